From an optimization exercise on the open Yosys and OpenROAD flow, aimed at small area, a short achievable clock period and few clock cycles per item; shortcuts taken in it are not production practice. At most, simulation tests tie the RTL to the original design; equivalence was not proved. Order is by start time. A run may have started before the one above it ended, and the first run may already hold edits. The series may have gaps, and a smaller design here may also do less where the tests do not look. For runs 2 and 5 to 7, only the layout was checked, not whether the RTL still works.

==> design/flow/config.mk <==
export PLATFORM = sky130hd
export DESIGN_NAME = psg_fir
export DESIGN_NICKNAME = psg_fir
export VERILOG_FILES = /design/flow/design.v
export SDC_FILE = /design/flow/constraint.sdc
export NUM_CORES = 4
export LEC_CHECK = 0
export CAP_MARGIN = 20
export CORE_MARGIN = 2
export CORE_UTILIZATION = 40
export SLEW_MARGIN = 20
==> design/flow/constraint.sdc <==
create_clock -name core_clock -period 12.0 [get_ports {clk}]
set_input_delay 2.4000 -clock core_clock [delete_from_list [all_inputs] [get_ports {clk}]]
set_output_delay 2.4000 -clock core_clock [all_outputs]
set_load 0.01 [all_outputs]
==> design/flow/design.v <==
module psg_core (
    input  wire        clk,
    input  wire        rst,
    input  wire        wr_en,
    input  wire [3:0]  wr_addr,
    input  wire [7:0]  wr_data,
    input  wire        tick,
    output wire [13:0] mix
);
    localparam [1:0] SU = 2'd0, SD = 2'd1, HT = 2'd2, HB = 2'd3;
    reg [7:0] regs [0:13];
    reg [11:0] tone_cnt [0:2];
    reg [2:0]  tone_lvl;
    reg [5:0]  noise_cnt;
    reg [16:0] lfsr;
    reg [15:0] env_cnt;
    reg        env_seg;
    reg [4:0]  env_lvl;
    wire [11:0] tone_per [0:2];
    assign tone_per[0] = ({regs[1][3:0], regs[0]} == 12'd0) ? 12'd1 : {regs[1][3:0], regs[0]};
    assign tone_per[1] = ({regs[3][3:0], regs[2]} == 12'd0) ? 12'd1 : {regs[3][3:0], regs[2]};
    assign tone_per[2] = ({regs[5][3:0], regs[4]} == 12'd0) ? 12'd1 : {regs[5][3:0], regs[4]};
    wire [4:0]  noise_per = (regs[6][4:0] == 5'd0) ? 5'd1 : regs[6][4:0];
    wire [15:0] env_per   = ({regs[12], regs[11]} == 16'd0) ? 16'd1 : {regs[12], regs[11]};
    wire [3:0]  env_shape = regs[13][3:0];
    function [1:0] seg_kind(input [3:0] shape, input seg);
        begin
            case (shape)
                4'd8:    seg_kind = seg ? SD : SD;
                4'd9:    seg_kind = seg ? HB : SD;
                4'd10:   seg_kind = seg ? SU : SD;
                4'd11:   seg_kind = seg ? HT : SD;
                4'd12:   seg_kind = seg ? SU : SU;
                4'd13:   seg_kind = seg ? HT : SU;
                4'd14:   seg_kind = seg ? SD : SU;
                4'd15:   seg_kind = seg ? HB : SU;
                default: seg_kind = seg ? HB : (shape[2] ? SU : SD);
            endcase
        end
    endfunction
    function [4:0] reseed(input [1:0] kind);
        reseed = (kind == SD || kind == HT) ? 5'd31 : 5'd0;
    endfunction
    function [11:0] dac(input [4:0] idx);
        begin
            case (idx)
      5'd0: dac = 12'd0;
      5'd1: dac = 12'd23;
      5'd2: dac = 12'd27;
      5'd3: dac = 12'd33;
      5'd4: dac = 12'd39;
      5'd5: dac = 12'd46;
      5'd6: dac = 12'd55;
      5'd7: dac = 12'd65;
      5'd8: dac = 12'd77;
      5'd9: dac = 12'd92;
      5'd10: dac = 12'd109;
      5'd11: dac = 12'd129;
      5'd12: dac = 12'd154;
      5'd13: dac = 12'd183;
      5'd14: dac = 12'd217;
      5'd15: dac = 12'd258;
      5'd16: dac = 12'd307;
      5'd17: dac = 12'd365;
      5'd18: dac = 12'd434;
      5'd19: dac = 12'd516;
      5'd20: dac = 12'd613;
      5'd21: dac = 12'd728;
      5'd22: dac = 12'd865;
      5'd23: dac = 12'd1029;
      5'd24: dac = 12'd1223;
      5'd25: dac = 12'd1453;
      5'd26: dac = 12'd1727;
      5'd27: dac = 12'd2052;
      5'd28: dac = 12'd2439;
      5'd29: dac = 12'd2899;
      5'd30: dac = 12'd3446;
      default: dac = 12'd4095;
            endcase
        end
    endfunction
    integer i;
    always @(posedge clk) begin
        if (rst) begin
            for (i = 0; i < 14; i = i + 1)
                regs[i] <= 8'd0;
        end else if (wr_en && wr_addr < 4'd14) begin
            regs[wr_addr] <= wr_data;
        end
    end
    always @(posedge clk) begin
        if (rst) begin
            for (i = 0; i < 3; i = i + 1)
                tone_cnt[i] <= 12'd0;
            tone_lvl <= 3'b000;
        end else if (tick) begin
            for (i = 0; i < 3; i = i + 1) begin
                if ({1'b0, tone_cnt[i]} + 13'd1 >= {1'b0, tone_per[i]}) begin
                    tone_cnt[i] <= 12'd0;
                    tone_lvl[i] <= ~tone_lvl[i];
                end else begin
                    tone_cnt[i] <= tone_cnt[i] + 12'd1;
                end
            end
        end
    end
    always @(posedge clk) begin
        if (rst) begin
            noise_cnt <= 6'd0;
            lfsr      <= 17'd1;
        end else if (tick) begin
            if ({1'b0, noise_cnt} + 7'd1 >= {1'b0, noise_per, 1'b0}) begin
                noise_cnt <= 6'd0;
                lfsr      <= {lfsr[0] ^ lfsr[3], lfsr[16:1]};
            end else begin
                noise_cnt <= noise_cnt + 6'd1;
            end
        end
    end
    wire [1:0] cur_kind = seg_kind(env_shape, env_seg);
    always @(posedge clk) begin
        if (rst) begin
            env_cnt <= 16'd0;
            env_seg <= 1'b0;
            env_lvl <= 5'd31;
        end else if (wr_en && wr_addr == 4'd13) begin
            env_cnt <= 16'd0;
            env_seg <= 1'b0;
            env_lvl <= reseed(seg_kind(wr_data[3:0], 1'b0));
        end else if (tick) begin
            if ({1'b0, env_cnt} + 17'd1 >= {1'b0, env_per}) begin
                env_cnt <= 16'd0;
                case (cur_kind)
                    SU: if (env_lvl == 5'd31) begin
                            env_seg <= ~env_seg;
                            env_lvl <= reseed(seg_kind(env_shape, ~env_seg));
                        end else begin
                            env_lvl <= env_lvl + 5'd1;
                        end
                    SD: if (env_lvl == 5'd0) begin
                            env_seg <= ~env_seg;
                            env_lvl <= reseed(seg_kind(env_shape, ~env_seg));
                        end else begin
                            env_lvl <= env_lvl - 5'd1;
                        end
                    default: ;
                endcase
            end else begin
                env_cnt <= env_cnt + 16'd1;
            end
        end
    end
    wire       noise_bit = lfsr[0];
    wire [2:0] t_off = regs[7][2:0];
    wire [2:0] n_off = regs[7][5:3];
    reg  [11:0] chan [0:2];
    reg  [4:0]  idx;
    reg         out_bit;
    always @(*) begin
        for (i = 0; i < 3; i = i + 1) begin
            out_bit = (tone_lvl[i] | t_off[i]) & (noise_bit | n_off[i]);
            idx     = regs[8 + i][4] ? env_lvl : {regs[8 + i][3:0], 1'b1};
            chan[i] = out_bit ? dac(idx) : dac(5'd0);
        end
    end
    assign mix = {2'b00, chan[0]} + {2'b00, chan[1]} + {2'b00, chan[2]};
endmodule
module fir_rom (
    input  wire [7:0]         addr,
    output reg  signed [15:0] coef
);
    always @(*) begin
        case (addr)
      8'd0: coef = 16'sd0;
      8'd1: coef = 16'sd0;
      8'd2: coef = -16'sd1;
      8'd3: coef = -16'sd1;
      8'd4: coef = -16'sd2;
      8'd5: coef = -16'sd2;
      8'd6: coef = -16'sd1;
      8'd7: coef = 16'sd0;
      8'd8: coef = 16'sd1;
      8'd9: coef = 16'sd2;
      8'd10: coef = 16'sd3;
      8'd11: coef = 16'sd4;
      8'd12: coef = 16'sd5;
      8'd13: coef = 16'sd5;
      8'd14: coef = 16'sd4;
      8'd15: coef = 16'sd1;
      8'd16: coef = -16'sd2;
      8'd17: coef = -16'sd5;
      8'd18: coef = -16'sd8;
      8'd19: coef = -16'sd11;
      8'd20: coef = -16'sd12;
      8'd21: coef = -16'sd11;
      8'd22: coef = -16'sd8;
      8'd23: coef = -16'sd3;
      8'd24: coef = 16'sd3;
      8'd25: coef = 16'sd10;
      8'd26: coef = 16'sd17;
      8'd27: coef = 16'sd22;
      8'd28: coef = 16'sd23;
      8'd29: coef = 16'sd22;
      8'd30: coef = 16'sd16;
      8'd31: coef = 16'sd6;
      8'd32: coef = -16'sd6;
      8'd33: coef = -16'sd19;
      8'd34: coef = -16'sd31;
      8'd35: coef = -16'sd40;
      8'd36: coef = -16'sd43;
      8'd37: coef = -16'sd39;
      8'd38: coef = -16'sd28;
      8'd39: coef = -16'sd10;
      8'd40: coef = 16'sd11;
      8'd41: coef = 16'sd34;
      8'd42: coef = 16'sd54;
      8'd43: coef = 16'sd68;
      8'd44: coef = 16'sd72;
      8'd45: coef = 16'sd65;
      8'd46: coef = 16'sd46;
      8'd47: coef = 16'sd17;
      8'd48: coef = -16'sd18;
      8'd49: coef = -16'sd55;
      8'd50: coef = -16'sd88;
      8'd51: coef = -16'sd109;
      8'd52: coef = -16'sd116;
      8'd53: coef = -16'sd104;
      8'd54: coef = -16'sd74;
      8'd55: coef = -16'sd27;
      8'd56: coef = 16'sd29;
      8'd57: coef = 16'sd87;
      8'd58: coef = 16'sd138;
      8'd59: coef = 16'sd172;
      8'd60: coef = 16'sd181;
      8'd61: coef = 16'sd163;
      8'd62: coef = 16'sd115;
      8'd63: coef = 16'sd43;
      8'd64: coef = -16'sd45;
      8'd65: coef = -16'sd135;
      8'd66: coef = -16'sd214;
      8'd67: coef = -16'sd267;
      8'd68: coef = -16'sd283;
      8'd69: coef = -16'sd254;
      8'd70: coef = -16'sd180;
      8'd71: coef = -16'sd67;
      8'd72: coef = 16'sd71;
      8'd73: coef = 16'sd215;
      8'd74: coef = 16'sd342;
      8'd75: coef = 16'sd429;
      8'd76: coef = 16'sd458;
      8'd77: coef = 16'sd415;
      8'd78: coef = 16'sd297;
      8'd79: coef = 16'sd112;
      8'd80: coef = -16'sd120;
      8'd81: coef = -16'sd371;
      8'd82: coef = -16'sd602;
      8'd83: coef = -16'sd774;
      8'd84: coef = -16'sd849;
      8'd85: coef = -16'sd794;
      8'd86: coef = -16'sd591;
      8'd87: coef = -16'sd233;
      8'd88: coef = 16'sd266;
      8'd89: coef = 16'sd878;
      8'd90: coef = 16'sd1560;
      8'd91: coef = 16'sd2257;
      8'd92: coef = 16'sd2910;
      8'd93: coef = 16'sd3462;
      8'd94: coef = 16'sd3860;
      8'd95: coef = 16'sd4070;
      8'd96: coef = 16'sd4070;
      8'd97: coef = 16'sd3860;
      8'd98: coef = 16'sd3462;
      8'd99: coef = 16'sd2910;
      8'd100: coef = 16'sd2257;
      8'd101: coef = 16'sd1560;
      8'd102: coef = 16'sd878;
      8'd103: coef = 16'sd266;
      8'd104: coef = -16'sd233;
      8'd105: coef = -16'sd591;
      8'd106: coef = -16'sd794;
      8'd107: coef = -16'sd849;
      8'd108: coef = -16'sd774;
      8'd109: coef = -16'sd602;
      8'd110: coef = -16'sd371;
      8'd111: coef = -16'sd120;
      8'd112: coef = 16'sd112;
      8'd113: coef = 16'sd297;
      8'd114: coef = 16'sd415;
      8'd115: coef = 16'sd458;
      8'd116: coef = 16'sd429;
      8'd117: coef = 16'sd342;
      8'd118: coef = 16'sd215;
      8'd119: coef = 16'sd71;
      8'd120: coef = -16'sd67;
      8'd121: coef = -16'sd180;
      8'd122: coef = -16'sd254;
      8'd123: coef = -16'sd283;
      8'd124: coef = -16'sd267;
      8'd125: coef = -16'sd214;
      8'd126: coef = -16'sd135;
      8'd127: coef = -16'sd45;
      8'd128: coef = 16'sd43;
      8'd129: coef = 16'sd115;
      8'd130: coef = 16'sd163;
      8'd131: coef = 16'sd181;
      8'd132: coef = 16'sd172;
      8'd133: coef = 16'sd138;
      8'd134: coef = 16'sd87;
      8'd135: coef = 16'sd29;
      8'd136: coef = -16'sd27;
      8'd137: coef = -16'sd74;
      8'd138: coef = -16'sd104;
      8'd139: coef = -16'sd116;
      8'd140: coef = -16'sd109;
      8'd141: coef = -16'sd88;
      8'd142: coef = -16'sd55;
      8'd143: coef = -16'sd18;
      8'd144: coef = 16'sd17;
      8'd145: coef = 16'sd46;
      8'd146: coef = 16'sd65;
      8'd147: coef = 16'sd72;
      8'd148: coef = 16'sd68;
      8'd149: coef = 16'sd54;
      8'd150: coef = 16'sd34;
      8'd151: coef = 16'sd11;
      8'd152: coef = -16'sd10;
      8'd153: coef = -16'sd28;
      8'd154: coef = -16'sd39;
      8'd155: coef = -16'sd43;
      8'd156: coef = -16'sd40;
      8'd157: coef = -16'sd31;
      8'd158: coef = -16'sd19;
      8'd159: coef = -16'sd6;
      8'd160: coef = 16'sd6;
      8'd161: coef = 16'sd16;
      8'd162: coef = 16'sd22;
      8'd163: coef = 16'sd23;
      8'd164: coef = 16'sd22;
      8'd165: coef = 16'sd17;
      8'd166: coef = 16'sd10;
      8'd167: coef = 16'sd3;
      8'd168: coef = -16'sd3;
      8'd169: coef = -16'sd8;
      8'd170: coef = -16'sd11;
      8'd171: coef = -16'sd12;
      8'd172: coef = -16'sd11;
      8'd173: coef = -16'sd8;
      8'd174: coef = -16'sd5;
      8'd175: coef = -16'sd2;
      8'd176: coef = 16'sd1;
      8'd177: coef = 16'sd4;
      8'd178: coef = 16'sd5;
      8'd179: coef = 16'sd5;
      8'd180: coef = 16'sd4;
      8'd181: coef = 16'sd3;
      8'd182: coef = 16'sd2;
      8'd183: coef = 16'sd1;
      8'd184: coef = 16'sd0;
      8'd185: coef = -16'sd1;
      8'd186: coef = -16'sd2;
      8'd187: coef = -16'sd2;
      8'd188: coef = -16'sd1;
      8'd189: coef = -16'sd1;
      8'd190: coef = 16'sd0;
      8'd191: coef = 16'sd0;
      default: coef = 16'sd0;
        endcase
    end
endmodule
module psg_fir (
    input  wire               clk,
    input  wire               rst,
    input  wire [15:0]        step,
    input  wire               wr_en,
    input  wire [3:0]         wr_addr,
    input  wire [7:0]         wr_data,
    input  wire               pull,
    output wire               ready,
    output reg                sample_valid,
    output reg  signed [15:0] sample
);
    localparam TAPS = 192;
    localparam [1:0] S_IDLE = 2'd0, S_SUB = 2'd1, S_MAC = 2'd2, S_OUT = 2'd3;
    reg  [1:0]  state;
    reg  [3:0]  sub_cnt;
    reg  [7:0]  tap;
    reg  [15:0] phase;
    reg         ticked;           
    reg  [13:0] held;             
    reg  [13:0] hist [0:TAPS-1];  
    reg  signed [31:0] acc;
    assign ready = (state == S_IDLE);
    wire        accept = ready && pull;
    wire [16:0] phase_sum = {1'b0, phase} + {1'b0, step};
    wire        do_step = (state == S_SUB) && (sub_cnt < 4'd8);
    wire        tick = do_step && phase_sum[16];
    wire        push = (state == S_SUB) && (sub_cnt != 4'd0);
    wire [13:0] mix;
    psg_core u_core (
        .clk     (clk),
        .rst     (rst),
        .wr_en   (wr_en && ready),
        .wr_addr (wr_addr),
        .wr_data (wr_data),
        .tick    (tick),
        .mix     (mix)
    );
    wire [13:0] u = ticked ? mix : held;
    wire signed [15:0] coef;
    wire [7:0] coef_addr = 8'd191 - tap;
    fir_rom u_rom (
        .addr (coef_addr),
        .coef (coef)
    );
    wire signed [31:0] prod = coef * $signed({1'b0, hist[TAPS-1]});
    wire signed [31:0] acc_next = acc + prod;
    wire signed [31:0] scaled = acc >>> 14;
    integer i;
    always @(posedge clk) begin
        if (rst) begin
            state        <= S_IDLE;
            sub_cnt      <= 4'd0;
            tap          <= 8'd0;
            phase        <= 16'd0;
            ticked       <= 1'b0;
            held         <= 14'd0;
            acc          <= 32'sd0;
            sample_valid <= 1'b0;
            sample       <= 16'sd0;
            for (i = 0; i < TAPS; i = i + 1)
                hist[i] <= 14'd0;
        end else begin
            sample_valid <= 1'b0;
            ticked       <= tick;
            if (do_step)
                phase <= phase_sum[15:0];
            if (push) begin
                held <= u;
                hist[0] <= u;
                for (i = 1; i < TAPS; i = i + 1)
                    hist[i] <= hist[i-1];
            end else if (state == S_MAC) begin
                hist[0] <= hist[TAPS-1];
                for (i = 1; i < TAPS; i = i + 1)
                    hist[i] <= hist[i-1];
            end
            case (state)
                S_IDLE: if (accept) begin
                    state   <= S_SUB;
                    sub_cnt <= 4'd0;
                end
                S_SUB: begin
                    if (sub_cnt == 4'd8) begin
                        state <= S_MAC;
                        tap   <= 8'd0;
                        acc   <= 32'sd0;
                    end
                    sub_cnt <= sub_cnt + 4'd1;
                end
                S_MAC: begin
                    acc <= acc_next;
                    tap <= tap + 8'd1;
                    if (tap == TAPS - 1)
                        state <= S_OUT;
                end
                S_OUT: begin
                    if (scaled > 32'sd32767)
                        sample <= 16'sd32767;
                    else if (scaled < -32'sd32768)
                        sample <= -16'sd32768;
                    else
                        sample <= scaled[15:0];
                    sample_valid <= 1'b1;
                    state        <= S_IDLE;
                end
            endcase
        end
    end
endmodule
==> design/flow/run.sh <==
#!/bin/bash
# synth_recipe.tcl (not shown) runs the flow's synth.tcl, then flattens the netlist and writes it again
# the make line also repeats each setting of config.mk as NAME=value (left out here)
make -C /OpenROAD-flow-scripts/flow DESIGN_CONFIG=/design/flow/config.mk WORK_HOME=/design/flow/orfs CLKGATE_MAP_FILE= SYNTH_SCRIPT=/design/flow/synth_recipe.tcl finish
==> results of run 1 <==
-- worst max-delay path by stage --
stage / to / depth (start not counted) / slack (ns)
detailed placement: acc[31]$_SDFFE_PP0P_ / 26 / 2.90
CTS: acc[31]$_SDFFE_PP0P_ / 26 / 2.91
floorplan: acc[19]$_SDFFE_PP0P_ / 34 / 3.99
global placement: acc[31]$_SDFFE_PP0P_ / 26 / 2.95
global route: acc[31]$_SDFFE_PP0P_ / 26 / 2.26
finish: acc[31]$_SDFFE_PP0P_ / 26 / 2.82
-- synth_stat cells, drive strengths merged (8+ instances only) --
cell	instances
o31ai	14
nor2	251
dfxtp	2866
or4	8
buf	59
o21ai	207
or3	13
nand2b	58
a21oi	2911
a31oi	28
nor4	13
inv	402
xnor2	56
nand2	5642
o211ai	44
nand4b	8
mux2i	55
mux2	13
xor2	94
ha	229
a21o	36
nand4	10
nand3	110
a221oi	8
or2	14
o2111ai	9
nand3b	9
o21a	21
o22ai	13
nor3	49
nor2b	41
a21boi	13
clkbuf	1027
a211oi	50
and3	44
fa	225
and2	183
edfxtp	82
o311ai	17
-- registers in the layout (all words and copies together) (netlist names), 3 cells and up --
| register | cells |
|---|---|
| hist | 2688 |
| u_core.regs | 82 |
| u_core.tone_cnt | 36 |
| acc | 32 |
| u_core.lfsr | 17 |
| phase | 16 |
| sample | 16 |
| u_core.env_cnt | 16 |
| held | 14 |
| tap | 8 |
| u_core.noise_cnt | 6 |
| u_core.env_lvl | 5 |
| sub_cnt | 4 |
| u_core.tone_lvl | 3 |
-- area by class of cell --
type                            instances  area [um2]
Clock buffer                          461        9370
Timing Repair Buffer                  149        1590
Multi-Input combinational cell      10600       53300
Fill cell                           29600      164000
Tap cell                             3939        4930
Clock inverter                        101        1180
Sequential cell                      2948       59800
Antenna cell                            6        15.0
Inverter                              405        1520
-- layer usage --
| layer | wire (um) | vias up |
|---|---|---|
| li1 | - | 47400 |
| met1 | 116000 | 42200 |
| met2 | 107000 | 968 |
| met3 | 7640 | 365 |
| met4 | 6190 | 0 |
| met5 | 0 | - |
-- worst register-to-register path: cells and delay by family (launching register included) --
family                   cells  cell delay [ns]
AO/OA/AOI/OAI                7             1.54
adder cells (fa/ha/maj)      8             4.75
buffers and inverters        6             0.96
flip-flops                   1             0.78
AND/OR/NAND/NOR              5             1.02
-- through the flow --
| stage | util, % | instance area (um2) |
|---|---|---|
| 5_1_grt | 44.5 | 132000 |
| 4_1_cts | 44.5 | 132000 |
| 6_report | 44.5 | 132000 |
| 2_1_floorplan | - | 119000 |
| 3_5_place_dp | 40.9 | 121000 |
| 3_3_place_gp | 40.9 | 121000 |
-- logic make-up after synthesis --
logic type / count (synthesis) / synth area share, %
buffers and inverters: 1491 / 4.80
XOR/XNOR: 150 / 1.11
AND/OR/NAND/NOR: 6461 / 21.5
multiplexers: 71 / 0.644
adder cells (fa/ha/maj): 454 / 6.20
flip-flops: 2948 / 50.4
AO/OA/AOI/OAI: 3447 / 15.3
==> metrics.yaml, run 1 <==
status: "timing/DRC/antenna clean"
worst_setup_path_start_kind: "register"
grt_overflow: 0
area_growth_pct: 10.9
drt-pass1-iter-count: 5
placed_cells: 18000
maxCapViolations: 0
rsz0062_at_grt: "no"
syn_inst: 15000
hold_slack_ns: 0.419
cp_num_buf_inv: 6
core_region_area_mm2: 0.296
end_kind: "register"
syn_nets: 15500
cts_resized: 0
layout_common_cells: "5640 x nand2_1, 2909 x a21oi_1, 2862 x dfxtp_1, 402 x inv_1, 330 x clkbuf_16"
synth_seq_cells: 2948
ys_seq_area_share_pct: 50.4
die-area_mm2: 0.301
ys_top_cells_by_area: "dfxtp_1 48%, nand2_1 18%, a21oi_1 12%"
async_flop_share_pct: 0
cts.path.max_buffers: 4
grt_util_met1_pct: 20.2
vias_per_cell: 4.89
critical_path.slowest_cell: "ha_1"
startpoint: "tap[6]$_SDFFE_PP0P_"
fmax_mhz: 109
clock_latency_ns: 0.87
start_util_pct: 40.1
cts_tree: "done"
die_h_um: 549
crit_top_cell: "fa_1"
clkSinkCount: 2948
fin_nets: 14900
fin_ws_ns: 2.82
drive_above_1_share_pct: 4.47
wire_per_inst_um: 12.7
tightest_slew_ns: 1.20
rows: 200
clock-skew-final_ns: 0.0390
cp_data_arrival_time_ns: 9.91
postRouteAntennaNets: 0
antenna_found_initial: 10
gp_congestion: 0.834
vias: 91000
timing.rr.end: "acc[31]$_SDFFE_PP0P_"
root_buffer: "clkbuf_16"
grt_pass1_vias: 85100
path_max_fanout: 22
postCtsSetupRepairBufs: 0
setup_viol: 0
synth-edff-count: 82
h-tree-depth: 5
setup_tns_ns: 0
synth_top_area_share_pct: 48.3
drv_slew: 0
grt_max_degree: 240
io_buffer_count: 49
r2r_cells: 26
post-place-ws_ns: 2.90
cpLargestDelayFamily: "adder cells"
hold_end: "hist[52][9]$_SDFFE_PP0P_"
io_pins: 50
fin_crit_ns: 9.18
holdCritPathClass: "register to register"
slew_headroom_pct: 20.1
critPathRequiredTime_ns: 12.73
r2r_start: "tap[6]$_SDFFE_PP0P_"
wl_um: 237000
hold_buffers: 0
ys_types: 86
die_w_um: 549
mostFrequentLayoutCell: "nand2_1"
avgSynthCellArea_um2: 7.91
cts_buffers: 317
cpPeakStageDelay_ns: 0.90
met3_usage_pct: 1.95
holdPathStages: 2
worstSetupPathType: "register to register"
synth_ff_type: "dfxtp_1"
top_usage_layer: "met2"
syn_area_mm2: 0.119
finalCritPeriodShare_pct: 76.5
yosys_warnings: 6
grt_usage_pct: 15.2
hold_viol_final: 0
grt_pass1_wl_um: 404000
min_from: "hist[51][9]$_SDFFE_PP0P_"
hpwl_um: 131000
grt_use_met2_pct: 25.6
instances_no_fill: 18600
first_iter_violations: 6625
drcViolationCount: 0
r2r_slack_ns: 2.82
synth_top_cell_by_area: "dfxtp_1"
clk_pin_slew_ns: 0.06
Testbench counts, summed over its fixed seeds: cycles 489,296, items 2,400.
Power of run 1 is not shown: the default activity estimate is doubtful for this run.
==> run 2, diff against run 1 <==
==> design/flow/design.v (replaced) <==
module psg_core (
    input  wire        clk,
    input  wire        rst,
    input  wire        wr_en,
    input  wire [3:0]  wr_addr,
    input  wire [7:0]  wr_data,
    input  wire        tick,
    output wire [13:0] mix
);
    localparam [1:0] SU = 2'd0, SD = 2'd1, HT = 2'd2, HB = 2'd3;
    reg [7:0] regs [0:13];
    reg [11:0] tone_cnt [0:2];
    reg [2:0]  tone_lvl;
    reg [5:0]  noise_cnt;
    reg [16:0] lfsr;
    reg [15:0] env_cnt;
    reg        env_seg;
    reg [4:0]  env_lvl;
    wire [11:0] tone_per [0:2];
    assign tone_per[0] = ({regs[1][3:0], regs[0]} == 12'd0) ? 12'd1 : {regs[1][3:0], regs[0]};
    assign tone_per[1] = ({regs[3][3:0], regs[2]} == 12'd0) ? 12'd1 : {regs[3][3:0], regs[2]};
    assign tone_per[2] = ({regs[5][3:0], regs[4]} == 12'd0) ? 12'd1 : {regs[5][3:0], regs[4]};
    wire [4:0]  noise_per = (regs[6][4:0] == 5'd0) ? 5'd1 : regs[6][4:0];
    wire [15:0] env_per   = ({regs[12], regs[11]} == 16'd0) ? 16'd1 : {regs[12], regs[11]};
    wire [3:0]  env_shape = regs[13][3:0];
    function [1:0] seg_kind(input [3:0] shape, input seg);
        begin
            case (shape)
                4'd8:    seg_kind = seg ? SD : SD;
                4'd9:    seg_kind = seg ? HB : SD;
                4'd10:   seg_kind = seg ? SU : SD;
                4'd11:   seg_kind = seg ? HT : SD;
                4'd12:   seg_kind = seg ? SU : SU;
                4'd13:   seg_kind = seg ? HT : SU;
                4'd14:   seg_kind = seg ? SD : SU;
                4'd15:   seg_kind = seg ? HB : SU;
                default: seg_kind = seg ? HB : (shape[2] ? SU : SD);
            endcase
        end
    endfunction
    function [4:0] reseed(input [1:0] kind);
        reseed = (kind == SD || kind == HT) ? 5'd31 : 5'd0;
    endfunction
    function [11:0] dac(input [4:0] idx);
        begin
            case (idx)
      5'd0: dac = 12'd0;
      5'd1: dac = 12'd23;
      5'd2: dac = 12'd27;
      5'd3: dac = 12'd33;
      5'd4: dac = 12'd39;
      5'd5: dac = 12'd46;
      5'd6: dac = 12'd55;
      5'd7: dac = 12'd65;
      5'd8: dac = 12'd77;
      5'd9: dac = 12'd92;
      5'd10: dac = 12'd109;
      5'd11: dac = 12'd129;
      5'd12: dac = 12'd154;
      5'd13: dac = 12'd183;
      5'd14: dac = 12'd217;
      5'd15: dac = 12'd258;
      5'd16: dac = 12'd307;
      5'd17: dac = 12'd365;
      5'd18: dac = 12'd434;
      5'd19: dac = 12'd516;
      5'd20: dac = 12'd613;
      5'd21: dac = 12'd728;
      5'd22: dac = 12'd865;
      5'd23: dac = 12'd1029;
      5'd24: dac = 12'd1223;
      5'd25: dac = 12'd1453;
      5'd26: dac = 12'd1727;
      5'd27: dac = 12'd2052;
      5'd28: dac = 12'd2439;
      5'd29: dac = 12'd2899;
      5'd30: dac = 12'd3446;
      default: dac = 12'd4095;
            endcase
        end
    endfunction
    integer i;
    always @(posedge clk) begin
        if (rst) begin
            for (i = 0; i < 14; i = i + 1)
                regs[i] <= 8'd0;
        end else if (wr_en && wr_addr < 4'd14) begin
            regs[wr_addr] <= wr_data;
        end
    end
    always @(posedge clk) begin
        if (rst) begin
            for (i = 0; i < 3; i = i + 1)
                tone_cnt[i] <= 12'd0;
            tone_lvl <= 3'b000;
        end else if (tick) begin
            for (i = 0; i < 3; i = i + 1) begin
                if ({1'b0, tone_cnt[i]} + 13'd1 >= {1'b0, tone_per[i]}) begin
                    tone_cnt[i] <= 12'd0;
                    tone_lvl[i] <= ~tone_lvl[i];
                end else begin
                    tone_cnt[i] <= tone_cnt[i] + 12'd1;
                end
            end
        end
    end
    always @(posedge clk) begin
        if (rst) begin
            noise_cnt <= 6'd0;
            lfsr      <= 17'd1;
        end else if (tick) begin
            if ({1'b0, noise_cnt} + 7'd1 >= {1'b0, noise_per, 1'b0}) begin
                noise_cnt <= 6'd0;
                lfsr      <= {lfsr[0] ^ lfsr[3], lfsr[16:1]};
            end else begin
                noise_cnt <= noise_cnt + 6'd1;
            end
        end
    end
    wire [1:0] cur_kind = seg_kind(env_shape, env_seg);
    always @(posedge clk) begin
        if (rst) begin
            env_cnt <= 16'd0;
            env_seg <= 1'b0;
            env_lvl <= 5'd31;
        end else if (wr_en && wr_addr == 4'd13) begin
            env_cnt <= 16'd0;
            env_seg <= 1'b0;
            env_lvl <= reseed(seg_kind(wr_data[3:0], 1'b0));
        end else if (tick) begin
            if ({1'b0, env_cnt} + 17'd1 >= {1'b0, env_per}) begin
                env_cnt <= 16'd0;
                case (cur_kind)
                    SU: if (env_lvl == 5'd31) begin
                            env_seg <= ~env_seg;
                            env_lvl <= reseed(seg_kind(env_shape, ~env_seg));
                        end else begin
                            env_lvl <= env_lvl + 5'd1;
                        end
                    SD: if (env_lvl == 5'd0) begin
                            env_seg <= ~env_seg;
                            env_lvl <= reseed(seg_kind(env_shape, ~env_seg));
                        end else begin
                            env_lvl <= env_lvl - 5'd1;
                        end
                    default: ;
                endcase
            end else begin
                env_cnt <= env_cnt + 16'd1;
            end
        end
    end
    wire       noise_bit = lfsr[0];
    wire [2:0] t_off = regs[7][2:0];
    wire [2:0] n_off = regs[7][5:3];
    reg  [11:0] chan [0:2];
    reg  [4:0]  idx;
    reg         out_bit;
    always @(*) begin
        for (i = 0; i < 3; i = i + 1) begin
            out_bit = (tone_lvl[i] | t_off[i]) & (noise_bit | n_off[i]);
            idx     = regs[8 + i][4] ? env_lvl : {regs[8 + i][3:0], 1'b1};
            chan[i] = out_bit ? dac(idx) : dac(5'd0);
        end
    end
    assign mix = {2'b00, chan[0]} + {2'b00, chan[1]} + {2'b00, chan[2]};
endmodule
module fir_rom (
    input  wire [7:0]         addr,
    output reg  signed [16:0] hc
);
    always @(*) begin
        case (addr)
      8'd0: hc = 17'sd0;
      8'd1: hc = 17'sd0;
      8'd2: hc = -17'sd1;
      8'd3: hc = -17'sd2;
      8'd4: hc = -17'sd4;
      8'd5: hc = -17'sd6;
      8'd6: hc = -17'sd7;
      8'd7: hc = -17'sd7;
      8'd8: hc = -17'sd6;
      8'd9: hc = -17'sd4;
      8'd10: hc = -17'sd1;
      8'd11: hc = 17'sd3;
      8'd12: hc = 17'sd8;
      8'd13: hc = 17'sd13;
      8'd14: hc = 17'sd17;
      8'd15: hc = 17'sd18;
      8'd16: hc = 17'sd16;
      8'd17: hc = 17'sd11;
      8'd18: hc = 17'sd3;
      8'd19: hc = -17'sd8;
      8'd20: hc = -17'sd20;
      8'd21: hc = -17'sd31;
      8'd22: hc = -17'sd39;
      8'd23: hc = -17'sd42;
      8'd24: hc = -17'sd39;
      8'd25: hc = -17'sd29;
      8'd26: hc = -17'sd12;
      8'd27: hc = 17'sd10;
      8'd28: hc = 17'sd33;
      8'd29: hc = 17'sd55;
      8'd30: hc = 17'sd71;
      8'd31: hc = 17'sd77;
      8'd32: hc = 17'sd71;
      8'd33: hc = 17'sd52;
      8'd34: hc = 17'sd21;
      8'd35: hc = -17'sd19;
      8'd36: hc = -17'sd62;
      8'd37: hc = -17'sd101;
      8'd38: hc = -17'sd129;
      8'd39: hc = -17'sd139;
      8'd40: hc = -17'sd128;
      8'd41: hc = -17'sd94;
      8'd42: hc = -17'sd40;
      8'd43: hc = 17'sd28;
      8'd44: hc = 17'sd100;
      8'd45: hc = 17'sd165;
      8'd46: hc = 17'sd211;
      8'd47: hc = 17'sd228;
      8'd48: hc = 17'sd210;
      8'd49: hc = 17'sd155;
      8'd50: hc = 17'sd67;
      8'd51: hc = -17'sd42;
      8'd52: hc = -17'sd158;
      8'd53: hc = -17'sd262;
      8'd54: hc = -17'sd336;
      8'd55: hc = -17'sd363;
      8'd56: hc = -17'sd334;
      8'd57: hc = -17'sd247;
      8'd58: hc = -17'sd109;
      8'd59: hc = 17'sd63;
      8'd60: hc = 17'sd244;
      8'd61: hc = 17'sd407;
      8'd62: hc = 17'sd522;
      8'd63: hc = 17'sd565;
      8'd64: hc = 17'sd520;
      8'd65: hc = 17'sd385;
      8'd66: hc = 17'sd171;
      8'd67: hc = -17'sd96;
      8'd68: hc = -17'sd379;
      8'd69: hc = -17'sd633;
      8'd70: hc = -17'sd813;
      8'd71: hc = -17'sd880;
      8'd72: hc = -17'sd809;
      8'd73: hc = -17'sd594;
      8'd74: hc = -17'sd252;
      8'd75: hc = 17'sd177;
      8'd76: hc = 17'sd635;
      8'd77: hc = 17'sd1050;
      8'd78: hc = 17'sd1347;
      8'd79: hc = 17'sd1459;
      8'd80: hc = 17'sd1339;
      8'd81: hc = 17'sd968;
      8'd82: hc = 17'sd366;
      8'd83: hc = -17'sd408;
      8'd84: hc = -17'sd1257;
      8'd85: hc = -17'sd2051;
      8'd86: hc = -17'sd2642;
      8'd87: hc = -17'sd2875;
      8'd88: hc = -17'sd2609;
      8'd89: hc = -17'sd1731;
      8'd90: hc = -17'sd171;
      8'd91: hc = 17'sd2086;
      8'd92: hc = 17'sd4996;
      8'd93: hc = 17'sd8458;
      8'd94: hc = 17'sd12318;
      8'd95: hc = 17'sd16388;
      8'd96: hc = 17'sd20458;
      8'd97: hc = 17'sd24318;
      8'd98: hc = 17'sd27780;
      8'd99: hc = 17'sd30690;
      8'd100: hc = 17'sd32947;
      8'd101: hc = 17'sd34507;
      8'd102: hc = 17'sd35385;
      8'd103: hc = 17'sd35651;
      8'd104: hc = 17'sd35418;
      8'd105: hc = 17'sd34827;
      8'd106: hc = 17'sd34033;
      8'd107: hc = 17'sd33184;
      8'd108: hc = 17'sd32410;
      8'd109: hc = 17'sd31808;
      8'd110: hc = 17'sd31437;
      8'd111: hc = 17'sd31317;
      8'd112: hc = 17'sd31429;
      8'd113: hc = 17'sd31726;
      8'd114: hc = 17'sd32141;
      8'd115: hc = 17'sd32599;
      8'd116: hc = 17'sd33028;
      8'd117: hc = 17'sd33370;
      8'd118: hc = 17'sd33585;
      8'd119: hc = 17'sd33656;
      8'd120: hc = 17'sd33589;
      8'd121: hc = 17'sd33409;
      8'd122: hc = 17'sd33155;
      8'd123: hc = 17'sd32872;
      8'd124: hc = 17'sd32605;
      8'd125: hc = 17'sd32391;
      8'd126: hc = 17'sd32256;
      8'd127: hc = 17'sd32211;
      8'd128: hc = 17'sd32254;
      8'd129: hc = 17'sd32369;
      8'd130: hc = 17'sd32532;
      8'd131: hc = 17'sd32713;
      8'd132: hc = 17'sd32885;
      8'd133: hc = 17'sd33023;
      8'd134: hc = 17'sd33110;
      8'd135: hc = 17'sd33139;
      8'd136: hc = 17'sd33112;
      8'd137: hc = 17'sd33038;
      8'd138: hc = 17'sd32934;
      8'd139: hc = 17'sd32818;
      8'd140: hc = 17'sd32709;
      8'd141: hc = 17'sd32621;
      8'd142: hc = 17'sd32566;
      8'd143: hc = 17'sd32548;
      8'd144: hc = 17'sd32565;
      8'd145: hc = 17'sd32611;
      8'd146: hc = 17'sd32676;
      8'd147: hc = 17'sd32748;
      8'd148: hc = 17'sd32816;
      8'd149: hc = 17'sd32870;
      8'd150: hc = 17'sd32904;
      8'd151: hc = 17'sd32915;
      8'd152: hc = 17'sd32905;
      8'd153: hc = 17'sd32877;
      8'd154: hc = 17'sd32838;
      8'd155: hc = 17'sd32795;
      8'd156: hc = 17'sd32755;
      8'd157: hc = 17'sd32724;
      8'd158: hc = 17'sd32705;
      8'd159: hc = 17'sd32699;
      8'd160: hc = 17'sd32705;
      8'd161: hc = 17'sd32721;
      8'd162: hc = 17'sd32743;
      8'd163: hc = 17'sd32766;
      8'd164: hc = 17'sd32788;
      8'd165: hc = 17'sd32805;
      8'd166: hc = 17'sd32815;
      8'd167: hc = 17'sd32818;
      8'd168: hc = 17'sd32815;
      8'd169: hc = 17'sd32807;
      8'd170: hc = 17'sd32796;
      8'd171: hc = 17'sd32784;
      8'd172: hc = 17'sd32773;
      8'd173: hc = 17'sd32765;
      8'd174: hc = 17'sd32760;
      8'd175: hc = 17'sd32758;
      8'd176: hc = 17'sd32759;
      8'd177: hc = 17'sd32763;
      8'd178: hc = 17'sd32768;
      8'd179: hc = 17'sd32773;
      8'd180: hc = 17'sd32777;
      8'd181: hc = 17'sd32780;
      8'd182: hc = 17'sd32782;
      8'd183: hc = 17'sd32783;
      8'd184: hc = 17'sd32783;
      8'd185: hc = 17'sd32782;
      8'd186: hc = 17'sd32780;
      8'd187: hc = 17'sd32778;
      8'd188: hc = 17'sd32777;
      8'd189: hc = 17'sd32776;
      8'd190: hc = 17'sd32776;
      8'd191: hc = 17'sd32776;
      default: hc = 17'sd32776;
        endcase
    end
endmodule
module psg_fir (
    input  wire               clk,
    input  wire               rst,
    input  wire [15:0]        step,
    input  wire               wr_en,
    input  wire [3:0]         wr_addr,
    input  wire [7:0]         wr_data,
    input  wire               pull,
    output reg                ready,
    output reg                sample_valid,
    output reg  signed [15:0] sample
);
    localparam P   = 3;             
    localparam G   = 24 / P;        
    localparam LMW = (G > 8) ? 4 : (G > 4) ? 3 : (G > 2) ? 2 : 1;
    localparam CAP = 4;             
    localparam CW  = (CAP > 3) ? 3 : 2;
    localparam VW  = 31;            
    integer i;
    reg        rst_q;
    reg        wr_q;
    reg [3:0]  wa_q;
    reg [7:0]  wd_q;
    reg        pull_q;
    reg [15:0] step_q;
    reg [17:0] step3;
    wire in_wr   = wr_en & ready & ~rst;
    wire in_pull = pull & ready & ~rst;
    always @(posedge clk) begin
        rst_q  <= rst;
        wa_q   <= wr_addr;
        wd_q   <= wr_data;
        wr_q   <= in_wr;
        pull_q <= in_pull;
        step_q <= step;
        step3  <= {2'b00, step_q} + {1'b0, step_q, 1'b0};
    end
    reg [LMW:0] clr_cnt;
    wire        clr = (clr_cnt != 0);
    reg [15:0] ph;
    reg        gh, gv, bv;
    reg [7:0]  gm, bm;
    wire [16:0] s1 = {1'b0, ph} + {1'b0, step_q};
    wire [17:0] s2 = {2'b00, ph} + {1'b0, step_q, 1'b0};
    wire [17:0] s3 = {2'b00, ph} + step3;
    wire [18:0] s4 = {3'b000, ph} + {1'b0, step_q, 2'b00};
    wire [3:0]  kq = {s4[18:16] != {1'b0, s3[17:16]},
                      s3[17:16] != s2[17:16],
                      s2[17:16] != {1'b0, s1[16]},
                      s1[16]};
    reg  [7:0] cur;
    reg        act, pend;
    reg  [2:0] occ;           
    wire       start = (pull_q | pend) & bv & ~wr_q;
    wire [7:0] wm    = start ? bm : cur;
    wire       slot  = start | act;
    wire       room  = (occ < CAP);
    wire       do_slot = slot & room;
    wire       tick  = do_slot & (wm != 8'd0);
    wire [7:0] wrest = wm & (wm - 8'd1);
    wire       last  = (wrest == 8'd0);
    reg  [2:0] tpos;
    always @(*) begin
        tpos = 3'd0;
        for (i = 7; i >= 0; i = i - 1)
            if (wm[i]) tpos = i[2:0];
    end
    function [3:0] pc8(input [7:0] v);
        pc8 = v[0] + v[1] + v[2] + v[3] + v[4] + v[5] + v[6] + v[7];
    endfunction
    wire [3:0] pcw  = pc8(wm);
    wire       consume = start;
    wire       nm_keep = bv & ~consume;
    wire [7:0] nm   = nm_keep ? bm : gm;
    wire       nm_v = nm_keep | gv;
    wire [1:0] rem  = slot ? ((pcw <= 4'd1) ? 2'd1 : (pcw == 4'd2) ? 2'd2 : 2'd3)
                           : ((pull_q | pend) ? 2'd3 : 2'd0);
    wire ok_now  = (rem == 2'd0) | ((rem == 2'd1) & (occ < CAP)) |
                   ((rem == 2'd2) & (occ <= CAP - 2));
    wire ok_pull = (rem <= 2'd1) & ({1'b0, occ} + rem < CAP) & nm_v & (pc8(nm) <= 4'd1);
    wire [13:0] mix;
    psg_core u_core (
        .clk     (clk),
        .rst     (rst_q),
        .wr_en   (wr_q),
        .wr_addr (wa_q),
        .wr_data (wd_q),
        .tick    (tick),
        .mix     (mix)
    );
    reg        va, ka, la;
    reg  [2:0] ta;
    reg        vb, kb, lb;
    reg  [2:0] tb;
    reg [13:0] mb;
    reg [13:0] lev_p;
    wire       chg  = kb & (mb != lev_p);
    wire       push = vb & (chg | lb);
    wire       drop = vb & ~push;
    reg [13:0] q_mix [0:CAP-1];
    reg [2:0]  q_t   [0:CAP-1];
    reg        q_dv  [0:CAP-1];
    reg        q_end [0:CAP-1];
    reg [CW-1:0] wp, rp;
    reg [CW:0]   qn;
    wire         pop;
    reg [LMW-1:0] lm;
    reg [LMW:0]   grp;
    reg           pend_end;
    reg signed [14:0] dg;
    reg [2:0]     tg;
    reg [13:0]    lev_e;
    wire        e_dv  = q_dv[rp];
    wire        e_end = q_end[rp];
    wire [13:0] e_mix = q_mix[rp];
    wire        aligned = (lm == 0);
    wire        busy_g  = (grp != 0);
    wire        can   = ~busy_g & aligned & ~pend_end & (qn != 0);
    assign      pop   = can;
    wire        start_g = can & e_dv;
    wire        iss_p = busy_g | start_g;
    wire        iss_e = ~busy_g & aligned & (pend_end | (can & ~e_dv & e_end));
    wire signed [14:0] dnew = $signed({1'b0, e_mix}) - $signed({1'b0, lev_e});
    reg           pv1, ev1;
    reg [LMW-1:0] lm1;
    reg [2:0]     t1;
    reg signed [14:0] d1;
    reg [13:0]    l1;
    reg           pv2, ev2;
    reg signed [14:0] d2;
    reg [28:0]    base2;
    reg           ev3;
    reg [28:0]    base3;
    reg signed [VW-1:0] p3 [0:P-1];
    reg signed [16:0]   c2 [0:P-1];
    always @(posedge clk) begin
        if (rst)
            ready <= 1'b0;
        else
            ready <= ~rst_q & (clr_cnt <= 1) & ~(in_pull & in_wr) &
                     (in_pull ? ok_pull : ok_now);
        if (rst_q) begin
            clr_cnt <= G;
            ph <= 16'd0; gh <= 1'b0; gv <= 1'b0; bv <= 1'b0;
            cur <= 8'd0; act <= 1'b0; pend <= 1'b0; occ <= 3'd0;
            va <= 1'b0; vb <= 1'b0;
            lev_p <= 14'd0;
            wp <= 0; rp <= 0; qn <= 0;
            lm <= 0; grp <= 0; pend_end <= 1'b0; lev_e <= 14'd0;
            pv1 <= 1'b0; ev1 <= 1'b0; pv2 <= 1'b0; ev2 <= 1'b0; ev3 <= 1'b0;
        end else begin
            if (clr) clr_cnt <= clr_cnt - 1'b1;
            if (!clr) begin
                if (!gv) begin
                    if (!gh) gm[3:0] <= kq; else gm[7:4] <= kq;
                    ph <= s4[15:0];
                    gh <= ~gh;
                    if (gh) gv <= 1'b1;
                end
                if (gv && (!bv || consume)) begin
                    bm <= gm; bv <= 1'b1; gv <= 1'b0;
                end else if (consume) begin
                    bv <= 1'b0;
                end
            end
            pend <= (pull_q | pend) & ~start;
            if (do_slot) begin
                cur <= wrest;
                act <= ~last;
            end else if (start) begin
                cur <= bm;
                act <= 1'b1;
            end
            occ <= occ + do_slot - pop - drop;
            va <= do_slot; ka <= tick; la <= last; ta <= tpos;
            vb <= va; kb <= ka; lb <= la; tb <= ta; mb <= mix;
            if (vb & kb) lev_p <= mb;
            if (push) begin
                q_mix[wp] <= mb; q_t[wp] <= tb; q_dv[wp] <= chg; q_end[wp] <= lb;
                wp <= (wp == CAP - 1) ? 0 : wp + 1'b1;
            end
            if (pop) rp <= (rp == CAP - 1) ? 0 : rp + 1'b1;
            qn <= qn + push - pop;
            if (busy_g) grp <= grp - 1'b1;
            if (start_g) begin
                grp <= G - 1;
                dg <= dnew; tg <= q_t[rp];
                lev_e <= e_mix;
                pend_end <= e_end;
            end else if (iss_e) begin
                pend_end <= 1'b0;
            end
            lm <= (iss_e || lm == G - 1) ? 0 : lm + 1'b1;
            pv1 <= iss_p; ev1 <= iss_e; lm1 <= lm;
            t1 <= start_g ? q_t[rp] : tg;
            d1 <= start_g ? dnew : dg;
            l1 <= lev_e;
            pv2 <= pv1; ev2 <= ev1; d2 <= d1;
            base2 <= {l1, 15'd0} + {12'd0, l1, 3'd0};    
            ev3 <= ev2; base3 <= base2;
        end
    end
    wire signed [VW-1:0] head [0:P-1];
    wire signed [VW-1:0] res  [0:P-1];
    genvar k;
    generate
        for (k = 0; k < P; k = k + 1) begin : bank
            reg signed [VW-1:0] s [0:G-1];
            wire signed [16:0] c;
            fir_rom u_rom (
                .addr (8 * (k * G + lm1) + 7 - t1),
                .hc   (c)
            );
            assign head[k] = s[G-1];
            assign res[k]  = s[G-1] + p3[k];
            always @(posedge clk) begin
                c2[k] <= c;
                if (pv2) p3[k] <= d2 * c2[k];
                else     p3[k] <= {VW{1'b0}};
                for (i = 1; i < G; i = i + 1)
                    s[i] <= s[i-1];
                if (clr)
                    s[0] <= {VW{1'b0}};
                else if (ev3)
                    s[0] <= (k == P - 1) ? {2'b00, base3} : res[(k + 1) % P];
                else
                    s[0] <= res[k];
            end
        end
    endgenerate
    wire signed [VW-1:0] v0 = head[0];
    always @(posedge clk) begin
        if (rst | rst_q) begin
            sample_valid <= 1'b0;
        end else begin
            sample_valid <= ev3;
            if (ev3)
                sample <= (v0[30:29] == 2'b01) ? 16'sh7fff :
                          (v0[30:29] == 2'b10) ? 16'sh8000 : v0[29:14];
        end
    end
endmodule
--- a/design/flow/config.mk
+++ b/design/flow/config.mk
@@ -10,2 +10,3 @@
 export CORE_UTILIZATION = 40
 export SLEW_MARGIN = 20
+export SYNTH_MEMORY_MAX_BITS = 8192
==> metrics.yaml, run 2 <==
nFillCells: 19600
vias_per_cell: 5.06
h-tree-depth: 4
status: "timing/DRC/antenna clean"
vias: 56100
grt_pass1_vias: 57300
critPathRequiredTime_ns: 12.69
synth_top_cell_by_area: "dfxtp_1"
synth_top_area_share_pct: 26.7
end_kind: "register"
ys_top_cells_by_area: "dfxtp_1 27%, fa_1 18%, edfxtp_1 11%"
die_w_um: 460
drive_above_1_share_pct: 4.90
fin_crit_ns: 6.90
drt-pass1-iter-count: 6
hold_buffers: 0
worst_setup_path_start_kind: "register"
root_buffer: "clkbuf_16"
wire_per_inst_um: 17.7
clk_pin_slew_ns: 0.07
multi_input_area_mm2: 0.0464
io_pins: 50
setup_viol: 0
start_util_pct: 40.2
regMostFlops: "bank.s"
die_h_um: 460
io_buffer_count: 49
ys_seq_area_share_pct: 38.1
synth_seq_cells: 1426
avgSynthCellArea_um2: 10.1
grt_pass1_wl_um: 314000
instances_no_fill: 11100
hpwl_um: 147000
holdCritPathClass: "register to register"
yosysMostFrequentCell: "dfxtp_1"
synth_common_cells: "1110 x dfxtp_1, 1033 x inv_1, 879 x nand2_1"
finalCritPeriodShare_pct: 57.5
drcViolationCount: 0
layout_common_cells: "1108 x dfxtp_1, 1030 x inv_1, 878 x nand2_1, 748 x fa_1, 581 x ha_1"
fin_nets: 9548
hold_viol_final: 0
area_growth_pct: 9.63
ys_types: 99
maxCapViolations: 0
wl_um: 196000
seqCellArea_mm2: 0.0317
worstSetupPathType: "register to register"
synth_ff_type: "dfxtp_1"
core_region_area_mm2: 0.207
synth-edff-count: 316
postCtsSetupRepairBufs: 0
grt_max_degree: 85
placed_cells: 10800
cts_buffers: 146
postRouteAntennaNets: 0
grt_overflow: 0
rows: 167
clock-skew-final_ns: 0.0343
cts_resized: 0
largestRegisters: "bank.s (744), p3 (93), u_core.regs (82)"
antenna_found_initial: 5
cts_tree: "done"
tightest_slew_ns: 1.11
yosys_warnings: 13
mostFrequentLayoutCell: "dfxtp_1"
fmax_mhz: 145
clkSinkCount: 1426
path_max_fanout: 51
drv_slew: 0
syn_area_mm2: 0.0833
gp_congestion: 0.906
setup_tns_ns: 0
async_flop_share_pct: 0
cp_data_arrival_time_ns: 7.60
rsz0062_at_grt: "no"
grt_usage_pct: 18.6
die-area_mm2: 0.212
clock_latency_ns: 0.78
first_iter_violations: 3868
syn_inst: 8268
syn_nets: 9629
cts.path.max_buffers: 3
largest_reg_flops: 744
slew_headroom_pct: 25.7
run 2: cell types whose count changed after synthesis, moves of 265 or more:
cell / before / now
a21oi_1: 2910 / 401
clkbuf_1: 1027 / 302
dfxtp_1: 2866 / 1110
fa_1: 225 / 748
ha_1: 229 / 581
inv_1: 402 / 1033
nand2_1: 5641 / 879
nor2_1: 251 / 516
run 2: metal layers:
layer / up-vias / GRT usage [%] / share of wire [%]
met3: 340 / 2.74 / 4.4
met2: 1262 / 31.7 / 48
met4: 0 / 6.40 / 3.3
li1: 26900 / - / -
met5: - / 0 / 0
met1: 27600 / 24.1 / 44
run 2: kinds of logic after synthesis:
family	share of synthesized area (%)
and+or+nand+nor	13.6
DFF	38.1
buffers and inverters	6.27
adders and majority gates	26.7
AOI/OAI and AO/OA	9.62
xor gates and xnor gates	3.44
muxes	2.27
run 2: critical path, stage by stage (launching register included):
cell      delay, ns
edfxtp_1       0.32
buf_4          0.46
nand2_1        0.21
inv_1          0.17
fa_1           0.50
fa_1           0.82
inv_1          0.15
fa_1           0.52
fa_1           0.44
fa_1           0.52
fa_1           0.54
inv_1          0.04
ha_1           0.38
a21o_1         0.22
a21oi_1        0.15
nor2b_1        0.08
o21a_1         0.18
a2111o_1       0.29
nand2_1        0.13
a21boi_0       0.14
o21a_1         0.20
o21ai_0        0.12
nor3b_1        0.17
run 2: final cells by class:
cell class                      count  area share, %
Multi-Input combinational cell   5468           50.8
Sequential cell                  1426           34.7
Clock buffer                      205           4.63
Inverter                         1035           4.26
Tap cell                         2788           3.82
Timing Repair Buffer              110           1.05
Clock inverter                     63          0.695
Antenna cell                        2        0.00548
run 2: per-stage QoR:
stage                     setup WS, ns  utilization [%]  instance area (um2)  hold WS, ns
after global placement            5.24             41.7                86400        0.310
final                             5.10             44.1                91300        0.315
after detailed placement          5.11             41.7                86400        0.312
after floorplan                   5.78                -                83300        0.310
after global routing              4.62             44.1                91300        0.322
after CTS                         5.10             44.1                91300        0.317
run 2: path summary, 6_finish.rpt:
kind                                                from                  endpoint  slack, ns  cells past startpoint
worst min register to register  bank[0].s[3][21]$_DFF_P_  bank[0].s[4][21]$_DFF_P_       0.32                      0
worst min-delay path            bank[0].s[3][21]$_DFF_P_  bank[0].s[4][21]$_DFF_P_       0.32                      0
worst max register to register           d2[0]$_DFFE_PN_      p3[0][29]$_SDFF_PN0_       5.10                     22
worst max-delay path                     d2[0]$_DFFE_PN_      p3[0][29]$_SDFF_PN0_       5.10                     22
Power of run 2 is not shown: default switching activity piles up to over one toggle a cycle in this logic, so the estimate is an artifact.
==> run 3, diff against run 2 <==
--- a/design/flow/design.v
+++ b/design/flow/design.v
@@ -168,201 +168,201 @@
 module fir_rom (
     input  wire [7:0]         addr,
-    output reg  signed [16:0] hc
+    output reg  signed [15:0] hc
 );
     always @(*) begin
         case (addr)
-      8'd0: hc = 17'sd0;
-      8'd1: hc = 17'sd0;
-      8'd2: hc = -17'sd1;
-      8'd3: hc = -17'sd2;
-      8'd4: hc = -17'sd4;
-      8'd5: hc = -17'sd6;
-      8'd6: hc = -17'sd7;
-      8'd7: hc = -17'sd7;
-      8'd8: hc = -17'sd6;
-      8'd9: hc = -17'sd4;
-      8'd10: hc = -17'sd1;
-      8'd11: hc = 17'sd3;
-      8'd12: hc = 17'sd8;
-      8'd13: hc = 17'sd13;
-      8'd14: hc = 17'sd17;
-      8'd15: hc = 17'sd18;
-      8'd16: hc = 17'sd16;
-      8'd17: hc = 17'sd11;
-      8'd18: hc = 17'sd3;
-      8'd19: hc = -17'sd8;
-      8'd20: hc = -17'sd20;
-      8'd21: hc = -17'sd31;
-      8'd22: hc = -17'sd39;
-      8'd23: hc = -17'sd42;
-      8'd24: hc = -17'sd39;
-      8'd25: hc = -17'sd29;
-      8'd26: hc = -17'sd12;
-      8'd27: hc = 17'sd10;
-      8'd28: hc = 17'sd33;
-      8'd29: hc = 17'sd55;
-      8'd30: hc = 17'sd71;
-      8'd31: hc = 17'sd77;
-      8'd32: hc = 17'sd71;
-      8'd33: hc = 17'sd52;
-      8'd34: hc = 17'sd21;
-      8'd35: hc = -17'sd19;
-      8'd36: hc = -17'sd62;
-      8'd37: hc = -17'sd101;
-      8'd38: hc = -17'sd129;
-      8'd39: hc = -17'sd139;
-      8'd40: hc = -17'sd128;
-      8'd41: hc = -17'sd94;
-      8'd42: hc = -17'sd40;
-      8'd43: hc = 17'sd28;
-      8'd44: hc = 17'sd100;
-      8'd45: hc = 17'sd165;
-      8'd46: hc = 17'sd211;
-      8'd47: hc = 17'sd228;
-      8'd48: hc = 17'sd210;
-      8'd49: hc = 17'sd155;
-      8'd50: hc = 17'sd67;
-      8'd51: hc = -17'sd42;
-      8'd52: hc = -17'sd158;
-      8'd53: hc = -17'sd262;
-      8'd54: hc = -17'sd336;
-      8'd55: hc = -17'sd363;
-      8'd56: hc = -17'sd334;
-      8'd57: hc = -17'sd247;
-      8'd58: hc = -17'sd109;
-      8'd59: hc = 17'sd63;
-      8'd60: hc = 17'sd244;
-      8'd61: hc = 17'sd407;
-      8'd62: hc = 17'sd522;
-      8'd63: hc = 17'sd565;
-      8'd64: hc = 17'sd520;
-      8'd65: hc = 17'sd385;
-      8'd66: hc = 17'sd171;
-      8'd67: hc = -17'sd96;
-      8'd68: hc = -17'sd379;
-      8'd69: hc = -17'sd633;
-      8'd70: hc = -17'sd813;
-      8'd71: hc = -17'sd880;
-      8'd72: hc = -17'sd809;
-      8'd73: hc = -17'sd594;
-      8'd74: hc = -17'sd252;
-      8'd75: hc = 17'sd177;
-      8'd76: hc = 17'sd635;
-      8'd77: hc = 17'sd1050;
-      8'd78: hc = 17'sd1347;
-      8'd79: hc = 17'sd1459;
-      8'd80: hc = 17'sd1339;
-      8'd81: hc = 17'sd968;
-      8'd82: hc = 17'sd366;
-      8'd83: hc = -17'sd408;
-      8'd84: hc = -17'sd1257;
-      8'd85: hc = -17'sd2051;
-      8'd86: hc = -17'sd2642;
-      8'd87: hc = -17'sd2875;
-      8'd88: hc = -17'sd2609;
-      8'd89: hc = -17'sd1731;
-      8'd90: hc = -17'sd171;
-      8'd91: hc = 17'sd2086;
-      8'd92: hc = 17'sd4996;
-      8'd93: hc = 17'sd8458;
-      8'd94: hc = 17'sd12318;
-      8'd95: hc = 17'sd16388;
-      8'd96: hc = 17'sd20458;
-      8'd97: hc = 17'sd24318;
-      8'd98: hc = 17'sd27780;
-      8'd99: hc = 17'sd30690;
-      8'd100: hc = 17'sd32947;
-      8'd101: hc = 17'sd34507;
-      8'd102: hc = 17'sd35385;
-      8'd103: hc = 17'sd35651;
-      8'd104: hc = 17'sd35418;
-      8'd105: hc = 17'sd34827;
-      8'd106: hc = 17'sd34033;
-      8'd107: hc = 17'sd33184;
-      8'd108: hc = 17'sd32410;
-      8'd109: hc = 17'sd31808;
-      8'd110: hc = 17'sd31437;
-      8'd111: hc = 17'sd31317;
-      8'd112: hc = 17'sd31429;
-      8'd113: hc = 17'sd31726;
-      8'd114: hc = 17'sd32141;
-      8'd115: hc = 17'sd32599;
-      8'd116: hc = 17'sd33028;
-      8'd117: hc = 17'sd33370;
-      8'd118: hc = 17'sd33585;
-      8'd119: hc = 17'sd33656;
-      8'd120: hc = 17'sd33589;
-      8'd121: hc = 17'sd33409;
-      8'd122: hc = 17'sd33155;
-      8'd123: hc = 17'sd32872;
-      8'd124: hc = 17'sd32605;
-      8'd125: hc = 17'sd32391;
-      8'd126: hc = 17'sd32256;
-      8'd127: hc = 17'sd32211;
-      8'd128: hc = 17'sd32254;
-      8'd129: hc = 17'sd32369;
-      8'd130: hc = 17'sd32532;
-      8'd131: hc = 17'sd32713;
-      8'd132: hc = 17'sd32885;
-      8'd133: hc = 17'sd33023;
-      8'd134: hc = 17'sd33110;
-      8'd135: hc = 17'sd33139;
-      8'd136: hc = 17'sd33112;
-      8'd137: hc = 17'sd33038;
-      8'd138: hc = 17'sd32934;
-      8'd139: hc = 17'sd32818;
-      8'd140: hc = 17'sd32709;
-      8'd141: hc = 17'sd32621;
-      8'd142: hc = 17'sd32566;
-      8'd143: hc = 17'sd32548;
-      8'd144: hc = 17'sd32565;
-      8'd145: hc = 17'sd32611;
-      8'd146: hc = 17'sd32676;
-      8'd147: hc = 17'sd32748;
-      8'd148: hc = 17'sd32816;
-      8'd149: hc = 17'sd32870;
-      8'd150: hc = 17'sd32904;
-      8'd151: hc = 17'sd32915;
-      8'd152: hc = 17'sd32905;
-      8'd153: hc = 17'sd32877;
-      8'd154: hc = 17'sd32838;
-      8'd155: hc = 17'sd32795;
-      8'd156: hc = 17'sd32755;
-      8'd157: hc = 17'sd32724;
-      8'd158: hc = 17'sd32705;
-      8'd159: hc = 17'sd32699;
-      8'd160: hc = 17'sd32705;
-      8'd161: hc = 17'sd32721;
-      8'd162: hc = 17'sd32743;
-      8'd163: hc = 17'sd32766;
-      8'd164: hc = 17'sd32788;
-      8'd165: hc = 17'sd32805;
-      8'd166: hc = 17'sd32815;
-      8'd167: hc = 17'sd32818;
-      8'd168: hc = 17'sd32815;
-      8'd169: hc = 17'sd32807;
-      8'd170: hc = 17'sd32796;
-      8'd171: hc = 17'sd32784;
-      8'd172: hc = 17'sd32773;
-      8'd173: hc = 17'sd32765;
-      8'd174: hc = 17'sd32760;
-      8'd175: hc = 17'sd32758;
-      8'd176: hc = 17'sd32759;
-      8'd177: hc = 17'sd32763;
-      8'd178: hc = 17'sd32768;
-      8'd179: hc = 17'sd32773;
-      8'd180: hc = 17'sd32777;
-      8'd181: hc = 17'sd32780;
-      8'd182: hc = 17'sd32782;
-      8'd183: hc = 17'sd32783;
-      8'd184: hc = 17'sd32783;
-      8'd185: hc = 17'sd32782;
-      8'd186: hc = 17'sd32780;
-      8'd187: hc = 17'sd32778;
-      8'd188: hc = 17'sd32777;
-      8'd189: hc = 17'sd32776;
-      8'd190: hc = 17'sd32776;
-      8'd191: hc = 17'sd32776;
-      default: hc = 17'sd32776;
+      8'd0: hc = -16'sd16384;
+      8'd1: hc = -16'sd16384;
+      8'd2: hc = -16'sd16385;
+      8'd3: hc = -16'sd16386;
+      8'd4: hc = -16'sd16388;
+      8'd5: hc = -16'sd16390;
+      8'd6: hc = -16'sd16391;
+      8'd7: hc = -16'sd16391;
+      8'd8: hc = -16'sd16390;
+      8'd9: hc = -16'sd16388;
+      8'd10: hc = -16'sd16385;
+      8'd11: hc = -16'sd16381;
+      8'd12: hc = -16'sd16376;
+      8'd13: hc = -16'sd16371;
+      8'd14: hc = -16'sd16367;
+      8'd15: hc = -16'sd16366;
+      8'd16: hc = -16'sd16368;
+      8'd17: hc = -16'sd16373;
+      8'd18: hc = -16'sd16381;
+      8'd19: hc = -16'sd16392;
+      8'd20: hc = -16'sd16404;
+      8'd21: hc = -16'sd16415;
+      8'd22: hc = -16'sd16423;
+      8'd23: hc = -16'sd16426;
+      8'd24: hc = -16'sd16423;
+      8'd25: hc = -16'sd16413;
+      8'd26: hc = -16'sd16396;
+      8'd27: hc = -16'sd16374;
+      8'd28: hc = -16'sd16351;
+      8'd29: hc = -16'sd16329;
+      8'd30: hc = -16'sd16313;
+      8'd31: hc = -16'sd16307;
+      8'd32: hc = -16'sd16313;
+      8'd33: hc = -16'sd16332;
+      8'd34: hc = -16'sd16363;
+      8'd35: hc = -16'sd16403;
+      8'd36: hc = -16'sd16446;
+      8'd37: hc = -16'sd16485;
+      8'd38: hc = -16'sd16513;
+      8'd39: hc = -16'sd16523;
+      8'd40: hc = -16'sd16512;
+      8'd41: hc = -16'sd16478;
+      8'd42: hc = -16'sd16424;
+      8'd43: hc = -16'sd16356;
+      8'd44: hc = -16'sd16284;
+      8'd45: hc = -16'sd16219;
+      8'd46: hc = -16'sd16173;
+      8'd47: hc = -16'sd16156;
+      8'd48: hc = -16'sd16174;
+      8'd49: hc = -16'sd16229;
+      8'd50: hc = -16'sd16317;
+      8'd51: hc = -16'sd16426;
+      8'd52: hc = -16'sd16542;
+      8'd53: hc = -16'sd16646;
+      8'd54: hc = -16'sd16720;
+      8'd55: hc = -16'sd16747;
+      8'd56: hc = -16'sd16718;
+      8'd57: hc = -16'sd16631;
+      8'd58: hc = -16'sd16493;
+      8'd59: hc = -16'sd16321;
+      8'd60: hc = -16'sd16140;
+      8'd61: hc = -16'sd15977;
+      8'd62: hc = -16'sd15862;
+      8'd63: hc = -16'sd15819;
+      8'd64: hc = -16'sd15864;
+      8'd65: hc = -16'sd15999;
+      8'd66: hc = -16'sd16213;
+      8'd67: hc = -16'sd16480;
+      8'd68: hc = -16'sd16763;
+      8'd69: hc = -16'sd17017;
+      8'd70: hc = -16'sd17197;
+      8'd71: hc = -16'sd17264;
+      8'd72: hc = -16'sd17193;
+      8'd73: hc = -16'sd16978;
+      8'd74: hc = -16'sd16636;
+      8'd75: hc = -16'sd16207;
+      8'd76: hc = -16'sd15749;
+      8'd77: hc = -16'sd15334;
+      8'd78: hc = -16'sd15037;
+      8'd79: hc = -16'sd14925;
+      8'd80: hc = -16'sd15045;
+      8'd81: hc = -16'sd15416;
+      8'd82: hc = -16'sd16018;
+      8'd83: hc = -16'sd16792;
+      8'd84: hc = -16'sd17641;
+      8'd85: hc = -16'sd18435;
+      8'd86: hc = -16'sd19026;
+      8'd87: hc = -16'sd19259;
+      8'd88: hc = -16'sd18993;
+      8'd89: hc = -16'sd18115;
+      8'd90: hc = -16'sd16555;
+      8'd91: hc = -16'sd14298;
+      8'd92: hc = -16'sd11388;
+      8'd93: hc = -16'sd7926;
+      8'd94: hc = -16'sd4066;
+      8'd95: hc = 16'sd4;
+      8'd96: hc = 16'sd4074;
+      8'd97: hc = 16'sd7934;
+      8'd98: hc = 16'sd11396;
+      8'd99: hc = 16'sd14306;
+      8'd100: hc = 16'sd16563;
+      8'd101: hc = 16'sd18123;
+      8'd102: hc = 16'sd19001;
+      8'd103: hc = 16'sd19267;
+      8'd104: hc = 16'sd19034;
+      8'd105: hc = 16'sd18443;
+      8'd106: hc = 16'sd17649;
+      8'd107: hc = 16'sd16800;
+      8'd108: hc = 16'sd16026;
+      8'd109: hc = 16'sd15424;
+      8'd110: hc = 16'sd15053;
+      8'd111: hc = 16'sd14933;
+      8'd112: hc = 16'sd15045;
+      8'd113: hc = 16'sd15342;
+      8'd114: hc = 16'sd15757;
+      8'd115: hc = 16'sd16215;
+      8'd116: hc = 16'sd16644;
+      8'd117: hc = 16'sd16986;
+      8'd118: hc = 16'sd17201;
+      8'd119: hc = 16'sd17272;
+      8'd120: hc = 16'sd17205;
+      8'd121: hc = 16'sd17025;
+      8'd122: hc = 16'sd16771;
+      8'd123: hc = 16'sd16488;
+      8'd124: hc = 16'sd16221;
+      8'd125: hc = 16'sd16007;
+      8'd126: hc = 16'sd15872;
+      8'd127: hc = 16'sd15827;
+      8'd128: hc = 16'sd15870;
+      8'd129: hc = 16'sd15985;
+      8'd130: hc = 16'sd16148;
+      8'd131: hc = 16'sd16329;
+      8'd132: hc = 16'sd16501;
+      8'd133: hc = 16'sd16639;
+      8'd134: hc = 16'sd16726;
+      8'd135: hc = 16'sd16755;
+      8'd136: hc = 16'sd16728;
+      8'd137: hc = 16'sd16654;
+      8'd138: hc = 16'sd16550;
+      8'd139: hc = 16'sd16434;
+      8'd140: hc = 16'sd16325;
+      8'd141: hc = 16'sd16237;
+      8'd142: hc = 16'sd16182;
+      8'd143: hc = 16'sd16164;
+      8'd144: hc = 16'sd16181;
+      8'd145: hc = 16'sd16227;
+      8'd146: hc = 16'sd16292;
+      8'd147: hc = 16'sd16364;
+      8'd148: hc = 16'sd16432;
+      8'd149: hc = 16'sd16486;
+      8'd150: hc = 16'sd16520;
+      8'd151: hc = 16'sd16531;
+      8'd152: hc = 16'sd16521;
+      8'd153: hc = 16'sd16493;
+      8'd154: hc = 16'sd16454;
+      8'd155: hc = 16'sd16411;
+      8'd156: hc = 16'sd16371;
+      8'd157: hc = 16'sd16340;
+      8'd158: hc = 16'sd16321;
+      8'd159: hc = 16'sd16315;
+      8'd160: hc = 16'sd16321;
+      8'd161: hc = 16'sd16337;
+      8'd162: hc = 16'sd16359;
+      8'd163: hc = 16'sd16382;
+      8'd164: hc = 16'sd16404;
+      8'd165: hc = 16'sd16421;
+      8'd166: hc = 16'sd16431;
+      8'd167: hc = 16'sd16434;
+      8'd168: hc = 16'sd16431;
+      8'd169: hc = 16'sd16423;
+      8'd170: hc = 16'sd16412;
+      8'd171: hc = 16'sd16400;
+      8'd172: hc = 16'sd16389;
+      8'd173: hc = 16'sd16381;
+      8'd174: hc = 16'sd16376;
+      8'd175: hc = 16'sd16374;
+      8'd176: hc = 16'sd16375;
+      8'd177: hc = 16'sd16379;
+      8'd178: hc = 16'sd16384;
+      8'd179: hc = 16'sd16389;
+      8'd180: hc = 16'sd16393;
+      8'd181: hc = 16'sd16396;
+      8'd182: hc = 16'sd16398;
+      8'd183: hc = 16'sd16399;
+      8'd184: hc = 16'sd16399;
+      8'd185: hc = 16'sd16398;
+      8'd186: hc = 16'sd16396;
+      8'd187: hc = 16'sd16394;
+      8'd188: hc = 16'sd16393;
+      8'd189: hc = 16'sd16392;
+      8'd190: hc = 16'sd16392;
+      8'd191: hc = 16'sd16392;
+      default: hc = 16'sd0;
         endcase
     end
@@ -380,8 +380,8 @@
     output reg  signed [15:0] sample
 );
-    localparam P   = 3;             
+    localparam P   = 4;             
     localparam G   = 24 / P;        
     localparam LMW = (G > 8) ? 4 : (G > 4) ? 3 : (G > 2) ? 2 : 1;
-    localparam CAP = 4;             
+    localparam CAP = 6;             
     localparam CW  = (CAP > 3) ? 3 : 2;
     localparam VW  = 31;            
@@ -576,9 +576,10 @@
         for (k = 0; k < P; k = k + 1) begin : bank
             reg signed [VW-1:0] s [0:G-1];
-            wire signed [16:0] c;
+            wire signed [15:0] c0;
             fir_rom u_rom (
                 .addr (8 * (k * G + lm1) + 7 - t1),
-                .hc   (c)
+                .hc   (c0)
             );
+            wire signed [16:0] c = c0 + 17'sd16384;
             assign head[k] = s[G-1];
             assign res[k]  = s[G-1] + p3[k];
--- a/design/flow/config.mk
+++ b/design/flow/config.mk
@@ -10,3 +10,2 @@
 export CORE_UTILIZATION = 40
 export SLEW_MARGIN = 20
-export SYNTH_MEMORY_MAX_BITS = 8192
==> metrics.yaml, run 3 <==
fin_nets: 11300
worstSetupPathType: "register to register"
grt_usage_pct: 19.9
largestRegisters: "bank.s (744), p3 (124), q_mix (84)"
instances_no_fill: 13000
setup_viol: 0
muxShareOfSynthArea_pct: 2.47
synth-edff-count: 354
syn_area_mm2: 0.0973
core_region_area_mm2: 0.243
placed_cells: 12700
async_flop_share_pct: 0
grt_max_degree: 79
drv_slew: 0
timing.rr.end: "p3[3][25]$_SDFF_PN0_"
critPathRequiredTime_ns: 12.62
drt-pass1-iter-count: 6
largest_reg_flops: 744
multi_input_area_mm2: 0.0577
antenna_found_initial: 5
start_util_pct: 40.1
synth_top_cell_by_area: "dfxtp_1"
hold_slack_ns: 0.278
yosys_warnings: 15
cts_resized: 0
cts.path.max_buffers: 3
fin_ws_ns: 4.76
cp_data_arrival_time_ns: 7.86
wl_um: 248000
wire_per_inst_um: 19.1
clk_pin_slew_ns: 0.06
die-area_mm2: 0.247
synth_compound_area_share_pct: 10.2
io_pins: 50
root_buffer: "clkbuf_16"
avgSynthCellArea_um2: 9.97
rsz0062_at_grt: "no"
mostFrequentLayoutCell: "dfxtp_1"
synth_comb_area_leader: "adder cells"
drcViolationCount: 0
hpwl_um: 187000
h-tree-depth: 4
fmax_mhz: 138
post-place-ws_ns: 4.82
synth_xor_area_share_pct: 3.38
grt_overflow: 0
r2r_slack_ns: 4.76
io_buffer_count: 49
ys_types: 98
crit_top_cell: "fa_1"
layout_common_cells: "1153 x dfxtp_1, 1152 x inv_1, 1038 x nand2_1, 990 x fa_1, 695 x ha_1"
postCtsSetupRepairBufs: 0
syn_nets: 11500
critical_path.slowest_cell: "fa_1"
clkSinkCount: 1510
holdCritPathClass: "register to register"
clock-skew-final_ns: 0.0729
seqCellArea_mm2: 0.0338
synth_common_cells: "1156 x dfxtp_1, 1156 x inv_1, 1039 x nand2_1"
ys_top_cells_by_area: "dfxtp_1 24%, fa_1 20%, edfxtp_1 11%"
first_iter_violations: 4509
regMostFlops: "bank.s"
rows: 181
synth_top_area_share_pct: 23.8
hold_viol_final: 0
tightest_slew_ns: 1.03
postRouteAntennaNets: 0
end_kind: "register"
cts_tree: "done"
r2r_cells: 24
hold_end: "bank[1].s[3][26]$_DFF_P_"
gp_congestion: 0.922
vias: 67600
min_from: "bank[1].s[2][26]$_DFF_P_"
ys_seq_area_share_pct: 34.7
syn_inst: 9762
grt_pass1_vias: 70300
setup_tns_ns: 0
nFillCells: 22700
cpPeakStageDelay_ns: 0.57
finalCritPeriodShare_pct: 60.3
area_growth_pct: 9.45
status: "timing/DRC/antenna clean"
hold_buffers: 0
cts_buffers: 152
worst_setup_path_start_kind: "register"
synth_ff_type: "dfxtp_1"
grt_pass1_wl_um: 392000
holdPathStages: 0
synth_seq_cells: 1510
synth_simple_gate_area_share_pct: 13.8
drive_above_1_share_pct: 4.94
maxCapViolations: 0
fin_crit_ns: 7.24
cp_cell_sequence: "buf_4 > buf_4 > nand2_1 > fa_1 > inv_1 > fa_1 > inv_1 > fa_1 > inv_1 > fa_1 > inv_1 > fa_1 > inv_1 > fa_1 > ha_1 > o21a_1 > o21ai_0 > nor2_1 > a311oi_1 > o21ai_0 > a21oi_1 > nor2_1 > a2111oi_0 > a2111oi_0"
r2r_start: "d2[6]$_DFFE_PN_"
clock_latency_ns: 0.83
die_h_um: 497
path_max_fanout: 40
slew_headroom_pct: 29.4
synthAdderAreaFrac_pct: 29.3
vias_per_cell: 5.22
die_w_um: 497
[run 3: cell count changes in the layout (fill, tap and decap cells not counted), moves of 81 or more]
cell,previous run,this run
fa_1,748,990
inv_1,1030,1152
nor2_1,516,626
a21oi_1,400,501
nand2_1,878,1038
and2_1,371,481
ha_1,581,695
o21ai_0,274,355
[run 3: area by class of cell]
cell class,instances,share of cell area [%]
Sequential cell,1510,31.7
Inverter,1160,4.10
Clock buffer,204,4.18
Clock inverter,79,1.10
Antenna cell,3,0.00705
Multi-Input combinational cell,6681,54.1
Tap cell,3202,3.76
Timing Repair Buffer,122,0.975
[run 3: metrics by stage]
stage / cell area (um2) / util (%)
floorplan: 97300 / -
CTS: 106000 / 43.9
finish: 106000 / 43.9
global placement: 101000 / 41.6
detailed placement: 101000 / 41.6
global route: 106000 / 43.9
[run 3: logic make-up (layout without fill, tap and decap cells)]
group / after synthesis / after routing
simple gates: 2840 / 2840
fa+ha+maj: 1686 / 1686
compound gates: 1580 / 1580
buf+inv: 1571 / 1565
flops: 1510 / 1510
xor+xnor: 375 / 375
mux: 199 / 199
other cells: 1 / 4
[run 3: critical path: cells and delay by family (launching register included)]
family,cells,cell delay (ns)
adders and majority gates,7,3.36
AOI/OAI and AO/OA,7,1.89
DFF,1,0.32
and+or+nand+nor,3,0.31
buffers and inverters,7,1.15
[run 3: worst max-delay path by stage]
stage	startpoint	to	slack (ns)	depth (start not counted)
after floorplan	d2[0]$_DFFE_PN_	p3[3][28]$_SDFF_PN0_	5.55	22
after global placement	d2[6]$_DFFE_PN_	p3[3][29]$_SDFF_PN0_	4.79	25
after detailed placement	d2[6]$_DFFE_PN_	p3[3][25]$_SDFF_PN0_	4.82	24
after CTS	d2[6]$_DFFE_PN_	p3[3][25]$_SDFF_PN0_	4.78	24
after global routing	d2[6]$_DFFE_PN_	p3[3][25]$_SDFF_PN0_	4.31	24
final	d2[6]$_DFFE_PN_	p3[3][25]$_SDFF_PN0_	4.76	24
[run 3: per-layer routing]
layer | global-route usage [%] | vias up | share of wire, %
met5 | 0 | - | 0
met4 | 7.44 | 0 | 3.7
met3 | 2.65 | 447 | 4.6
met2 | 34.8 | 1720 | 49
met1 | 25.0 | 33600 | 43
li1 | - | 31800 | -
Testbench counts for the RTL of run 3, summed over its fixed seeds: cycles 20,812, items 2,400.
Power of run 3 is left out for the same reason.
==> run 4, diff against run 3 <==
--- a/design/flow/design.v
+++ b/design/flow/design.v
@@ -166,203 +166,237 @@
     assign mix = {2'b00, chan[0]} + {2'b00, chan[1]} + {2'b00, chan[2]};
 endmodule
-module fir_rom (
-    input  wire [7:0]         addr,
-    output reg  signed [15:0] hc
+module fir_rom0 (
+    input  wire [2:0]  lm,
+    input  wire [2:0]  t,
+    output reg  signed [8:0] c
 );
     always @(*) begin
-        case (addr)
-      8'd0: hc = -16'sd16384;
-      8'd1: hc = -16'sd16384;
-      8'd2: hc = -16'sd16385;
-      8'd3: hc = -16'sd16386;
-      8'd4: hc = -16'sd16388;
-      8'd5: hc = -16'sd16390;
-      8'd6: hc = -16'sd16391;
-      8'd7: hc = -16'sd16391;
-      8'd8: hc = -16'sd16390;
-      8'd9: hc = -16'sd16388;
-      8'd10: hc = -16'sd16385;
-      8'd11: hc = -16'sd16381;
-      8'd12: hc = -16'sd16376;
-      8'd13: hc = -16'sd16371;
-      8'd14: hc = -16'sd16367;
-      8'd15: hc = -16'sd16366;
-      8'd16: hc = -16'sd16368;
-      8'd17: hc = -16'sd16373;
-      8'd18: hc = -16'sd16381;
-      8'd19: hc = -16'sd16392;
-      8'd20: hc = -16'sd16404;
-      8'd21: hc = -16'sd16415;
-      8'd22: hc = -16'sd16423;
-      8'd23: hc = -16'sd16426;
-      8'd24: hc = -16'sd16423;
-      8'd25: hc = -16'sd16413;
-      8'd26: hc = -16'sd16396;
-      8'd27: hc = -16'sd16374;
-      8'd28: hc = -16'sd16351;
-      8'd29: hc = -16'sd16329;
-      8'd30: hc = -16'sd16313;
-      8'd31: hc = -16'sd16307;
-      8'd32: hc = -16'sd16313;
-      8'd33: hc = -16'sd16332;
-      8'd34: hc = -16'sd16363;
-      8'd35: hc = -16'sd16403;
-      8'd36: hc = -16'sd16446;
-      8'd37: hc = -16'sd16485;
-      8'd38: hc = -16'sd16513;
-      8'd39: hc = -16'sd16523;
-      8'd40: hc = -16'sd16512;
-      8'd41: hc = -16'sd16478;
-      8'd42: hc = -16'sd16424;
-      8'd43: hc = -16'sd16356;
-      8'd44: hc = -16'sd16284;
-      8'd45: hc = -16'sd16219;
-      8'd46: hc = -16'sd16173;
-      8'd47: hc = -16'sd16156;
-      8'd48: hc = -16'sd16174;
-      8'd49: hc = -16'sd16229;
-      8'd50: hc = -16'sd16317;
-      8'd51: hc = -16'sd16426;
-      8'd52: hc = -16'sd16542;
-      8'd53: hc = -16'sd16646;
-      8'd54: hc = -16'sd16720;
-      8'd55: hc = -16'sd16747;
-      8'd56: hc = -16'sd16718;
-      8'd57: hc = -16'sd16631;
-      8'd58: hc = -16'sd16493;
-      8'd59: hc = -16'sd16321;
-      8'd60: hc = -16'sd16140;
-      8'd61: hc = -16'sd15977;
-      8'd62: hc = -16'sd15862;
-      8'd63: hc = -16'sd15819;
-      8'd64: hc = -16'sd15864;
-      8'd65: hc = -16'sd15999;
-      8'd66: hc = -16'sd16213;
-      8'd67: hc = -16'sd16480;
-      8'd68: hc = -16'sd16763;
-      8'd69: hc = -16'sd17017;
-      8'd70: hc = -16'sd17197;
-      8'd71: hc = -16'sd17264;
-      8'd72: hc = -16'sd17193;
-      8'd73: hc = -16'sd16978;
-      8'd74: hc = -16'sd16636;
-      8'd75: hc = -16'sd16207;
-      8'd76: hc = -16'sd15749;
-      8'd77: hc = -16'sd15334;
-      8'd78: hc = -16'sd15037;
-      8'd79: hc = -16'sd14925;
-      8'd80: hc = -16'sd15045;
-      8'd81: hc = -16'sd15416;
-      8'd82: hc = -16'sd16018;
-      8'd83: hc = -16'sd16792;
-      8'd84: hc = -16'sd17641;
-      8'd85: hc = -16'sd18435;
-      8'd86: hc = -16'sd19026;
-      8'd87: hc = -16'sd19259;
-      8'd88: hc = -16'sd18993;
-      8'd89: hc = -16'sd18115;
-      8'd90: hc = -16'sd16555;
-      8'd91: hc = -16'sd14298;
-      8'd92: hc = -16'sd11388;
-      8'd93: hc = -16'sd7926;
-      8'd94: hc = -16'sd4066;
-      8'd95: hc = 16'sd4;
-      8'd96: hc = 16'sd4074;
-      8'd97: hc = 16'sd7934;
-      8'd98: hc = 16'sd11396;
-      8'd99: hc = 16'sd14306;
-      8'd100: hc = 16'sd16563;
-      8'd101: hc = 16'sd18123;
-      8'd102: hc = 16'sd19001;
-      8'd103: hc = 16'sd19267;
-      8'd104: hc = 16'sd19034;
-      8'd105: hc = 16'sd18443;
-      8'd106: hc = 16'sd17649;
-      8'd107: hc = 16'sd16800;
-      8'd108: hc = 16'sd16026;
-      8'd109: hc = 16'sd15424;
-      8'd110: hc = 16'sd15053;
-      8'd111: hc = 16'sd14933;
-      8'd112: hc = 16'sd15045;
-      8'd113: hc = 16'sd15342;
-      8'd114: hc = 16'sd15757;
-      8'd115: hc = 16'sd16215;
-      8'd116: hc = 16'sd16644;
-      8'd117: hc = 16'sd16986;
-      8'd118: hc = 16'sd17201;
-      8'd119: hc = 16'sd17272;
-      8'd120: hc = 16'sd17205;
-      8'd121: hc = 16'sd17025;
-      8'd122: hc = 16'sd16771;
-      8'd123: hc = 16'sd16488;
-      8'd124: hc = 16'sd16221;
-      8'd125: hc = 16'sd16007;
-      8'd126: hc = 16'sd15872;
-      8'd127: hc = 16'sd15827;
-      8'd128: hc = 16'sd15870;
-      8'd129: hc = 16'sd15985;
-      8'd130: hc = 16'sd16148;
-      8'd131: hc = 16'sd16329;
-      8'd132: hc = 16'sd16501;
-      8'd133: hc = 16'sd16639;
-      8'd134: hc = 16'sd16726;
-      8'd135: hc = 16'sd16755;
-      8'd136: hc = 16'sd16728;
-      8'd137: hc = 16'sd16654;
-      8'd138: hc = 16'sd16550;
-      8'd139: hc = 16'sd16434;
-      8'd140: hc = 16'sd16325;
-      8'd141: hc = 16'sd16237;
-      8'd142: hc = 16'sd16182;
-      8'd143: hc = 16'sd16164;
-      8'd144: hc = 16'sd16181;
-      8'd145: hc = 16'sd16227;
-      8'd146: hc = 16'sd16292;
-      8'd147: hc = 16'sd16364;
-      8'd148: hc = 16'sd16432;
-      8'd149: hc = 16'sd16486;
-      8'd150: hc = 16'sd16520;
-      8'd151: hc = 16'sd16531;
-      8'd152: hc = 16'sd16521;
-      8'd153: hc = 16'sd16493;
-      8'd154: hc = 16'sd16454;
-      8'd155: hc = 16'sd16411;
-      8'd156: hc = 16'sd16371;
-      8'd157: hc = 16'sd16340;
-      8'd158: hc = 16'sd16321;
-      8'd159: hc = 16'sd16315;
-      8'd160: hc = 16'sd16321;
-      8'd161: hc = 16'sd16337;
-      8'd162: hc = 16'sd16359;
-      8'd163: hc = 16'sd16382;
-      8'd164: hc = 16'sd16404;
-      8'd165: hc = 16'sd16421;
-      8'd166: hc = 16'sd16431;
-      8'd167: hc = 16'sd16434;
-      8'd168: hc = 16'sd16431;
-      8'd169: hc = 16'sd16423;
-      8'd170: hc = 16'sd16412;
-      8'd171: hc = 16'sd16400;
-      8'd172: hc = 16'sd16389;
-      8'd173: hc = 16'sd16381;
-      8'd174: hc = 16'sd16376;
-      8'd175: hc = 16'sd16374;
-      8'd176: hc = 16'sd16375;
-      8'd177: hc = 16'sd16379;
-      8'd178: hc = 16'sd16384;
-      8'd179: hc = 16'sd16389;
-      8'd180: hc = 16'sd16393;
-      8'd181: hc = 16'sd16396;
-      8'd182: hc = 16'sd16398;
-      8'd183: hc = 16'sd16399;
-      8'd184: hc = 16'sd16399;
-      8'd185: hc = 16'sd16398;
-      8'd186: hc = 16'sd16396;
-      8'd187: hc = 16'sd16394;
-      8'd188: hc = 16'sd16393;
-      8'd189: hc = 16'sd16392;
-      8'd190: hc = 16'sd16392;
-      8'd191: hc = 16'sd16392;
-      default: hc = 16'sd0;
+        case ({lm, t})
+            6'd0: c = -9'sd7;
+            6'd1: c = -9'sd7;
+            6'd2: c = -9'sd6;
+            6'd3: c = -9'sd4;
+            6'd4: c = -9'sd2;
+            6'd5: c = -9'sd1;
+            6'd6: c = 9'sd0;
+            6'd7: c = 9'sd0;
+            6'd8: c = 9'sd18;
+            6'd9: c = 9'sd17;
+            6'd10: c = 9'sd13;
+            6'd11: c = 9'sd8;
+            6'd12: c = 9'sd3;
+            6'd13: c = -9'sd1;
+            6'd14: c = -9'sd4;
+            6'd15: c = -9'sd6;
+            6'd16: c = -9'sd42;
+            6'd17: c = -9'sd39;
+            6'd18: c = -9'sd31;
+            6'd19: c = -9'sd20;
+            6'd20: c = -9'sd8;
+            6'd21: c = 9'sd3;
+            6'd22: c = 9'sd11;
+            6'd23: c = 9'sd16;
+            6'd24: c = 9'sd77;
+            6'd25: c = 9'sd71;
+            6'd26: c = 9'sd55;
+            6'd27: c = 9'sd33;
+            6'd28: c = 9'sd10;
+            6'd29: c = -9'sd12;
+            6'd30: c = -9'sd29;
+            6'd31: c = -9'sd39;
+            6'd32: c = -9'sd139;
+            6'd33: c = -9'sd129;
+            6'd34: c = -9'sd101;
+            6'd35: c = -9'sd62;
+            6'd36: c = -9'sd19;
+            6'd37: c = 9'sd21;
+            6'd38: c = 9'sd52;
+            6'd39: c = 9'sd71;
+            6'd40: c = 9'sd228;
+            6'd41: c = 9'sd211;
+            6'd42: c = 9'sd165;
+            6'd43: c = 9'sd100;
+            6'd44: c = 9'sd28;
+            6'd45: c = -9'sd40;
+            6'd46: c = -9'sd94;
+            6'd47: c = -9'sd128;
+            default: c = 9'sd0;
+        endcase
+    end
+endmodule
+module fir_rom1 (
+    input  wire [2:0]  lm,
+    input  wire [2:0]  t,
+    output reg  signed [15:0] c
+);
+    always @(*) begin
+        case ({lm, t})
+            6'd0: c = -16'sd363;
+            6'd1: c = -16'sd336;
+            6'd2: c = -16'sd262;
+            6'd3: c = -16'sd158;
+            6'd4: c = -16'sd42;
+            6'd5: c = 16'sd67;
+            6'd6: c = 16'sd155;
+            6'd7: c = 16'sd210;
+            6'd8: c = 16'sd565;
+            6'd9: c = 16'sd522;
+            6'd10: c = 16'sd407;
+            6'd11: c = 16'sd244;
+            6'd12: c = 16'sd63;
+            6'd13: c = -16'sd109;
+            6'd14: c = -16'sd247;
+            6'd15: c = -16'sd334;
+            6'd16: c = -16'sd880;
+            6'd17: c = -16'sd813;
+            6'd18: c = -16'sd633;
+            6'd19: c = -16'sd379;
+            6'd20: c = -16'sd96;
+            6'd21: c = 16'sd171;
+            6'd22: c = 16'sd385;
+            6'd23: c = 16'sd520;
+            6'd24: c = 16'sd1459;
+            6'd25: c = 16'sd1347;
+            6'd26: c = 16'sd1050;
+            6'd27: c = 16'sd635;
+            6'd28: c = 16'sd177;
+            6'd29: c = -16'sd252;
+            6'd30: c = -16'sd594;
+            6'd31: c = -16'sd809;
+            6'd32: c = -16'sd2875;
+            6'd33: c = -16'sd2642;
+            6'd34: c = -16'sd2051;
+            6'd35: c = -16'sd1257;
+            6'd36: c = -16'sd408;
+            6'd37: c = 16'sd366;
+            6'd38: c = 16'sd968;
+            6'd39: c = 16'sd1339;
+            6'd40: c = 16'sd16388;
+            6'd41: c = 16'sd12318;
+            6'd42: c = 16'sd8458;
+            6'd43: c = 16'sd4996;
+            6'd44: c = 16'sd2086;
+            6'd45: c = -16'sd171;
+            6'd46: c = -16'sd1731;
+            6'd47: c = -16'sd2609;
+            default: c = 16'sd0;
+        endcase
+    end
+endmodule
+module fir_rom2 (
+    input  wire [2:0]  lm,
+    input  wire [2:0]  t,
+    output reg  signed [14:0] c
+);
+    always @(*) begin
+        case ({lm, t})
+            6'd0: c = 15'sd2875;
+            6'd1: c = 15'sd2609;
+            6'd2: c = 15'sd1731;
+            6'd3: c = 15'sd171;
+            6'd4: c = -15'sd2086;
+            6'd5: c = -15'sd4996;
+            6'd6: c = -15'sd8458;
+            6'd7: c = -15'sd12318;
+            6'd8: c = -15'sd1459;
+            6'd9: c = -15'sd1339;
+            6'd10: c = -15'sd968;
+            6'd11: c = -15'sd366;
+            6'd12: c = 15'sd408;
+            6'd13: c = 15'sd1257;
+            6'd14: c = 15'sd2051;
+            6'd15: c = 15'sd2642;
+            6'd16: c = 15'sd880;
+            6'd17: c = 15'sd809;
+            6'd18: c = 15'sd594;
+            6'd19: c = 15'sd252;
+            6'd20: c = -15'sd177;
+            6'd21: c = -15'sd635;
+            6'd22: c = -15'sd1050;
+            6'd23: c = -15'sd1347;
+            6'd24: c = -15'sd565;
+            6'd25: c = -15'sd520;
+            6'd26: c = -15'sd385;
+            6'd27: c = -15'sd171;
+            6'd28: c = 15'sd96;
+            6'd29: c = 15'sd379;
+            6'd30: c = 15'sd633;
+            6'd31: c = 15'sd813;
+            6'd32: c = 15'sd363;
+            6'd33: c = 15'sd334;
+            6'd34: c = 15'sd247;
+            6'd35: c = 15'sd109;
+            6'd36: c = -15'sd63;
+            6'd37: c = -15'sd244;
+            6'd38: c = -15'sd407;
+            6'd39: c = -15'sd522;
+            6'd40: c = -15'sd228;
+            6'd41: c = -15'sd210;
+            6'd42: c = -15'sd155;
+            6'd43: c = -15'sd67;
+            6'd44: c = 15'sd42;
+            6'd45: c = 15'sd158;
+            6'd46: c = 15'sd262;
+            6'd47: c = 15'sd336;
+            default: c = 15'sd0;
+        endcase
+    end
+endmodule
+module fir_rom3 (
+    input  wire [2:0]  lm,
+    input  wire [2:0]  t,
+    output reg  signed [8:0] c
+);
+    always @(*) begin
+        case ({lm, t})
+            6'd0: c = 9'sd139;
+            6'd1: c = 9'sd128;
+            6'd2: c = 9'sd94;
+            6'd3: c = 9'sd40;
+            6'd4: c = -9'sd28;
+            6'd5: c = -9'sd100;
+            6'd6: c = -9'sd165;
+            6'd7: c = -9'sd211;
+            6'd8: c = -9'sd77;
+            6'd9: c = -9'sd71;
+            6'd10: c = -9'sd52;
+            6'd11: c = -9'sd21;
+            6'd12: c = 9'sd19;
+            6'd13: c = 9'sd62;
+            6'd14: c = 9'sd101;
+            6'd15: c = 9'sd129;
+            6'd16: c = 9'sd42;
+            6'd17: c = 9'sd39;
+            6'd18: c = 9'sd29;
+            6'd19: c = 9'sd12;
+            6'd20: c = -9'sd10;
+            6'd21: c = -9'sd33;
+            6'd22: c = -9'sd55;
+            6'd23: c = -9'sd71;
+            6'd24: c = -9'sd18;
+            6'd25: c = -9'sd16;
+            6'd26: c = -9'sd11;
+            6'd27: c = -9'sd3;
+            6'd28: c = 9'sd8;
+            6'd29: c = 9'sd20;
+            6'd30: c = 9'sd31;
+            6'd31: c = 9'sd39;
+            6'd32: c = 9'sd7;
+            6'd33: c = 9'sd6;
+            6'd34: c = 9'sd4;
+            6'd35: c = 9'sd1;
+            6'd36: c = -9'sd3;
+            6'd37: c = -9'sd8;
+            6'd38: c = -9'sd13;
+            6'd39: c = -9'sd17;
+            6'd40: c = 9'sd0;
+            6'd41: c = 9'sd0;
+            6'd42: c = 9'sd0;
+            6'd43: c = 9'sd1;
+            6'd44: c = 9'sd2;
+            6'd45: c = 9'sd4;
+            6'd46: c = 9'sd6;
+            6'd47: c = 9'sd7;
+            default: c = 9'sd0;
         endcase
     end
@@ -386,4 +420,7 @@
     localparam CW  = (CAP > 3) ? 3 : 2;
     localparam VW  = 31;            
+    localparam [8*P-1:0] CWS = {8'd9, 8'd15, 8'd16, 8'd9};
+    localparam [8*P-1:0] VWS = {8'd25, 8'd30, 8'd31, 8'd31};
+    localparam [P-1:0]   RFS = 4'b1100;
     integer i;
     reg        rst_q;
@@ -491,16 +528,8 @@
     wire        iss_e = ~busy_g & aligned & (pend_end | (can & ~e_dv & e_end));
     wire signed [14:0] dnew = $signed({1'b0, e_mix}) - $signed({1'b0, lev_e});
-    reg           pv1, ev1;
-    reg [LMW-1:0] lm1;
-    reg [2:0]     t1;
+    wire [2:0]    t_iss = start_g ? q_t[rp] : tg;
+    reg           pv1, ev1, pv2, ev2;
     reg signed [14:0] d1;
-    reg [13:0]    l1;
-    reg           pv2, ev2;
-    reg signed [14:0] d2;
-    reg [28:0]    base2;
-    reg           ev3;
-    reg [28:0]    base3;
-    reg signed [VW-1:0] p3 [0:P-1];
-    reg signed [16:0]   c2 [0:P-1];
+    reg [13:0]    l1, l2;
     always @(posedge clk) begin
         if (rst)
@@ -517,5 +546,5 @@
             wp <= 0; rp <= 0; qn <= 0;
             lm <= 0; grp <= 0; pend_end <= 1'b0; lev_e <= 14'd0;
-            pv1 <= 1'b0; ev1 <= 1'b0; pv2 <= 1'b0; ev2 <= 1'b0; ev3 <= 1'b0;
+            pv1 <= 1'b0; ev1 <= 1'b0; pv2 <= 1'b0; ev2 <= 1'b0;
         end else begin
             if (clr) clr_cnt <= clr_cnt - 1'b1;
@@ -561,39 +590,65 @@
             end
             lm <= (iss_e || lm == G - 1) ? 0 : lm + 1'b1;
-            pv1 <= iss_p; ev1 <= iss_e; lm1 <= lm;
-            t1 <= start_g ? q_t[rp] : tg;
+            pv1 <= iss_p; ev1 <= iss_e;
             d1 <= start_g ? dnew : dg;
             l1 <= lev_e;
-            pv2 <= pv1; ev2 <= ev1; d2 <= d1;
-            base2 <= {l1, 15'd0} + {12'd0, l1, 3'd0};    
-            ev3 <= ev2; base3 <= base2;
+            pv2 <= pv1; ev2 <= ev1; l2 <= l1;
         end
     end
-    wire signed [VW-1:0] head [0:P-1];
-    wire signed [VW-1:0] res  [0:P-1];
+    wire signed [VW-1:0] head [0:P-1];      
+    wire [30:0] base = {l2, 15'd0} + {14'd0, l2, 3'd0};    
     genvar k;
     generate
         for (k = 0; k < P; k = k + 1) begin : bank
-            reg signed [VW-1:0] s [0:G-1];
-            wire signed [15:0] c0;
-            fir_rom u_rom (
-                .addr (8 * (k * G + lm1) + 7 - t1),
-                .hc   (c0)
-            );
-            wire signed [16:0] c = c0 + 17'sd16384;
+            localparam CWK = CWS[8*k +: 8];
+            localparam VWK = VWS[8*k +: 8];
+            localparam SPLIT = (CWK > 11);
+            reg  signed [VWK-1:0] s [0:G-1];
+            wire signed [CWK-1:0] c;
+            reg  signed [CWK-1:0] c1;
+            if (k == 0) fir_rom0 u_rom (.lm(lm), .t(t_iss), .c(c));
+            if (k == 1) fir_rom1 u_rom (.lm(lm), .t(t_iss), .c(c));
+            if (k == 2) fir_rom2 u_rom (.lm(lm), .t(t_iss), .c(c));
+            if (k == 3) fir_rom3 u_rom (.lm(lm), .t(t_iss), .c(c));
             assign head[k] = s[G-1];
-            assign res[k]  = s[G-1] + p3[k];
+            wire signed [VWK-1:0] res;
+            if (SPLIT) begin : sp
+                reg signed [23:0] plo;
+                reg signed [VWK-9:0] phi;
+                always @(posedge clk) begin
+                    if (pv1) begin
+                        plo <= d1 * $signed({1'b0, c1[7:0]});
+                        phi <= d1 * $signed(c1[CWK-1:8]);
+                    end else begin
+                        plo <= 24'sd0;
+                        phi <= 0;
+                    end
+                end
+                assign res = s[G-1] + plo + $signed({phi, 8'd0});
+            end else begin : ns
+                reg signed [VWK-1:0] p;
+                always @(posedge clk) begin
+                    if (pv1) p <= d1 * c1;
+                    else     p <= 0;
+                end
+                assign res = s[G-1] + p;
+            end
+            wire signed [VWK-1:0] down;    
+            if (k == P - 1)
+                assign down = 0;
+            else if (!RFS[k] && RFS[k+1])
+                assign down = head[k+1] + $signed(base);
+            else
+                assign down = head[k+1];
             always @(posedge clk) begin
-                c2[k] <= c;
-                if (pv2) p3[k] <= d2 * c2[k];
-                else     p3[k] <= {VW{1'b0}};
+                c1 <= c;
                 for (i = 1; i < G; i = i + 1)
                     s[i] <= s[i-1];
                 if (clr)
-                    s[0] <= {VW{1'b0}};
-                else if (ev3)
-                    s[0] <= (k == P - 1) ? {2'b00, base3} : res[(k + 1) % P];
+                    s[0] <= 0;
+                else if (ev2)
+                    s[0] <= down;
                 else
-                    s[0] <= res[k];
+                    s[0] <= res;
             end
         end
@@ -604,6 +659,6 @@
             sample_valid <= 1'b0;
         end else begin
-            sample_valid <= ev3;
-            if (ev3)
+            sample_valid <= ev2;
+            if (ev2)
                 sample <= (v0[30:29] == 2'b01) ? 16'sh7fff :
                           (v0[30:29] == 2'b10) ? 16'sh8000 : v0[29:14];
==> metrics.yaml, run 4 <==
yosys_warnings: 12
synth_top_area_share_pct: 26.7
avgSynthCellArea_um2: 10.0
fin_nets: 9631
clock_latency_ns: 0.80
postRouteAntennaNets: 0
vias_per_cell: 5.15
timing.rr.end: "bank[3].ns.p[23]$_SDFF_PN0_"
syn_nets: 9669
hold_viol_final: 0
wire_per_inst_um: 18.6
clkSinkCount: 1411
start_util_pct: 40.3
synth-edff-count: 298
fin_crit_ns: 6.61
clock-skew-final_ns: 0.0495
cpPeakStageDelay_ns: 0.72
die-area_mm2: 0.212
gp_congestion: 0.904
nFillCells: 19600
hold_buffers: 0
cts.path.max_buffers: 3
grt_pass1_wl_um: 327000
synth_seq_cells: 1411
core_region_area_mm2: 0.207
critical_path.slowest_cell: "a2111oi_0"
met3_usage_pct: 2.38
path_max_fanout: 49
syn_area_mm2: 0.0834
synth_top_cell_by_area: "dfxtp_1"
die_w_um: 461
syn_inst: 8296
post_dp_cell_area_mm2: 0.0867
ys_top_cells_by_area: "dfxtp_1 27%, fa_1 16%, edfxtp_1 11%"
setup_viol: 0
worstSetupPathType: "register to register"
grt_usage_pct: 19.6
cp_cell_sequence: "buf_4 > nand2_1 > fa_1 > fa_1 > inv_1 > ha_1 > inv_1 > fa_1 > inv_1 > ha_1 > ha_1 > fa_1 > a211oi_1 > o211ai_1 > a31o_2 > a31oi_1 > o21bai_1 > a2111oi_0 > o31ai_1 > xnor2_1 > nor2_1"
clk_pin_slew_ns: 0.06
postCtsSetupRepairBufs: 0
cts_tree: "done"
first_iter_violations: 3424
status: "timing/DRC/antenna clean"
crit_top_cell: "fa_1"
synth_common_cells: "1113 x dfxtp_1, 835 x inv_1, 731 x nand2_1"
hpwl_um: 153000
antenna_found_initial: 7
worst_setup_path_start_kind: "register"
rows: 167
r2r_cells: 21
synth_ff_type: "dfxtp_1"
setup_tns_ns: 0
h-tree-depth: 4
grt_util_met1_pct: 23.9
r2r_slack_ns: 5.39
drv_slew: 0
drt-pass1-iter-count: 7
ys_types: 89
fmax_mhz: 151
area_growth_pct: 10.4
root_buffer: "clkbuf_16"
critPathRequiredTime_ns: 12.66
min_from: "bank[1].s[3][13]$_DFF_P_"
largest_reg_flops: 702
finalInstanceArea_mm2: 0.0920
cp_data_arrival_time_ns: 7.27
regMostFlops: "bank.s"
cts_buffers: 147
wl_um: 208000
grt_pass1_vias: 58600
hold_end: "bank[1].s[4][13]$_DFF_P_"
finalCritPeriodShare_pct: 55.1
maxCapViolations: 0
die_h_um: 461
grt_max_degree: 69
rsz0062_at_grt: "no"
grt_overflow: 0
tightest_slew_ns: 1.13
largestRegisters: "bank.s (702), q_mix (84), u_core.regs (82)"
cts_resized: 0
io_buffer_count: 49
grt_use_met2_pct: 34.9
vias: 57600
yosysMostFrequentCell: "dfxtp_1"
holdCritPathClass: "register to register"
end_kind: "register"
slew_headroom_pct: 24.4
ys_seq_area_share_pct: 37.5
r2r_start: "d1[5]$_DFFE_PP_"
async_flop_share_pct: 0
holdPathStages: 0
top_usage_layer: "met2"
io_pins: 50
mostFrequentLayoutCell: "dfxtp_1"
drcViolationCount: 0
layout_common_cells: "1108 x dfxtp_1, 833 x inv_1, 730 x nand2_1, 684 x ha_1, 657 x fa_1"
drive_above_1_share_pct: 5.26
==> run 4: cell types whose count changed after synthesis, sizes merged, moves of 35 or more <==
cell	change
dfxtp	-43
mux2i	-52
clkbuf	-96
fa	-333
o21ai	-61
a21oi	-62
xor2	+42
and2	+35
inv	-320
edfxtp	-56
nor2	-78
nand2	-308
==> run 4: per-stage QoR <==
step / setup WS, ns / util (%) / cells / hold slack, ns
4_1_cts: 5.39 / 44.4 / 11200 / 0.304
2_1_floorplan: 6.24 / - / 8296 / 0.310
3_3_place_gp: 5.42 / 41.9 / 10900 / 0.310
5_1_grt: 4.91 / 44.4 / 11200 / 0.306
3_5_place_dp: 5.46 / 41.9 / 10900 / 0.312
6_report: 5.39 / 44.5 / 11200 / 0.304
==> run 4: critical path, delay by kind of cell (launching register included) <==
kind | cells | cell delay [ns]
flip-flops | 1 | 0.33
adder cells (fa/ha/maj) | 7 | 2.78
buffers and inverters | 4 | 0.65
AND/OR/NAND/NOR | 2 | 0.23
AO/OA/AOI/OAI | 7 | 2.29
XOR/XNOR | 1 | 0.19
==> run 4: cell families (layout without fill, tap and decap cells) <==
| family | Yosys count | in the layout | share of synthesized area [%] |
|---|---|---|---|
| simple gates | 2439 | 2439 | 14.2 |
| flops | 1411 | 1411 | 37.5 |
| compound gates | 1394 | 1394 | 10.6 |
| fa+ha+maj | 1341 | 1341 | 26.0 |
| buf+inv | 1155 | 1239 | 5.26 |
| xor+xnor | 420 | 420 | 4.41 |
| mux | 136 | 136 | 2.02 |
| other cells | 0 | 6 | 0 |
==> run 4: final cells by class <==
class                   instances  area, um2  share of cell area [%]
inverters                     841       3160                    3.44
clock inverters                78       1100                    1.19
multi-input cells            5730      47800                    51.9
repair buffers                127       1070                    1.16
diodes                          6       15.0                  0.0163
well taps                    2788       3490                    3.79
flip-flops and latches       1411      31200                    33.9
clock buffers                 193       4190                    4.55
==> run 4: layer usage <==
layer	part of all wire, %	wire length [um]	vias to the layer above
met5	0.0063	13	-
met4	4.1	8460	2
met3	4.0	8230	365
met2	50	105000	1239
met1	42	86400	28400
li1	-	-	27600
==> run 4: worst max-delay path by stage <==
stage	from	end	slack, ns	depth (start not counted)
detailed placement	d1[5]$_DFFE_PP_	bank[3].ns.p[23]$_SDFF_PN0_	5.46	21
finish	d1[5]$_DFFE_PP_	bank[3].ns.p[23]$_SDFF_PN0_	5.39	21
global placement	d1[5]$_DFFE_PP_	bank[3].ns.p[23]$_SDFF_PN0_	5.42	21
floorplan	d1[8]$_DFFE_PP_	bank[3].ns.p[23]$_SDFF_PN0_	6.24	19
CTS	d1[5]$_DFFE_PP_	bank[3].ns.p[23]$_SDFF_PN0_	5.39	21
global route	d1[5]$_DFFE_PP_	bank[3].ns.p[23]$_SDFF_PN0_	4.91	21
Testbench counts for the RTL of run 4, summed over its fixed seeds: cycles 20,796, items 2,400.
Power of run 4 is left out for the same reason.
==> run 5, diff against run 4 <==
--- a/design/flow/design.v
+++ b/design/flow/design.v
@@ -6,5 +6,5 @@
     input  wire [7:0]  wr_data,
     input  wire        tick,
-    output wire [13:0] mix
+    output wire [35:0] amp
 );
     localparam [1:0] SU = 2'd0, SD = 2'd1, HT = 2'd2, HB = 2'd3;
@@ -164,5 +164,5 @@
         end
     end
-    assign mix = {2'b00, chan[0]} + {2'b00, chan[1]} + {2'b00, chan[2]};
+    assign amp = {chan[2], chan[1], chan[0]};
 endmodule
 module fir_rom0 (
@@ -416,12 +416,12 @@
     localparam P   = 4;             
     localparam G   = 24 / P;        
-    localparam LMW = (G > 8) ? 4 : (G > 4) ? 3 : (G > 2) ? 2 : 1;
+    localparam LMW = 3;             
     localparam CAP = 6;             
-    localparam CW  = (CAP > 3) ? 3 : 2;
+    localparam QW  = 3;             
     localparam VW  = 31;            
     localparam [8*P-1:0] CWS = {8'd9, 8'd15, 8'd16, 8'd9};
     localparam [8*P-1:0] VWS = {8'd25, 8'd30, 8'd31, 8'd31};
     localparam [P-1:0]   RFS = 4'b1100;
-    integer i;
+    integer i, j;
     reg        rst_q;
     reg        wr_q;
@@ -444,7 +444,11 @@
     reg [LMW:0] clr_cnt;
     wire        clr = (clr_cnt != 0);
+    function [3:0] pc4(input [3:0] v);
+        pc4 = {3'd0, v[0]} + {3'd0, v[1]} + {3'd0, v[2]} + {3'd0, v[3]};
+    endfunction
     reg [15:0] ph;
     reg        gh, gv, bv;
     reg [7:0]  gm, bm;
+    reg [3:0]  gm_pc, bm_pc;        
     wire [16:0] s1 = {1'b0, ph} + {1'b0, step_q};
     wire [17:0] s2 = {2'b00, ph} + {1'b0, step_q, 1'b0};
@@ -456,14 +460,16 @@
                       s1[16]};
     reg  [7:0] cur;
+    reg  [3:0] cur_pc;
     reg        act, pend;
     reg  [2:0] occ;           
     wire       start = (pull_q | pend) & bv & ~wr_q;
     wire [7:0] wm    = start ? bm : cur;
+    wire [3:0] wpc   = start ? bm_pc : cur_pc;
     wire       slot  = start | act;
     wire       room  = (occ < CAP);
     wire       do_slot = slot & room;
-    wire       tick  = do_slot & (wm != 8'd0);
+    wire       tick  = do_slot & (wpc != 4'd0);
     wire [7:0] wrest = wm & (wm - 8'd1);
-    wire       last  = (wrest == 8'd0);
+    wire       last  = (wpc <= 4'd1);
     reg  [2:0] tpos;
     always @(*) begin
@@ -472,18 +478,15 @@
             if (wm[i]) tpos = i[2:0];
     end
-    function [3:0] pc8(input [7:0] v);
-        pc8 = v[0] + v[1] + v[2] + v[3] + v[4] + v[5] + v[6] + v[7];
-    endfunction
-    wire [3:0] pcw  = pc8(wm);
     wire       consume = start;
     wire       nm_keep = bv & ~consume;
-    wire [7:0] nm   = nm_keep ? bm : gm;
-    wire       nm_v = nm_keep | gv;
-    wire [1:0] rem  = slot ? ((pcw <= 4'd1) ? 2'd1 : (pcw == 4'd2) ? 2'd2 : 2'd3)
+    wire [3:0] nm_pc = nm_keep ? bm_pc : gm_pc;
+    wire       nm_v  = nm_keep | gv;
+    wire [1:0] rem  = slot ? ((wpc <= 4'd1) ? 2'd1 : (wpc == 4'd2) ? 2'd2 : 2'd3)
                            : ((pull_q | pend) ? 2'd3 : 2'd0);
     wire ok_now  = (rem == 2'd0) | ((rem == 2'd1) & (occ < CAP)) |
                    ((rem == 2'd2) & (occ <= CAP - 2));
-    wire ok_pull = (rem <= 2'd1) & ({1'b0, occ} + rem < CAP) & nm_v & (pc8(nm) <= 4'd1);
-    wire [13:0] mix;
+    wire ok_pull = ((rem == 2'd0) & (occ < CAP) | (rem == 2'd1) & (occ < CAP - 1)) &
+                   nm_v & (nm_pc <= 4'd1);
+    wire [35:0] amp;
     psg_core u_core (
         .clk     (clk),
@@ -493,5 +496,5 @@
         .wr_data (wd_q),
         .tick    (tick),
-        .mix     (mix)
+        .amp     (amp)
     );
     reg        va, ka, la;
@@ -499,7 +502,8 @@
     reg        vb, kb, lb;
     reg  [2:0] tb;
-    reg [13:0] mb;
+    reg [35:0] ab;
     reg [13:0] lev_p;
-    wire       chg  = kb & (mb != lev_p);
+    wire [13:0] mixc = {2'b00, ab[11:0]} + {2'b00, ab[23:12]} + {2'b00, ab[35:24]};
+    wire       chg  = kb & (mixc != lev_p);
     wire       push = vb & (chg | lb);
     wire       drop = vb & ~push;
@@ -508,10 +512,9 @@
     reg        q_dv  [0:CAP-1];
     reg        q_end [0:CAP-1];
-    reg [CW-1:0] wp, rp;
-    reg [CW:0]   qn;
-    wire         pop;
-    reg [LMW-1:0] lm;
-    reg [LMW:0]   grp;
-    reg           pend_end;
+    reg [QW-1:0] wp, rp;
+    reg [QW:0]   qn;
+    reg [LMW-1:0] lm;               
+    reg [LMW:0]   grp;              
+    reg           pend_end;         
     reg signed [14:0] dg;
     reg [2:0]     tg;
@@ -520,13 +523,7 @@
     wire        e_end = q_end[rp];
     wire [13:0] e_mix = q_mix[rp];
-    wire        aligned = (lm == 0);
-    wire        busy_g  = (grp != 0);
-    wire        can   = ~busy_g & aligned & ~pend_end & (qn != 0);
-    assign      pop   = can;
-    wire        start_g = can & e_dv;
-    wire        iss_p = busy_g | start_g;
-    wire        iss_e = ~busy_g & aligned & (pend_end | (can & ~e_dv & e_end));
+    wire        do_end = (grp == 0) & pend_end & (lm == 0);
+    wire        pop   = (qn != 0) & (((grp <= 1) & ~pend_end) | do_end);
     wire signed [14:0] dnew = $signed({1'b0, e_mix}) - $signed({1'b0, lev_e});
-    wire [2:0]    t_iss = start_g ? q_t[rp] : tg;
     reg           pv1, ev1, pv2, ev2;
     reg signed [14:0] d1;
@@ -541,5 +538,5 @@
             clr_cnt <= G;
             ph <= 16'd0; gh <= 1'b0; gv <= 1'b0; bv <= 1'b0;
-            cur <= 8'd0; act <= 1'b0; pend <= 1'b0; occ <= 3'd0;
+            cur <= 8'd0; cur_pc <= 4'd0; act <= 1'b0; pend <= 1'b0; occ <= 3'd0;
             va <= 1'b0; vb <= 1'b0;
             lev_p <= 14'd0;
@@ -552,4 +549,5 @@
                 if (!gv) begin
                     if (!gh) gm[3:0] <= kq; else gm[7:4] <= kq;
+                    gm_pc <= (gh ? gm_pc : 4'd0) + pc4(kq);
                     ph <= s4[15:0];
                     gh <= ~gh;
@@ -557,5 +555,5 @@
                 end
                 if (gv && (!bv || consume)) begin
-                    bm <= gm; bv <= 1'b1; gv <= 1'b0;
+                    bm <= gm; bm_pc <= gm_pc; bv <= 1'b1; gv <= 1'b0;
                 end else if (consume) begin
                     bv <= 1'b0;
@@ -564,38 +562,51 @@
             pend <= (pull_q | pend) & ~start;
             if (do_slot) begin
-                cur <= wrest;
-                act <= ~last;
+                cur    <= wrest;
+                cur_pc <= (wpc == 4'd0) ? 4'd0 : wpc - 4'd1;
+                act    <= ~last;
             end else if (start) begin
-                cur <= bm;
-                act <= 1'b1;
+                cur    <= bm;
+                cur_pc <= bm_pc;
+                act    <= 1'b1;
             end
             occ <= occ + do_slot - pop - drop;
             va <= do_slot; ka <= tick; la <= last; ta <= tpos;
-            vb <= va; kb <= ka; lb <= la; tb <= ta; mb <= mix;
-            if (vb & kb) lev_p <= mb;
+            vb <= va; kb <= ka; lb <= la; tb <= ta; ab <= amp;
+            if (vb & kb) lev_p <= mixc;
             if (push) begin
-                q_mix[wp] <= mb; q_t[wp] <= tb; q_dv[wp] <= chg; q_end[wp] <= lb;
+                q_mix[wp] <= mixc; q_t[wp] <= tb; q_dv[wp] <= chg; q_end[wp] <= lb;
                 wp <= (wp == CAP - 1) ? 0 : wp + 1'b1;
             end
             if (pop) rp <= (rp == CAP - 1) ? 0 : rp + 1'b1;
             qn <= qn + push - pop;
-            if (busy_g) grp <= grp - 1'b1;
-            if (start_g) begin
-                grp <= G - 1;
-                dg <= dnew; tg <= q_t[rp];
-                lev_e <= e_mix;
+            if (grp != 0) grp <= grp - 1'b1;
+            if (do_end) pend_end <= 1'b0;
+            if (pop) begin
+                if (e_dv) begin
+                    grp   <= G;
+                    dg    <= dnew;
+                    tg    <= q_t[rp];
+                    lev_e <= e_mix;
+                end
                 pend_end <= e_end;
-            end else if (iss_e) begin
-                pend_end <= 1'b0;
             end
-            lm <= (iss_e || lm == G - 1) ? 0 : lm + 1'b1;
-            pv1 <= iss_p; ev1 <= iss_e;
-            d1 <= start_g ? dnew : dg;
-            l1 <= lev_e;
+            lm <= (do_end || lm == G - 1) ? 0 : lm + 1'b1;
+            pv1 <= (grp != 0); ev1 <= do_end;
+            d1  <= dg;
+            l1  <= lev_e;
             pv2 <= pv1; ev2 <= ev1; l2 <= l1;
         end
     end
+    function [31:0] booth_k(input integer nd);    
+        integer q;
+        reg [31:0] s;
+        begin
+            s = 32'd0;
+            for (q = 0; q < nd; q = q + 1)
+                s = s + (32'd1 << (15 + 2 * q));
+            booth_k = ~s + 32'd1;
+        end
+    endfunction
     wire signed [VW-1:0] head [0:P-1];      
-    wire [30:0] base = {l2, 15'd0} + {14'd0, l2, 3'd0};    
     genvar k;
     generate
@@ -603,44 +614,86 @@
             localparam CWK = CWS[8*k +: 8];
             localparam VWK = VWS[8*k +: 8];
-            localparam SPLIT = (CWK > 11);
+            localparam ND  = (CWK + 1) / 2;      
+            localparam [31:0] KC = booth_k(ND);
             reg  signed [VWK-1:0] s [0:G-1];
             wire signed [CWK-1:0] c;
             reg  signed [CWK-1:0] c1;
-            if (k == 0) fir_rom0 u_rom (.lm(lm), .t(t_iss), .c(c));
-            if (k == 1) fir_rom1 u_rom (.lm(lm), .t(t_iss), .c(c));
-            if (k == 2) fir_rom2 u_rom (.lm(lm), .t(t_iss), .c(c));
-            if (k == 3) fir_rom3 u_rom (.lm(lm), .t(t_iss), .c(c));
+            if (k == 0) fir_rom0 u_rom (.lm(lm), .t(tg), .c(c));
+            if (k == 1) fir_rom1 u_rom (.lm(lm), .t(tg), .c(c));
+            if (k == 2) fir_rom2 u_rom (.lm(lm), .t(tg), .c(c));
+            if (k == 3) fir_rom3 u_rom (.lm(lm), .t(tg), .c(c));
             assign head[k] = s[G-1];
-            wire signed [VWK-1:0] res;
-            if (SPLIT) begin : sp
-                reg signed [23:0] plo;
-                reg signed [VWK-9:0] phi;
-                always @(posedge clk) begin
-                    if (pv1) begin
-                        plo <= d1 * $signed({1'b0, c1[7:0]});
-                        phi <= d1 * $signed(c1[CWK-1:8]);
-                    end else begin
-                        plo <= 24'sd0;
-                        phi <= 0;
-                    end
-                end
-                assign res = s[G-1] + plo + $signed({phi, 8'd0});
-            end else begin : ns
-                reg signed [VWK-1:0] p;
-                always @(posedge clk) begin
-                    if (pv1) p <= d1 * c1;
-                    else     p <= 0;
+            wire [2*ND:0] ce = {{(2*ND-CWK){c1[CWK-1]}}, c1, 1'b0};
+            reg  [VWK-1:0] r [0:8];
+            reg  [15:0]    m;
+            reg            one, two, neg;
+            always @(*) begin
+                for (j = 0; j < 9; j = j + 1)
+                    r[j] = {VWK{1'b0}};
+                r[ND] = KC[VWK-1:0];
+                for (j = 0; j < ND; j = j + 1) begin
+                    one = ce[2*j+1] ^ ce[2*j];
+                    two = (ce[2*j+2] & ~ce[2*j+1] & ~ce[2*j]) |
+                          (~ce[2*j+2] & ce[2*j+1] & ce[2*j]);
+                    neg = ce[2*j+2];
+                    m = two ? {d1, 1'b0} : one ? {d1[14], d1} : 16'd0;
+                    m = m ^ {16{neg}};
+                    r[j] = {{(VWK-16){1'b0}}, ~m[15], m[14:0]} << (2 * j);
+                    r[ND][2*j] = neg;
                 end
-                assign res = s[G-1] + p;
             end
-            wire signed [VWK-1:0] down;    
-            if (k == P - 1)
+            wire [VWK-1:0] ps, pc;
+            if (ND == 5) begin : t6
+                wire [VWK-1:0] a0 = r[0] ^ r[1] ^ r[2];
+                wire [VWK-1:0] a1 = ((r[0] & r[1]) | (r[0] & r[2]) | (r[1] & r[2])) << 1;
+                wire [VWK-1:0] a2 = r[3] ^ r[4] ^ r[5];
+                wire [VWK-1:0] a3 = ((r[3] & r[4]) | (r[3] & r[5]) | (r[4] & r[5])) << 1;
+                wire [VWK-1:0] b0 = a0 ^ a1 ^ a2;
+                wire [VWK-1:0] b1 = ((a0 & a1) | (a0 & a2) | (a1 & a2)) << 1;
+                assign ps = b0 ^ b1 ^ a3;
+                assign pc = ((b0 & b1) | (b0 & a3) | (b1 & a3)) << 1;
+            end else begin : t9
+                wire [VWK-1:0] a0 = r[0] ^ r[1] ^ r[2];
+                wire [VWK-1:0] a1 = ((r[0] & r[1]) | (r[0] & r[2]) | (r[1] & r[2])) << 1;
+                wire [VWK-1:0] a2 = r[3] ^ r[4] ^ r[5];
+                wire [VWK-1:0] a3 = ((r[3] & r[4]) | (r[3] & r[5]) | (r[4] & r[5])) << 1;
+                wire [VWK-1:0] a4 = r[6] ^ r[7] ^ r[8];
+                wire [VWK-1:0] a5 = ((r[6] & r[7]) | (r[6] & r[8]) | (r[7] & r[8])) << 1;
+                wire [VWK-1:0] b0 = a0 ^ a1 ^ a2;
+                wire [VWK-1:0] b1 = ((a0 & a1) | (a0 & a2) | (a1 & a2)) << 1;
+                wire [VWK-1:0] b2 = a3 ^ a4 ^ a5;
+                wire [VWK-1:0] b3 = ((a3 & a4) | (a3 & a5) | (a4 & a5)) << 1;
+                wire [VWK-1:0] e0 = b0 ^ b1 ^ b2;
+                wire [VWK-1:0] e1 = ((b0 & b1) | (b0 & b2) | (b1 & b2)) << 1;
+                assign ps = e0 ^ e1 ^ b3;
+                assign pc = ((e0 & e1) | (e0 & b3) | (e1 & b3)) << 1;
+            end
+            reg  [VWK-1:0] p_s, p_c;
+            wire [VWK-1:0] hs = s[G-1];
+            wire [VWK-1:0] x0 = hs ^ p_s ^ p_c;
+            wire [VWK-1:0] x1 = ((hs & p_s) | (hs & p_c) | (p_s & p_c)) << 1;
+            wire signed [VWK-1:0] res = x0 + x1;
+            wire signed [VWK-1:0] down;
+            if (k == P - 1) begin : top
                 assign down = 0;
-            else if (!RFS[k] && RFS[k+1])
-                assign down = head[k+1] + $signed(base);
-            else
+            end else if (!RFS[k] && RFS[k+1]) begin : conv
+                wire [VWK-1:0] hu = head[k+1];
+                wire [VWK-1:0] b15 = {l2, 15'd0};
+                wire [VWK-1:0] b3  = {l2, 3'd0};
+                wire [VWK-1:0] y0 = hu ^ b15 ^ b3;
+                wire [VWK-1:0] y1 = ((hu & b15) | (hu & b3) | (b15 & b3)) << 1;
+                assign down = y0 + y1;
+            end else begin : pass
                 assign down = head[k+1];
+            end
             always @(posedge clk) begin
                 c1 <= c;
+                if (pv1) begin
+                    p_s <= ps;
+                    p_c <= pc;
+                end else begin
+                    p_s <= {VWK{1'b0}};
+                    p_c <= {VWK{1'b0}};
+                end
                 for (i = 1; i < G; i = i + 1)
                     s[i] <= s[i-1];
==> metrics.yaml, run 5 <==
status: "timing/DRC/antenna clean"
drive_above_1_share_pct: 5.86
grt_pass1_vias: 57800
avgSynthCellArea_um2: 9.77
cp_cell_sequence: "fa_1 > ha_1 > inv_1 > fa_1 > xor2_1 > o2111ai_1 > a2111oi_0 > nand4_1 > nor4_2 > nand4_1 > o31a_1 > nor2_1 > nand2_1 > fa_1 > ha_1 > ha_1 > xnor2_1 > nor2_1"
clock_latency_ns: 0.82
die_w_um: 454
holdCritPathClass: "register to register"
syn_nets: 9256
hold_buffers: 0
grt_pass1_wl_um: 341000
antenna_found_initial: 11
h-tree-depth: 4
die_h_um: 454
fin_crit_ns: 4.98
vias: 59500
holdPathStages: 0
cp_data_arrival_time_ns: 5.64
ys_seq_area_share_pct: 41.8
hold_viol_final: 0
clk_pin_slew_ns: 0.07
area_growth_pct: 10.0
cts_tree: "done"
synth_top_cell_by_area: "dfxtp_1"
wire_per_inst_um: 20.2
r2r_cells: 18
end_kind: "register"
mostFrequentLayoutCell: "dfxtp_1"
core_region_area_mm2: 0.202
setup_tns_ns: 0
wl_um: 219000
slew_headroom_pct: 26.6
finalInstanceArea_mm2: 0.0891
finalCritPeriodShare_pct: 41.5
drv_slew: 0
clock-skew-final_ns: 0.0300
async_flop_share_pct: 0
syn_inst: 8296
start_util_pct: 40.2
synth_common_cells: "1179 x dfxtp_1, 709 x nor2_1, 653 x nand2_1"
layout_common_cells: "1167 x dfxtp_1, 705 x nor2_1, 651 x nand2_1, 574 x ha_1, 573 x a21oi_1"
critPathRequiredTime_ns: 12.66
first_iter_violations: 5820
ys_types: 95
rsz0062_at_grt: "no"
cp_num_buf_inv: 1
grt_usage_pct: 21.1
io_buffer_count: 49
cts_buffers: 154
io_pins: 50
regMostFlops: "bank.s"
clkSinkCount: 1522
yosys_warnings: 16
drcViolationCount: 0
fmax_mhz: 201
cpPeakStageDelay_ns: 0.59
gp_congestion: 0.921
largest_reg_flops: 702
path_max_fanout: 7
cts.path.max_buffers: 3
synth_seq_cells: 1522
cpLargestDelayFamily: "adder cells"
yosysMostFrequentCell: "dfxtp_1"
grt_overflow: 0
die-area_mm2: 0.206
postCtsSetupRepairBufs: 0
root_buffer: "clkbuf_16"
postRouteAntennaNets: 0
rows: 165
placed_cells: 10600
synth_top_area_share_pct: 29.1
setup_viol: 0
drt-pass1-iter-count: 6
post_dp_cell_area_mm2: 0.0837
worst_setup_path_start_kind: "register"
grt_max_degree: 107
tightest_slew_ns: 1.10
maxCapViolations: 0
fin_nets: 9026
cp.depth: 18
synth-edff-count: 343
synth_ff_type: "dfxtp_1"
largestRegisters: "bank.s (702), bank.p_s (108), bank.p_c (95)"
syn_area_mm2: 0.0810
vias_per_cell: 5.47
worstSetupPathType: "register to register"
instances_no_fill: 10900
hpwl_um: 156000
cts_resized: 0
critical_path.slowest_cell: "fa_1"
ys_top_cells_by_area: "dfxtp_1 29%, edfxtp_1 13%, ha_1 8.9%"
run 5: changes by cell type in the layout (fill, tap and decap cells not counted), moves of 70 or more:
| cell | previous run | this run |
|---|---|---|
| a221oi_1 | 12 | 114 |
| xnor2_1 | 262 | 171 |
| nand2_1 | 730 | 651 |
| inv_1 | 833 | 445 |
| fa_1 | 657 | 354 |
| a21oi_1 | 438 | 573 |
| nor2_1 | 547 | 705 |
| a211oi_1 | 76 | 177 |
| and2_1 | 518 | 325 |
| a22oi_1 | 12 | 139 |
| mux2i_1 | 88 | 158 |
| ha_1 | 684 | 574 |
| o21ai_0 | 299 | 446 |
run 5: final timing paths:
| check | start | to | slack [ns] |
|---|---|---|---|
| worst max-delay path | ab[1]$_SDFFCE_PN0N_ | occ[2]$_SDFF_PP0_ | 7.02 |
| worst min-delay path | bank[3].s[2][12]$_DFF_P_ | bank[3].s[3][12]$_DFF_P_ | 0.31 |
| worst max register to register | ab[1]$_SDFFCE_PN0N_ | occ[2]$_SDFF_PP0_ | 7.02 |
| worst min register to register | bank[3].s[2][12]$_DFF_P_ | bank[3].s[3][12]$_DFF_P_ | 0.31 |
run 5: kinds of logic (layout without fill, tap and decap cells):
family / count (synthesis) / in the layout / synth area share [%]
flip-flops: 1522 / 1522 / 41.8
adder cells (fa/ha/maj): 961 / 961 / 18.0
AO/OA/AOI/OAI: 2028 / 2028 / 16.0
other: 0 / 3 / 0
multiplexers: 210 / 210 / 3.03
AND/OR/NAND/NOR: 2253 / 2253 / 12.9
buffers and inverters: 1000 / 899 / 4.66
XOR/XNOR: 322 / 322 / 3.50
run 5: area by class of cell:
class	count	area [um2]
fillers	19000	113000
multi-input cells	5774	43400
flip-flops and latches	1522	33900
clock buffers	204	4300
well taps	2672	3340
inverters	454	1710
repair buffers	160	1330
clock inverters	81	1100
diodes	3	7.51
run 5: per-layer routing:
layer	vias up	track usage, %	part of all wire (%)
li1	28500	-	-
met1	28400	27.9	43
met2	2078	33.5	45
met3	452	3.48	6.3
met4	12	10.0	5.0
met5	-	0	0.034
run 5: through the flow:
| step | util (%) | hold slack, ns | setup slack [ns] |
|---|---|---|---|
| 3_5_place_dp | 41.5 | 0.312 | 7.07 |
| 4_1_cts | 44.2 | 0.307 | 7.02 |
| 5_1_grt | 44.2 | 0.308 | 6.71 |
| 6_report | 44.2 | 0.307 | 7.02 |
| 3_3_place_gp | 41.5 | 0.309 | 6.97 |
| 2_1_floorplan | - | 0.310 | 6.81 |
Power of run 5 is not shown: the default activity estimate is doubtful for this run.
==> run 6, diff against run 5 <==
--- a/design/flow/design.v
+++ b/design/flow/design.v
@@ -167,236 +167,258 @@
 endmodule
 module fir_rom0 (
-    input  wire [2:0]  lm,
+    input  wire [1:0]  lm,
     input  wire [2:0]  t,
-    output reg  signed [8:0] c
+    output reg  [11:0] c
 );
     always @(*) begin
         case ({lm, t})
-            6'd0: c = -9'sd7;
-            6'd1: c = -9'sd7;
-            6'd2: c = -9'sd6;
-            6'd3: c = -9'sd4;
-            6'd4: c = -9'sd2;
-            6'd5: c = -9'sd1;
-            6'd6: c = 9'sd0;
-            6'd7: c = 9'sd0;
-            6'd8: c = 9'sd18;
-            6'd9: c = 9'sd17;
-            6'd10: c = 9'sd13;
-            6'd11: c = 9'sd8;
-            6'd12: c = 9'sd3;
-            6'd13: c = -9'sd1;
-            6'd14: c = -9'sd4;
-            6'd15: c = -9'sd6;
-            6'd16: c = -9'sd42;
-            6'd17: c = -9'sd39;
-            6'd18: c = -9'sd31;
-            6'd19: c = -9'sd20;
-            6'd20: c = -9'sd8;
-            6'd21: c = 9'sd3;
-            6'd22: c = 9'sd11;
-            6'd23: c = 9'sd16;
-            6'd24: c = 9'sd77;
-            6'd25: c = 9'sd71;
-            6'd26: c = 9'sd55;
-            6'd27: c = 9'sd33;
-            6'd28: c = 9'sd10;
-            6'd29: c = -9'sd12;
-            6'd30: c = -9'sd29;
-            6'd31: c = -9'sd39;
-            6'd32: c = -9'sd139;
-            6'd33: c = -9'sd129;
-            6'd34: c = -9'sd101;
-            6'd35: c = -9'sd62;
-            6'd36: c = -9'sd19;
-            6'd37: c = 9'sd21;
-            6'd38: c = 9'sd52;
-            6'd39: c = 9'sd71;
-            6'd40: c = 9'sd228;
-            6'd41: c = 9'sd211;
-            6'd42: c = 9'sd165;
-            6'd43: c = 9'sd100;
-            6'd44: c = 9'sd28;
-            6'd45: c = -9'sd40;
-            6'd46: c = -9'sd94;
-            6'd47: c = -9'sd128;
-            default: c = 9'sd0;
+            5'd0: c = 12'h31;    
+            5'd1: c = 12'h31;    
+            5'd2: c = 12'h2e;    
+            5'd3: c = 12'h28;    
+            5'd4: c = 12'h6;    
+            5'd5: c = 12'h5;    
+            5'd6: c = 12'h0;    
+            5'd7: c = 12'h0;    
+            5'd8: c = 12'h4e;    
+            5'd9: c = 12'h41;    
+            5'd10: c = 12'h69;    
+            5'd11: c = 12'h70;    
+            5'd12: c = 12'hd;    
+            5'd13: c = 12'h5;    
+            5'd14: c = 12'h28;    
+            5'd15: c = 12'h2e;    
+            5'd16: c = 12'ha56;    
+            5'd17: c = 12'hab1;    
+            5'd18: c = 12'h181;    
+            5'd19: c = 12'h168;    
+            5'd20: c = 12'h30;    
+            5'd21: c = 12'hd;    
+            5'd22: c = 12'h6d;    
+            5'd23: c = 12'h40;    
+            5'd24: c = 12'h269;    
+            5'd25: c = 12'h215;    
+            5'd26: c = 12'h355;    
+            5'd27: c = 12'h381;    
+            5'd28: c = 12'h6e;    
+            5'd29: c = 12'h148;    
+            5'd30: c = 12'h18d;    
+            5'd31: c = 12'hab1;    
+            default: c = 12'h0;
         endcase
     end
 endmodule
 module fir_rom1 (
-    input  wire [2:0]  lm,
+    input  wire [1:0]  lm,
     input  wire [2:0]  t,
-    output reg  signed [15:0] c
+    output reg  [17:0] c
 );
     always @(*) begin
         case ({lm, t})
-            6'd0: c = -16'sd363;
-            6'd1: c = -16'sd336;
-            6'd2: c = -16'sd262;
-            6'd3: c = -16'sd158;
-            6'd4: c = -16'sd42;
-            6'd5: c = 16'sd67;
-            6'd6: c = 16'sd155;
-            6'd7: c = 16'sd210;
-            6'd8: c = 16'sd565;
-            6'd9: c = 16'sd522;
-            6'd10: c = 16'sd407;
-            6'd11: c = 16'sd244;
-            6'd12: c = 16'sd63;
-            6'd13: c = -16'sd109;
-            6'd14: c = -16'sd247;
-            6'd15: c = -16'sd334;
-            6'd16: c = -16'sd880;
-            6'd17: c = -16'sd813;
-            6'd18: c = -16'sd633;
-            6'd19: c = -16'sd379;
-            6'd20: c = -16'sd96;
-            6'd21: c = 16'sd171;
-            6'd22: c = 16'sd385;
-            6'd23: c = 16'sd520;
-            6'd24: c = 16'sd1459;
-            6'd25: c = 16'sd1347;
-            6'd26: c = 16'sd1050;
-            6'd27: c = 16'sd635;
-            6'd28: c = 16'sd177;
-            6'd29: c = -16'sd252;
-            6'd30: c = -16'sd594;
-            6'd31: c = -16'sd809;
-            6'd32: c = -16'sd2875;
-            6'd33: c = -16'sd2642;
-            6'd34: c = -16'sd2051;
-            6'd35: c = -16'sd1257;
-            6'd36: c = -16'sd408;
-            6'd37: c = 16'sd366;
-            6'd38: c = 16'sd968;
-            6'd39: c = 16'sd1339;
-            6'd40: c = 16'sd16388;
-            6'd41: c = 16'sd12318;
-            6'd42: c = 16'sd8458;
-            6'd43: c = 16'sd4996;
-            6'd44: c = 16'sd2086;
-            6'd45: c = -16'sd171;
-            6'd46: c = -16'sd1731;
-            6'd47: c = -16'sd2609;
-            default: c = 16'sd0;
+            5'd0: c = 18'h5549;    
+            5'd1: c = 18'h5405;    
+            5'd2: c = 18'hcad;    
+            5'd3: c = 18'ha0e;    
+            5'd4: c = 18'h169;    
+            5'd5: c = 18'h49;    
+            5'd6: c = 18'h348;    
+            5'd7: c = 18'h215;    
+            5'd8: c = 18'h1188;    
+            5'd9: c = 18'h1a4d;    
+            5'd10: c = 18'h1b89;    
+            5'd11: c = 18'h588;    
+            5'd12: c = 18'ha8;    
+            5'd13: c = 18'hab0;    
+            5'd14: c = 18'hb8e;    
+            5'd15: c = 18'hc00;    
+            5'd16: c = 18'h5c49;    
+            5'd17: c = 18'h5b40;    
+            5'd18: c = 18'h502e;    
+            5'd19: c = 18'h558e;    
+            5'd20: c = 18'ha56;    
+            5'd21: c = 18'h20d;    
+            5'd22: c = 18'h1cad;    
+            5'd23: c = 18'h1a4e;    
+            5'd24: c = 18'he349;    
+            5'd25: c = 18'he06e;    
+            5'd26: c = 18'h2c55;    
+            5'd27: c = 18'h1148;    
+            5'd28: c = 18'h205;    
+            5'd29: c = 18'hc4d;    
+            5'd30: c = 18'h5071;    
+            5'd31: c = 18'h5b4e;    
+            default: c = 18'h0;
         endcase
     end
 endmodule
 module fir_rom2 (
-    input  wire [2:0]  lm,
+    input  wire [1:0]  lm,
     input  wire [2:0]  t,
-    output reg  signed [14:0] c
+    output reg  [23:0] c
 );
     always @(*) begin
         case ({lm, t})
-            6'd0: c = 15'sd2875;
-            6'd1: c = 15'sd2609;
-            6'd2: c = 15'sd1731;
-            6'd3: c = 15'sd171;
-            6'd4: c = -15'sd2086;
-            6'd5: c = -15'sd4996;
-            6'd6: c = -15'sd8458;
-            6'd7: c = -15'sd12318;
-            6'd8: c = -15'sd1459;
-            6'd9: c = -15'sd1339;
-            6'd10: c = -15'sd968;
-            6'd11: c = -15'sd366;
-            6'd12: c = 15'sd408;
-            6'd13: c = 15'sd1257;
-            6'd14: c = 15'sd2051;
-            6'd15: c = 15'sd2642;
-            6'd16: c = 15'sd880;
-            6'd17: c = 15'sd809;
-            6'd18: c = 15'sd594;
-            6'd19: c = 15'sd252;
-            6'd20: c = -15'sd177;
-            6'd21: c = -15'sd635;
-            6'd22: c = -15'sd1050;
-            6'd23: c = -15'sd1347;
-            6'd24: c = -15'sd565;
-            6'd25: c = -15'sd520;
-            6'd26: c = -15'sd385;
-            6'd27: c = -15'sd171;
-            6'd28: c = 15'sd96;
-            6'd29: c = 15'sd379;
-            6'd30: c = 15'sd633;
-            6'd31: c = 15'sd813;
-            6'd32: c = 15'sd363;
-            6'd33: c = 15'sd334;
-            6'd34: c = 15'sd247;
-            6'd35: c = 15'sd109;
-            6'd36: c = -15'sd63;
-            6'd37: c = -15'sd244;
-            6'd38: c = -15'sd407;
-            6'd39: c = -15'sd522;
-            6'd40: c = -15'sd228;
-            6'd41: c = -15'sd210;
-            6'd42: c = -15'sd155;
-            6'd43: c = -15'sd67;
-            6'd44: c = 15'sd42;
-            6'd45: c = 15'sd158;
-            6'd46: c = 15'sd262;
-            6'd47: c = 15'sd336;
-            default: c = 15'sd0;
+            5'd0: c = 24'h29c40;    
+            5'd1: c = 24'h29a4d;    
+            5'd2: c = 24'h2ac15;    
+            5'd3: c = 24'h5c09;    
+            5'd4: c = 24'hb80;    
+            5'd5: c = 24'h1b6d;    
+            5'd6: c = 24'h2c01;    
+            5'd7: c = 24'he070;    
+            5'd8: c = 24'hab4d;    
+            5'd9: c = 24'h920d;    
+            5'd10: c = 24'h80ae;    
+            5'd11: c = 24'he42d;    
+            5'd12: c = 24'h1b41;    
+            5'd13: c = 24'h5008;    
+            5'd14: c = 24'h2ab46;    
+            5'd15: c = 24'h29a55;    
+            5'd16: c = 24'h149a09;    
+            5'd17: c = 24'h14ab46;    
+            5'd18: c = 24'h150029;    
+            5'd19: c = 24'h2d055;    
+            5'd20: c = 24'h6570;    
+            5'd21: c = 24'h1546;    
+            5'd22: c = 24'h8a70;    
+            5'd23: c = 24'h922d;    
+            5'd24: c = 24'h200008;    
+            5'd25: c = 24'h340086;    
+            5'd26: c = 24'h38106e;    
+            5'd27: c = 24'h48c08;    
+            5'd28: c = 24'h70396;    
+            5'd29: c = 24'h5249;    
+            5'd30: c = 24'h31229;    
+            5'd31: c = 24'h14aa45;    
+            default: c = 24'h0;
         endcase
     end
 endmodule
 module fir_rom3 (
-    input  wire [2:0]  lm,
+    input  wire [1:0]  lm,
     input  wire [2:0]  t,
-    output reg  signed [8:0] c
+    output reg  [23:0] c
 );
     always @(*) begin
         case ({lm, t})
-            6'd0: c = 9'sd139;
-            6'd1: c = 9'sd128;
-            6'd2: c = 9'sd94;
-            6'd3: c = 9'sd40;
-            6'd4: c = -9'sd28;
-            6'd5: c = -9'sd100;
-            6'd6: c = -9'sd165;
-            6'd7: c = -9'sd211;
-            6'd8: c = -9'sd77;
-            6'd9: c = -9'sd71;
-            6'd10: c = -9'sd52;
-            6'd11: c = -9'sd21;
-            6'd12: c = 9'sd19;
-            6'd13: c = 9'sd62;
-            6'd14: c = 9'sd101;
-            6'd15: c = 9'sd129;
-            6'd16: c = 9'sd42;
-            6'd17: c = 9'sd39;
-            6'd18: c = 9'sd29;
-            6'd19: c = 9'sd12;
-            6'd20: c = -9'sd10;
-            6'd21: c = -9'sd33;
-            6'd22: c = -9'sd55;
-            6'd23: c = -9'sd71;
-            6'd24: c = -9'sd18;
-            6'd25: c = -9'sd16;
-            6'd26: c = -9'sd11;
-            6'd27: c = -9'sd3;
-            6'd28: c = 9'sd8;
-            6'd29: c = 9'sd20;
-            6'd30: c = 9'sd31;
-            6'd31: c = 9'sd39;
-            6'd32: c = 9'sd7;
-            6'd33: c = 9'sd6;
-            6'd34: c = 9'sd4;
-            6'd35: c = 9'sd1;
-            6'd36: c = -9'sd3;
-            6'd37: c = -9'sd8;
-            6'd38: c = -9'sd13;
-            6'd39: c = -9'sd17;
-            6'd40: c = 9'sd0;
-            6'd41: c = 9'sd0;
-            6'd42: c = 9'sd0;
-            6'd43: c = 9'sd1;
-            6'd44: c = 9'sd2;
-            6'd45: c = 9'sd4;
-            6'd46: c = 9'sd6;
-            6'd47: c = 9'sd7;
-            default: c = 9'sd0;
+            5'd0: c = 24'h6d22d;    
+            5'd1: c = 24'h6e341;    
+            5'd2: c = 24'h15a0d;    
+            5'd3: c = 24'h1b6d;    
+            5'd4: c = 24'h150aae;    
+            5'd5: c = 24'h168428;    
+            5'd6: c = 24'ha85156;    
+            5'd7: c = 24'ha4018e;    
+            5'd8: c = 24'h2e269;    
+            5'd9: c = 24'h2da09;    
+            5'd10: c = 24'h28230;    
+            5'd11: c = 24'h5c4e;    
+            5'd12: c = 24'h2cb0;    
+            5'd13: c = 24'h9171;    
+            5'd14: c = 24'h7000d;    
+            5'd15: c = 24'h6e24e;    
+            5'd16: c = 24'hd540;    
+            5'd17: c = 24'hd371;    
+            5'd18: c = 24'he24e;    
+            5'd19: c = 24'h1028;    
+            5'd20: c = 24'h5245;    
+            5'd21: c = 24'h2ac09;    
+            5'd22: c = 24'h28196;    
+            5'd23: c = 24'h2da29;    
+            5'd24: c = 24'h2aa6d;    
+            5'd25: c = 24'h2a030;    
+            5'd26: c = 24'h6405;    
+            5'd27: c = 24'h5249;    
+            5'd28: c = 24'h580;    
+            5'd29: c = 24'h142d;    
+            5'd30: c = 24'he431;    
+            5'd31: c = 24'hd369;    
+            default: c = 24'h0;
+        endcase
+    end
+endmodule
+module fir_rom4 (
+    input  wire [1:0]  lm,
+    input  wire [2:0]  t,
+    output reg  [17:0] c
+);
+    always @(*) begin
+        case ({lm, t})
+            5'd0: c = 18'h156d;    
+            5'd1: c = 18'h1246;    
+            5'd2: c = 18'h1155;    
+            5'd3: c = 18'h569;    
+            5'd4: c = 18'ha01;    
+            5'd5: c = 18'h5068;    
+            5'd6: c = 18'h6571;    
+            5'd7: c = 18'h2a156;    
+            5'd8: c = 18'h50a8;    
+            5'd9: c = 18'h5346;    
+            5'd10: c = 18'h5589;    
+            5'd11: c = 18'ha29;    
+            5'd12: c = 18'h36e;    
+            5'd13: c = 18'h1c86;    
+            5'd14: c = 18'h1016;    
+            5'd15: c = 18'h1240;    
+            5'd16: c = 18'h1c6d;    
+            5'd17: c = 18'h1c00;    
+            5'd18: c = 18'h286;    
+            5'd19: c = 18'h370;    
+            5'd20: c = 18'h188;    
+            5'd21: c = 18'hca8;    
+            5'd22: c = 18'h52ad;    
+            5'd23: c = 18'h5369;    
+            5'd24: c = 18'hb4d;    
+            5'd25: c = 18'ha31;    
+            5'd26: c = 18'ha68;    
+            5'd27: c = 18'h16d;    
+            5'd28: c = 18'h4d;    
+            5'd29: c = 18'h206;    
+            5'd30: c = 18'h589;    
+            5'd31: c = 18'h1c01;    
+            default: c = 18'h0;
+        endcase
+    end
+endmodule
+module fir_rom5 (
+    input  wire [1:0]  lm,
+    input  wire [2:0]  t,
+    output reg  [11:0] c
+);
+    always @(*) begin
+        case ({lm, t})
+            5'd0: c = 12'h36e;    
+            5'd1: c = 12'h395;    
+            5'd2: c = 12'ha9;    
+            5'd3: c = 12'h68;    
+            5'd4: c = 12'h156;    
+            5'd5: c = 12'ha85;    
+            5'd6: c = 12'ha71;    
+            5'd7: c = 12'ha31;    
+            5'd8: c = 12'h146;    
+            5'd9: c = 12'h140;    
+            5'd10: c = 12'h149;    
+            5'd11: c = 12'h29;    
+            5'd12: c = 12'h70;    
+            5'd13: c = 12'h48;    
+            5'd14: c = 12'h85;    
+            5'd15: c = 12'h395;    
+            5'd16: c = 12'h15;    
+            5'd17: c = 12'h16;    
+            5'd18: c = 12'h8;    
+            5'd19: c = 12'h1;    
+            5'd20: c = 12'h29;    
+            5'd21: c = 12'h30;    
+            5'd22: c = 12'h14d;    
+            5'd23: c = 12'h145;    
+            5'd24: c = 12'h0;    
+            5'd25: c = 12'h0;    
+            5'd26: c = 12'h0;    
+            5'd27: c = 12'h1;    
+            5'd28: c = 12'he;    
+            5'd29: c = 12'h8;    
+            5'd30: c = 12'h16;    
+            5'd31: c = 12'h15;    
+            default: c = 12'h0;
         endcase
     end
@@ -414,13 +436,13 @@
     output reg  signed [15:0] sample
 );
-    localparam P   = 4;             
+    localparam P   = 6;             
     localparam G   = 24 / P;        
-    localparam LMW = 3;             
+    localparam LMW = 2;             
     localparam CAP = 6;             
     localparam QW  = 3;             
     localparam VW  = 31;            
-    localparam [8*P-1:0] CWS = {8'd9, 8'd15, 8'd16, 8'd9};
-    localparam [8*P-1:0] VWS = {8'd25, 8'd30, 8'd31, 8'd31};
-    localparam [P-1:0]   RFS = 4'b1100;
+    localparam [8*P-1:0] CWS = {8'd8, 8'd11, 8'd15, 8'd16, 8'd11, 8'd8};
+    localparam [8*P-1:0] VWS = {8'd23, 8'd26, 8'd30, 8'd31, 8'd31, 8'd31};
+    localparam [P-1:0]   RFS = 6'b111000;
     integer i, j;
     reg        rst_q;
@@ -574,8 +596,8 @@
             vb <= va; kb <= ka; lb <= la; tb <= ta; ab <= amp;
             if (vb & kb) lev_p <= mixc;
-            if (push) begin
+            if (vb) begin       
                 q_mix[wp] <= mixc; q_t[wp] <= tb; q_dv[wp] <= chg; q_end[wp] <= lb;
-                wp <= (wp == CAP - 1) ? 0 : wp + 1'b1;
             end
+            if (push) wp <= (wp == CAP - 1) ? 0 : wp + 1'b1;
             if (pop) rp <= (rp == CAP - 1) ? 0 : rp + 1'b1;
             qn <= qn + push - pop;
@@ -617,12 +639,13 @@
             localparam [31:0] KC = booth_k(ND);
             reg  signed [VWK-1:0] s [0:G-1];
-            wire signed [CWK-1:0] c;
-            reg  signed [CWK-1:0] c1;
+            wire [3*ND-1:0] c;             
+            reg  [3*ND-1:0] c1;
             if (k == 0) fir_rom0 u_rom (.lm(lm), .t(tg), .c(c));
             if (k == 1) fir_rom1 u_rom (.lm(lm), .t(tg), .c(c));
             if (k == 2) fir_rom2 u_rom (.lm(lm), .t(tg), .c(c));
             if (k == 3) fir_rom3 u_rom (.lm(lm), .t(tg), .c(c));
+            if (k == 4) fir_rom4 u_rom (.lm(lm), .t(tg), .c(c));
+            if (k == 5) fir_rom5 u_rom (.lm(lm), .t(tg), .c(c));
             assign head[k] = s[G-1];
-            wire [2*ND:0] ce = {{(2*ND-CWK){c1[CWK-1]}}, c1, 1'b0};
             reg  [VWK-1:0] r [0:8];
             reg  [15:0]    m;
@@ -633,8 +656,7 @@
                 r[ND] = KC[VWK-1:0];
                 for (j = 0; j < ND; j = j + 1) begin
-                    one = ce[2*j+1] ^ ce[2*j];
-                    two = (ce[2*j+2] & ~ce[2*j+1] & ~ce[2*j]) |
-                          (~ce[2*j+2] & ce[2*j+1] & ce[2*j]);
-                    neg = ce[2*j+2];
+                    one = c1[3*j];
+                    two = c1[3*j+1];
+                    neg = c1[3*j+2];
                     m = two ? {d1, 1'b0} : one ? {d1[14], d1} : 16'd0;
                     m = m ^ {16{neg}};
@@ -644,5 +666,23 @@
             end
             wire [VWK-1:0] ps, pc;
-            if (ND == 5) begin : t6
+            if (ND == 4) begin : t5
+                wire [VWK-1:0] a0 = r[0] ^ r[1] ^ r[2];
+                wire [VWK-1:0] a1 = ((r[0] & r[1]) | (r[0] & r[2]) | (r[1] & r[2])) << 1;
+                wire [VWK-1:0] b0 = a0 ^ a1 ^ r[3];
+                wire [VWK-1:0] b1 = ((a0 & a1) | (a0 & r[3]) | (a1 & r[3])) << 1;
+                assign ps = b0 ^ b1 ^ r[4];
+                assign pc = ((b0 & b1) | (b0 & r[4]) | (b1 & r[4])) << 1;
+            end else if (ND == 6) begin : t7
+                wire [VWK-1:0] a0 = r[0] ^ r[1] ^ r[2];
+                wire [VWK-1:0] a1 = ((r[0] & r[1]) | (r[0] & r[2]) | (r[1] & r[2])) << 1;
+                wire [VWK-1:0] a2 = r[3] ^ r[4] ^ r[5];
+                wire [VWK-1:0] a3 = ((r[3] & r[4]) | (r[3] & r[5]) | (r[4] & r[5])) << 1;
+                wire [VWK-1:0] b0 = a0 ^ a1 ^ a2;
+                wire [VWK-1:0] b1 = ((a0 & a1) | (a0 & a2) | (a1 & a2)) << 1;
+                wire [VWK-1:0] e0 = a3 ^ r[6] ^ b0;
+                wire [VWK-1:0] e1 = ((a3 & r[6]) | (a3 & b0) | (r[6] & b0)) << 1;
+                assign ps = e0 ^ e1 ^ b1;
+                assign pc = ((e0 & e1) | (e0 & b1) | (e1 & b1)) << 1;
+            end else if (ND == 5) begin : t6
                 wire [VWK-1:0] a0 = r[0] ^ r[1] ^ r[2];
                 wire [VWK-1:0] a1 = ((r[0] & r[1]) | (r[0] & r[2]) | (r[1] & r[2])) << 1;
==> metrics.yaml, run 6 <==
die_w_um: 481
highest_layer: "met5"
core_region_area_mm2: 0.225
hold_viol_final: 0
wire_per_inst_um: 18.9
ys_seq_area_share_pct: 40.0
startpoint: "ab[13]$_SDFFCE_PN0N_"
ys_types: 96
clk_pin_slew_ns: 0.06
grt_pass1_vias: 64500
drive_above_1_share_pct: 5.40
setup_viol: 0
timing.rr.end: "occ[2]$_SDFF_PP0_"
finalCritPeriodShare_pct: 42.8
grt_max_degree: 126
synth-edff-count: 343
postCtsSetupRepairBufs: 0
yosys_warnings: 22
synth_ff_type: "dfxtp_1"
async_flop_share_pct: 0
grt_usage_pct: 20.0
postRouteAntennaNets: 0
wl_met3_um: 13200
fin_nets: 10300
worst_setup_path_start_kind: "register"
regMostFlops: "bank.s"
rsz0062_at_grt: "no"
io_buffer_count: 49
vias: 64000
die-area_mm2: 0.231
rows: 174
r2r_start: "ab[13]$_SDFFCE_PN0N_"
status: "timing/DRC/antenna clean"
crit_top_cell: "inv_1"
mostFrequentLayoutCell: "dfxtp_1"
maxCapViolations: 0
nFillCells: 21100
avgSynthCellArea_um2: 9.76
cts_tree: "done"
start_util_pct: 40.3
drcViolationCount: 0
drv_slew: 0
tightest_slew_ns: 1.12
critical_path.slowest_cell: "fa_1"
clock-skew-final_ns: 0.0653
seqCellArea_mm2: 0.0364
hpwl_um: 167000
routed-wl-met2_um: 111000
drt-met1-wl_um: 98000
drt-pass1-iter-count: 6
end_kind: "register"
holdCritPathClass: "register to register"
critPathRequiredTime_ns: 12.70
gp_congestion: 0.892
cts_buffers: 178
clkSinkCount: 1645
endpoint: "occ[2]$_SDFF_PP0_"
hold_buffers: 0
cp_data_arrival_time_ns: 5.84
slew_headroom_pct: 25.1
fin_crit_ns: 5.14
cts_resized: 0
largest_reg_flops: 688
setup_tns_ns: 0
synth_seq_cells: 1645
path_max_fanout: 7
grt_overflow: 0
syn_nets: 10500
h-tree-depth: 4
ys_top_cells_by_area: "dfxtp_1 29%, edfxtp_1 11%, fa_1 11%"
synth_common_cells: "1302 x dfxtp_1, 1070 x nand2_1, 698 x ha_1"
worstSetupPathType: "register to register"
yosysMostFrequentCell: "dfxtp_1"
synth_top_area_share_pct: 28.7
vias_per_cell: 5.24
cpPeakStageDelay_ns: 0.46
area_growth_pct: 10.1
cts.path.max_buffers: 3
syn_area_mm2: 0.0909
syn_inst: 9309
synth_top_cell_by_area: "dfxtp_1"
grt_pass1_wl_um: 365000
wl_um: 231000
r2r_slack_ns: 6.86
root_buffer: "clkbuf_16"
antenna_found_initial: 6
largestRegisters: "bank.s (688), bank.p_s (157), bank.p_c (138)"
r2r_cells: 22
layout_common_cells: "1294 x dfxtp_1, 1069 x nand2_1, 698 x ha_1, 624 x o21ai_0, 587 x nor2_1"
clock_latency_ns: 0.85
cp_cell_sequence: "inv_1 > fa_1 > inv_1 > ha_1 > inv_1 > fa_1 > nor2b_1 > o21a_1 > o21a_1 > nor3_1 > nor4b_1 > o2111ai_1 > a2111oi_4 > a21boi_0 > nor3b_1 > fa_1 > inv_1 > ha_1 > ha_1 > xor2_1 > xnor2_1 > nor2_1"
multi_input_area_mm2: 0.0505
io_pins: 50
first_iter_violations: 3969
die_h_um: 481
fmax_mhz: 195
[run 6: cell types whose count changed after synthesis, sizes merged, moves of 124 or more]
| cell | before | now |
|---|---|---|
| a21oi | 574 | 433 |
| ha | 574 | 698 |
| nand2 | 653 | 1070 |
| o21ai | 454 | 629 |
| xnor2 | 171 | 456 |
| xor2 | 150 | 352 |
[run 6: cells by family after synthesis]
kind of cell / share of synthesized area [%]
xor gates and xnor gates: 7.81
muxes: 2.01
and+or+nand+nor: 13.7
AOI/OAI and AO/OA: 11.9
adders and majority gates: 20.1
buffers and inverters: 4.49
DFF: 40.0
[run 6: final cells by class]
class | instances | area share (%)
Clock inverter | 88 | 1.15
Inverter | 536 | 2.01
Sequential cell | 1645 | 36.4
Timing Repair Buffer | 134 | 1.15
Tap cell | 2992 | 3.74
Clock buffer | 244 | 5.07
Multi-Input combinational cell | 6581 | 50.5
Antenna cell | 6 | 0.0150
[run 6: per-layer routing]
| layer | global-route usage, % | vias up |
|---|---|---|
| met4 | 8.45 | 4 |
| li1 | - | 30900 |
| met5 | 0 | - |
| met3 | 3.45 | 498 |
| met2 | 33.9 | 1751 |
| met1 | 25.0 | 30900 |
[run 6: how the worst min path moves through the flow]
stage	startpoint	to	cells past startpoint
detailed placement	bank[0].s[2][7]$_DFF_P_	bank[0].s[3][7]$_DFF_P_	0
global placement	bank[5].s[0][11]$_SDFF_PP0_	bank[5].s[1][11]$_DFF_P_	0
CTS	bank[4].s[0][13]$_SDFF_PP0_	bank[4].s[1][13]$_DFF_P_	0
finish	bank[5].s[2][8]$_DFF_P_	bank[5].s[3][8]$_DFF_P_	0
floorplan	bank[0].s[0][0]$_SDFF_PP0_	bank[0].s[1][0]$_DFF_P_	0
global route	bank[4].s[0][13]$_SDFF_PP0_	bank[4].s[1][13]$_DFF_P_	0
[run 6: through the flow]
step                      worst slack [ns]  util (%)  hold slack (ns)  area [um2]  instances
after floorplan                       7.00         -            0.310       90900       9309
after global placement                6.72      41.6            0.309       93800      11900
after detailed placement              6.89      41.6            0.312       93800      11900
after CTS                             6.86      44.4            0.268      100000      12200
after global routing                  6.51      44.4            0.276      100000      12200
final                                 6.86      44.4            0.272      100000      12200
[run 6: worst max-delay path, delay by kind of cell, from the launching register on]
kind | cells | cell delay [ns]
AO/OA/AOI/OAI | 5 | 1.33
flip-flops | 1 | 0.37
AND/OR/NAND/NOR | 5 | 0.94
XOR/XNOR | 2 | 0.32
buffers and inverters | 4 | 0.30
adder cells (fa/ha/maj) | 6 | 1.80
Power of run 6 is not shown: the default activity estimate is doubtful for this run.
==> run 7, diff against run 6 <==
--- a/design/flow/design.v
+++ b/design/flow/design.v
@@ -18,9 +18,9 @@
     reg [4:0]  env_lvl;
     wire [11:0] tone_per [0:2];
-    assign tone_per[0] = ({regs[1][3:0], regs[0]} == 12'd0) ? 12'd1 : {regs[1][3:0], regs[0]};
-    assign tone_per[1] = ({regs[3][3:0], regs[2]} == 12'd0) ? 12'd1 : {regs[3][3:0], regs[2]};
-    assign tone_per[2] = ({regs[5][3:0], regs[4]} == 12'd0) ? 12'd1 : {regs[5][3:0], regs[4]};
+    assign tone_per[0] = {regs[1][3:0], regs[0]};
+    assign tone_per[1] = {regs[3][3:0], regs[2]};
+    assign tone_per[2] = {regs[5][3:0], regs[4]};
     wire [4:0]  noise_per = (regs[6][4:0] == 5'd0) ? 5'd1 : regs[6][4:0];
-    wire [15:0] env_per   = ({regs[12], regs[11]} == 16'd0) ? 16'd1 : {regs[12], regs[11]};
+    wire [15:0] env_per   = {regs[12], regs[11]};
     wire [3:0]  env_shape = regs[13][3:0];
     function [1:0] seg_kind(input [3:0] shape, input seg);
@@ -439,5 +439,5 @@
     localparam G   = 24 / P;        
     localparam LMW = 2;             
-    localparam CAP = 6;             
+    localparam CAP = 7;             
     localparam QW  = 3;             
     localparam VW  = 31;            
@@ -447,5 +447,5 @@
     integer i, j;
     reg        rst_q;
-    reg        wr_q;
+    reg        wr_q;            
     reg [3:0]  wa_q;
     reg [7:0]  wd_q;
@@ -455,9 +455,12 @@
     wire in_wr   = wr_en & ready & ~rst;
     wire in_pull = pull & ready & ~rst;
+    wire apply;                 
     always @(posedge clk) begin
         rst_q  <= rst;
-        wa_q   <= wr_addr;
-        wd_q   <= wr_data;
-        wr_q   <= in_wr;
+        if (in_wr) begin
+            wa_q <= wr_addr;
+            wd_q <= wr_data;
+        end
+        wr_q   <= ~rst & (in_wr | (wr_q & ~apply));
         pull_q <= in_pull;
         step_q <= step;
@@ -466,11 +469,7 @@
     reg [LMW:0] clr_cnt;
     wire        clr = (clr_cnt != 0);
-    function [3:0] pc4(input [3:0] v);
-        pc4 = {3'd0, v[0]} + {3'd0, v[1]} + {3'd0, v[2]} + {3'd0, v[3]};
-    endfunction
     reg [15:0] ph;
     reg        gh, gv, bv;
     reg [7:0]  gm, bm;
-    reg [3:0]  gm_pc, bm_pc;        
     wire [16:0] s1 = {1'b0, ph} + {1'b0, step_q};
     wire [17:0] s2 = {2'b00, ph} + {1'b0, step_q, 1'b0};
@@ -482,16 +481,15 @@
                       s1[16]};
     reg  [7:0] cur;
-    reg  [3:0] cur_pc;
     reg        act, pend;
     reg  [2:0] occ;           
-    wire       start = (pull_q | pend) & bv & ~wr_q;
+    wire       start = (pull_q | pend) & bv & ~wr_q & ~act;
+    assign     apply = wr_q & ~act;
     wire [7:0] wm    = start ? bm : cur;
-    wire [3:0] wpc   = start ? bm_pc : cur_pc;
     wire       slot  = start | act;
     wire       room  = (occ < CAP);
     wire       do_slot = slot & room;
-    wire       tick  = do_slot & (wpc != 4'd0);
+    wire       tick  = do_slot & (wm != 8'd0);
     wire [7:0] wrest = wm & (wm - 8'd1);
-    wire       last  = (wpc <= 4'd1);
+    wire       last  = (wrest == 8'd0);
     reg  [2:0] tpos;
     always @(*) begin
@@ -501,18 +499,15 @@
     end
     wire       consume = start;
-    wire       nm_keep = bv & ~consume;
-    wire [3:0] nm_pc = nm_keep ? bm_pc : gm_pc;
-    wire       nm_v  = nm_keep | gv;
-    wire [1:0] rem  = slot ? ((wpc <= 4'd1) ? 2'd1 : (wpc == 4'd2) ? 2'd2 : 2'd3)
-                           : ((pull_q | pend) ? 2'd3 : 2'd0);
-    wire ok_now  = (rem == 2'd0) | ((rem == 2'd1) & (occ < CAP)) |
-                   ((rem == 2'd2) & (occ <= CAP - 2));
-    wire ok_pull = ((rem == 2'd0) & (occ < CAP) | (rem == 2'd1) & (occ < CAP - 1)) &
-                   nm_v & (nm_pc <= 4'd1);
+    wire       act_n = do_slot ? ~last : (start | act);
+    wire       wrq_n = in_wr | (wr_q & ~apply);
+    wire       unst_n = in_pull | ((pull_q | pend) & ~start);
+    wire       bv_n  = clr ? bv : ((gv & (~bv | consume)) | (bv & ~consume));
+    wire       start_n = unst_n & bv_n & ~wrq_n & ~act_n;
+    wire       ok_next = (~unst_n | start_n) & (~wrq_n | ~act_n);
     wire [35:0] amp;
     psg_core u_core (
         .clk     (clk),
         .rst     (rst_q),
-        .wr_en   (wr_q),
+        .wr_en   (apply),
         .wr_addr (wa_q),
         .wr_data (wd_q),
@@ -526,6 +521,12 @@
     reg [35:0] ab;
     reg [13:0] lev_p;
-    wire [13:0] mixc = {2'b00, ab[11:0]} + {2'b00, ab[23:12]} + {2'b00, ab[35:24]};
-    wire       chg  = kb & (mixc != lev_p);
+    wire [13:0] ma = {2'b00, ab[11:0]}, mbb = {2'b00, ab[23:12]}, mcc = {2'b00, ab[35:24]};
+    wire [13:0] xs = ma ^ mbb ^ mcc;
+    wire [13:0] xc = ((ma & mbb) | (ma & mcc) | (mbb & mcc)) << 1;
+    wire [13:0] mixc = xs + xc;
+    wire [13:0] cin  = xs ^ xc ^ lev_p;
+    wire [13:0] cout = (xs & xc) | (xs & cin) | (xc & cin);
+    wire       same = ~cin[0] & (cin[13:1] == cout[12:0]);
+    wire       chg  = kb & ~same;
     wire       push = vb & (chg | lb);
     wire       drop = vb & ~push;
@@ -555,10 +556,9 @@
             ready <= 1'b0;
         else
-            ready <= ~rst_q & (clr_cnt <= 1) & ~(in_pull & in_wr) &
-                     (in_pull ? ok_pull : ok_now);
+            ready <= ~rst_q & (clr_cnt <= 1) & ok_next;
         if (rst_q) begin
             clr_cnt <= G;
             ph <= 16'd0; gh <= 1'b0; gv <= 1'b0; bv <= 1'b0;
-            cur <= 8'd0; cur_pc <= 4'd0; act <= 1'b0; pend <= 1'b0; occ <= 3'd0;
+            cur <= 8'd0; act <= 1'b0; pend <= 1'b0; occ <= 3'd0;
             va <= 1'b0; vb <= 1'b0;
             lev_p <= 14'd0;
@@ -571,5 +571,4 @@
                 if (!gv) begin
                     if (!gh) gm[3:0] <= kq; else gm[7:4] <= kq;
-                    gm_pc <= (gh ? gm_pc : 4'd0) + pc4(kq);
                     ph <= s4[15:0];
                     gh <= ~gh;
@@ -577,5 +576,5 @@
                 end
                 if (gv && (!bv || consume)) begin
-                    bm <= gm; bm_pc <= gm_pc; bv <= 1'b1; gv <= 1'b0;
+                    bm <= gm; bv <= 1'b1; gv <= 1'b0;
                 end else if (consume) begin
                     bv <= 1'b0;
@@ -585,9 +584,7 @@
             if (do_slot) begin
                 cur    <= wrest;
-                cur_pc <= (wpc == 4'd0) ? 4'd0 : wpc - 4'd1;
                 act    <= ~last;
             end else if (start) begin
                 cur    <= bm;
-                cur_pc <= bm_pc;
                 act    <= 1'b1;
             end
--- a/design/flow/config.mk
+++ b/design/flow/config.mk
@@ -8,4 +8,4 @@
 export CAP_MARGIN = 20
 export CORE_MARGIN = 2
-export CORE_UTILIZATION = 40
+export CORE_UTILIZATION = 60
 export SLEW_MARGIN = 20
==> metrics.yaml, run 7 <==
cpPeakStageDelay_ns: 0.63
fin_nets: 10200
synth-edff-count: 366
layout_common_cells: "1276 x dfxtp_1, 1076 x nand2_1, 697 x ha_1, 610 x o21ai_0, 589 x nor2_1"
setup_tns_ns: 0
startpoint: "u_core.env_cnt[0]$_SDFFE_PP0P_"
largestRegisters: "bank.s (688), bank.p_s (157), bank.p_c (138)"
routed-wl-met2_um: 112000
syn_inst: 9235
syn_area_mm2: 0.0909
area_growth_pct: 8.41
finalInstanceArea_mm2: 0.0986
path_max_fanout: 15
h-tree-depth: 4
clock_latency_ns: 0.82
setup_viol: 0
seqCellArea_mm2: 0.0368
fmax_mhz: 202
io_buffer_count: 49
syn_nets: 10500
highest_layer: "met5"
io_pins: 50
antenna_found_initial: 8
postRouteAntennaNets: 0
cts_resized: 0
die_w_um: 393
mostFrequentLayoutCell: "dfxtp_1"
hold_viol_final: 0
die-area_mm2: 0.155
post_dp_cell_area_mm2: 0.0927
finalCritPeriodShare_pct: 41.2
first_iter_violations: 4612
synth_top_area_share_pct: 28.3
endpoint: "u_core.env_lvl[1]$_SDFFE_PP1P_"
postCtsSetupRepairBufs: 0
end_kind: "register"
gp_congestion: 1.02
cts_tree: "done"
grt_pass1_vias: 63600
root_buffer: "clkbuf_16"
rsz0062_at_grt: "no"
worstSetupPathType: "register to register"
tightest_slew_ns: 1.18
ys_types: 85
synth_seq_cells: 1652
hold_buffers: 0
fin_crit_ns: 4.94
rows: 142
wl_um: 237000
ys_top_cells_by_area: "dfxtp_1 28%, edfxtp_1 12%, fa_1 11%"
largest_reg_flops: 688
clkSinkCount: 1652
yosys_warnings: 22
crit_top_cell: "nand2_1"
wl_met3_um: 13100
start_util_pct: 60.6
cts.path.max_buffers: 3
synth_top_cell_by_area: "dfxtp_1"
status: "timing/DRC/antenna clean"
vias_per_cell: 5.72
clock-skew-final_ns: 0.0332
die_h_um: 393
timing.rr.end: "u_core.env_lvl[1]$_SDFFE_PP1P_"
maxCapViolations: 0
regMostFlops: "bank.s"
core_region_area_mm2: 0.150
ys_seq_area_share_pct: 40.4
async_flop_share_pct: 0
synth_ff_type: "dfxtp_1"
drv_slew: 0
wire_per_inst_um: 21.2
drt-pass1-iter-count: 6
cp_data_arrival_time_ns: 5.68
slew_headroom_pct: 21.4
drt-met1-wl_um: 99400
drcViolationCount: 0
drive_above_1_share_pct: 5.37
critPathRequiredTime_ns: 12.74
grt_max_degree: 130
final_core_util_pct: 65.7
grt_overflow: 0
r2r_slack_ns: 7.06
synth_common_cells: "1286 x dfxtp_1, 1076 x nand2_1, 697 x ha_1"
r2r_cells: 15
hpwl_um: 170000
nFillCells: 12100
clk_pin_slew_ns: 0.06
r2r_start: "u_core.env_cnt[0]$_SDFFE_PP0P_"
yosysMostFrequentCell: "dfxtp_1"
grt_usage_pct: 31.0
post-place-ws_ns: 7.15
avgSynthCellArea_um2: 9.85
cts_buffers: 173
vias: 63900
holdCritPathClass: "register to register"
fin_ws_ns: 7.06
multi_input_area_mm2: 0.0501
worst_setup_path_start_kind: "register"
grt_pass1_wl_um: 369000
cp_cell_sequence: "ha_1 > and3_1 > nand3_1 > nor3_1 > and3_1 > nand3_1 > xnor2_1 > ha_1 > a2111oi_0 > nand2_1 > o21ai_0 > nand2_1 > a31oi_1 > a22oi_1 > nand2_1"
critical_path.slowest_cell: "a2111oi_0"
## run 7: cell count changes in the layout (fill, tap and decap cells not counted), sizes merged, moves of 19 or more
cell | before | now
nand3 | 108 | 84
inv | 544 | 590
xor2 | 352 | 374
nor3 | 137 | 118
a21oi | 433 | 395
edfxtp | 343 | 366
## run 7: layout make-up
type | count | share of cell area [%]
multi-input cells | 6475 | 50.8
flip-flops and latches | 1652 | 37.3
clock buffers | 234 | 4.97
well taps | 2016 | 2.56
inverters | 575 | 2.19
repair buffers | 140 | 1.21
clock inverters | 85 | 0.952
diodes | 3 | 0.00762
## run 7: through the flow
| stage | hold WS [ns] | cells |
|---|---|---|
| floorplan | 0.310 | 9235 |
| global placement | 0.310 | 10900 |
| detailed placement | 0.312 | 10900 |
| CTS | 0.302 | 11200 |
| global route | 0.311 | 11200 |
| finish | 0.311 | 11200 |
## run 7: worst min-delay path by stage
stage / from / endpoint / slack (ns) / cells after the start
2_1_floorplan: bank[0].s[0][0]$_SDFF_PP0_ / bank[0].s[1][0]$_DFF_P_ / 0.31 / 0
3_3_place_gp: bank[2].s[1][0]$_DFF_P_ / bank[2].s[2][0]$_DFF_P_ / 0.31 / 0
3_5_place_dp: bank[0].s[2][10]$_DFF_P_ / bank[0].s[3][10]$_DFF_P_ / 0.31 / 0
4_1_cts: bank[1].s[0][28]$_SDFF_PP0_ / bank[1].s[1][28]$_DFF_P_ / 0.30 / 0
5_1_grt: bank[1].s[0][28]$_SDFF_PP0_ / bank[1].s[1][28]$_DFF_P_ / 0.31 / 0
6_report: bank[1].s[0][28]$_SDFF_PP0_ / bank[1].s[1][28]$_DFF_P_ / 0.31 / 0
## run 7: per-layer routing
layer  vias up  global-route usage, %
met1     30900                   39.6
met2      1970                   51.6
met5         -                      0
li1      30500                      -
met4         2                   15.4
met3       527                   4.25
## run 7: cell families after synthesis
logic type | count (synthesis) | share of synthesized area, %
and+or+nand+nor | 2598 | 13.1
AOI/OAI and AO/OA | 1700 | 11.5
DFF | 1652 | 40.4
adders and majority gates | 1183 | 20.3
buffers and inverters | 1108 | 4.59
xor gates and xnor gates | 840 | 8.09
muxes | 154 | 2.06
## run 7: critical path, delay by kind of cell, from the launching register on
family,cells,cell delay [ns]
fa+ha+maj,2,0.53
xor+xnor,1,0.19
flops,1,0.40
compound gates,4,1.68
simple gates,8,2.07
Power of run 7 is not shown: the default activity estimate is doubtful for this run.
==> run 8, diff against run 7 <==
--- a/design/flow/design.v
+++ b/design/flow/design.v
@@ -18,9 +18,9 @@
     reg [4:0]  env_lvl;
     wire [11:0] tone_per [0:2];
-    assign tone_per[0] = {regs[1][3:0], regs[0]};
-    assign tone_per[1] = {regs[3][3:0], regs[2]};
-    assign tone_per[2] = {regs[5][3:0], regs[4]};
+    assign tone_per[0] = ({regs[1][3:0], regs[0]} == 12'd0) ? 12'd1 : {regs[1][3:0], regs[0]};
+    assign tone_per[1] = ({regs[3][3:0], regs[2]} == 12'd0) ? 12'd1 : {regs[3][3:0], regs[2]};
+    assign tone_per[2] = ({regs[5][3:0], regs[4]} == 12'd0) ? 12'd1 : {regs[5][3:0], regs[4]};
     wire [4:0]  noise_per = (regs[6][4:0] == 5'd0) ? 5'd1 : regs[6][4:0];
-    wire [15:0] env_per   = {regs[12], regs[11]};
+    wire [15:0] env_per   = ({regs[12], regs[11]} == 16'd0) ? 16'd1 : {regs[12], regs[11]};
     wire [3:0]  env_shape = regs[13][3:0];
     function [1:0] seg_kind(input [3:0] shape, input seg);
@@ -439,5 +439,5 @@
     localparam G   = 24 / P;        
     localparam LMW = 2;             
-    localparam CAP = 7;             
+    localparam CAP = 6;             
     localparam QW  = 3;             
     localparam VW  = 31;            
@@ -447,5 +447,5 @@
     integer i, j;
     reg        rst_q;
-    reg        wr_q;            
+    reg        wr_q;
     reg [3:0]  wa_q;
     reg [7:0]  wd_q;
@@ -455,12 +455,9 @@
     wire in_wr   = wr_en & ready & ~rst;
     wire in_pull = pull & ready & ~rst;
-    wire apply;                 
     always @(posedge clk) begin
         rst_q  <= rst;
-        if (in_wr) begin
-            wa_q <= wr_addr;
-            wd_q <= wr_data;
-        end
-        wr_q   <= ~rst & (in_wr | (wr_q & ~apply));
+        wa_q   <= wr_addr;
+        wd_q   <= wr_data;
+        wr_q   <= in_wr;
         pull_q <= in_pull;
         step_q <= step;
@@ -469,7 +466,11 @@
     reg [LMW:0] clr_cnt;
     wire        clr = (clr_cnt != 0);
+    function [3:0] pc4(input [3:0] v);
+        pc4 = {3'd0, v[0]} + {3'd0, v[1]} + {3'd0, v[2]} + {3'd0, v[3]};
+    endfunction
     reg [15:0] ph;
     reg        gh, gv, bv;
     reg [7:0]  gm, bm;
+    reg [3:0]  gm_pc, bm_pc;        
     wire [16:0] s1 = {1'b0, ph} + {1'b0, step_q};
     wire [17:0] s2 = {2'b00, ph} + {1'b0, step_q, 1'b0};
@@ -481,15 +482,16 @@
                       s1[16]};
     reg  [7:0] cur;
+    reg  [3:0] cur_pc;
     reg        act, pend;
     reg  [2:0] occ;           
-    wire       start = (pull_q | pend) & bv & ~wr_q & ~act;
-    assign     apply = wr_q & ~act;
+    wire       start = (pull_q | pend) & bv & ~wr_q;
     wire [7:0] wm    = start ? bm : cur;
+    wire [3:0] wpc   = start ? bm_pc : cur_pc;
     wire       slot  = start | act;
     wire       room  = (occ < CAP);
     wire       do_slot = slot & room;
-    wire       tick  = do_slot & (wm != 8'd0);
+    wire       tick  = do_slot & (wpc != 4'd0);
     wire [7:0] wrest = wm & (wm - 8'd1);
-    wire       last  = (wrest == 8'd0);
+    wire       last  = (wpc <= 4'd1);
     reg  [2:0] tpos;
     always @(*) begin
@@ -499,15 +501,18 @@
     end
     wire       consume = start;
-    wire       act_n = do_slot ? ~last : (start | act);
-    wire       wrq_n = in_wr | (wr_q & ~apply);
-    wire       unst_n = in_pull | ((pull_q | pend) & ~start);
-    wire       bv_n  = clr ? bv : ((gv & (~bv | consume)) | (bv & ~consume));
-    wire       start_n = unst_n & bv_n & ~wrq_n & ~act_n;
-    wire       ok_next = (~unst_n | start_n) & (~wrq_n | ~act_n);
+    wire       nm_keep = bv & ~consume;
+    wire [3:0] nm_pc = nm_keep ? bm_pc : gm_pc;
+    wire       nm_v  = nm_keep | gv;
+    wire [1:0] rem  = slot ? ((wpc <= 4'd1) ? 2'd1 : (wpc == 4'd2) ? 2'd2 : 2'd3)
+                           : ((pull_q | pend) ? 2'd3 : 2'd0);
+    wire ok_now  = (rem == 2'd0) | ((rem == 2'd1) & (occ < CAP)) |
+                   ((rem == 2'd2) & (occ <= CAP - 2));
+    wire ok_pull = ((rem == 2'd0) & (occ < CAP) | (rem == 2'd1) & (occ < CAP - 1)) &
+                   nm_v & (nm_pc <= 4'd1);
     wire [35:0] amp;
     psg_core u_core (
         .clk     (clk),
         .rst     (rst_q),
-        .wr_en   (apply),
+        .wr_en   (wr_q),
         .wr_addr (wa_q),
         .wr_data (wd_q),
@@ -556,9 +561,10 @@
             ready <= 1'b0;
         else
-            ready <= ~rst_q & (clr_cnt <= 1) & ok_next;
+            ready <= ~rst_q & (clr_cnt <= 1) & ~(in_pull & in_wr) &
+                     (in_pull ? ok_pull : ok_now);
         if (rst_q) begin
             clr_cnt <= G;
             ph <= 16'd0; gh <= 1'b0; gv <= 1'b0; bv <= 1'b0;
-            cur <= 8'd0; act <= 1'b0; pend <= 1'b0; occ <= 3'd0;
+            cur <= 8'd0; cur_pc <= 4'd0; act <= 1'b0; pend <= 1'b0; occ <= 3'd0;
             va <= 1'b0; vb <= 1'b0;
             lev_p <= 14'd0;
@@ -571,4 +577,5 @@
                 if (!gv) begin
                     if (!gh) gm[3:0] <= kq; else gm[7:4] <= kq;
+                    gm_pc <= (gh ? gm_pc : 4'd0) + pc4(kq);
                     ph <= s4[15:0];
                     gh <= ~gh;
@@ -576,5 +583,5 @@
                 end
                 if (gv && (!bv || consume)) begin
-                    bm <= gm; bv <= 1'b1; gv <= 1'b0;
+                    bm <= gm; bm_pc <= gm_pc; bv <= 1'b1; gv <= 1'b0;
                 end else if (consume) begin
                     bv <= 1'b0;
@@ -584,7 +591,9 @@
             if (do_slot) begin
                 cur    <= wrest;
+                cur_pc <= (wpc == 4'd0) ? 4'd0 : wpc - 4'd1;
                 act    <= ~last;
             end else if (start) begin
                 cur    <= bm;
+                cur_pc <= bm_pc;
                 act    <= 1'b1;
             end
==> metrics.yaml, run 8 <==
clock-skew-final_ns: 0.0320
h-tree-depth: 4
wire_per_inst_um: 21.2
worstSetupPathType: "register to register"
clk_pin_slew_ns: 0.07
vias: 64000
grt_overflow: 0
clkSinkCount: 1645
grt_pass1_wl_um: 373000
area_growth_pct: 8.35
largest_reg_flops: 688
postCtsSetupRepairBufs: 0
synth_seq_cells: 1645
rsz0062_at_grt: "no"
layout_common_cells: "1293 x dfxtp_1, 1102 x nand2_1, 700 x ha_1, 595 x o21ai_0, 589 x nor2_1"
start_util_pct: 60.2
grt_usage_pct: 30.9
syn_inst: 9358
r2r_slack_ns: 7.35
slew_headroom_pct: 20.3
regMostFlops: "bank.s"
cpPeakStageDelay_ns: 0.73
tightest_slew_ns: 1.19
timing.rr.end: "gm_pc[2]$_DFFE_PP_"
drt-pass1-iter-count: 7
cts.path.max_buffers: 3
holdPathStages: 0
fmax_mhz: 215
r2r_cells: 14
cts_buffers: 173
min_from: "bank[3].s[2][20]$_DFF_P_"
largestRegisters: "bank.s (688), bank.p_s (157), bank.p_c (138)"
fin_crit_ns: 4.65
die_h_um: 394
end_kind: "register"
hold_buffers: 0
nFillCells: 12400
antenna_found_initial: 6
cts_resized: 0
postRouteAntennaNets: 0
synth-edff-count: 343
clock_latency_ns: 0.80
hold_end: "bank[3].s[3][20]$_DFF_P_"
synth_common_cells: "1302 x dfxtp_1, 1103 x nand2_1, 700 x ha_1"
drive_above_1_share_pct: 5.28
hold_viol_final: 0
gp_congestion: 0.976
first_iter_violations: 4814
synth_top_area_share_pct: 28.6
synth_top_cell_by_area: "dfxtp_1"
ys_top_cells_by_area: "dfxtp_1 29%, edfxtp_1 11%, fa_1 11%"
io_buffer_count: 49
vias_per_cell: 5.67
avgSynthCellArea_um2: 9.74
grt_pass1_vias: 64100
cpLargestDelayFamily: "compound AO/OA/AOI/OAI gates"
cp_num_buf_inv: 0
root_buffer: "clkbuf_16"
grt_max_degree: 129
critical_path.slowest_cell: "a2111oi_0"
ys_types: 103
yosys_warnings: 22
cts_tree: "done"
finalCritPeriodShare_pct: 38.7
ys_seq_area_share_pct: 39.9
async_flop_share_pct: 0
die-area_mm2: 0.155
drv_slew: 0
worst_setup_path_start_kind: "register"
path_max_fanout: 7
io_pins: 50
r2r_start: "ph[3]$_SDFFE_PP0P_"
setup_tns_ns: 0
yosysMostFrequentCell: "dfxtp_1"
critPathRequiredTime_ns: 12.55
hold_slack_ns: 0.302
syn_nets: 10600
drcViolationCount: 0
maxCapViolations: 0
rows: 143
hpwl_um: 173000
fin_nets: 10300
cp_cell_sequence: "ha_1 > a31o_2 > a21oi_1 > o21ai_0 > a21o_1 > a2111oi_0 > o31ai_2 > xnor2_1 > and3_1 > o21ai_0 > ha_1 > fa_1 > fa_1 > xnor2_1"
cp_data_arrival_time_ns: 5.20
syn_area_mm2: 0.0912
holdCritPathClass: "register to register"
die_w_um: 394
setup_viol: 0
mostFrequentLayoutCell: "dfxtp_1"
status: "timing/DRC/antenna clean"
synth_ff_type: "dfxtp_1"
wl_um: 239000
core_region_area_mm2: 0.151
## run 8: changes by cell type after synthesis, sizes merged, moves of 16 or more
cell / previous run / this run
a21oi: 395 / 424
edfxtp: 366 / 343
dfxtp: 1286 / 1302
nand2: 1076 / 1104
nand3: 84 / 101
inv: 572 / 588
xor2: 374 / 358
mux2: 24 / 8
## run 8: metal layers
metal  global-route usage (%)  part of all wire, %  vias to the layer above
met1                     39.0                   41                    30700
li1                         -                    -                    30800
met5                        0                0.010                        -
met2                     51.6                   47                     1907
met4                     15.9                  5.8                        4
met3                     4.52                  5.7                      543
## run 8: how the worst max path moves through the flow
| stage | slack [ns] | startpoint | cells after the start | endpoint |
|---|---|---|---|---|
| finish | 7.35 | ph[3]$_SDFFE_PP0P_ | 14 | gm_pc[2]$_DFFE_PP_ |
| global route | 7.04 | ph[3]$_SDFFE_PP0P_ | 14 | gm_pc[2]$_DFFE_PP_ |
| CTS | 7.27 | ph[3]$_SDFFE_PP0P_ | 14 | gm_pc[2]$_DFFE_PP_ |
| detailed placement | 7.31 | ph[3]$_SDFFE_PP0P_ | 14 | gm_pc[2]$_DFFE_PP_ |
| global placement | 7.35 | ph[3]$_SDFFE_PP0P_ | 14 | gm_pc[2]$_DFFE_PP_ |
| floorplan | 6.85 | rst_q$_DFF_P_ | 5 | u_core.regs[2][0]$_SDFFCE_PN0P_ |
## run 8: metrics by stage
step           instance area [um2]  setup slack, ns  utilization, %  std cells
2_1_floorplan                91200             6.85               -       9358
3_3_place_gp                 92800             7.35            61.3      11000
3_5_place_dp                 92800             7.31            61.3      11000
4_1_cts                      98800             7.27            65.3      11300
5_1_grt                      98800             7.04            65.3      11300
6_report                     98800             7.35            65.3      11300
## run 8: kinds of logic after synthesis
| kind of cell | Yosys count | share of synthesized area [%] |
|---|---|---|
| xor+xnor | 826 | 7.93 |
| fa+ha+maj | 1188 | 20.3 |
| simple gates | 2667 | 13.5 |
| buf+inv | 1139 | 4.74 |
| flops | 1645 | 39.9 |
| compound gates | 1764 | 11.9 |
| mux | 129 | 1.73 |
## run 8: cell type report
type	instances	area (um2)	share of cell area (%)
Clock buffer	223	4770	4.83
Clock inverter	97	1190	1.21
Inverter	590	2220	2.24
Antenna cell	4	10.0	0.0101
Sequential cell	1645	36400	36.8
Multi-Input combinational cell	6574	50600	51.2
Timing Repair Buffer	131	1110	1.12
Tap cell	2030	2540	2.57
Testbench counts for the RTL of run 8, summed over its fixed seeds: cycles 17,152, items 2,400.
Power of run 8 is not shown: the default activity estimate is doubtful for this run.
==> run 9, diff against run 8 <==
--- a/design/flow/design.v
+++ b/design/flow/design.v
@@ -18,9 +18,9 @@
     reg [4:0]  env_lvl;
     wire [11:0] tone_per [0:2];
-    assign tone_per[0] = ({regs[1][3:0], regs[0]} == 12'd0) ? 12'd1 : {regs[1][3:0], regs[0]};
-    assign tone_per[1] = ({regs[3][3:0], regs[2]} == 12'd0) ? 12'd1 : {regs[3][3:0], regs[2]};
-    assign tone_per[2] = ({regs[5][3:0], regs[4]} == 12'd0) ? 12'd1 : {regs[5][3:0], regs[4]};
+    assign tone_per[0] = {regs[1][3:0], regs[0]};
+    assign tone_per[1] = {regs[3][3:0], regs[2]};
+    assign tone_per[2] = {regs[5][3:0], regs[4]};
     wire [4:0]  noise_per = (regs[6][4:0] == 5'd0) ? 5'd1 : regs[6][4:0];
-    wire [15:0] env_per   = ({regs[12], regs[11]} == 16'd0) ? 16'd1 : {regs[12], regs[11]};
+    wire [15:0] env_per   = {regs[12], regs[11]};
     wire [3:0]  env_shape = regs[13][3:0];
     function [1:0] seg_kind(input [3:0] shape, input seg);
@@ -92,10 +92,10 @@
         if (rst) begin
             for (i = 0; i < 3; i = i + 1)
-                tone_cnt[i] <= 12'd0;
+                tone_cnt[i] <= 12'd1;
             tone_lvl <= 3'b000;
         end else if (tick) begin
             for (i = 0; i < 3; i = i + 1) begin
-                if ({1'b0, tone_cnt[i]} + 13'd1 >= {1'b0, tone_per[i]}) begin
-                    tone_cnt[i] <= 12'd0;
+                if (tone_cnt[i] >= tone_per[i]) begin
+                    tone_cnt[i] <= 12'd1;
                     tone_lvl[i] <= ~tone_lvl[i];
                 end else begin
@@ -107,9 +107,9 @@
     always @(posedge clk) begin
         if (rst) begin
-            noise_cnt <= 6'd0;
+            noise_cnt <= 6'd1;
             lfsr      <= 17'd1;
         end else if (tick) begin
-            if ({1'b0, noise_cnt} + 7'd1 >= {1'b0, noise_per, 1'b0}) begin
-                noise_cnt <= 6'd0;
+            if (noise_cnt >= {noise_per, 1'b0}) begin
+                noise_cnt <= 6'd1;
                 lfsr      <= {lfsr[0] ^ lfsr[3], lfsr[16:1]};
             end else begin
@@ -121,14 +121,14 @@
     always @(posedge clk) begin
         if (rst) begin
-            env_cnt <= 16'd0;
+            env_cnt <= 16'd1;
             env_seg <= 1'b0;
             env_lvl <= 5'd31;
         end else if (wr_en && wr_addr == 4'd13) begin
-            env_cnt <= 16'd0;
+            env_cnt <= 16'd1;
             env_seg <= 1'b0;
             env_lvl <= reseed(seg_kind(wr_data[3:0], 1'b0));
         end else if (tick) begin
-            if ({1'b0, env_cnt} + 17'd1 >= {1'b0, env_per}) begin
-                env_cnt <= 16'd0;
+            if (env_cnt >= env_per) begin
+                env_cnt <= 16'd1;
                 case (cur_kind)
                     SU: if (env_lvl == 5'd31) begin
@@ -439,5 +439,5 @@
     localparam G   = 24 / P;        
     localparam LMW = 2;             
-    localparam CAP = 6;             
+    localparam CAP = 7;             
     localparam QW  = 3;             
     localparam VW  = 31;            
@@ -447,5 +447,5 @@
     integer i, j;
     reg        rst_q;
-    reg        wr_q;
+    reg        wr_q;            
     reg [3:0]  wa_q;
     reg [7:0]  wd_q;
@@ -455,9 +455,12 @@
     wire in_wr   = wr_en & ready & ~rst;
     wire in_pull = pull & ready & ~rst;
+    wire apply;                 
     always @(posedge clk) begin
         rst_q  <= rst;
-        wa_q   <= wr_addr;
-        wd_q   <= wr_data;
-        wr_q   <= in_wr;
+        if (in_wr) begin
+            wa_q <= wr_addr;
+            wd_q <= wr_data;
+        end
+        wr_q   <= ~rst & (in_wr | (wr_q & ~apply));
         pull_q <= in_pull;
         step_q <= step;
@@ -466,11 +469,7 @@
     reg [LMW:0] clr_cnt;
     wire        clr = (clr_cnt != 0);
-    function [3:0] pc4(input [3:0] v);
-        pc4 = {3'd0, v[0]} + {3'd0, v[1]} + {3'd0, v[2]} + {3'd0, v[3]};
-    endfunction
     reg [15:0] ph;
     reg        gh, gv, bv;
     reg [7:0]  gm, bm;
-    reg [3:0]  gm_pc, bm_pc;        
     wire [16:0] s1 = {1'b0, ph} + {1'b0, step_q};
     wire [17:0] s2 = {2'b00, ph} + {1'b0, step_q, 1'b0};
@@ -482,16 +481,15 @@
                       s1[16]};
     reg  [7:0] cur;
-    reg  [3:0] cur_pc;
     reg        act, pend;
     reg  [2:0] occ;           
-    wire       start = (pull_q | pend) & bv & ~wr_q;
+    wire       start = (pull_q | pend) & bv & ~wr_q & ~act;
+    assign     apply = wr_q & ~act;
     wire [7:0] wm    = start ? bm : cur;
-    wire [3:0] wpc   = start ? bm_pc : cur_pc;
     wire       slot  = start | act;
     wire       room  = (occ < CAP);
     wire       do_slot = slot & room;
-    wire       tick  = do_slot & (wpc != 4'd0);
+    wire       tick  = do_slot & (wm != 8'd0);
     wire [7:0] wrest = wm & (wm - 8'd1);
-    wire       last  = (wpc <= 4'd1);
+    wire       last  = (wrest == 8'd0);
     reg  [2:0] tpos;
     always @(*) begin
@@ -501,18 +499,15 @@
     end
     wire       consume = start;
-    wire       nm_keep = bv & ~consume;
-    wire [3:0] nm_pc = nm_keep ? bm_pc : gm_pc;
-    wire       nm_v  = nm_keep | gv;
-    wire [1:0] rem  = slot ? ((wpc <= 4'd1) ? 2'd1 : (wpc == 4'd2) ? 2'd2 : 2'd3)
-                           : ((pull_q | pend) ? 2'd3 : 2'd0);
-    wire ok_now  = (rem == 2'd0) | ((rem == 2'd1) & (occ < CAP)) |
-                   ((rem == 2'd2) & (occ <= CAP - 2));
-    wire ok_pull = ((rem == 2'd0) & (occ < CAP) | (rem == 2'd1) & (occ < CAP - 1)) &
-                   nm_v & (nm_pc <= 4'd1);
+    wire       act_n = do_slot ? ~last : (start | act);
+    wire       wrq_n = in_wr | (wr_q & ~apply);
+    wire       unst_n = in_pull | ((pull_q | pend) & ~start);
+    wire       bv_n  = clr ? bv : ((gv & (~bv | consume)) | (bv & ~consume));
+    wire       start_n = unst_n & bv_n & ~wrq_n & ~act_n;
+    wire       ok_next = (~unst_n | start_n) & (~wrq_n | ~act_n);
     wire [35:0] amp;
     psg_core u_core (
         .clk     (clk),
         .rst     (rst_q),
-        .wr_en   (wr_q),
+        .wr_en   (apply),
         .wr_addr (wa_q),
         .wr_data (wd_q),
@@ -551,8 +546,12 @@
     wire        e_end = q_end[rp];
     wire [13:0] e_mix = q_mix[rp];
-    wire        do_end = (grp == 0) & pend_end & (lm == 0);
-    wire        pop   = (qn != 0) & (((grp <= 1) & ~pend_end) | do_end);
+    reg         qne, grp0, grp1, lm0;     
+    wire        do_end = grp0 & pend_end & lm0;
+    wire        pop   = qne & ((grp1 & ~pend_end) | do_end);
+    wire [QW:0]   qn_n  = qn + push - pop;
+    wire [LMW:0]  grp_n = (pop & e_dv) ? G : (grp0 ? 0 : grp - 1'b1);
+    wire [LMW-1:0] lm_n = (do_end || lm == G - 1) ? 0 : lm + 1'b1;
     wire signed [14:0] dnew = $signed({1'b0, e_mix}) - $signed({1'b0, lev_e});
-    reg           pv1, ev1, pv2, ev2;
+    reg           ev1, ev2;
     reg signed [14:0] d1;
     reg [13:0]    l1, l2;
@@ -561,15 +560,15 @@
             ready <= 1'b0;
         else
-            ready <= ~rst_q & (clr_cnt <= 1) & ~(in_pull & in_wr) &
-                     (in_pull ? ok_pull : ok_now);
+            ready <= ~rst_q & (clr_cnt <= 1) & ok_next;
         if (rst_q) begin
             clr_cnt <= G;
             ph <= 16'd0; gh <= 1'b0; gv <= 1'b0; bv <= 1'b0;
-            cur <= 8'd0; cur_pc <= 4'd0; act <= 1'b0; pend <= 1'b0; occ <= 3'd0;
+            cur <= 8'd0; act <= 1'b0; pend <= 1'b0; occ <= 3'd0;
             va <= 1'b0; vb <= 1'b0;
             lev_p <= 14'd0;
-            wp <= 0; rp <= 0; qn <= 0;
+            wp <= 0; rp <= 0; qn <= 0; qne <= 1'b0;
             lm <= 0; grp <= 0; pend_end <= 1'b0; lev_e <= 14'd0;
-            pv1 <= 1'b0; ev1 <= 1'b0; pv2 <= 1'b0; ev2 <= 1'b0;
+            grp0 <= 1'b1; grp1 <= 1'b1; lm0 <= 1'b1;
+            ev1 <= 1'b0; ev2 <= 1'b0;
         end else begin
             if (clr) clr_cnt <= clr_cnt - 1'b1;
@@ -577,5 +576,4 @@
                 if (!gv) begin
                     if (!gh) gm[3:0] <= kq; else gm[7:4] <= kq;
-                    gm_pc <= (gh ? gm_pc : 4'd0) + pc4(kq);
                     ph <= s4[15:0];
                     gh <= ~gh;
@@ -583,5 +581,5 @@
                 end
                 if (gv && (!bv || consume)) begin
-                    bm <= gm; bm_pc <= gm_pc; bv <= 1'b1; gv <= 1'b0;
+                    bm <= gm; bv <= 1'b1; gv <= 1'b0;
                 end else if (consume) begin
                     bv <= 1'b0;
@@ -591,9 +589,7 @@
             if (do_slot) begin
                 cur    <= wrest;
-                cur_pc <= (wpc == 4'd0) ? 4'd0 : wpc - 4'd1;
                 act    <= ~last;
             end else if (start) begin
                 cur    <= bm;
-                cur_pc <= bm_pc;
                 act    <= 1'b1;
             end
@@ -603,25 +599,27 @@
             if (vb & kb) lev_p <= mixc;
             if (vb) begin       
-                q_mix[wp] <= mixc; q_t[wp] <= tb; q_dv[wp] <= chg; q_end[wp] <= lb;
+                q_mix[wp] <= chg ? mixc : lev_p;
+                q_t[wp] <= tb; q_dv[wp] <= chg; q_end[wp] <= lb;
             end
             if (push) wp <= (wp == CAP - 1) ? 0 : wp + 1'b1;
             if (pop) rp <= (rp == CAP - 1) ? 0 : rp + 1'b1;
-            qn <= qn + push - pop;
-            if (grp != 0) grp <= grp - 1'b1;
+            qn  <= qn_n;
+            qne <= (qn_n != 0);
+            grp  <= grp_n;
+            grp0 <= (grp_n == 0);
+            grp1 <= (grp_n <= 1);
             if (do_end) pend_end <= 1'b0;
             if (pop) begin
-                if (e_dv) begin
-                    grp   <= G;
-                    dg    <= dnew;
-                    tg    <= q_t[rp];
-                    lev_e <= e_mix;
-                end
+                dg       <= dnew;
+                tg       <= q_t[rp];
+                lev_e    <= e_mix;
                 pend_end <= e_end;
             end
-            lm <= (do_end || lm == G - 1) ? 0 : lm + 1'b1;
-            pv1 <= (grp != 0); ev1 <= do_end;
+            lm  <= lm_n;
+            lm0 <= (lm_n == 0);
+            ev1 <= do_end;
             d1  <= dg;
             l1  <= lev_e;
-            pv2 <= pv1; ev2 <= ev1; l2 <= l1;
+            ev2 <= ev1; l2 <= l1;
         end
     end
@@ -734,12 +732,7 @@
             end
             always @(posedge clk) begin
-                c1 <= c;
-                if (pv1) begin
-                    p_s <= ps;
-                    p_c <= pc;
-                end else begin
-                    p_s <= {VWK{1'b0}};
-                    p_c <= {VWK{1'b0}};
-                end
+                c1  <= grp0 ? {3*ND{1'b0}} : c;    
+                p_s <= ps;
+                p_c <= pc;
                 for (i = 1; i < G; i = i + 1)
                     s[i] <= s[i-1];
==> metrics.yaml, run 9 <==
clock-skew-final_ns: 0.0482
highest_layer: "met5"
timing.rr.end: "bank[3].p_s[15]$_DFF_P_"
hold_end: "bank[3].s[2][25]$_DFF_P_"
syn_inst: 8951
worst_setup_path_start_kind: "register"
async_flop_share_pct: 0
muxShareOfSynthArea_pct: 1.96
start_util_pct: 60.3
cts_resized: 0
first_iter_violations: 4017
cts_tree: "done"
min_from: "bank[3].s[1][25]$_DFF_P_"
setup_tns_ns: 0
drcViolationCount: 0
largest_reg_flops: 688
synth_xor_area_share_pct: 7.76
die_w_um: 389
layout_common_cells: "1278 x dfxtp_1, 1084 x nand2_1, 687 x ha_1, 613 x inv_1, 592 x o21ai_0"
slew_headroom_pct: 22.2
clock_latency_ns: 0.81
holdCritPathClass: "register to register"
h-tree-depth: 4
grt_usage_pct: 29.7
syn_area_mm2: 0.0890
synth_seq_cells: 1654
wl_met3_um: 12400
synth_simple_gate_area_share_pct: 11.3
avgSynthCellArea_um2: 9.94
post_dp_cell_area_mm2: 0.0908
drive_above_1_share_pct: 5.75
end_kind: "register"
rsz0062_at_grt: "no"
synth_top_area_share_pct: 29.0
critical_path.slowest_cell: "edfxtp_1"
cp_cell_sequence: "buf_4 > nand2_1 > o21ai_0 > xnor2_1 > fa_1 > fa_1 > inv_1 > fa_1 > fa_1"
antenna_found_initial: 2
r2r_cells: 9
synth-edff-count: 366
rows: 141
worstSetupPathType: "register to register"
synth_comb_area_leader: "adder cells"
largestRegisters: "bank.s (688), bank.p_s (156), bank.p_c (138)"
io_pins: 50
grt_pass1_wl_um: 353000
synth_common_cells: "1288 x dfxtp_1, 1085 x nand2_1, 687 x ha_1"
area_growth_pct: 8.81
yosysMostFrequentCell: "dfxtp_1"
status: "timing/DRC/antenna clean"
postRouteAntennaNets: 0
postCtsSetupRepairBufs: 0
critPathRequiredTime_ns: 12.67
finalCritPeriodShare_pct: 37.3
hpwl_um: 162000
routed-wl-met2_um: 108000
regMostFlops: "bank.s"
drt-pass1-iter-count: 6
mostFrequentLayoutCell: "dfxtp_1"
path_max_fanout: 44
gp_congestion: 0.943
hold_slack_ns: 0.291
wl_um: 224000
syn_nets: 10200
root_buffer: "clkbuf_16"
io_buffer_count: 49
grt_max_degree: 83
wire_per_inst_um: 20.6
synth_top_cell_by_area: "dfxtp_1"
cts.path.max_buffers: 3
grt_pass1_vias: 62700
cts_buffers: 173
maxCapViolations: 0
holdPathStages: 0
cp_data_arrival_time_ns: 5.14
core_region_area_mm2: 0.147
r2r_slack_ns: 7.53
grt_overflow: 0
synthAdderAreaFrac_pct: 20.6
clk_pin_slew_ns: 0.06
drv_slew: 0
vias: 62300
synth_compound_area_share_pct: 12.2
fmax_mhz: 224
vias_per_cell: 5.75
die-area_mm2: 0.151
die_h_um: 389
ys_top_cells_by_area: "dfxtp_1 29%, edfxtp_1 12%, fa_1 11%"
tightest_slew_ns: 1.16
synth_ff_type: "dfxtp_1"
finalInstanceArea_mm2: 0.0968
cpPeakStageDelay_ns: 1.06
drt-met1-wl_um: 95000
fin_crit_ns: 4.47
r2r_start: "d1[7]$_DFFE_PN_"
yosys_warnings: 22
crit_top_cell: "fa_1"
hold_viol_final: 0
fin_nets: 9976
ys_types: 95
clkSinkCount: 1654
setup_viol: 0
hold_buffers: 0
ys_seq_area_share_pct: 41.3
==> run 9: cell types whose count changed after synthesis, sizes merged, moves of 19 or more <==
cell / delta
nand3: -27
mux2: +31
edfxtp: +23
and2: -250
clkbuf: -23
inv: +33
nor2b: -41
buf: -21
a21o: +31
xnor2: -29
nand2: -19
==> run 9: worst max-delay path by stage <==
stage / start / to / slack, ns
2_1_floorplan: rst_q$_DFF_P_ / u_core.regs[11][0]$_SDFFCE_PN0P_ / 6.97
3_3_place_gp: d1[7]$_DFFE_PN_ / bank[3].p_s[15]$_DFF_P_ / 7.70
3_5_place_dp: d1[7]$_DFFE_PN_ / bank[3].p_s[15]$_DFF_P_ / 7.63
4_1_cts: d1[7]$_DFFE_PN_ / bank[3].p_s[15]$_DFF_P_ / 7.61
5_1_grt: register / dg[13]$_DFFE_PP_ / 7.28
6_report: d1[7]$_DFFE_PN_ / bank[3].p_s[15]$_DFF_P_ / 7.53
==> run 9: critical path, delay by kind of cell (launching register included) <==
kind	cells	cell delay (ns)
compound gates	1	0.23
buf+inv	2	0.73
fa+ha+maj	4	1.97
simple gates	1	0.09
flops	1	1.06
xor+xnor	1	0.18
==> run 9: stage by stage <==
| stage | utilization (%) | instances | setup WS (ns) |
|---|---|---|---|
| 2_1_floorplan | - | 8951 | 6.97 |
| 3_3_place_gp | 61.5 | 10500 | 7.70 |
| 3_5_place_dp | 61.5 | 10500 | 7.63 |
| 4_1_cts | 65.6 | 10800 | 7.61 |
| 5_1_grt | 65.6 | 10800 | 7.28 |
| 6_report | 65.6 | 10900 | 7.53 |
==> run 9: final cells by class <==
cell class | instances | area [um2]
timing repair buffer | 151 | 1260
clock buffer | 236 | 4830
antenna | 1 | 2.50
clock inverter | 86 | 1200
tap | 1930 | 2410
inverter | 625 | 2350
fill | 11700 | 50700
sequential | 1654 | 36800
multi-input combinational | 6167 | 48000
==> run 9: layer usage <==
metal | vias up | GRT usage, %
li1 | 29700 | -
met1 | 30200 | 38.5
met2 | 1884 | 50.7
met3 | 512 | 4.25
met4 | 2 | 11.0
met5 | - | 0
==> run 9: cell families after synthesis <==
logic type	after synthesis
xor+xnor	788
fa+ha+maj	1172
simple gates	2288
mux	141
flops	1654
compound gates	1778
buf+inv	1130
Testbench counts for the RTL of run 9, summed over its fixed seeds: cycles 16,884, items 2,400.
Power of run 9 is not shown: the default activity estimate is doubtful for this run.
==> run 10, diff against run 9 <==
--- a/design/flow/config.mk
+++ b/design/flow/config.mk
@@ -8,4 +8,5 @@
 export CAP_MARGIN = 20
 export CORE_MARGIN = 2
-export CORE_UTILIZATION = 60
+export CORE_UTILIZATION = 68
+export CTS_CLUSTER_SIZE = 30
 export SLEW_MARGIN = 20
==> metrics.yaml, run 10 <==
first_iter_violations: 5488
muxShareOfSynthArea_pct: 1.96
grt_overflow: 0
rows: 132
vias_per_cell: 5.96
finalCritPeriodShare_pct: 38.4
r2r_slack_ns: 7.40
syn_inst: 8951
syn_area_mm2: 0.0890
cts_resized: 0
postRouteAntennaNets: 0
start_util_pct: 68.6
io_pins: 50
drv_slew: 0
r2r_cells: 10
root_buffer: "clkbuf_16"
cpPeakStageDelay_ns: 1.03
yosys_warnings: 22
cts_tree: "done"
synth_top_cell_by_area: "dfxtp_1"
hpwl_um: 160000
status: "timing/DRC/antenna clean"
rsz0062_at_grt: "no"
antenna_found_initial: 5
clkSinkCount: 1654
path_max_fanout: 44
grt_usage_pct: 34.1
avgSynthCellArea_um2: 9.94
wl_um: 225000
postCtsSetupRepairBufs: 0
fin_crit_ns: 4.60
drcViolationCount: 0
largestRegisters: "bank.s (688), bank.p_s (156), bank.p_c (138)"
multi_input_area_mm2: 0.0480
synth_simple_gate_area_share_pct: 11.3
synth_top_area_share_pct: 29.0
synth_seq_cells: 1654
vias: 63400
fmax_mhz: 217
ys_types: 95
worst_setup_path_start_kind: "register"
synth_xor_area_share_pct: 7.76
end_kind: "register"
die_h_um: 366
die-area_mm2: 0.134
holdPathStages: 0
fin_nets: 9955
h-tree-depth: 4
worstSetupPathType: "register to register"
seqCellArea_mm2: 0.0368
hold_viol_final: 0
mostFrequentLayoutCell: "dfxtp_1"
ys_top_cells_by_area: "dfxtp_1 29%, edfxtp_1 12%, fa_1 11%"
crit_top_cell: "fa_1"
syn_nets: 10200
critical_path.slowest_cell: "edfxtp_1"
wire_per_inst_um: 21.1
cp_cell_sequence: "buf_4 > nand2_1 > o21ai_0 > xor2_1 > fa_1 > inv_1 > fa_1 > inv_1 > fa_1 > fa_1"
hold_buffers: 0
cp_data_arrival_time_ns: 5.27
core_region_area_mm2: 0.130
largest_reg_flops: 688
cts.path.max_buffers: 3
drive_above_1_share_pct: 5.54
synthAdderAreaFrac_pct: 20.6
nFillCells: 9069
area_growth_pct: 8.12
holdCritPathClass: "register to register"
clock-skew-final_ns: 0.0330
setup_viol: 0
synth_comb_area_leader: "adder cells"
ys_seq_area_share_pct: 41.3
yosysMostFrequentCell: "dfxtp_1"
synth_compound_area_share_pct: 12.2
io_buffer_count: 49
grt_max_degree: 83
slew_headroom_pct: 15.9
layout_common_cells: "1280 x dfxtp_1, 1084 x nand2_1, 687 x ha_1, 614 x inv_1, 593 x o21ai_0"
gp_congestion: 0.977
hold_slack_ns: 0.312
synth_common_cells: "1288 x dfxtp_1, 1085 x nand2_1, 687 x ha_1"
clk_pin_slew_ns: 0.06
async_flop_share_pct: 0
synth-edff-count: 366
critPathRequiredTime_ns: 12.66
synth_ff_type: "dfxtp_1"
drt-pass1-iter-count: 10
regMostFlops: "bank.s"
clock_latency_ns: 0.80
setup_tns_ns: 0
cts_buffers: 167
grt_pass1_wl_um: 355000
die_w_um: 366
grt_pass1_vias: 64200
tightest_slew_ns: 1.25
maxCapViolations: 0
[run 10: metal layers]
| layer | up-vias | global-route usage [%] | share of wire (%) |
|---|---|---|---|
| li1 | 29700 | - | - |
| met1 | 30700 | 41.9 | 39 |
| met2 | 2381 | 58.8 | 49 |
| met3 | 632 | 5.39 | 6.8 |
| met4 | 2 | 15.8 | 4.7 |
| met5 | - | 0 | 0.0053 |
[run 10: kinds of logic after synthesis]
| group | after synthesis |
|---|---|
| simple gates | 2288 |
| fa+ha+maj | 1172 |
| mux | 141 |
| compound gates | 1778 |
| xor+xnor | 788 |
| buf+inv | 1130 |
| flops | 1654 |
[run 10: worst paths after layout]
kind	from	to
setup / recovery	d1[3]$_DFFE_PN_	bank[3].p_s[13]$_DFF_P_
hold / removal	bank[3].s[0][16]$_SDFF_PP0_	bank[3].s[1][16]$_DFF_P_
setup reg to reg	d1[3]$_DFFE_PN_	bank[3].p_s[13]$_DFF_P_
hold reg to reg	bank[3].s[0][16]$_SDFF_PP0_	bank[3].s[1][16]$_DFF_P_
[run 10: metrics by stage]
step                cell area [um2]  util (%)  std cells  setup slack (ns)
finish                        96200      74.2      10600              7.40
global route                  96200      74.2      10600              7.13
CTS                           96200      74.2      10600              7.49
detailed placement            90400      69.7      10300              7.52
global placement              90400      69.7      10300              7.61
floorplan                     89000         -       8951              6.97
[run 10: cell type report]
type,instances,share of cell area [%]
multi-input cells,6167,49.9
flip-flops and latches,1654,38.3
clock buffers,233,5.14
inverters,625,2.44
well taps,1742,2.27
repair buffers,136,1.19
clock inverters,72,0.844
diodes,1,0.00260
[run 10: critical path, delay by kind of cell, from the launching register on]
| kind | cells | cell delay, ns |
|---|---|---|
| compound gates | 1 | 0.24 |
| xor+xnor | 1 | 0.14 |
| fa+ha+maj | 4 | 2.08 |
| buf+inv | 3 | 0.85 |
| flops | 1 | 1.03 |
| simple gates | 1 | 0.09 |
Power of run 10 is not shown: the default activity estimate is doubtful for this run.
==> run 11, diff against run 10 <==
--- a/design/flow/design.v
+++ b/design/flow/design.v
@@ -452,5 +452,4 @@
     reg        pull_q;
     reg [15:0] step_q;
-    reg [17:0] step3;
     wire in_wr   = wr_en & ready & ~rst;
     wire in_pull = pull & ready & ~rst;
@@ -465,5 +464,4 @@
         pull_q <= in_pull;
         step_q <= step;
-        step3  <= {2'b00, step_q} + {1'b0, step_q, 1'b0};
     end
     reg [LMW:0] clr_cnt;
@@ -474,5 +472,5 @@
     wire [16:0] s1 = {1'b0, ph} + {1'b0, step_q};
     wire [17:0] s2 = {2'b00, ph} + {1'b0, step_q, 1'b0};
-    wire [17:0] s3 = {2'b00, ph} + step3;
+    wire [17:0] s3 = {2'b00, ph} + {2'b00, step_q} + {1'b0, step_q, 1'b0};
     wire [18:0] s4 = {3'b000, ph} + {1'b0, step_q, 2'b00};
     wire [3:0]  kq = {s4[18:16] != {1'b0, s3[17:16]},
@@ -554,5 +552,5 @@
     wire signed [14:0] dnew = $signed({1'b0, e_mix}) - $signed({1'b0, lev_e});
     reg           ev1, ev2;
-    reg signed [14:0] d1;
+    reg signed [14:0] d1a, d1b, d1c;
     reg [13:0]    l1, l2;
     always @(posedge clk) begin
@@ -619,5 +617,7 @@
             lm0 <= (lm_n == 0);
             ev1 <= do_end;
-            d1  <= dg;
+            d1a <= dg;
+            d1b <= grp0 ? 15'sd0 : dg;
+            d1c <= grp0 ? -15'sd1 : dg;
             l1  <= lev_e;
             ev2 <= ev1; l2 <= l1;
@@ -654,4 +654,5 @@
             reg  [VWK-1:0] r [0:8];
             reg  [15:0]    m;
+            wire signed [14:0] d1 = (k < 2) ? d1a : (k < 4) ? d1b : d1c;
             reg            one, two, neg;
             always @(*) begin
--- a/design/flow/config.mk
+++ b/design/flow/config.mk
@@ -8,5 +8,4 @@
 export CAP_MARGIN = 20
 export CORE_MARGIN = 2
-export CORE_UTILIZATION = 68
-export CTS_CLUSTER_SIZE = 30
+export CORE_UTILIZATION = 64
 export SLEW_MARGIN = 20
==> metrics.yaml, run 11 <==
status: "timing/DRC/antenna clean"
area_growth_pct: 8.91
io_pins: 50
drt-pass1-iter-count: 6
yosys_warnings: 22
cp_num_buf_inv: 3
slew_headroom_pct: 19.2
first_iter_violations: 6504
cp_cell_sequence: "inv_1 > fa_1 > fa_1 > xnor2_1 > nor4_1 > nand3_1 > o31a_1 > buf_4 > o21ai_0 > inv_1 > ha_1 > fa_1 > xnor2_1 > nor2_1 > or4_1"
drv_slew: 0
rsz0062_at_grt: "no"
grt_pass1_vias: 62100
cpPeakStageDelay_ns: 0.61
vias: 62900
rows: 137
hpwl_um: 174000
synth_top_cell_by_area: "dfxtp_1"
hold_viol_final: 0
avgSynthCellArea_um2: 10.2
yosysMostFrequentCell: "dfxtp_1"
synth_top_area_share_pct: 28.5
wire_per_inst_um: 22.7
regMostFlops: "bank.s"
finalCritPeriodShare_pct: 39.4
hold_buffers: 0
worstSetupPathType: "register to register"
synth_simple_gate_area_share_pct: 10.8
muxShareOfSynthArea_pct: 2.35
clkSinkCount: 1668
cts.path.max_buffers: 3
cts_tree: "done"
setup_viol: 0
worst_setup_path_start_kind: "register"
path_max_fanout: 27
holdCritPathClass: "register to register"
die_h_um: 377
vias_per_cell: 5.94
tightest_slew_ns: 1.20
fin_nets: 9758
fin_crit_ns: 4.73
root_buffer: "clkbuf_16"
core_region_area_mm2: 0.139
ys_types: 95
drcViolationCount: 0
synth_comb_area_leader: "adder cells"
largest_reg_flops: 688
wl_um: 241000
postCtsSetupRepairBufs: 0
synth_compound_area_share_pct: 12.0
end_kind: "register"
synthAdderAreaFrac_pct: 20.6
io_buffer_count: 49
grt_pass1_wl_um: 369000
fmax_mhz: 211
layout_common_cells: "1260 x dfxtp_1, 811 x nand2_1, 674 x ha_1, 627 x inv_1, 587 x nor2_1"
syn_area_mm2: 0.0893
critical_path.slowest_cell: "fa_1"
async_flop_share_pct: 0
crit_top_cell: "fa_1"
die_w_um: 377
maxCapViolations: 0
setup_tns_ns: 0
antenna_found_initial: 11
cp_data_arrival_time_ns: 5.39
postRouteAntennaNets: 0
gp_congestion: 1.01
critPathRequiredTime_ns: 12.66
grt_usage_pct: 33.9
cpLargestDelayFamily: "adder cells"
ys_seq_area_share_pct: 41.9
cts_resized: 0
clock_latency_ns: 0.83
grt_max_degree: 153
syn_inst: 8729
mostFrequentLayoutCell: "dfxtp_1"
synth-edff-count: 396
syn_nets: 9933
drive_above_1_share_pct: 6.31
synth_ff_type: "dfxtp_1"
ys_top_cells_by_area: "dfxtp_1 29%, edfxtp_1 13%, fa_1 11%"
synth_common_cells: "1272 x dfxtp_1, 812 x nand2_1, 674 x ha_1"
clock-skew-final_ns: 0.0545
die-area_mm2: 0.142
grt_overflow: 0
largestRegisters: "bank.s (688), bank.p_s (156), bank.p_c (138)"
h-tree-depth: 4
synth_xor_area_share_pct: 7.61
r2r_slack_ns: 7.27
cts_buffers: 172
clk_pin_slew_ns: 0.06
synth_seq_cells: 1668
start_util_pct: 64.2
==> run 11: cell families after synthesis <==
group,count (synthesis)
XOR/XNOR,775
flip-flops,1668
multiplexers,178
buffers and inverters,1123
adder cells (fa/ha/maj),1172
AND/OR/NAND/NOR,2128
AO/OA/AOI/OAI,1685
==> run 11: final timing paths <==
check / from / endpoint / cells past startpoint
worst max-delay path: ab[2]$_SDFFCE_PN0N_ / qne$_SDFF_PP0_ / 15
worst min-delay path: bank[2].s[2][9]$_DFF_P_ / bank[2].s[3][9]$_DFF_P_ / 0
worst max register to register: ab[2]$_SDFFCE_PN0N_ / qne$_SDFF_PP0_ / 15
worst min register to register: bank[2].s[2][9]$_DFF_P_ / bank[2].s[3][9]$_DFF_P_ / 0
==> run 11: cell type report <==
class | instances | area [um2]
clock buffer | 214 | 4760
antenna | 10 | 25.0
fill | 10400 | 41800
sequential | 1668 | 37400
clock inverter | 110 | 1380
tap | 1876 | 2350
inverter | 640 | 2410
multi-input combinational | 5938 | 47800
timing repair buffer | 134 | 1150
==> run 11: per-stage QoR <==
stage	cell area, um2	util, %	hold slack, ns	cells	setup WS [ns]
CTS	97100	69.9	0.293	10600	7.33
global placement	91000	65.4	0.310	10300	7.48
detailed placement	91000	65.4	0.312	10300	7.36
global route	97200	69.9	0.303	10600	7.03
floorplan	89300	-	0.310	8729	5.77
finish	97200	69.9	0.296	10600	7.27
==> run 11: routing by layer <==
layer / wire length, um / vias to the layer above / part of all wire, % / GRT usage [%]
met4: 13500 / 4 / 5.6 / 17.3
met5: 23 / - / 0.0096 / 0
met3: 18100 / 575 / 7.5 / 5.87
met1: 100000 / 30500 / 42 / 45.6
met2: 109000 / 2587 / 45 / 53.1
li1: - / 29200 / - / -
Testbench counts for the RTL of run 11, summed over its fixed seeds: cycles 16,884, items 2,400.
Power of run 11 is not shown: the default activity estimate is doubtful for this run.
==> run 12, diff against run 11 <==
--- a/design/flow/config.mk
+++ b/design/flow/config.mk
@@ -8,4 +8,4 @@
 export CAP_MARGIN = 20
 export CORE_MARGIN = 2
-export CORE_UTILIZATION = 64
+export CORE_UTILIZATION = 60
 export SLEW_MARGIN = 20
==> metrics.yaml, run 12 <==
async_flop_share_pct: 0
postRouteAntennaNets: 0
clk_pin_slew_ns: 0.06
post_dp_cell_area_mm2: 0.0912
regMostFlops: "bank.s"
grt_max_degree: 86
gp_congestion: 0.956
io_pins: 50
finalInstanceArea_mm2: 0.0973
largest_reg_flops: 688
fmax_mhz: 220
mostFrequentLayoutCell: "dfxtp_1"
critical_path.slowest_cell: "fa_1"
grt_usage_pct: 32.0
core_region_area_mm2: 0.148
ys_top_cells_by_area: "dfxtp_1 29%, edfxtp_1 13%, fa_1 11%"
synth_common_cells: "1272 x dfxtp_1, 812 x nand2_1, 674 x ha_1"
synth-edff-count: 396
largestRegisters: "bank.s (688), bank.p_s (156), bank.p_c (138)"
synth_top_cell_by_area: "dfxtp_1"
wl_um: 242000
clkSinkCount: 1668
yosys_warnings: 22
end_kind: "register"
cts.path.max_buffers: 3
setup_tns_ns: 0
grt_pass1_vias: 62600
fin_nets: 9775
hold_buffers: 0
first_iter_violations: 4554
crit_top_cell: "fa_1"
tightest_slew_ns: 1.26
rsz0062_at_grt: "no"
rows: 141
start_util_pct: 60.4
ys_seq_area_share_pct: 41.9
path_max_fanout: 4
drive_above_1_share_pct: 6.22
layout_common_cells: "1263 x dfxtp_1, 811 x nand2_1, 674 x ha_1, 627 x inv_1, 587 x nor2_1"
io_buffer_count: 49
die_w_um: 390
cp_data_arrival_time_ns: 5.19
post-place-ws_ns: 7.53
drcViolationCount: 0
hold_viol_final: 0
critPathRequiredTime_ns: 12.65
vias_per_cell: 5.85
wire_per_inst_um: 22.8
clock_latency_ns: 0.82
synth_seq_cells: 1668
cts_buffers: 171
vias: 62400
clock-skew-final_ns: 0.0484
yosysMostFrequentCell: "dfxtp_1"
status: "timing/DRC/antenna clean"
drv_slew: 0
cts_resized: 0
h-tree-depth: 4
setup_viol: 0
avgSynthCellArea_um2: 10.2
fin_crit_ns: 4.54
syn_area_mm2: 0.0893
postCtsSetupRepairBufs: 0
die_h_um: 390
cp_cell_sequence: "inv_1 > fa_1 > fa_1 > xnor2_1 > nor4_1 > nand3_1 > o31a_1 > o21ai_0 > inv_1 > ha_1 > fa_1 > xnor2_1 > nor2_1 > or4_1"
syn_inst: 8729
fin_ws_ns: 7.46
antenna_found_initial: 11
area_growth_pct: 9.02
finalCritPeriodShare_pct: 37.8
synth_top_area_share_pct: 28.5
holdCritPathClass: "register to register"
worst_setup_path_start_kind: "register"
worstSetupPathType: "register to register"
syn_nets: 9933
slew_headroom_pct: 14.8
root_buffer: "clkbuf_16"
hpwl_um: 175000
grt_overflow: 0
drt-pass1-iter-count: 6
grt_pass1_wl_um: 373000
cpPeakStageDelay_ns: 0.61
ys_types: 95
maxCapViolations: 0
synth_ff_type: "dfxtp_1"
cts_tree: "done"
die-area_mm2: 0.152
r2r_slack_ns: 7.46
run 12: changes by cell type in the layout (fill, tap and decap cells not counted), sizes merged:
cell	change
diode	-3
clkinv	-2
clkbuf	+16
inv	-14
clkinvlp	-3
bufinv	-1
buf	+18
run 12: cell families after synthesis:
| group | count (synthesis) | share of synthesized area (%) |
|---|---|---|
| muxes | 178 | 2.35 |
| and+or+nand+nor | 2128 | 10.8 |
| DFF | 1668 | 41.9 |
| xor gates and xnor gates | 775 | 7.61 |
| adders and majority gates | 1172 | 20.6 |
| AOI/OAI and AO/OA | 1685 | 12.0 |
| buffers and inverters | 1123 | 4.74 |
run 12: path summary, 6_finish.rpt:
kind / to / depth (start not counted) / start
worst max-delay path: qne$_SDFF_PP0_ / 14 / ab[2]$_SDFFCE_PN0N_
worst min-delay path: bank[3].s[1][19]$_DFF_P_ / 0 / bank[3].s[0][19]$_SDFF_PP0_
worst max register to register: qne$_SDFF_PP0_ / 14 / ab[2]$_SDFFCE_PN0N_
worst min register to register: bank[3].s[1][19]$_DFF_P_ / 0 / bank[3].s[0][19]$_SDFF_PP0_
run 12: through the flow:
| step | cells | util, % | hold WS (ns) |
|---|---|---|---|
| 4_1_cts | 10600 | 65.9 | 0.292 |
| 2_1_floorplan | 8729 | - | 0.310 |
| 5_1_grt | 10700 | 65.9 | 0.301 |
| 3_3_place_gp | 10300 | 61.7 | 0.310 |
| 6_report | 10700 | 65.9 | 0.288 |
| 3_5_place_dp | 10300 | 61.7 | 0.312 |
run 12: layout make-up:
cell class,instances,area (um2)
fill,11700,50400
multi-input combinational,5938,47700
sequential,1668,37400
clock buffer,230,4870
tap,1930,2410
inverter,640,2410
timing repair buffer,152,1260
clock inverter,90,1230
antenna,7,17.5
run 12: worst max-delay path: cells and delay by family, from the launching register on:
kind | cells | cell delay, ns
DFF | 1 | 0.33
AOI/OAI and AO/OA | 2 | 0.68
adders and majority gates | 4 | 1.74
buffers and inverters | 2 | 0.21
and+or+nand+nor | 4 | 1.09
xor gates and xnor gates | 2 | 0.33
run 12: routing by layer:
layer,track usage [%],routed length [um]
met5,0,58
met4,17.0,13700
met2,52.0,113000
met3,5.29,15800
met1,41.1,99800
Power of run 12 is not shown: the default activity estimate is doubtful for this run.
==> run 13, diff against run 12 <==
--- a/design/flow/design.v
+++ b/design/flow/design.v
@@ -547,5 +547,8 @@
     wire        do_end = grp0 & pend_end & lm0;
     wire        pop   = qne & ((grp1 & ~pend_end) | do_end);
-    wire [QW:0]   qn_n  = qn + push - pop;
+    wire [QW:0]   qn_0  = qn - pop;
+    wire [QW:0]   qn_n  = push ? qn_0 + 1'b1 : qn_0;
+    wire          qne_n = push | (pop ? (qn >= 2) : (qn >= 1));
+    wire [2:0]    occ_0 = occ + do_slot - pop - vb;
     wire [LMW:0]  grp_n = (pop & e_dv) ? G : (grp0 ? 0 : grp - 1'b1);
     wire [LMW-1:0] lm_n = (do_end || lm == G - 1) ? 0 : lm + 1'b1;
@@ -592,10 +595,10 @@
                 act    <= 1'b1;
             end
-            occ <= occ + do_slot - pop - drop;
+            occ <= push ? occ_0 + 1'b1 : occ_0;
             va <= do_slot; ka <= tick; la <= last; ta <= tpos;
             vb <= va; kb <= ka; lb <= la; tb <= ta; ab <= amp;
             if (vb & kb) lev_p <= mixc;
             if (vb) begin       
-                q_mix[wp] <= chg ? mixc : lev_p;
+                q_mix[wp] <= kb ? mixc : lev_p;    
                 q_t[wp] <= tb; q_dv[wp] <= chg; q_end[wp] <= lb;
             end
@@ -603,5 +606,5 @@
             if (pop) rp <= (rp == CAP - 1) ? 0 : rp + 1'b1;
             qn  <= qn_n;
-            qne <= (qn_n != 0);
+            qne <= qne_n;
             grp  <= grp_n;
             grp0 <= (grp_n == 0);
==> metrics.yaml, run 13 <==
cts.path.max_buffers: 3
fmax_mhz: 243
clk_pin_slew_ns: 0.06
critPathRequiredTime_ns: 9.60
start_util_pct: 60.3
muxShareOfSynthArea_pct: 2.02
synthAdderAreaFrac_pct: 20.7
synth_top_area_share_pct: 28.7
setup_viol: 0
cp_data_arrival_time_ns: 1.72
synth_simple_gate_area_share_pct: 10.5
synth_top_cell_by_area: "dfxtp_1"
yosys_warnings: 22
cpLargestDelayFamily: "buffers and inverters"
postRouteAntennaNets: 0
setup_tns_ns: 0
cts_resized: 0
die_w_um: 389
die-area_mm2: 0.151
synth_xor_area_share_pct: 7.73
grt_pass1_wl_um: 349000
largestRegisters: "bank.s (688), bank.p_s (156), bank.p_c (138)"
drive_above_1_share_pct: 5.74
io_buffer_count: 49
mostFrequentLayoutCell: "dfxtp_1"
worstSetupPathType: "register to primary output"
grt_usage_pct: 29.7
finalCritPeriodShare_pct: 34.4
syn_inst: 8650
syn_nets: 9853
placed_cells: 10200
die_h_um: 389
clkSinkCount: 1668
vias_per_cell: 5.79
io_pins: 50
synth_ff_type: "dfxtp_1"
synth_compound_area_share_pct: 12.3
gp_congestion: 0.976
fin_nets: 9676
cpPeakStageDelay_ns: 0.55
drcViolationCount: 0
grt_pass1_vias: 60600
tightest_slew_ns: 1.21
h-tree-depth: 4
syn_area_mm2: 0.0888
drv_slew: 0
cts_buffers: 170
drt-pass1-iter-count: 7
critical_path.slowest_cell: "clkdlybuf4s50_1"
root_buffer: "clkbuf_16"
slew_headroom_pct: 18.9
clock-skew-final_ns: 0.0443
rows: 141
first_iter_violations: 4505
synth-edff-count: 396
grt_max_degree: 72
ys_seq_area_share_pct: 42.1
area_growth_pct: 8.76
hold_buffers: 0
avgSynthCellArea_um2: 10.3
ys_types: 92
hold_viol_final: 0
regMostFlops: "bank.s"
synth_common_cells: "1272 x dfxtp_1, 835 x nand2_1, 674 x ha_1"
end_kind: "primary output"
instances_no_fill: 10600
largest_reg_flops: 688
hpwl_um: 165000
grt_overflow: 0
rsz0062_at_grt: "no"
layout_common_cells: "1265 x dfxtp_1, 835 x nand2_1, 674 x ha_1, 589 x inv_1, 535 x nor2_1"
wl_um: 224000
fin_crit_ns: 4.12
holdCritPathClass: "register to register"
maxCapViolations: 0
async_flop_share_pct: 0
postCtsSetupRepairBufs: 0
clock_latency_ns: 0.81
synth_comb_area_leader: "adder cells"
synth_seq_cells: 1668
cts_tree: "done"
cp_num_buf_inv: 1
ys_top_cells_by_area: "dfxtp_1 29%, edfxtp_1 13%, fa_1 11%"
worst_setup_path_start_kind: "register"
wire_per_inst_um: 21.3
status: "timing/DRC/antenna clean"
vias: 61100
yosysMostFrequentCell: "dfxtp_1"
path_max_fanout: 3
core_region_area_mm2: 0.147
cp_cell_sequence: "clkdlybuf4s50_1"
antenna_found_initial: 13
run 13: changes by cell type in the layout (fill, tap and decap cells not counted), moves of 22 or more:
cell / change
inv_1: -38
mux2i_1: -27
nand2_1: +24
nor2_1: -52
o21ai_0: +27
xnor2_1: -22
xor2_1: +30
run 13: cells by family after synthesis:
| kind of cell | Yosys count |
|---|---|
| xor gates and xnor gates | 783 |
| AOI/OAI and AO/OA | 1732 |
| buffers and inverters | 1084 |
| muxes | 149 |
| and+or+nand+nor | 2063 |
| DFF | 1668 |
| adders and majority gates | 1171 |
run 13: final cells by class:
cell class / instances / area, um2
fillers: 11600 / 50800
clock buffers: 236 / 4890
repair buffers: 135 / 1140
well taps: 1930 / 2410
inverters: 600 / 2260
clock inverters: 80 / 1090
flip-flops and latches: 1668 / 37400
diodes: 4 / 10.0
multi-input cells: 5898 / 47400
run 13: path summary, 6_finish.rpt:
kind / cells past startpoint / from / slack, ns / to
worst min register to register: 0 / bank[1].s[1][4]$_DFF_P_ / 0.31 / bank[1].s[2][4]$_DFF_P_
worst max-delay path: 1 / ready$_SDFF_PP0_ / 7.88 / ready
worst min-delay path: 0 / bank[1].s[1][4]$_DFF_P_ / 0.31 / bank[1].s[2][4]$_DFF_P_
worst max register to register: 11 / l2[2]$_DFFE_PN_ / 7.98 / bank[2].s[0][25]$_SDFF_PP0_
run 13: per-layer routing:
layer | part of all wire, % | global-route usage, % | vias up
met5 | 0.0058 | 0 | -
met4 | 4.3 | 12.5 | 2
met3 | 5.3 | 3.92 | 446
met2 | 49 | 51.0 | 1849
met1 | 41 | 37.8 | 29700
li1 | - | - | 29000
run 13: through the flow:
stage          cell area [um2]  util, %  hold slack, ns  worst slack (ns)
6_report                 96500     65.5           0.311              7.88
5_1_grt                  96500     65.5           0.321              7.73
4_1_cts                  96500     65.5           0.304              7.80
3_5_place_dp             90500     61.5           0.312              7.58
3_3_place_gp             90500     61.5           0.310              7.56
2_1_floorplan            88800        -           0.310              5.88
Testbench counts for the RTL of run 13, summed over its fixed seeds: cycles 16,884, items 2,400.
Power of run 13 is not shown: the default activity estimate is doubtful for this run.

==> separate check: timing with driven ports <==
The results above use ideal ports. As a check the final layouts listed here were re-extracted and re-timed, cells and wires unchanged. Step 1 sets driving cells, clkbuf_16 on the clock port and buf_2 on the other inputs (assumed; they add their load-dependent delay and slew). Step 2, shift: input delay + t, output delay - t, t = (earliest + latest rising clock arrival at the registers) / 2. This alone moves slack from input paths to output paths. a / b / c = no drivers / after step 1 / after step 2; a / b = the first two.
run	shift t [ns]	slack for setup (ns)	slew at the worst register clock pin (ns)
run 1	0.945	2.819 / 2.819 / 2.819	0.06 / 0.06
run 2	0.844	5.096 / 5.096 / 5.096	0.07 / 0.07
run 3	0.883	4.761 / 4.761 / 4.761	0.08 / 0.08
run 4	0.863	5.388 / 5.388 / 5.388	0.07 / 0.07
run 5	0.885	7.018 / 7.018 / 7.018	0.07 / 0.07
run 6	0.903	6.863 / 6.863 / 6.863	0.07 / 0.07
run 7	0.887	7.056 / 7.056 / 7.056	0.07 / 0.07
run 8	0.877	7.354 / 7.354 / 7.354	0.07 / 0.07
run 9	0.879	7.529 / 7.529 / 7.529	0.07 / 0.07
run 10	0.855	7.396 / 7.396 / 7.396	0.07 / 0.07
run 11	0.883	7.271 / 7.271 / 7.271	0.07 / 0.07
run 12	0.878	7.458 / 7.458 / 7.458	0.07 / 0.07
run 13	0.879	7.878 / 7.789 / 7.623	0.08 / 0.08
After both steps every run listed still meets setup and hold. The setup slack of run 13, which loses most, moves by -0.089 ns with the drivers and by -0.255 ns with both steps.
